Source: an optimization exercise on an open RTL-to-GDS flow (aim: small area, a short achievable clock period and few clock cycles per item). Production flows keep margins and buffers that such runs may drop.
Function was checked by simulation only, so behaviour that the tests miss may differ from the original.
Order is by start time. A run may have started before the one above it ended, and the first run may already hold edits.
Not every run is shown, and edits may drop behaviour that the tests do not exercise.
Power and IR drop assume default switching activity.

==> design.v <==
module bf16_classify (
    input  wire [1:0]  sel,    
    input  wire [15:0] a,
    output reg  [15:0] r
);
    wire [7:0] e = a[14:7];
    wire [6:0] m = a[6:0];
    wire is_zero = (e == 8'd0)   && (m == 7'd0);
    wire is_den  = (e == 8'd0)   && (m != 7'd0);
    wire is_inf  = (e == 8'd255) && (m == 7'd0);
    wire is_nan  = (e == 8'd255) && (m != 7'd0);
    reg [2:0] code;
    always @* begin
        if (is_zero)     code = 3'd0;
        else if (is_inf) code = 3'd1;
        else if (is_nan) code = 3'd2;
        else if (is_den) code = 3'd4;
        else             code = 3'd3;
        case (sel)
            2'd0:    r = {15'd0, is_zero};
            2'd1:    r = {15'd0, is_nan};
            2'd2:    r = {15'd0, is_inf};
            default: r = {13'd0, code};
        endcase
    end
endmodule
module bf16_addsub (
    input  wire        sub,
    input  wire [15:0] a,
    input  wire [15:0] b_in,
    output reg  [15:0] r
);
    wire [15:0] b = {b_in[15] ^ sub, b_in[14:0]};
    wire       sa = a[15];
    wire [7:0] ea = a[14:7];
    wire [6:0] ma = a[6:0];
    wire       sb = b[15];
    wire [7:0] eb = b[14:7];
    wire [6:0] mb = b[6:0];
    reg [7:0] siga, sigb;     
    reg [7:0] d;              
    reg [8:0] re;             
    reg [8:0] x;              
    reg       rs;             
    reg [3:0] k;              
    integer   i;
    always @* begin
        siga = (ea != 8'd0) ? {1'b1, ma} : {1'b0, ma};
        sigb = (eb != 8'd0) ? {1'b1, mb} : {1'b0, mb};
        d    = 8'd0;
        re   = 9'd0;
        x    = 9'd0;
        rs   = 1'b0;
        k    = 4'd0;
        r    = 16'h0000;
        if (ea == 8'd255) begin
            if (ma != 7'd0)       r = a;             
            else if (eb == 8'd255) begin
                if (mb != 7'd0)   r = b;             
                else if (sa == sb) r = a;            
                else              r = 16'h7FC0;      
            end else              r = a;             
        end else if (eb == 8'd255) begin
            r = b;                                   
        end else if (ea == 8'd0 && ma == 7'd0) begin
            r = b;                                   
        end else if (eb == 8'd0 && mb == 7'd0) begin
            r = a;                                   
        end else if (ea > eb && (ea - eb) > 8'd8) begin
            r = a;                                   
        end else if (eb > ea && (eb - ea) > 8'd8) begin
            r = b;                                   
        end else begin
            if (ea >= eb) begin
                d    = ea - eb;
                re   = {1'b0, ea};
                sigb = sigb >> d;
            end else begin
                d    = eb - ea;
                re   = {1'b0, eb};
                siga = siga >> d;
            end
            if (sa == sb) begin
                rs = sa;
                x  = {1'b0, siga} + {1'b0, sigb};
                if (x[8]) begin
                    x  = x >> 1;
                    re = re + 9'd1;
                end
                if (re >= 9'd255) r = {rs, 15'h7F80};    
                else              r = {rs, re[7:0], x[6:0]};
            end else begin
                if (siga >= sigb) begin
                    rs = sa;
                    x  = {1'b0, siga - sigb};
                end else begin
                    rs = sb;
                    x  = {1'b0, sigb - siga};
                end
                if (x == 9'd0) begin
                    r = 16'h0000;                        
                end else begin
                    k = 4'd8;
                    for (i = 0; i < 8; i = i + 1)
                        if (x[i]) k = 4'd7 - i[3:0];
                    if (k != 4'd0 && re <= {5'd0, k}) begin
                        r = {rs, 15'd0};                 
                    end else begin
                        x  = x << k;
                        re = re - {5'd0, k};
                        r  = {rs, re[7:0], x[6:0]};
                    end
                end
            end
        end
    end
endmodule
module bf16_mul (
    input  wire [15:0] a,
    input  wire [15:0] b,
    output reg  [15:0] r
);
    wire       sa = a[15];
    wire [7:0] ea = a[14:7];
    wire [6:0] ma = a[6:0];
    wire       sb = b[15];
    wire [7:0] eb = b[14:7];
    wire [6:0] mb = b[6:0];
    wire       rs = sa ^ sb;
    wire a_nan  = (ea == 8'd255) && (ma != 7'd0);
    wire b_nan  = (eb == 8'd255) && (mb != 7'd0);
    wire a_inf  = (ea == 8'd255) && (ma == 7'd0);
    wire b_inf  = (eb == 8'd255) && (mb == 7'd0);
    wire a_zero = (ea == 8'd0)   && (ma == 7'd0);
    wire b_zero = (eb == 8'd0)   && (mb == 7'd0);
    reg  [7:0]  siga, sigb;
    reg  [2:0]  ka, kb;           
    reg  [15:0] p;
    reg  [7:0]  sig;
    reg  signed [10:0] re;
    reg  [7:0]  den;
    integer     i;
    always @* begin
        ka = 3'd0;
        kb = 3'd0;
        for (i = 0; i < 7; i = i + 1) begin
            if (ma[i]) ka = 3'd7 - i[2:0];
            if (mb[i]) kb = 3'd7 - i[2:0];
        end
        if (ea == 8'd0) siga = {1'b0, ma} << ka;
        else            siga = {1'b1, ma};
        if (eb == 8'd0) sigb = {1'b0, mb} << kb;
        else            sigb = {1'b1, mb};
        re = $signed({3'b000, (ea == 8'd0) ? 8'd1 : ea})
           + $signed({3'b000, (eb == 8'd0) ? 8'd1 : eb})
           - 11'sd127
           - $signed({8'd0, (ea == 8'd0) ? ka : 3'd0})
           - $signed({8'd0, (eb == 8'd0) ? kb : 3'd0});
        p = siga * sigb;
        if (p[15]) begin
            sig = p[15:8];
            re  = re + 11'sd1;
        end else begin
            sig = p[14:7];
        end
        den = sig >> (11'sd1 - re);
        if (a_nan)                r = a;
        else if (b_nan)           r = b;
        else if (a_inf)           r = b_zero ? 16'h7FC0 : {rs, 15'h7F80};
        else if (b_inf)           r = a_zero ? 16'h7FC0 : {rs, 15'h7F80};
        else if (a_zero || b_zero) r = {rs, 15'd0};
        else if (re >= 11'sd255)  r = {rs, 15'h7F80};    
        else if (re < -11'sd6)    r = {rs, 15'd0};       
        else if (re <= 11'sd0)    r = {rs, 8'd0, den[6:0]};
        else                      r = {rs, re[7:0], sig[6:0]};
    end
endmodule
module bf16_div (
    input  wire [15:0] a,
    input  wire [15:0] b,
    output reg  [15:0] r
);
    wire       sa = a[15];
    wire [7:0] ea = a[14:7];
    wire [6:0] ma = a[6:0];
    wire       sb = b[15];
    wire [7:0] eb = b[14:7];
    wire [6:0] mb = b[6:0];
    wire       rs = sa ^ sb;
    wire a_nan  = (ea == 8'd255) && (ma != 7'd0);
    wire b_nan  = (eb == 8'd255) && (mb != 7'd0);
    wire a_inf  = (ea == 8'd255) && (ma == 7'd0);
    wire b_inf  = (eb == 8'd255) && (mb == 7'd0);
    wire a_zero = (ea == 8'd0)   && (ma == 7'd0);
    wire b_zero = (eb == 8'd0)   && (mb == 7'd0);
    wire [7:0] siga = (ea != 8'd0) ? {1'b1, ma} : {1'b0, ma};
    wire [7:0] sigb = (eb != 8'd0) ? {1'b1, mb} : {1'b0, mb};
    reg  [22:0] rem;
    reg  [22:0] t;
    reg  [15:0] q;
    reg  [3:0]  k;
    reg  signed [10:0] re;
    integer     i;
    always @* begin
        rem = {siga, 15'd0};
        q   = 16'd0;
        for (i = 0; i < 16; i = i + 1) begin
            t = {15'd0, sigb} << (15 - i);
            if (rem >= t) begin
                rem       = rem - t;
                q[15 - i] = 1'b1;
            end
        end
        re = $signed({3'b000, ea}) - $signed({3'b000, eb}) + 11'sd127
           + ((ea == 8'd0) ? 11'sd1 : 11'sd0)
           - ((eb == 8'd0) ? 11'sd1 : 11'sd0);
        k = 4'd0;
        for (i = 0; i < 16; i = i + 1)
            if (q[i]) k = 4'd15 - i[3:0];
        q  = q << k;
        re = re - $signed({7'd0, k});
        if (a_nan)                 r = a;
        else if (b_nan)            r = b;
        else if (a_inf && b_inf)   r = 16'h7FC0;
        else if (a_zero && b_zero) r = 16'h7FC0;
        else if (a_inf)            r = {rs, 15'h7F80};
        else if (b_inf)            r = {rs, 15'd0};
        else if (b_zero)           r = {rs, 15'h7F80};
        else if (a_zero)           r = {rs, 15'd0};
        else if (re >= 11'sd255)   r = {rs, 15'h7F80};   
        else if (re <= 11'sd0)     r = {rs, 15'd0};      
        else                       r = {rs, re[7:0], q[14:8]};
    end
endmodule
module bf16_alu (
    input  wire        clk,
    input  wire        rst,         
    input  wire        in_valid,
    output wire        in_ready,
    input  wire [2:0]  op,
    input  wire [15:0] a,
    input  wire [15:0] b,
    output reg         out_valid,
    output reg  [15:0] r
);
    assign in_ready = 1'b1;
    reg        req_valid;
    reg [2:0]  req_op;
    reg [15:0] req_a, req_b;
    always @(posedge clk) begin
        if (rst) req_valid <= 1'b0;
        else     req_valid <= in_valid;
        if (in_valid) begin
            req_op <= op;
            req_a  <= a;
            req_b  <= b;
        end
    end
    wire [15:0] r_add, r_mul, r_div, r_cls;
    bf16_addsub u_addsub (.sub(req_op[0]), .a(req_a), .b_in(req_b), .r(r_add));
    bf16_mul    u_mul    (.a(req_a), .b(req_b), .r(r_mul));
    bf16_div    u_div    (.a(req_a), .b(req_b), .r(r_div));
    bf16_classify u_cls  (.sel(req_op[1:0]), .a(req_a), .r(r_cls));
    reg [15:0] result;
    always @* begin
        case (req_op)
            3'b000, 3'b001: result = r_add;
            3'b010:         result = r_mul;
            3'b011:         result = r_div;
            default:        result = r_cls;
        endcase
    end
    always @(posedge clk) begin
        if (rst) out_valid <= 1'b0;
        else     out_valid <= req_valid;
        if (req_valid) r <= result;
    end
endmodule
==> run.sh <==
#!/bin/bash
# synth_recipe.tcl (not shown) runs the flow's synth.tcl, then flattens the netlist and writes it again
# the make line also repeats each setting of config.mk as NAME=value (left out here)
make -C /OpenROAD-flow-scripts/flow DESIGN_CONFIG=/design/flow/config.mk WORK_HOME=/design/flow/orfs CLKGATE_MAP_FILE= SYNTH_SCRIPT=/design/flow/synth_recipe.tcl finish
==> config.mk <==
export PLATFORM = sky130hd
export DESIGN_NAME = bf16_alu
export DESIGN_NICKNAME = bf16_alu
export VERILOG_FILES = /design/flow/design.v
export SDC_FILE = /design/flow/constraint.sdc
export NUM_CORES = 4
export LEC_CHECK = 0
export CAP_MARGIN = 20
export CORE_MARGIN = 2
export CORE_UTILIZATION = 40
export SLEW_MARGIN = 20
==> constraint.sdc <==
create_clock -name core_clock -period 46.0 [get_ports {clk}]
set_input_delay 9.2000 -clock core_clock [delete_from_list [all_inputs] [get_ports {clk}]]
set_output_delay 9.2000 -clock core_clock [all_outputs]
set_load 0.01 [all_outputs]
==> results of run 1 <==
worst max path at each step:
stage                  start  cells past startpoint   end
detailed placement  req_a[0]                    217  r[5]
finish              req_b[6]                    214  r[1]
floorplan           req_b[1]                    233  r[5]
CTS                 req_a[0]                    216  r[1]
global route        req_a[0]                    222  r[5]
global placement    req_a[0]                    218  r[5]
sequential cells by signal, indices dropped and copies added, names as in the netlist:
name and count:
r 16, req_valid 1, req_a 16, req_b 16
out_valid 1, req_op 3
final cells by class:
cell class	count	area share, %
Clock inverter	3	0.138
Multi-Input combinational cell	2731	80.7
Timing Repair Buffer	164	5.57
Inverter	185	2.85
Clock buffer	5	0.512
Tap cell	748	3.83
Sequential cell	53	6.43
cells in the final DEF (no fill, tap or decap), types with 14 or more instances in the layout:
cell type,n
o221ai_1,15
nor2_1,322
a21oi_1,235
nor2b_1,39
and2_1,34
and3_1,26
or2_2,22
o21ai_1,22
a221oi_1,20
fa_1,49
buf_4,110
mux2_2,30
clkdlybuf4s50_1,53
a211oi_1,29
o22ai_1,29
mux2i_1,65
a22oi_1,15
o21ai_0,182
nand3_1,76
o31a_1,17
xor2_1,57
inv_1,179
xnor2_1,107
nor4_1,14
and4_1,21
o211ai_1,44
o21a_1,58
nor3_1,84
nand2b_1,51
a31oi_1,30
nand2_1,266
or3_1,24
edfxtp_1,51
o31ai_1,41
o21bai_1,16
nand4_1,40
a21o_1,103
ha_1,228
metal layers:
metal	share of wire [%]	routed length, um	global-route usage [%]
met5	0	0	0
met4	2.5	1920	6.38
met3	5.4	4200	2.33
met2	47	36800	45.1
met1	45	35500	36.0
stage by stage:
| stage | std cells | setup TNS, ns | setup WS [ns] | instance area (um2) | utilization (%) |
|---|---|---|---|---|---|
| 2_1_floorplan | 3107 | 0 | 1.08 | 22300 | - |
| 3_3_place_gp | 3853 | 0 | 1.13 | 23800 | 43.2 |
| 3_5_place_dp | 3853 | -0.119 | -0.119 | 23800 | 43.2 |
| 4_1_cts | 3861 | 0 | 0.0879 | 23900 | 43.5 |
| 5_1_grt | 3889 | -0.206 | -0.142 | 24400 | 44.4 |
| 6_report | 3889 | 0 | 2.99 | 24400 | 44.4 |
kinds of logic after synthesis:
kind of cell	after synthesis	share of synthesized area, %
xor gates and xnor gates	168	6.75
AOI/OAI and AO/OA	1059	32.6
adders and majority gates	279	17.3
other	1	0.0169
DFF	53	7.06
and+or+nand+nor	1114	25.0
buffers and inverters	323	5.70
muxes	110	5.49
what timing repair did:
action	CTS	global route
pin swaps	0	17
setup endpoints to repair	3	15
gates cloned	0	0
gates resized for setup	2	73
setup buffers	0	28
==> out/metrics.yaml, run 1 <==
syn_nets: 3423
clk_pin_slew_worst_paths_ns: 0.08
vias: 24300
drtIter0Drc: 2032
clock_sinks: 53
num_rows: 86
cp.arrival_ns: 43.16
synth-edff-count: 51
yosys.area.top_type_share_pct: 12.9
worstHoldPathType: "reg -> reg"
area_growth_pct: 9.87
critical_path_class: "reg -> reg"
finalCriticalPeriod_ns: 43.01
synth_most_common_cell: "nor2_1"
h-tree-depth: 2
io_pins: 56
crit_path_end_kind: "flop"
setup_viol: 0
synth_area_leaders: "ha_1 13%, edfxtp_1 6.9%, nor2_1 5.5%"
syn_area_um2: 22300
hold_depth: 0
multi_input_area_um2: 19700
numCtsBuffers: 5
slew_viol_final: 0
synth.cells.most_frequent: "329 x nor2_1, 267 x nand2_1, 240 x a21oi_1"
postCtsHoldBufs: 0
wl_mm: 78.4
crit_family: "compound AO/OA/AOI/OAI gates"
synth_ff_type: "edfxtp_1"
antenna_found_initial: 0
synth_top_area_cell: "ha_1"
crit_top_cell: "a21o_1"
clk_latency_ns: 0.32
min_to: "r[14]"
period_share_pct: 93.5
cp_max_fo: 19
yosys_warnings: 5
grt.total_usage_pct: 26.5
die_h_um: 240
dieArea_um2: 57500
drc: 0
cts-root-buf: "clkbuf_16"
nFillCells: 5675
vias_per_cell: 6.24
wl_per_cell_um: 20.2
netlist_instances: 3107
dr.pass1.iters: 8
avgSynthCellArea_um2: 7.16
synth-async-reset-ratio_pct: 0
r2r_setup_slack_ns: 2.99
core_um2: 55100
rr_endpoint: "r[1]"
overflow: 0
antenna_cells: 0
slowest_stage: "edfxtp_1"
drive_above_1_share_pct: 9.20
portBuffers: 54
grt_pass1_wl_mm: 125
hold_start: "req_valid"
fmax_mhz: 23.2
r2r_start: "req_b[6]"
slew_headroom_pct: 28.4
required_ns: 46.14
place_congestion: 0.975
grt_pass1_vias: 23200
tightestPinTransition_ns: 1.06
hold_viol: 0
die_w_um: 240
regArea_um2: 1570
worst_hold_slack_ns: 0.898
seq_area_frac_synth_pct: 7.06
status: "no timing/DRC/antenna violations"
final_nets: 3456
rr_worst_depth: 214
cp_num_buf_inv: 12
slowest_delay_ns: 0.61
fin_skew_ns: 0.00915
ys_types: 123
clockBufferDepth: 2
ant_nets: 0
grt_start_max_net_pins: 43
max_cap_violations: 0
yosys_register_bits: 53
tritoncts: "done"
startpoint_type: "flop"
dp_hpwl_mm: 62.2
start_util_pct: 40.4
Testbench counts, summed over its fixed seeds: cycles 32,016, items 32,000.
Power of run 1 is left out: the tool's default activity adds up to more than one toggle a clock period on the data nets, which glitch-free logic cannot reach.
==> run 2: changes to the inputs <==
==> design.v (replaced) <==
module bf16_classify (
    input  wire [15:0] a,
    output wire        e_zero,    
    output wire        e_max,     
    output wire        m_zero,    
    output wire [6:0]  nm,        
    output wire [2:0]  k          
);
    assign e_zero = (a[14:7] == 8'd0);
    assign e_max  = (a[14:7] == 8'd255);
    assign m_zero = (a[6:0] == 7'd0);
    wire [6:0] m = a[6:0];
    reg  [2:0] kk;
    always @* begin
        casez (m)
            7'b1??????: kk = 3'd1;
            7'b01?????: kk = 3'd2;
            7'b001????: kk = 3'd3;
            7'b0001???: kk = 3'd4;
            7'b00001??: kk = 3'd5;
            7'b000001?: kk = 3'd6;
            default:    kk = 3'd7;
        endcase
    end
    assign k  = e_zero ? kk : 3'd0;
    wire [7:0] sh = {1'b0, m} << k;
    assign nm = sh[6:0];
endmodule
module bf16_addsub (
    input  wire        sub,
    input  wire [15:0] a,
    input  wire [15:0] b_in,
    output reg         raw,       
    output reg  [15:0] r_raw,
    output wire        rs,
    output wire        eff_sub,
    output wire [7:0]  eb,        
    output wire [8:0]  x          
);
    wire [15:0] b = {b_in[15] ^ sub, b_in[14:0]};
    wire a_emax = (a[14:7] == 8'd255);
    wire b_emax = (b[14:7] == 8'd255);
    wire a_mz   = (a[6:0] == 7'd0);
    wire b_mz   = (b[6:0] == 7'd0);
    wire a_zero = (a[14:0] == 15'd0);
    wire swap = (b[14:0] > a[14:0]) | a_zero;
    wire [15:0] big = swap ? b : a;
    wire [15:0] sml = swap ? a : b;
    wire [7:0] eS = sml[14:7];
    assign eb = big[14:7];
    wire [7:0] sigB = {eb != 8'd0, big[6:0]};
    wire [7:0] sigS = {eS != 8'd0, sml[6:0]};
    wire [7:0] d = eb - eS;
    wire far = (d > 8'd8) | (sml[14:0] == 15'd0);
    wire [7:0] sigS_sh = sigS >> d[3:0];
    assign eff_sub = a[15] ^ b[15];
    assign rs = big[15];
    assign x = eff_sub ? {1'b0, sigB - sigS_sh} : {1'b0, sigB} + {1'b0, sigS_sh};
    always @* begin
        raw = 1'b1;
        if (a_emax & ~a_mz)                          r_raw = a;
        else if (b_emax & ~b_mz)                     r_raw = b;
        else if (a_emax & b_emax & eff_sub)          r_raw = 16'h7FC0;
        else if (a_emax)                             r_raw = a;
        else if (b_emax)                             r_raw = b;
        else begin
            r_raw = big;
            raw   = far;
        end
    end
endmodule
module bf16_addsub_fin (
    input  wire        rs,
    input  wire        eff_sub,
    input  wire [7:0]  eb,
    input  wire [8:0]  x,
    output reg  [15:0] r
);
    reg [3:0] k;
    always @* begin
        casez (x[7:0])
            8'b1???????: k = 4'd0;
            8'b01??????: k = 4'd1;
            8'b001?????: k = 4'd2;
            8'b0001????: k = 4'd3;
            8'b00001???: k = 4'd4;
            8'b000001??: k = 4'd5;
            8'b0000001?: k = 4'd6;
            8'b00000001: k = 4'd7;
            default:     k = 4'd8;
        endcase
    end
    wire [7:0] xn   = x[7:0] << k[2:0];
    wire [7:0] eb_k = eb - {4'd0, k};
    wire [7:0] eb_1 = eb + 8'd1;
    always @* begin
        if (!eff_sub) begin
            if (x[8]) r = (eb == 8'd254) ? {rs, 15'h7F80} : {rs, eb_1, x[7:1]};
            else      r = {rs, eb, x[6:0]};
        end else begin
            if (k == 4'd8)                         r = 16'h0000;
            else if (k != 4'd0 && eb <= {4'd0, k}) r = {rs, 15'd0};
            else                                   r = {rs, eb_k, xn[6:0]};
        end
    end
endmodule
module bf16_mul (
    input  wire [15:0] a,
    input  wire [15:0] b,
    input  wire        a_ez, a_em, a_mz, b_ez, b_em, b_mz,
    input  wire [6:0]  a_nm, b_nm,
    input  wire [2:0]  a_k, b_k,
    output reg         raw,
    output reg  [15:0] r_raw,
    output wire [8:0]  p,         
    output wire [9:0]  re         
);
    wire rs = a[15] ^ b[15];
    wire a_zero = a_ez & a_mz;
    wire b_zero = b_ez & b_mz;
    wire [15:0] pp = {1'b1, a_nm} * {1'b1, b_nm};
    assign p = pp[15:7];
    assign re = {2'b00, a[14:8], a[7] | a_ez} + {2'b00, b[14:8], b[7] | b_ez}
              - 10'd127 - {7'd0, a_k} - {7'd0, b_k};
    always @* begin
        raw = 1'b1;
        if (a_em & ~a_mz)          r_raw = a;
        else if (b_em & ~b_mz)     r_raw = b;
        else if (a_em)             r_raw = b_zero ? 16'h7FC0 : {rs, 15'h7F80};
        else if (b_em)             r_raw = a_zero ? 16'h7FC0 : {rs, 15'h7F80};
        else if (a_zero || b_zero) r_raw = {rs, 15'd0};
        else begin
            r_raw = {rs, 15'd0};
            raw   = 1'b0;
        end
    end
endmodule
module bf16_mul_fin (
    input  wire        rs,
    input  wire [8:0]  p,
    input  wire [9:0]  re_in,
    output reg  [15:0] r
);
    wire signed [10:0] re = $signed({re_in[9], re_in}) + $signed({10'd0, p[8]});
    wire [7:0] sig = p[8] ? p[8:1] : p[7:0];
    wire [2:0] dsh = 3'd1 - re[2:0];    
    wire [7:0] den = sig >> dsh;
    always @* begin
        if (re >= 11'sd255)      r = {rs, 15'h7F80};
        else if (re < -11'sd6)   r = {rs, 15'd0};
        else if (re <= 11'sd0)   r = {rs, 8'd0, den[6:0]};
        else                     r = {rs, re[7:0], sig[6:0]};
    end
endmodule
module bf16_div #(parameter SPLIT = 3) (
    input  wire [15:0] a,
    input  wire [15:0] b,
    input  wire        a_ez, a_em, a_mz, b_ez, b_em, b_mz,
    input  wire [6:0]  a_nm, b_nm,
    input  wire [2:0]  a_k, b_k,
    output reg         raw,
    output reg  [15:0] r_raw,
    output wire [7:0]  re,         
    output reg  [7:0]  rem,        
    output reg  [6:0]  mq          
);
    wire rs = a[15] ^ b[15];
    wire a_zero = a_ez & a_mz;
    wire b_zero = b_ez & b_mz;
    wire [7:0] x = {1'b1, a_nm};
    wire [7:0] y = {1'b1, b_nm};
    wire       ge = (x >= y);
    wire [8:0] d1 = {1'b0, x} - {1'b0, y};
    wire [8:0] d2 = {x, 1'b0} - {1'b0, y};
    reg  [8:0] t;
    integer i;
    always @* begin
        rem = ge ? d1[7:0] : d2[7:0];
        mq  = 7'd0;
        for (i = 6; i > 6 - SPLIT; i = i - 1) begin
            t     = {rem, 1'b0} - {1'b0, y};
            mq[i] = ~t[8] | rem[7];
            if (mq[i]) rem = t[7:0];
            else       rem = {rem[6:0], 1'b0};
        end
    end
    wire signed [4:0] lp = $signed({2'b00, b_k}) - $signed({2'b00, a_k}) - $signed({4'd0, ~ge});
    wire sat = (lp > 5'sd0);
    wire signed [10:0] re0 = $signed({3'b000, a[14:8], a[7] | a_ez})
                           - $signed({3'b000, b[14:8], b[7] | b_ez}) + 11'sd127;
    wire signed [10:0] ref_ = sat ? re0 : re0 + $signed({{6{lp[4]}}, lp});
    assign re = ref_[7:0];
    always @* begin
        raw = 1'b1;
        if (a_em & ~a_mz)          r_raw = a;
        else if (b_em & ~b_mz)     r_raw = b;
        else if (a_em & b_em)      r_raw = 16'h7FC0;
        else if (a_zero & b_zero)  r_raw = 16'h7FC0;
        else if (a_em)             r_raw = {rs, 15'h7F80};
        else if (b_em)             r_raw = {rs, 15'd0};
        else if (b_zero)           r_raw = {rs, 15'h7F80};
        else if (a_zero)           r_raw = {rs, 15'd0};
        else if (ref_ >= 11'sd255) r_raw = {rs, 15'h7F80};
        else if (ref_ <= 11'sd0)   r_raw = {rs, 15'd0};
        else if (sat)              r_raw = {rs, ref_[7:0], 7'h7F};
        else begin
            r_raw = {rs, 15'd0};
            raw   = 1'b0;
        end
    end
endmodule
module bf16_div_fin #(parameter SPLIT = 3) (
    input  wire [7:0]  rem_in,
    input  wire [6:0]  y_m,
    input  wire [6:0]  mq_in,
    output reg  [6:0]  mq
);
    wire [7:0] y = {1'b1, y_m};
    reg  [7:0] rem;
    reg  [8:0] t;
    integer i;
    always @* begin
        rem = rem_in;
        mq  = mq_in;
        for (i = 6 - SPLIT; i >= 0; i = i - 1) begin
            t     = {rem, 1'b0} - {1'b0, y};
            mq[i] = ~t[8] | rem[7];
            if (mq[i]) rem = t[7:0];
            else       rem = {rem[6:0], 1'b0};
        end
    end
endmodule
module bf16_alu (
    input  wire        clk,
    input  wire        rst,         
    input  wire        in_valid,
    output wire        in_ready,
    input  wire [2:0]  op,
    input  wire [15:0] a,
    input  wire [15:0] b,
    output reg         out_valid,
    output reg  [15:0] r
);
    localparam SPLIT = 3;
    assign in_ready = 1'b1;
    reg        v0;
    reg [2:0]  op0;
    reg [15:0] a0, b0;
    always @(posedge clk) begin
        v0  <= ~rst & in_valid;
        op0 <= op;
        a0  <= a;
        b0  <= b;
    end
    wire a_ez, a_em, a_mz, b_ez, b_em, b_mz;
    wire [6:0] a_nm, b_nm;
    wire [2:0] a_k, b_k;
    bf16_classify ca (.a(a0), .e_zero(a_ez), .e_max(a_em), .m_zero(a_mz), .nm(a_nm), .k(a_k));
    bf16_classify cb (.a(b0), .e_zero(b_ez), .e_max(b_em), .m_zero(b_mz), .nm(b_nm), .k(b_k));
    wire        add_raw, add_rs, add_sub;
    wire [15:0] add_r;
    wire [7:0]  add_e;
    wire [8:0]  add_x;
    bf16_addsub u_add (.sub(op0[0]), .a(a0), .b_in(b0), .raw(add_raw), .r_raw(add_r),
                       .rs(add_rs), .eff_sub(add_sub), .eb(add_e), .x(add_x));
    wire        mul_raw;
    wire [15:0] mul_r;
    wire [8:0]  mul_p;
    wire [9:0]  mul_e;
    bf16_mul u_mul (.a(a0), .b(b0), .a_ez(a_ez), .a_em(a_em), .a_mz(a_mz),
                    .b_ez(b_ez), .b_em(b_em), .b_mz(b_mz), .a_nm(a_nm), .b_nm(b_nm),
                    .a_k(a_k), .b_k(b_k), .raw(mul_raw), .r_raw(mul_r), .p(mul_p), .re(mul_e));
    wire        div_raw;
    wire [15:0] div_r;
    wire [7:0]  div_e, div_rem;
    wire [6:0]  div_mq;
    bf16_div #(.SPLIT(SPLIT)) u_div (.a(a0), .b(b0), .a_ez(a_ez), .a_em(a_em), .a_mz(a_mz),
                    .b_ez(b_ez), .b_em(b_em), .b_mz(b_mz), .a_nm(a_nm), .b_nm(b_nm),
                    .a_k(a_k), .b_k(b_k), .raw(div_raw), .r_raw(div_r), .re(div_e),
                    .rem(div_rem), .mq(div_mq));
    wire a_zero = a_ez & a_mz;
    wire a_inf  = a_em & a_mz;
    wire a_nan  = a_em & ~a_mz;
    wire a_den  = a_ez & ~a_mz;
    wire [2:0] cls_code = {a_den, ~a_zero & ~a_inf & ~a_den, a_inf | ~a_zero & ~a_den & ~a_nan};
    reg  [1:0]  m_d;
    reg  [15:0] raw_d;
    reg         s_d, sub_d;
    reg  [9:0]  e_d;
    reg  [8:0]  x_d;
    reg  [6:0]  y_d, q_d;
    always @* begin
        m_d   = 2'd0;
        raw_d = 16'd0;
        s_d   = add_rs;
        sub_d = add_sub;
        e_d   = {2'b00, add_e};
        x_d   = add_x;
        y_d   = b_nm;
        q_d   = div_mq;
        case (op0)
            3'd0, 3'd1: begin m_d = add_raw ? 2'd0 : 2'd1; raw_d = add_r; end
            3'd2: begin
                m_d = mul_raw ? 2'd0 : 2'd2; raw_d = mul_r;
                s_d = a0[15] ^ b0[15]; e_d = mul_e; x_d = mul_p;
            end
            3'd3: begin
                m_d = div_raw ? 2'd0 : 2'd3; raw_d = div_r;
                s_d = a0[15] ^ b0[15]; e_d = {2'b00, div_e}; x_d = {1'b0, div_rem};
            end
            3'd4: raw_d = {15'd0, a_zero};
            3'd5: raw_d = {15'd0, a_nan};
            3'd6: raw_d = {15'd0, a_inf};
            default: raw_d = {13'd0, cls_code};
        endcase
    end
    reg        v1;
    reg [1:0]  m1;
    reg [15:0] raw1;
    reg        s1, sub1;
    reg [9:0]  e1;
    reg [8:0]  x1;
    reg [6:0]  y1, q1;
    always @(posedge clk) begin
        v1   <= ~rst & v0;
        m1   <= m_d;
        raw1 <= raw_d;
        s1   <= s_d;
        sub1 <= sub_d;
        e1   <= e_d;
        x1   <= x_d;
        y1   <= y_d;
        q1   <= q_d;
    end
    wire [15:0] add_f, mul_f;
    wire [6:0]  div_m;
    bf16_addsub_fin u_addf (.rs(s1), .eff_sub(sub1), .eb(e1[7:0]), .x(x1), .r(add_f));
    bf16_mul_fin    u_mulf (.rs(s1), .p(x1), .re_in(e1), .r(mul_f));
    bf16_div_fin #(.SPLIT(SPLIT)) u_divf (.rem_in(x1[7:0]), .y_m(y1), .mq_in(q1), .mq(div_m));
    reg [15:0] res;
    always @* begin
        case (m1)
            2'd0: res = raw1;
            2'd1: res = add_f;
            2'd2: res = mul_f;
            default: res = {s1, e1[7:0], div_m};
        endcase
    end
    always @(posedge clk) begin
        out_valid <= ~rst & v1;
        r         <= res;
    end
endmodule
==> out/metrics.yaml, run 2 <==
ys_types: 93
r2r_start: "a0[11]"
critical_path_class: "reg -> reg"
area_growth_pct: 8.07
clock_sinks: 103
rr_endpoint: "x1[1]"
dr.pass1.iters: 5
postCtsSetupRepairBufs: 0
layout_common_cells: "210 x nor2_1, 181 x ha_1, 178 x inv_1"
syn_area_um2: 14600
grt_pass1_wl_mm: 72.2
power_density_nw_per_um2: 52.9
place_congestion: 0.914
status: "no timing/DRC/antenna violations"
synth_most_common_cell: "nor2_1"
layout_commonest_cell: "nor2_1"
overflow: 0
regArea_um2: 2060
slowest_stage: "nor2_1"
yosys_warnings: 8
ant_nets: 0
hold_start: "v0"
avgSynthCellArea_um2: 7.43
fin_skew_ns: 0.0146
rr_worst_depth: 41
final.setup.tns_ns: 0
start_util_pct: 40.7
synth_ff_type: "dfxtp_1"
p_leak_uw: 0.00691
postCtsHoldBufs: 0
grt_pass1_vias: 13300
hold_depth: 1
grt_start_max_net_pins: 37
tritoncts: "done"
antenna_cells: 0
vias_per_cell: 5.85
yosys_register_bits: 103
setup_ws_ns: 34.39
vdd_ir_drop_max_v: 0.0000255
multi_input_area_um2: 11400
hold_viol: 0
crit_path_end_kind: "flop"
grt.total_usage_pct: 23.5
synth_top_area_cell: "ha_1"
clockBufferDepth: 2
portBuffers: 54
required_ns: 46.26
slew_headroom_pct: 35.6
seq_area_frac_synth_pct: 14.2
slowest_delay_ns: 0.67
final_cell_count_no_fill: 2416
synth-edff-count: 0
worst_hold_slack_ns: 0.452
worstHoldPathType: "reg -> reg"
yosys.area.top_type_share_pct: 15.6
drc: 0
vias: 14100
num_rows: 69
min_to: "v1"
syn_nets: 2228
wl_mm: 44.9
crit_top_cell: "ha_1"
tightestPinTransition_ns: 0.962
synth.cells.most_frequent: "210 x nor2_1, 181 x ha_1, 178 x inv_1"
synth-async-reset-ratio_pct: 0
final_nets: 2218
netlist_instances: 1960
clk_pin_slew_worst_paths_ns: 0.08
finalCriticalPeriod_ns: 11.61
fmax_mhz: 86.2
drtIter0Drc: 1350
h-tree-depth: 3
place_inst: 2400
wl_per_cell_um: 18.6
r2r_setup_slack_ns: 34.39
max_cap_violations: 0
period_share_pct: 25.2
dp_slack_ns: 34.53
drive_above_1_share_pct: 4.30
cp_max_fo: 12
clk_latency_ns: 0.38
dp_hpwl_mm: 36.1
cts-root-buf: "clkbuf_16"
nFillCells: 3698
cts_resized: 0
setup_viol: 0
startpoint_type: "flop"
numCtsBuffers: 9
rsz0062_at_grt: "no"
dieArea_um2: 37900
cp.arrival_ns: 11.86
slew_viol_final: 0
antenna_found_initial: 1
die_h_um: 195
die_w_um: 195
synth_area_leaders: "ha_1 16%, dfxtp_1 14%, fa_1 6.7%"
core_um2: 35700
io_pins: 56
[run 2: cell types whose count changed in the layout (fill, tap and decap cells not counted), moves of 62 or more]
cell / previous run / this run
o21ai_0: 182 / 116
nand2_1: 266 / 169
a21o_1: 103 / 34
a21oi_1: 235 / 173
nor2_1: 322 / 210
buf_4: 110 / 14
dfxtp_1: 2 / 103
[run 2: worst max-delay path by stage]
| stage | from | endpoint | slack [ns] | depth (start not counted) |
|---|---|---|---|---|
| detailed placement | a0[10] | x1[4] | 34.53 | 41 |
| global route | a0[10] | x1[6] | 33.31 | 41 |
| finish | a0[11] | x1[1] | 34.39 | 41 |
| global placement | a0[10] | x1[1] | 34.89 | 41 |
| floorplan | out_valid | out_valid | 36.47 | 0 |
| CTS | a0[11] | x1[2] | 34.47 | 41 |
[run 2: layout make-up]
cell class                 instances  area share (%)
multi-input combinational       1586            72.7
clock buffer                       9            1.43
clock inverter                     7           0.612
inverter                         182            4.34
timing repair buffer              68            4.10
sequential                       103            13.1
tap                              461            3.67
[run 2: layer usage]
layer / up-vias / GRT usage [%] / wire length, um
li1: 6915 / - / -
met4: 0 / 6.25 / 982
met3: 58 / 2.20 / 2550
met5: - / 0 / 0
met1: 6697 / 34.5 / 22100
met2: 469 / 36.6 / 19300
[run 2: power breakdown]
group	internal, uW	switching [uW]	total, uW
clock network	39.6	41.9	81.5
logic	271	347	618
registers	104	28.3	132
[run 2: worst max-delay path: cells and delay by family (launching register included)]
family,cells,cell delay (ns)
adders and majority gates,4,1.43
muxes,3,0.99
AOI/OAI and AO/OA,22,5.54
DFF,1,0.38
and+or+nand+nor,9,2.56
buffers and inverters,3,0.58
[run 2: metrics by stage]
step | power [uW] | utilization (%) | instance area (um2)
final | 832 | 44.0 | 15700
after CTS | 831 | 44.0 | 15700
after detailed placement | 746 | 43.1 | 15400
after global placement | 735 | 43.1 | 15400
after floorplan | 611 | - | 14600
after global routing | 920 | 44.0 | 15700
[run 2: kinds of logic (layout without fill, tap and decap cells)]
group | Yosys count | in the layout | share of synthesized area, %
AND/OR/NAND/NOR | 612 | 612 | 19.5
AO/OA/AOI/OAI | 590 | 590 | 26.4
buffers and inverters | 271 | 266 | 7.30
adder cells (fa/ha/maj) | 230 | 230 | 22.3
flip-flops | 103 | 103 | 14.2
XOR/XNOR | 90 | 90 | 5.60
multiplexers | 63 | 63 | 4.73
other | 1 | 1 | 0.0258
Testbench counts for the RTL of run 2, summed over its fixed seeds: cycles 32,024, items 32,000.
==> run 3: changes to the inputs <==
==> design.v (replaced) <==
module bf16_classify (
    input  wire [15:0] a,
    output wire        e_zero,    
    output wire        e_max,     
    output wire        m_zero,    
    output wire [6:0]  nm,        
    output wire [2:0]  k,         
    output wire [9:0]  ee         
);
    wire [6:0] m = a[6:0];
    assign e_zero = (a[14:7] == 8'd0);
    assign e_max  = (a[14:7] == 8'd255);
    assign m_zero = (m == 7'd0);
    reg [2:0] kk;
    always @* begin
        casez (m)
            7'b1??????: kk = 3'd1;
            7'b01?????: kk = 3'd2;
            7'b001????: kk = 3'd3;
            7'b0001???: kk = 3'd4;
            7'b00001??: kk = 3'd5;
            7'b000001?: kk = 3'd6;
            default:    kk = 3'd7;
        endcase
    end
    assign k  = e_zero ? kk : 3'd0;
    wire [7:0] sh = {1'b0, m} << kk;
    assign nm = e_zero ? sh[6:0] : m;
    assign ee = e_zero ? 10'd1 - {7'd0, kk} : {2'b00, a[14:7]};
endmodule
module bf16_addsub (
    input  wire [15:0] a,
    input  wire [15:0] b,         
    input  wire        a_zero,
    output wire        swap,      
    output wire        far,       
    output wire        rs,
    output wire        eff_sub,
    output wire [7:0]  eb,        
    output wire [8:0]  x          
);
    assign swap = (b[14:0] > a[14:0]) | a_zero;
    wire [15:0] big = swap ? b : a;
    wire [14:0] sml = swap ? a[14:0] : b[14:0];
    wire [7:0] es = sml[14:7];
    assign eb = big[14:7];
    wire [7:0] sigb = {eb != 8'd0, big[6:0]};
    wire [7:0] sigs = {es != 8'd0, sml[6:0]};
    wire [7:0] d = eb - es;
    assign far = (d > 8'd8) | (sml == 15'd0);
    wire [7:0] sigs_sh = sigs >> d[3:0];
    assign eff_sub = a[15] ^ b[15];
    assign rs = big[15];
    assign x = eff_sub ? {1'b0, sigb - sigs_sh} : {1'b0, sigb} + {1'b0, sigs_sh};
endmodule
module bf16_addsub_fin (
    input  wire        rs,
    input  wire [7:0]  eb,
    input  wire [7:0]  x,
    output reg  [15:0] r
);
    reg [3:0] k;
    always @* begin
        casez (x)
            8'b1???????: k = 4'd0;
            8'b01??????: k = 4'd1;
            8'b001?????: k = 4'd2;
            8'b0001????: k = 4'd3;
            8'b00001???: k = 4'd4;
            8'b000001??: k = 4'd5;
            8'b0000001?: k = 4'd6;
            8'b00000001: k = 4'd7;
            default:     k = 4'd8;
        endcase
    end
    wire [7:0] xn  = x << k[2:0];
    wire [8:0] e_k = {1'b0, eb} - {5'd0, k};
    always @* begin
        if (k == 4'd8)                           r = 16'h0000;    
        else if (k != 4'd0 && (e_k[8] || e_k[7:0] == 8'd0)) r = {rs, 15'd0};
        else                                     r = {rs, e_k[7:0], xn[6:0]};
    end
endmodule
module bf16_mul (
    input  wire [6:0]  a_nm,
    input  wire [6:0]  b_nm,
    output wire [8:0]  p           
);
    wire [15:0] pp = {1'b1, a_nm} * {1'b1, b_nm};
    assign p = pp[15:7];
endmodule
module bf16_mul_fin (
    input  wire        rs,
    input  wire        is_mul,
    input  wire [8:0]  x,
    input  wire [9:0]  re_in,
    output reg  [15:0] r
);
    wire [9:0] re  = re_in + {9'd0, x[8]};
    wire [7:0] sig = x[8] ? x[8:1] : x[7:0];
    wire [2:0] dsh = 3'd1 - re[2:0];    
    wire [7:0] den = sig >> dsh;
    wire neg = re[9];
    always @* begin
        if (!neg && re[8:0] >= 9'd255)               r = {rs, 15'h7F80};
        else if (is_mul && (neg || re == 10'd0)) begin
            if (neg && re < 10'h3FA)                 r = {rs, 15'd0};       
            else                                     r = {rs, 8'd0, den[6:0]};
        end else                                     r = {rs, re[7:0], sig[6:0]};
    end
endmodule
module bf16_div #(parameter N = 3) (
    input  wire [6:0]  a_nm,
    input  wire [6:0]  b_nm,
    output wire        ge,         
    output reg  [7:0]  rem,        
    output reg  [6:0]  mq          
);
    wire [7:0] x = {1'b1, a_nm};
    wire [7:0] y = {1'b1, b_nm};
    assign ge = (a_nm >= b_nm);
    wire [7:0] d1 = x - y;
    wire [7:0] d2 = {a_nm, 1'b0} - y;        
    reg  [8:0] t;
    integer i;
    always @* begin
        rem = ge ? d1 : d2;
        mq  = 7'd0;
        for (i = 6; i > 6 - N; i = i - 1) begin
            t     = {rem, 1'b0} - {1'b0, y};
            mq[i] = ~t[8] | rem[7];
            if (mq[i]) rem = t[7:0];
            else       rem = {rem[6:0], 1'b0};
        end
    end
endmodule
module bf16_div_fin #(parameter N = 3) (
    input  wire [7:0]  rem_in,
    input  wire [6:0]  b_nm,
    input  wire [6:0]  mq_in,
    output reg  [6:0]  mq
);
    wire [7:0] y = {1'b1, b_nm};
    reg  [7:0] rem;
    reg  [8:0] t;
    integer i;
    always @* begin
        rem = rem_in;
        mq  = mq_in;
        for (i = 6 - N; i >= 0; i = i - 1) begin
            t     = {rem, 1'b0} - {1'b0, y};
            mq[i] = ~t[8] | rem[7];
            if (mq[i]) rem = t[7:0];
            else       rem = {rem[6:0], 1'b0};
        end
    end
endmodule
module bf16_alu (
    input  wire        clk,
    input  wire        rst,         
    input  wire        in_valid,
    output wire        in_ready,
    input  wire [2:0]  op,
    input  wire [15:0] a,
    input  wire [15:0] b,
    output reg         out_valid,
    output reg  [15:0] r
);
    localparam N = 2;                      
    localparam RAW = 2'd0, DIV = 2'd1, NRM = 2'd2, SUM = 2'd3;
    assign in_ready = 1'b1;
    reg        v0;
    reg [2:0]  op0;
    reg [15:0] a0, b0;
    always @(posedge clk) begin
        v0  <= ~rst & in_valid;
        op0 <= op;
        a0  <= a;
        b0  <= b;
    end
    wire is_add = (op0[2:1] == 2'b00);
    wire is_mul = (op0 == 3'd2);
    wire is_div = (op0 == 3'd3);
    wire [15:0] bx = {b0[15] ^ (op0 == 3'd1), b0[14:0]};    
    wire a_ez, a_em, a_mz, b_ez, b_em, b_mz;
    wire [6:0] a_nm, b_nm;
    wire [2:0] a_k, b_k;
    wire [9:0] a_ee, b_ee;
    bf16_classify ca (.a(a0), .e_zero(a_ez), .e_max(a_em), .m_zero(a_mz), .nm(a_nm), .k(a_k), .ee(a_ee));
    bf16_classify cb (.a(b0), .e_zero(b_ez), .e_max(b_em), .m_zero(b_mz), .nm(b_nm), .k(b_k), .ee(b_ee));
    wire a_zero = a_ez & a_mz, a_inf = a_em & a_mz, a_nan = a_em & ~a_mz, a_den = a_ez & ~a_mz;
    wire b_zero = b_ez & b_mz, b_inf = b_em & b_mz, b_nan = b_em & ~b_mz;
    wire rs_md  = a0[15] ^ b0[15];
    wire       add_swap, add_far, add_rs, add_sub;
    wire [7:0] add_e;
    wire [8:0] add_x;
    bf16_addsub u_add (.a(a0), .b(bx), .a_zero(a_zero), .swap(add_swap), .far(add_far),
                       .rs(add_rs), .eff_sub(add_sub), .eb(add_e), .x(add_x));
    wire [8:0] mul_p;
    bf16_mul u_mul (.a_nm(a_nm), .b_nm(b_nm), .p(mul_p));
    wire       div_ge;
    wire [7:0] div_rem;
    wire [6:0] div_mq;
    bf16_div #(.N(N)) u_div (.a_nm(a_nm), .b_nm(b_nm), .ge(div_ge), .rem(div_rem), .mq(div_mq));
    wire [4:0] lp  = {2'b00, b_k} - {2'b00, a_k} - {4'd0, ~div_ge};
    wire div_sat   = ~lp[4] & (lp != 5'd0);
    wire [8:0] sat_e = {1'b0, a0[14:8], a0[7] | a_ez} + 9'd126;    
    wire [9:0] re_md = a_ee + (b_ee ^ {10{is_div}}) + (is_div ? 10'd127 : 10'h381)
                     + {9'd0, is_div & div_ge};
    wire md_ovf = ~re_md[9] & (re_md[8:0] >= 9'd255);
    wire md_unf = re_md[9] | (re_md == 10'd0);
    reg        sel_a, sel_b, sel_nan, sel_inf, sel_zero, sel_sat;
    reg  [1:0] mode;
    always @* begin
        sel_a = 1'b0; sel_b = 1'b0; sel_nan = 1'b0; sel_inf = 1'b0; sel_zero = 1'b0;
        sel_sat = 1'b0; mode = RAW;
        if (op0[2]) begin
        end else if (a_nan)     sel_a = 1'b1;
        else if (b_nan)         sel_b = 1'b1;
        else if (is_add) begin
            if (a_inf & b_inf & add_sub) sel_nan = 1'b1;
            else if (a_inf)              sel_a = 1'b1;
            else if (b_inf)              sel_b = 1'b1;
            else if (add_far) begin
                sel_a = ~add_swap;
                sel_b = add_swap;
            end else mode = add_sub ? NRM : SUM;
        end else if (is_mul) begin
            if ((a_inf & b_zero) | (b_inf & a_zero)) sel_nan = 1'b1;
            else if (a_inf | b_inf)                  sel_inf = 1'b1;
            else if (a_zero | b_zero)                sel_zero = 1'b1;
            else                                     mode = SUM;
        end else begin
            if ((a_inf & b_inf) | (a_zero & b_zero)) sel_nan = 1'b1;
            else if (a_inf | b_zero)                 sel_inf = 1'b1;
            else if (b_inf | a_zero)                 sel_zero = 1'b1;
            else if (div_sat) begin
                if (sat_e[8] | (sat_e[7:0] == 8'd255)) sel_inf = 1'b1;
                else                                   sel_sat = 1'b1;
            end
            else if (md_ovf)                         sel_inf = 1'b1;
            else if (md_unf)                         sel_zero = 1'b1;
            else                                     mode = DIV;
        end
    end
    wire [2:0] cls_code = {a_den, ~a_zero & ~a_inf & ~a_den, a_inf | ~a_zero & ~a_den & ~a_nan};
    reg  [2:0] ucode;
    always @* begin
        case (op0[1:0])
            2'd0:    ucode = {2'b00, a_zero};
            2'd1:    ucode = {2'b00, a_nan};
            2'd2:    ucode = {2'b00, a_inf};
            default: ucode = cls_code;
        endcase
    end
    reg        s_d;
    reg  [9:0] e_d;
    reg  [8:0] x_d;
    always @* begin
        if (sel_a)             begin s_d = a0[15]; e_d = {2'b00, a0[14:7]}; x_d = {2'b00, a0[6:0]}; end
        else if (sel_b)        begin s_d = bx[15]; e_d = {2'b00, bx[14:7]}; x_d = {2'b00, bx[6:0]}; end
        else if (sel_nan)      begin s_d = 1'b0;   e_d = 10'd255;           x_d = 9'h040; end
        else if (sel_inf)      begin s_d = rs_md;  e_d = 10'd255;           x_d = 9'h000; end
        else if (sel_zero)     begin s_d = rs_md;  e_d = 10'd0;             x_d = 9'h000; end
        else if (sel_sat)      begin s_d = rs_md;  e_d = {2'b00, sat_e[7:0]}; x_d = 9'h07F; end
        else if (op0[2])       begin s_d = 1'b0;   e_d = 10'd0;             x_d = {6'd0, ucode}; end
        else if (is_add)       begin s_d = add_rs; e_d = {2'b00, add_e};    x_d = add_x; end
        else if (is_mul)       begin s_d = rs_md;  e_d = re_md;             x_d = mul_p; end
        else                   begin s_d = rs_md;  e_d = re_md;             x_d = {1'b0, div_rem}; end
    end
    reg        v1;
    reg [1:0]  m1;
    reg        mul1;
    reg        s1;
    reg [9:0]  e1;
    reg [8:0]  x1;
    reg [6:0]  y1, q1;
    always @(posedge clk) begin
        v1   <= ~rst & v0;
        m1   <= mode;
        mul1 <= is_mul;
        s1   <= s_d;
        e1   <= e_d;
        x1   <= x_d;
        y1   <= b_nm;
        q1   <= div_mq;
    end
    wire [15:0] nrm_r, sum_r;
    wire [6:0]  div_m;
    bf16_addsub_fin u_nrm (.rs(s1), .eb(e1[7:0]), .x(x1[7:0]), .r(nrm_r));
    bf16_mul_fin    u_sum (.rs(s1), .is_mul(mul1), .x(x1), .re_in(e1), .r(sum_r));
    bf16_div_fin #(.N(N)) u_divf (.rem_in(x1[7:0]), .b_nm(y1), .mq_in(q1), .mq(div_m));
    reg [15:0] res;
    always @* begin
        case (m1)
            RAW:     res = {s1, e1[7:0], x1[6:0]};
            DIV:     res = {s1, e1[7:0], div_m};
            NRM:     res = nrm_r;
            default: res = sum_r;
        endcase
    end
    always @(posedge clk) begin
        out_valid <= ~rst & v1;
        r         <= res;
    end
endmodule
==> out/metrics.yaml, run 3 <==
antenna_found_initial: 0
postLayoutCellArea_um2: 14000
synth_most_common_cell: "nor2_1"
layout_common_cells: "175 x nor2_1, 154 x nand2_1, 151 x a21oi_1"
use_met3_pct: 3.44
drc: 0
final_nets: 1965
status: "no timing/DRC/antenna violations"
grt_pass1_wl_mm: 63.6
portBuffers: 54
rsz0062_at_grt: "no"
synth_top_area_cell: "ha_1"
grt_start_max_net_pins: 31
setup_ws_ns: 35.16
placed_cell_area_um2: 13700
die_h_um: 183
grt.total_usage_pct: 23.6
reg_top3: "a0 (16), b0 (16), r (16)"
critical_path_class: "reg -> reg"
synth_ff_type: "dfxtp_1"
cts-root-buf: "clkbuf_16"
numCtsBuffers: 9
synth-edff-count: 0
startpoint_type: "flop"
core_um2: 31600
r2r_start: "a0[10]"
grt_use_met1_pct: 33.0
synth.cells.most_frequent: "176 x nor2_1, 154 x nand2_1, 151 x a21oi_1"
required_ns: 46.23
slew_headroom_pct: 27.7
rr_worst_depth: 36
final.setup.tns_ns: 0
grt.busiest_layer: "met2"
yosys.area.top_type_share_pct: 14.5
grt_pass1_vias: 12000
syn_area_um2: 12800
avgSynthCellArea_um2: 7.36
cts_resized: 0
hold_viol: 0
start_util_pct: 40.6
vias: 12800
overflow: 0
syn_nets: 1969
rr_endpoint: "x1[2]"
clock_sinks: 86
netlist_instances: 1741
area_growth_pct: 9.28
setup_viol: 0
cp_max_fo: 16
fmax_mhz: 92.2
cp_num_buf_inv: 1
finalCriticalPeriod_ns: 10.84
dp_hpwl_mm: 30.6
clockBufferDepth: 2
clk_latency_ns: 0.37
wl_per_cell_um: 18.5
vias_per_cell: 5.96
place_congestion: 0.941
worst_hold_slack_ns: 0.437
grtUsageMet2_pct: 38.0
power_density_nw_per_um2: 63.6
max_cap_violations: 0
synth-async-reset-ratio_pct: 0
postCtsHoldBufs: 0
drive_above_1_share_pct: 5.34
endpoint: "x1[2]"
crit_path_end_kind: "flop"
slew_viol_final: 0
num_rows: 65
layout_commonest_cell: "nor2_1"
drtIter0Drc: 1331
dr.pass1.iters: 6
die_w_um: 183
yosys_register_bits: 86
critical_path.startpoint: "a0[10]"
dp_slack_ns: 35.05
yosys_warnings: 6
tritoncts: "done"
wl_mm: 39.7
clk_pin_slew_worst_paths_ns: 0.07
worstHoldPathType: "reg -> reg"
period_share_pct: 23.6
antenna_cells: 0
r2r_setup_slack_ns: 35.16
crit_family: "compound AO/OA/AOI/OAI gates"
tightestPinTransition_ns: 1.08
fin_skew_ns: 0.00867
seq_area_frac_synth_pct: 13.4
cp.depth: 36
postCtsSetupRepairBufs: 0
cp.arrival_ns: 11.07
vdd_ir_drop_max_v: 0.0000768
io_pins: 56
h-tree-depth: 3
ys_types: 87
slowest_stage: "a21boi_1"
ant_nets: 0
p_leak_uw: 0.00613
power.total_uw: 891
synth_area_leaders: "ha_1 14%, dfxtp_1 13%, fa_1 6.6%"
slowest_delay_ns: 0.85
dieArea_um2: 33500
[run 3: metal layers]
metal	up-vias	wire length (um)
met2	460	17700
met3	66	2550
met1	6020	18500
met5	-	0
met4	0	939
li1	6225	-
[run 3: stage by stage]
stage          utilization [%]  std cells
3_3_place_gp              43.3       2128
2_1_floorplan                -       1741
5_1_grt                   44.3       2144
6_report                  44.3       2144
4_1_cts                   44.3       2144
3_5_place_dp              43.3       2128
[run 3: area by class of cell]
class | instances | area (um2)
fill | 3226 | 17600
clock inverter | 6 | 97.6
inverter | 137 | 514
multi-input combinational | 1427 | 10200
sequential | 86 | 1720
clock buffer | 10 | 239
tap | 402 | 503
timing repair buffer | 76 | 706
[run 3: cell families after synthesis]
family,count (synthesis),share of synthesized area [%]
AO/OA/AOI/OAI,541,27.2
XOR/XNOR,74,5.06
adder cells (fa/ha/maj),190,21.0
buffers and inverters,228,6.91
flip-flops,86,13.4
multiplexers,56,4.73
other,1,0.0293
AND/OR/NAND/NOR,565,21.6
[run 3: how the worst min path moves through the flow]
stage	slack (ns)	cells past startpoint	end	from
6_report	0.44	1	v1	v0
5_1_grt	0.47	1	v1	v0
4_1_cts	0.44	1	v1	v0
3_5_place_dp	0.42	1	v1	v0
3_3_place_gp	0.42	1	v1	v0
2_1_floorplan	0.41	1	r[15]	s1
[run 3: where the power goes]
group          leakage (uW)  switching [uW]  internal, uW
sequential         0.000722            23.7          88.7
combinational       0.00524             385           306
clock              0.000166            37.3          50.1
Testbench counts for the RTL of run 3, summed over its fixed seeds: cycles 32,024, items 32,000.
==> run 4: changes to the inputs <==
--- a/config.mk
+++ b/config.mk
@@ -7,5 +7,6 @@
 export LEC_CHECK = 0
 export CAP_MARGIN = 20
 export CORE_MARGIN = 2
-export CORE_UTILIZATION = 40
+export CORE_UTILIZATION = 70
+export PLACE_DENSITY = 0.8
 export SLEW_MARGIN = 20
==> out/metrics.yaml, run 4 <==
met2WireLength_mm: 16.9
slew_viol_final: 0
place_inst: 1954
rr_worst_depth: 46
postCtsHoldBufs: 0
power.total_uw: 892
antenna_found_initial: 0
cts-root-buf: "clkbuf_16"
layout_common_cells: "176 x nor2_1, 154 x nand2_1, 151 x a21oi_1"
slowest_stage: "o31ai_1"
die_w_um: 139
slowest_delay_ns: 0.61
vdd_ir_drop_max_v: 0.000166
grt_start_max_net_pins: 34
final_cell_count_no_fill: 1968
routed-wl-met3_mm: 4.40
h-tree-depth: 3
max_cap_violations: 0
rr_endpoint: "r[0]"
synth-async-reset-ratio_pct: 0
avgSynthCellArea_um2: 7.36
die_h_um: 139
numCtsBuffers: 9
maxUsedRoutingLayer: "met4"
wl_mm: 38.6
critical_path_class: "reg -> reg"
dr.pass1.iters: 6
dieArea_um2: 19400
core_um2: 18000
finalCriticalPeriod_ns: 10.52
vias_per_cell: 6.80
synth_top_area_cell: "ha_1"
drive_above_1_share_pct: 5.06
crit_top_cell: "o21a_1"
grt_pass1_wl_mm: 62.7
yosys.area.top_type_share_pct: 14.5
vias: 13400
synth_most_common_cell: "nor2_1"
setup_viol: 0
seq_area_frac_synth_pct: 13.4
final.setup.tns_ns: 0
r2r_start: "x1[0]"
wl_met1_mm: 15.8
fmax_mhz: 95.1
place_congestion: 1.05
tritoncts: "done"
hold_depth: 1
clockBufferDepth: 2
yosys_warnings: 6
syn_nets: 1969
cp.arrival_ns: 10.76
r2r_setup_slack_ns: 35.48
worstHoldPathType: "reg -> reg"
startpoint_type: "flop"
overflow: 0
dp_hpwl_mm: 29.9
tightestPinTransition_ns: 1.05
syn_area_um2: 12800
ant_nets: 0
synth_ff_type: "dfxtp_1"
netlist_instances: 1741
period_share_pct: 22.9
drtIter0Drc: 1267
slew_headroom_pct: 29.5
clk_latency_ns: 0.37
io_pins: 56
start_util_pct: 71.3
clock_sinks: 86
reg_top3: "a0 (16), b0 (16), r (16)"
ys_types: 87
worst_hold_slack_ns: 0.438
area_growth_pct: 7.22
cp_max_fo: 12
min_to: "r[15]"
drc: 0
hold_viol: 0
grt_pass1_vias: 12700
layout_commonest_cell: "nor2_1"
final_nets: 1964
postCtsSetupRepairBufs: 0
num_rows: 49
p_leak_uw: 0.00611
fin_skew_ns: 0.0216
grt.total_usage_pct: 39.3
portBuffers: 54
status: "no timing/DRC/antenna violations"
antenna_cells: 0
synth_area_leaders: "ha_1 14%, dfxtp_1 13%, fa_1 6.6%"
synth-edff-count: 0
power_density_nw_per_um2: 65.0
required_ns: 46.24
crit_path_end_kind: "flop"
cts_resized: 0
hold_start: "s1"
clk_pin_slew_worst_paths_ns: 0.07
wl_per_cell_um: 19.6
synth.cells.most_frequent: "176 x nor2_1, 154 x nand2_1, 151 x a21oi_1"
rsz0062_at_grt: "no"
yosys_register_bits: 86
run 4: cell counts after synthesis:
Identical to the previous run, type by type.
run 4: cell families after synthesis:
group,share of synthesized area (%)
and+or+nand+nor,21.6
adders and majority gates,21.0
DFF,13.4
muxes,4.73
other,0.0293
buffers and inverters,6.91
AOI/OAI and AO/OA,27.2
xor gates and xnor gates,5.06
run 4: power by group:
part           switching [uW]  total [uW]  leakage, uW  internal (uW)
combinational             393         700      0.00524            307
clock                    32.7        79.7     0.000148           47.0
sequential               23.3         112     0.000722           88.8
run 4: worst max-delay path by stage:
stage | end | startpoint | depth (start not counted) | slack (ns)
2_1_floorplan | out_valid | out_valid | 0 | 36.47
3_3_place_gp | r[0] | r[0] | 1 | 35.99
3_5_place_dp | x1[5] | b0[3] | 41 | 35.82
4_1_cts | r[2] | r[2] | 1 | 35.58
5_1_grt | r[0] | x1[0] | 47 | 34.60
6_report | r[0] | x1[0] | 46 | 35.48
run 4: final cells by class:
type | count | area [um2]
Multi-Input combinational cell | 1427 | 10200
Timing Repair Buffer | 75 | 698
Clock buffer | 10 | 229
Tap cell | 229 | 287
Clock inverter | 4 | 73.8
Inverter | 137 | 514
Sequential cell | 86 | 1720
Fill cell | 1407 | 4230
run 4: through the flow:
| step | area, um2 | util [%] | setup WS (ns) |
|---|---|---|---|
| 2_1_floorplan | 12800 | - | 36.47 |
| 3_3_place_gp | 13400 | 74.7 | 35.99 |
| 3_5_place_dp | 13400 | 74.7 | 35.82 |
| 4_1_cts | 13700 | 76.4 | 35.58 |
| 5_1_grt | 13700 | 76.4 | 34.60 |
| 6_report | 13700 | 76.4 | 35.48 |
run 4: layer usage:
metal / track usage (%) / up-vias
li1: - / 6248
met4: 18.1 / 0
met5: 0 / -
met1: 51.9 / 6149
met2: 62.0 / 852
met3: 8.12 / 125
run 4: worst max-delay path: cells and delay by family, from the launching register on:
| family | cells | cell delay, ns |
|---|---|---|
| adder cells (fa/ha/maj) | 5 | 1.72 |
| flip-flops | 1 | 0.57 |
| multiplexers | 3 | 0.67 |
| AND/OR/NAND/NOR | 9 | 0.88 |
| AO/OA/AOI/OAI | 28 | 6.41 |
| buffers and inverters | 1 | 0.11 |
==> run 5: changes to the inputs <==
==> flow/run.sh (new file) <==
#!/bin/bash
# Standard layout, with the resizer's setup repair aiming for slack well
# beyond the 46 ns clock, so that it sizes the critical paths for speed.
export SETUP_SLACK_MARGIN=35.5
bash standard.sh > standard.log 2>&1
==> standard.sh (new file) <==
#!/bin/bash
# synth_recipe.tcl (not shown) runs the flow's synth.tcl, then flattens the netlist and writes it again
# the make line also repeats each setting of config.mk as NAME=value (left out here)
make -C /OpenROAD-flow-scripts/flow DESIGN_CONFIG=/design/flow/config.mk WORK_HOME=/design/flow/orfs CLKGATE_MAP_FILE= SYNTH_SCRIPT=/design/flow/synth_recipe.tcl "${@:-finish}"
--- a/config.mk
+++ b/config.mk
@@ -7,6 +7,5 @@
 export LEC_CHECK = 0
 export CAP_MARGIN = 20
 export CORE_MARGIN = 2
-export CORE_UTILIZATION = 70
-export PLACE_DENSITY = 0.8
+export CORE_UTILIZATION = 40
 export SLEW_MARGIN = 20
removed: run.sh
==> out/metrics.yaml, run 5 <==
clk_pin_slew_worst_paths_ns: 0.07
cp.depth: 1
r2r_start: "x1[0]"
crit_family: "buffers and inverters"
overflow: 0
p_leak_uw: 0.00614
cp_max_fo: 1
area_growth_pct: 9.62
synth_ff_type: "dfxtp_1"
yosys_register_bits: 86
cts-root-buf: "clkbuf_16"
grt_start_max_net_pins: 31
grt_pass1_wl_mm: 63.6
hold_viol: 0
power_density_nw_per_um2: 64.0
synth_most_common_cell: "nor2_1"
synthAdderAreaFrac_pct: 21.0
rsz0062_at_grt: "no"
wl_per_cell_um: 18.6
cp.arrival_ns: 1.22
synth_comb_area_leader: "compound AO/OA/AOI/OAI gates"
num_rows: 65
yosys.area.top_type_share_pct: 14.5
syn_nets: 1969
synth_compound_area_share_pct: 27.2
dr.pass1.iters: 6
min_to: "v1"
rr_worst_depth: 47
clock_sinks: 86
h-tree-depth: 3
grt.total_usage_pct: 23.6
wl_mm: 39.8
status: "no timing/DRC/antenna violations"
synth_top_area_cell: "ha_1"
drtIter0Drc: 1201
period_share_pct: 22.6
hold_start: "v0"
fin_skew_ns: 0.0117
final_nets: 1965
final_cell_count_no_fill: 2144
ant_nets: 0
dp_hpwl_mm: 30.6
die_w_um: 183
slowest_delay_ns: 0.54
max_cap_violations: 0
core_um2: 31600
vias_per_cell: 5.99
numCtsBuffers: 9
clk_latency_ns: 0.37
start_util_pct: 40.6
io_pins: 56
avgSynthCellArea_um2: 7.36
grt_pass1_vias: 12000
netlist_instances: 1741
startpoint_type: "flop"
place_inst: 2128
antenna_found_initial: 0
slowest_stage: "clkdlybuf4s50_1"
slew_viol_final: 0
fin_util_pct: 44.5
vias: 12800
synth-edff-count: 0
synthMuxAreaShare_pct: 4.73
yosys.area_share.simple_pct: 21.6
rr_endpoint: "r[0]"
critical_path_class: "reg -> out"
crit_chain: "clkdlybuf4s50_1"
die_h_um: 183
drc: 0
synth_xor_xnor_area_share_pct: 5.06
fmax_mhz: 96.0
postCtsSetupRepairBufs: 0
synth-async-reset-ratio_pct: 0
dieArea_um2: 33500
reg_top3: "a0 (16), b0 (16), r (16)"
worstHoldPathType: "reg -> reg"
final.setup.tns_ns: 0
r2r_setup_slack_ns: 36.29
seq_area_frac_synth_pct: 13.4
required_ns: 36.80
synth.cells.most_frequent: "176 x nor2_1, 154 x nand2_1, 151 x a21oi_1"
ys_types: 87
tightestPinTransition_ns: 0.967
antenna_cells: 0
hold_depth: 1
cp_num_buf_inv: 1
layout_common_cells: "175 x nor2_1, 154 x nand2_1, 150 x a21oi_1"
vdd_ir_drop_max_v: 0.0000769
slew_headroom_pct: 35.1
synth_area_leaders: "ha_1 14%, dfxtp_1 13%, fa_1 6.6%"
setup_viol: 0
finalCriticalPeriod_ns: 10.42
place_congestion: 0.941
tritoncts: "done"
syn_area_um2: 12800
portBuffers: 54
crit_path_end_kind: "primary output"
clockBufferDepth: 2
yosys_warnings: 6
layout_commonest_cell: "nor2_1"
drive_above_1_share_pct: 5.80
run 5: changes by cell type in the layout (fill, tap and decap cells not counted), sizes merged:
cell	previous run	this run
inv	133	137
buf	21	22
clkinv	6	4
run 5: what timing repair did:
action | in CTS | in global routing
setup endpoints to repair | 8 | 10
cloned | 0 | 0
resized for setup | 2 | 9
hold buffers | 0 | 0
run 5: layout make-up:
| class | count | area [um2] |
|---|---|---|
| Sequential cell | 86 | 1720 |
| Inverter | 137 | 514 |
| Multi-Input combinational cell | 1427 | 10300 |
| Timing Repair Buffer | 76 | 706 |
| Clock inverter | 6 | 97.6 |
| Fill cell | 3224 | 17500 |
| Clock buffer | 10 | 239 |
| Tap cell | 402 | 503 |
run 5: stage by stage:
stage	hold slack, ns	instance area, um2	worst slack, ns	power, uW
2_1_floorplan	0.410	12800	36.47	646
3_3_place_gp	0.415	13700	35.10	786
3_5_place_dp	0.422	13700	35.05	796
4_1_cts	0.440	14000	35.55	890
5_1_grt	0.471	14000	35.50	984
6_report	0.437	14000	35.58	898
run 5: layer usage:
layer  part of all wire (%)  vias up  GRT usage (%)
met5                      0        -              0
met4                    2.2        0           6.40
met3                    6.3       59           3.44
met2                     45      471           38.0
met1                     47     6069           33.0
li1                       -     6240              -
run 5: kinds of logic (layout without fill, tap and decap cells):
family,Yosys count,in the layout
XOR/XNOR,74,74
AO/OA/AOI/OAI,541,541
adder cells (fa/ha/maj),190,190
AND/OR/NAND/NOR,565,565
buffers and inverters,228,229
flip-flops,86,86
multiplexers,56,56
other,1,1
run 5: worst max-delay path by stage:
stage	start	end
2_1_floorplan	out_valid	out_valid
3_3_place_gp	a0[10]	x1[2]
3_5_place_dp	a0[10]	x1[2]
4_1_cts	r[2]	r[2]
5_1_grt	a0[10]	x1[2]
6_report	r[2]	r[2]
run 5: where the power goes:
part           switching [uW]  internal [uW]
logic                     389            309
clock network            37.7           50.2
registers                23.7           88.7
==> run 6: changes to the inputs <==
--- a/design.v
+++ b/design.v
@@ -118,13 +118,13 @@
 );
     wire [7:0] x = {1'b1, a_nm};
     wire [7:0] y = {1'b1, b_nm};
-    assign ge = (a_nm >= b_nm);
-    wire [7:0] d1 = x - y;
+    wire [8:0] d1 = {1'b0, x} - {1'b0, y};
+    assign ge = ~d1[8];
     wire [7:0] d2 = {a_nm, 1'b0} - y;        
     reg  [8:0] t;
     integer i;
     always @* begin
-        rem = ge ? d1 : d2;
+        rem = ge ? d1[7:0] : d2;
         mq  = 7'd0;
         for (i = 6; i > 6 - N; i = i - 1) begin
             t     = {rem, 1'b0} - {1'b0, y};
@@ -209,11 +209,10 @@
                      + {9'd0, is_div & div_ge};
     wire md_ovf = ~re_md[9] & (re_md[8:0] >= 9'd255);
     wire md_unf = re_md[9] | (re_md == 10'd0);
-    reg        sel_a, sel_b, sel_nan, sel_inf, sel_zero, sel_sat;
-    reg  [1:0] mode;
+    reg sel_a, sel_b, sel_nan, sel_inf, sel_zero, sel_sat, sel_add, sel_mul, sel_div;
     always @* begin
         sel_a = 1'b0; sel_b = 1'b0; sel_nan = 1'b0; sel_inf = 1'b0; sel_zero = 1'b0;
-        sel_sat = 1'b0; mode = RAW;
+        sel_sat = 1'b0; sel_add = 1'b0; sel_mul = 1'b0; sel_div = 1'b0;
         if (op0[2]) begin
         end else if (a_nan)     sel_a = 1'b1;
         else if (b_nan)         sel_b = 1'b1;
@@ -224,12 +223,12 @@
             else if (add_far) begin
                 sel_a = ~add_swap;
                 sel_b = add_swap;
-            end else mode = add_sub ? NRM : SUM;
+            end else sel_add = 1'b1;
         end else if (is_mul) begin
             if ((a_inf & b_zero) | (b_inf & a_zero)) sel_nan = 1'b1;
             else if (a_inf | b_inf)                  sel_inf = 1'b1;
             else if (a_zero | b_zero)                sel_zero = 1'b1;
-            else                                     mode = SUM;
+            else                                     sel_mul = 1'b1;
         end else begin
             if ((a_inf & b_inf) | (a_zero & b_zero)) sel_nan = 1'b1;
             else if (a_inf | b_zero)                 sel_inf = 1'b1;
@@ -240,9 +239,11 @@
             end
             else if (md_ovf)                         sel_inf = 1'b1;
             else if (md_unf)                         sel_zero = 1'b1;
-            else                                     mode = DIV;
+            else                                     sel_div = 1'b1;
         end
     end
+    wire sel_un = op0[2];
+    wire [1:0] mode = sel_div ? DIV : (sel_add & add_sub) ? NRM : (sel_add | sel_mul) ? SUM : RAW;
     wire [2:0] cls_code = {a_den, ~a_zero & ~a_inf & ~a_den, a_inf | ~a_zero & ~a_den & ~a_nan};
     reg  [2:0] ucode;
     always @* begin
@@ -253,21 +254,22 @@
             default: ucode = cls_code;
         endcase
     end
-    reg        s_d;
-    reg  [9:0] e_d;
-    reg  [8:0] x_d;
-    always @* begin
-        if (sel_a)             begin s_d = a0[15]; e_d = {2'b00, a0[14:7]}; x_d = {2'b00, a0[6:0]}; end
-        else if (sel_b)        begin s_d = bx[15]; e_d = {2'b00, bx[14:7]}; x_d = {2'b00, bx[6:0]}; end
-        else if (sel_nan)      begin s_d = 1'b0;   e_d = 10'd255;           x_d = 9'h040; end
-        else if (sel_inf)      begin s_d = rs_md;  e_d = 10'd255;           x_d = 9'h000; end
-        else if (sel_zero)     begin s_d = rs_md;  e_d = 10'd0;             x_d = 9'h000; end
-        else if (sel_sat)      begin s_d = rs_md;  e_d = {2'b00, sat_e[7:0]}; x_d = 9'h07F; end
-        else if (op0[2])       begin s_d = 1'b0;   e_d = 10'd0;             x_d = {6'd0, ucode}; end
-        else if (is_add)       begin s_d = add_rs; e_d = {2'b00, add_e};    x_d = add_x; end
-        else if (is_mul)       begin s_d = rs_md;  e_d = re_md;             x_d = mul_p; end
-        else                   begin s_d = rs_md;  e_d = re_md;             x_d = {1'b0, div_rem}; end
-    end
+    wire s_d = (sel_a & a0[15]) | (sel_b & bx[15]) | (sel_add & add_rs)
+             | ((sel_inf | sel_zero | sel_sat | sel_mul | sel_div) & rs_md);
+    wire [9:0] e_d = ({10{sel_a}} & {2'b00, a0[14:7]})
+                   | ({10{sel_b}} & {2'b00, bx[14:7]})
+                   | ({10{sel_nan | sel_inf}} & 10'd255)
+                   | ({10{sel_sat}} & {2'b00, sat_e[7:0]})
+                   | ({10{sel_add}} & {2'b00, add_e})
+                   | ({10{sel_mul | sel_div}} & re_md);
+    wire [8:0] x_d = ({9{sel_a}} & {2'b00, a0[6:0]})
+                   | ({9{sel_b}} & {2'b00, bx[6:0]})
+                   | ({9{sel_nan}} & 9'h040)
+                   | ({9{sel_sat}} & 9'h07F)
+                   | ({9{sel_un}} & {6'd0, ucode})
+                   | ({9{sel_add}} & add_x)
+                   | ({9{sel_mul}} & mul_p)
+                   | ({9{sel_div}} & {1'b0, div_rem});
     reg        v1;
     reg [1:0]  m1;
     reg        mul1;
@@ -290,15 +292,10 @@
     bf16_addsub_fin u_nrm (.rs(s1), .eb(e1[7:0]), .x(x1[7:0]), .r(nrm_r));
     bf16_mul_fin    u_sum (.rs(s1), .is_mul(mul1), .x(x1), .re_in(e1), .r(sum_r));
     bf16_div_fin #(.N(N)) u_divf (.rem_in(x1[7:0]), .b_nm(y1), .mq_in(q1), .mq(div_m));
-    reg [15:0] res;
-    always @* begin
-        case (m1)
-            RAW:     res = {s1, e1[7:0], x1[6:0]};
-            DIV:     res = {s1, e1[7:0], div_m};
-            NRM:     res = nrm_r;
-            default: res = sum_r;
-        endcase
-    end
+    wire [15:0] res = ({16{m1 == RAW}} & {s1, e1[7:0], x1[6:0]})
+                    | ({16{m1 == DIV}} & {s1, e1[7:0], div_m})
+                    | ({16{m1 == NRM}} & nrm_r)
+                    | ({16{m1 == SUM}} & sum_r);
     always @(posedge clk) begin
         out_valid <= ~rst & v1;
         r         <= res;
--- a/config.mk
+++ b/config.mk
@@ -7,5 +7,6 @@
 export LEC_CHECK = 0
 export CAP_MARGIN = 20
 export CORE_MARGIN = 2
-export CORE_UTILIZATION = 40
+export CORE_UTILIZATION = 70
+export PLACE_DENSITY = 0.8
 export SLEW_MARGIN = 20
==> out/metrics.yaml, run 6 <==
max_cap_violations: 0
synth_area_leaders: "ha_1 15%, dfxtp_1 13%, fa_1 6.9%"
reg_top3: "a0 (16), b0 (16), r (16)"
power_density_nw_per_um2: 50.7
dieArea_um2: 19400
antenna_found_initial: 0
h-tree-depth: 3
fmax_mhz: 95.9
r2r_start: "x1[1]"
tightestPinTransition_ns: 1.07
yosys_warnings: 6
portBuffers: 54
place_inst: 1914
ant_nets: 0
clk_pin_slew_worst_paths_ns: 0.07
critical_path_class: "reg -> out"
grt_pass1_wl_mm: 59.7
yosys_register_bits: 86
slowest_stage: "clkdlybuf4s50_1"
synth.cells.most_frequent: "161 x nor2_1, 153 x ha_1, 149 x inv_1"
fin_skew_ns: 0.0178
synth_top_area_cell: "ha_1"
p_seq_share_pct: 15.5
comb_power_share_pct: 73.7
use_met3_pct: 7.09
drive_above_1_share_pct: 6.51
grt_use_met1_pct: 48.3
swShare_pct: 49.2
crit_family: "buffers and inverters"
required_ns: 36.80
avgSynthCellArea_um2: 7.56
crit_path_end_kind: "primary output"
rr_worst_depth: 48
die_w_um: 139
dr.pass1.iters: 6
startpoint_type: "flop"
hold_depth: 1
overflow: 0
layout_commonest_cell: "nor2_1"
grt_pass1_vias: 12200
p_leak_uw: 0.00618
finalCriticalPeriod_ns: 10.43
numCtsBuffers: 9
hold_viol: 0
min_to: "out_valid"
hold_start: "v1"
yosys.area.top_type_share_pct: 14.9
synth-async-reset-ratio_pct: 0
r2r_setup_slack_ns: 36.19
final_cell_count_no_fill: 1933
area_growth_pct: 7.12
place_congestion: 1.01
status: "no timing/DRC/antenna violations"
clock_sinks: 86
netlist_instances: 1698
synth_most_common_cell: "nor2_1"
ys_types: 105
seq_area_frac_synth_pct: 13.4
slew_viol_final: 0
clk_latency_ns: 0.37
p_clk_share_pct: 10.9
vias_per_cell: 6.60
synth-edff-count: 0
cp_max_fo: 1
grtUsageMet2_pct: 59.9
syn_nets: 1933
grt.busiest_layer: "met2"
crit_chain: "clkdlybuf4s50_1"
rr_endpoint: "r[0]"
switchingPower_uw: 343
setup_viol: 0
grt.total_usage_pct: 37.1
wl_mm: 36.4
slowest_delay_ns: 0.56
drc: 0
start_util_pct: 71.4
final.setup.tns_ns: 0
vias: 12800
cp.arrival_ns: 1.23
final_nets: 1934
antenna_cells: 0
tritoncts: "done"
grt_start_max_net_pins: 29
layout_common_cells: "160 x nor2_1, 153 x ha_1, 149 x inv_1"
die_h_um: 139
worstHoldPathType: "reg -> reg"
dp_hpwl_mm: 28.3
syn_area_um2: 12800
synth_ff_type: "dfxtp_1"
core_um2: 18000
vdd_ir_drop_max_v: 0.000106
cp_num_buf_inv: 1
rsz0062_at_grt: "no"
cts-root-buf: "clkbuf_16"
io_pins: 56
drtIter0Drc: 934
num_rows: 49
wl_per_cell_um: 18.9
period_share_pct: 22.7
clockBufferDepth: 2
power.internal_uw: 354
slew_headroom_pct: 28.6
run 6: stage by stage:
step / hold slack (ns) / total power [uW] / instance area (um2) / worst slack, ns / utilization [%]
2_1_floorplan: 0.410 / 495 / 12800 / 36.47 / -
3_3_place_gp: 0.420 / 588 / 13400 / 35.78 / 74.5
3_5_place_dp: 0.426 / 602 / 13400 / 35.46 / 74.6
4_1_cts: 0.442 / 681 / 13700 / 35.53 / 76.3
5_1_grt: 0.462 / 757 / 13700 / 35.49 / 76.5
6_report: 0.437 / 696 / 13700 / 35.57 / 76.5
run 6: cells by family (layout without fill, tap and decap cells):
kind of cell    count (synthesis)  in the layout  synth area share, %
compound gates                481            481                 25.5
xor+xnor                       76             76                 5.19
fa+ha+maj                     197            197                 21.8
buf+inv                       229            235                 7.15
flops                          86             86                 13.4
mux                            55             55                 4.59
other cells                     1              1               0.0292
simple gates                  573            573                 22.3
run 6: layout make-up:
| class | count | area, um2 |
|---|---|---|
| Fill cell | 1446 | 4220 |
| Sequential cell | 86 | 1720 |
| Clock buffer | 9 | 225 |
| Tap cell | 229 | 287 |
| Multi-Input combinational cell | 1383 | 10200 |
| Timing Repair Buffer | 68 | 646 |
| Inverter | 151 | 567 |
| Clock inverter | 7 | 78.8 |
run 6: power by group through the flow:
stage	registers [uW]	logic [uW]	clock network, uW
floorplan	97.2	398	0
global route	109	568	79.2
CTS	107	498	76.1
detailed placement	108	493	0
finish	108	513	75.8
global placement	108	480	0
run 6: what timing repair did:
| item | in CTS | in global routing |
|---|---|---|
| setup endpoints to repair | 1 | 1 |
| resized for setup | 1 | 7 |
| pin swaps | 0 | 1 |
| hold buffers | 0 | 0 |
| setup buffers | 0 | 3 |
run 6: layer usage:
metal	wire length, um	share of wire, %
met1	14800	41
met2	16200	44
met3	3730	10
met4	1720	4.7
met5	0	0
run 6: how the worst max path moves through the flow:
stage                   start         to  slack, ns  cells after the start
finish                   r[0]       r[0]      35.57                      1
global placement        x1[0]       r[0]      35.78                     50
CTS                      r[0]       r[0]      35.53                      1
detailed placement      x1[0]       r[0]      35.46                     50
floorplan           out_valid  out_valid      36.47                      0
global route            x1[0]       r[0]      35.49                     50
Testbench counts for the RTL of run 6, summed over its fixed seeds: cycles 32,024, items 32,000.
==> run 7: changes to the inputs <==
--- a/design.v
+++ b/design.v
@@ -51,7 +51,8 @@
     wire [7:0] sigs_sh = sigs >> d[3:0];
     assign eff_sub = a[15] ^ b[15];
     assign rs = big[15];
-    assign x = eff_sub ? {1'b0, sigb - sigs_sh} : {1'b0, sigb} + {1'b0, sigs_sh};
+    wire [8:0] sum = {1'b0, sigb} + {1'b0, sigs_sh ^ {8{eff_sub}}} + {8'd0, eff_sub};
+    assign x = {sum[8] & ~eff_sub, sum[7:0]};
 endmodule
 module bf16_addsub_fin (
     input  wire        rs,
@@ -118,13 +119,13 @@
 );
     wire [7:0] x = {1'b1, a_nm};
     wire [7:0] y = {1'b1, b_nm};
-    wire [8:0] d1 = {1'b0, x} - {1'b0, y};
-    assign ge = ~d1[8];
-    wire [7:0] d2 = {a_nm, 1'b0} - y;        
+    assign ge = (a_nm >= b_nm);
+    wire [8:0] xs = ge ? {1'b0, x} : {x, 1'b0};
+    wire [8:0] d0 = xs - {1'b0, y};      
     reg  [8:0] t;
     integer i;
     always @* begin
-        rem = ge ? d1[7:0] : d2;
+        rem = d0[7:0];
         mq  = 7'd0;
         for (i = 6; i > 6 - N; i = i - 1) begin
             t     = {rem, 1'b0} - {1'b0, y};
==> flow/run.sh (replaced) <==
#!/bin/bash
# Standard layout, with two changes in how it is made:
# - the port buffers are plain buffers (buf_2) instead of the default delay cell;
# - the resizer's setup repair aims for slack well beyond the 46 ns clock,
#   so that it sizes the critical paths for speed.
export BUFFER_PORTS_ARGS="-buffer_cell sky130_fd_sc_hd__buf_2"
export SETUP_SLACK_MARGIN=36.0
bash standard.sh > standard.log 2>&1
==> out/metrics.yaml, run 7 <==
status: "no timing/DRC/antenna violations"
hold_viol: 0
reg_top3: "a0 (16), b0 (16), r (16)"
critical_path_class: "reg -> out"
die_w_um: 136
vdd_ir_drop_max_v: 0.000102
synth_most_common_cell: "nor2_1"
portBuffers: 54
antenna_cells: 0
ys_types: 81
worstHoldPathType: "reg -> reg"
slew_headroom_pct: 26.5
start_util_pct: 71.2
io_pins: 56
final.setup.tns_ns: 0
required_ns: 36.80
die_h_um: 136
slowest_stage: "dfxtp_2"
layout_common_cells: "171 x nor2_1, 145 x inv_1, 140 x ha_1"
grt_pass1_vias: 11200
wl_per_cell_um: 18.8
yosys_warnings: 6
seq_area_frac_synth_pct: 14.0
cp.arrival_ns: 0.83
drtIter0Drc: 1304
synth-edff-count: 0
tightestPinTransition_ns: 1.10
drc: 0
max_cap_violations: 0
vias: 12300
synth-async-reset-ratio_pct: 0
synth.cells.most_frequent: "171 x nor2_1, 145 x inv_1, 140 x ha_1"
startpoint_type: "flop"
vias_per_cell: 6.59
cp_max_fo: 1
antenna_found_initial: 0
power_density_nw_per_um2: 58.2
crit_chain: "buf_6"
crit_path_end_kind: "primary output"
period_share_pct: 21.8
clk_latency_ns: 0.36
synth_top_area_cell: "ha_1"
avgSynthCellArea_um2: 7.45
yosys.area.top_type_share_pct: 14.3
dieArea_um2: 18600
tritoncts: "done"
nFillCells: 1327
syn_nets: 1866
ant_nets: 0
dp_slack_ns: 35.41
crit_family: "flip-flops"
rsz0062_at_grt: "yes"
p_leak_uw: 0.00588
placed_cell_area_um2: 12500
fmax_mhz: 99.7
synth_ff_type: "dfxtp_1"
cp_num_buf_inv: 1
clock_sinks: 86
wl_mm: 35.2
fin_skew_ns: 0.0105
syn_area_um2: 12300
yosys_register_bits: 86
clockBufferDepth: 2
grt_start_max_net_pins: 27
netlist_instances: 1647
grt_pass1_wl_mm: 55.3
num_rows: 48
layout_commonest_cell: "nor2_1"
dp_hpwl_mm: 26.9
slew_viol_final: 0
setup_viol: 0
dr.pass1.iters: 8
grt.total_usage_pct: 37.1
finalCriticalPeriod_ns: 10.03
synth_area_leaders: "ha_1 14%, dfxtp_1 14%, fa_1 6.7%"
clk_pin_slew_worst_paths_ns: 0.07
drive_above_1_share_pct: 9.65
overflow: 0
setup_ws_ns: 35.97
place_congestion: 1.05
final_nets: 1861
numCtsBuffers: 9
postLayoutCellArea_um2: 13100
cts-root-buf: "clkbuf_16"
area_growth_pct: 6.46
slowest_delay_ns: 0.37
core_um2: 17200
h-tree-depth: 3
-- run 7: per-layer routing --
layer / vias up / GRT usage, % / routed length [um]
met5: - / 0 / 0
met4: 0 / 13.7 / 1100
met3: 100 / 4.96 / 3410
met2: 666 / 59.5 / 16000
met1: 5701 / 50.9 / 14600
li1: 5874 / - / -
-- run 7: what timing repair did --
item	in CTS	in global routing
resized for setup	10	35
hold buffers	0	0
gates cloned	0	1
pin swaps	1	6
setup buffers	3	3
endpoints found under the hold margin	0	0
endpoints found under the setup margin	2	23
-- run 7: where the power goes --
part / total (uW) / switching, uW / internal (uW)
logic: 573 / 312 / 261
registers: 112 / 24.1 / 88.4
clock network: 74.8 / 36.3 / 38.4
total: 760 / 372 / 388
-- run 7: cell type report --
class / instances / area, um2 / area share (%)
Clock buffer: 9 / 225 / 1.72
Sequential cell: 86 / 1740 / 13.3
Multi-Input combinational cell: 1330 / 9720 / 74.5
Timing Repair Buffer: 68 / 457 / 3.50
Clock inverter: 7 / 77.6 / 0.594
Inverter: 147 / 552 / 4.23
Tap cell: 225 / 282 / 2.16
-- run 7: logic make-up (layout without fill, tap and decap cells) --
logic type	after synthesis	in the layout	share of synthesized area, %
simple gates	542	542	21.3
compound gates	466	467	25.1
buf+inv	232	231	7.28
fa+ha+maj	182	182	21.1
flops	86	86	14.0
xor+xnor	70	70	5.00
mux	68	68	6.20
other cells	1	1	0.0306
-- run 7: worst paths after layout --
path / startpoint / end / slack (ns) / cells past startpoint
min reg2reg: v1 / out_valid / 0.45 / 1
max reg2reg: x1[2] / r[0] / 36.15 / 48
min: v1 / out_valid / 0.45 / 1
max: r[0] / r[0] / 35.97 / 1
-- run 7: stage by stage --
stage          util [%]  total power, uW  cells  hold WS [ns]
6_report           75.7              760   1872         0.449
5_1_grt            75.7              822   1872         0.450
4_1_cts            74.8              723   1868         0.449
3_5_place_dp       72.8              641   1849         0.439
3_3_place_gp       72.8              628   1849         0.419
2_1_floorplan         -              534   1647         0.410
Testbench counts for the RTL of run 7, summed over its fixed seeds: cycles 32,024, items 32,000.
==> run 8: changes to the inputs <==
--- a/design.v
+++ b/design.v
@@ -82,13 +82,102 @@
         else                                     r = {rs, e_k[7:0], xn[6:0]};
     end
 endmodule
-module bf16_mul (
-    input  wire [6:0]  a_nm,
-    input  wire [6:0]  b_nm,
-    output wire [8:0]  p           
-);
-    wire [15:0] pp = {1'b1, a_nm} * {1'b1, b_nm};
-    assign p = pp[15:7];
+module bf16_mul (input wire [6:0] a_nm, input wire [6:0] b_nm, output wire [8:0] p);
+  wire [6:0] a = a_nm;
+  wire [6:0] b = b_nm;
+  wire n1 = (a[6] & b[0]) ^ (a[5] & b[1]);
+  wire n2 = (a[6] & b[0]) & (a[5] & b[1]);
+  wire n3 = b[0] ^ (a[6] & b[1]) ^ (a[5] & b[2]);
+  wire n4 = (b[0] & (a[6] & b[1])) | (b[0] & (a[5] & b[2])) | ((a[6] & b[1]) & (a[5] & b[2]));
+  wire n5 = (a[4] & b[3]) ^ (a[3] & b[4]);
+  wire n6 = (a[4] & b[3]) & (a[3] & b[4]);
+  wire n7 = b[1] ^ (a[6] & b[2]) ^ (a[5] & b[3]);
+  wire n8 = (b[1] & (a[6] & b[2])) | (b[1] & (a[5] & b[3])) | ((a[6] & b[2]) & (a[5] & b[3]));
+  wire n9 = (a[4] & b[4]) ^ (a[3] & b[5]);
+  wire n10 = (a[4] & b[4]) & (a[3] & b[5]);
+  wire n11 = b[2] ^ (a[6] & b[3]) ^ (a[5] & b[4]);
+  wire n12 = (b[2] & (a[6] & b[3])) | (b[2] & (a[5] & b[4])) | ((a[6] & b[3]) & (a[5] & b[4]));
+  wire n13 = (a[4] & b[0]) ^ (a[3] & b[1]);
+  wire n14 = (a[4] & b[0]) & (a[3] & b[1]);
+  wire n15 = (a[5] & b[0]) ^ (a[4] & b[1]) ^ (a[3] & b[2]);
+  wire n16 = ((a[5] & b[0]) & (a[4] & b[1])) | ((a[5] & b[0]) & (a[3] & b[2])) | ((a[4] & b[1]) & (a[3] & b[2]));
+  wire n17 = (a[2] & b[3]) ^ (a[1] & b[4]);
+  wire n18 = (a[2] & b[3]) & (a[1] & b[4]);
+  wire n19 = n1 ^ (a[4] & b[2]) ^ (a[3] & b[3]);
+  wire n20 = (n1 & (a[4] & b[2])) | (n1 & (a[3] & b[3])) | ((a[4] & b[2]) & (a[3] & b[3]));
+  wire n21 = (a[2] & b[4]) ^ (a[1] & b[5]) ^ (a[0] & b[6]);
+  wire n22 = ((a[2] & b[4]) & (a[1] & b[5])) | ((a[2] & b[4]) & (a[0] & b[6])) | ((a[1] & b[5]) & (a[0] & b[6]));
+  wire n23 = n2 ^ n3 ^ n5;
+  wire n24 = (n2 & n3) | (n2 & n5) | (n3 & n5);
+  wire n25 = (a[2] & b[5]) ^ (a[1] & b[6]) ^ a[0];
+  wire n26 = ((a[2] & b[5]) & (a[1] & b[6])) | ((a[2] & b[5]) & a[0]) | ((a[1] & b[6]) & a[0]);
+  wire n27 = n4 ^ n6 ^ n7;
+  wire n28 = (n4 & n6) | (n4 & n7) | (n6 & n7);
+  wire n29 = n9 ^ (a[2] & b[6]) ^ a[1];
+  wire n30 = (n9 & (a[2] & b[6])) | (n9 & a[1]) | ((a[2] & b[6]) & a[1]);
+  wire n31 = n8 ^ n10 ^ n11;
+  wire n32 = (n8 & n10) | (n8 & n11) | (n10 & n11);
+  wire n33 = (a[4] & b[5]) ^ (a[3] & b[6]) ^ a[2];
+  wire n34 = ((a[4] & b[5]) & (a[3] & b[6])) | ((a[4] & b[5]) & a[2]) | ((a[3] & b[6]) & a[2]);
+  wire n35 = n12 ^ b[3] ^ (a[6] & b[4]);
+  wire n36 = (n12 & b[3]) | (n12 & (a[6] & b[4])) | (b[3] & (a[6] & b[4]));
+  wire n37 = (a[5] & b[5]) ^ (a[4] & b[6]) ^ a[3];
+  wire n38 = ((a[5] & b[5]) & (a[4] & b[6])) | ((a[5] & b[5]) & a[3]) | ((a[4] & b[6]) & a[3]);
+  wire n39 = b[4] ^ (a[6] & b[5]) ^ (a[5] & b[6]);
+  wire n40 = (b[4] & (a[6] & b[5])) | (b[4] & (a[5] & b[6])) | ((a[6] & b[5]) & (a[5] & b[6]));
+  wire n41 = (a[3] & b[0]) ^ (a[2] & b[1]);
+  wire n42 = (a[3] & b[0]) & (a[2] & b[1]);
+  wire n43 = n13 ^ (a[2] & b[2]) ^ (a[1] & b[3]);
+  wire n44 = (n13 & (a[2] & b[2])) | (n13 & (a[1] & b[3])) | ((a[2] & b[2]) & (a[1] & b[3]));
+  wire n45 = n14 ^ n15 ^ n17;
+  wire n46 = (n14 & n15) | (n14 & n17) | (n15 & n17);
+  wire n47 = n16 ^ n18 ^ n19;
+  wire n48 = (n16 & n18) | (n16 & n19) | (n18 & n19);
+  wire n49 = n20 ^ n22 ^ n23;
+  wire n50 = (n20 & n22) | (n20 & n23) | (n22 & n23);
+  wire n51 = n24 ^ n26 ^ n27;
+  wire n52 = (n24 & n26) | (n24 & n27) | (n26 & n27);
+  wire n53 = n28 ^ n30 ^ n31;
+  wire n54 = (n28 & n30) | (n28 & n31) | (n30 & n31);
+  wire n55 = n32 ^ n34 ^ n35;
+  wire n56 = (n32 & n34) | (n32 & n35) | (n34 & n35);
+  wire n57 = n36 ^ n38 ^ n39;
+  wire n58 = (n36 & n38) | (n36 & n39) | (n38 & n39);
+  wire n59 = n40 ^ b[5] ^ (a[6] & b[6]);
+  wire n60 = (n40 & b[5]) | (n40 & (a[6] & b[6])) | (b[5] & (a[6] & b[6]));
+  wire n61 = (a[2] & b[0]) ^ (a[1] & b[1]);
+  wire n62 = (a[2] & b[0]) & (a[1] & b[1]);
+  wire n63 = n41 ^ (a[1] & b[2]) ^ (a[0] & b[3]);
+  wire n64 = (n41 & (a[1] & b[2])) | (n41 & (a[0] & b[3])) | ((a[1] & b[2]) & (a[0] & b[3]));
+  wire n65 = n42 ^ n43 ^ (a[0] & b[4]);
+  wire n66 = (n42 & n43) | (n42 & (a[0] & b[4])) | (n43 & (a[0] & b[4]));
+  wire n67 = n44 ^ n45 ^ (a[0] & b[5]);
+  wire n68 = (n44 & n45) | (n44 & (a[0] & b[5])) | (n45 & (a[0] & b[5]));
+  wire n69 = n46 ^ n47 ^ n21;
+  wire n70 = (n46 & n47) | (n46 & n21) | (n47 & n21);
+  wire n71 = n48 ^ n49 ^ n25;
+  wire n72 = (n48 & n49) | (n48 & n25) | (n49 & n25);
+  wire n73 = n50 ^ n51 ^ n29;
+  wire n74 = (n50 & n51) | (n50 & n29) | (n51 & n29);
+  wire n75 = n52 ^ n53 ^ n33;
+  wire n76 = (n52 & n53) | (n52 & n33) | (n53 & n33);
+  wire n77 = n54 ^ n55 ^ n37;
+  wire n78 = (n54 & n55) | (n54 & n37) | (n55 & n37);
+  wire n79 = n56 ^ n57 ^ a[4];
+  wire n80 = (n56 & n57) | (n56 & a[4]) | (n57 & a[4]);
+  wire n81 = n58 ^ n59 ^ a[5];
+  wire n82 = (n58 & n59) | (n58 & a[5]) | (n59 & a[5]);
+  wire n83 = n60 ^ b[6] ^ a[6];
+  wire n84 = (n60 & b[6]) | (n60 & a[6]) | (b[6] & a[6]);
+  wire [15:0] r0 = {1'b0, n84, n82, n80, n78, n76, n74, n72, n70, n68, n66, n64, n62, n61, (a[1] & b[0]), (a[0] & b[0])};
+  wire [15:0] r1 = {1'b0, 1'b1, n83, n81, n79, n77, n75, n73, n71, n69, n67, n65, n63, (a[0] & b[2]), (a[0] & b[1]), 1'b0};
+  wire [16:0] c;
+  assign c[0] = 1'b0;
+  genvar k;
+  generate for (k = 0; k < 16; k = k + 1) begin : g
+    assign c[k+1] = (r0[k] & r1[k]) | (r0[k] & c[k]) | (r1[k] & c[k]);
+  end endgenerate
+  assign p = r0[15:7] ^ r1[15:7] ^ c[15:7];
 endmodule
 module bf16_mul_fin (
     input  wire        rs,
==> out/metrics.yaml, run 8 <==
die_h_um: 135
grt.total_usage_pct: 40.3
portBuffers: 54
period_share_pct: 21.7
slowest_delay_ns: 0.32
place_congestion: 1.02
layout_common_cells: "176 x nor2_1, 132 x inv_1, 124 x nand2_1"
cp.depth: 1
avgSynthCellArea_um2: 7.47
dp_slack_ns: 35.87
cp_max_fo: 1
numCtsBuffers: 9
synth_most_common_cell: "nor2_1"
start_util_pct: 70.8
rsz0062_at_grt: "yes"
grt_pass1_vias: 11700
area_growth_pct: 6.92
antenna_found_initial: 0
synth_top_area_cell: "dfxtp_1"
die_w_um: 135
fin_util_pct: 75.7
wl_mm: 37.3
antenna_cells: 0
synth.cells.most_frequent: "179 x nor2_1, 132 x inv_1, 125 x nand2_1"
final.setup.tns_ns: 0
critical_path_class: "reg -> out"
synth_ff_type: "dfxtp_1"
endpoint: "r[8]"
dr.pass1.iters: 6
r2r_setup_slack_ns: 36.49
synth_area_leaders: "dfxtp_1 14%, ha_1 12%, fa_1 7.6%"
clock_sinks: 86
postCtsHoldBufs: 0
grt_pass1_wl_mm: 58.8
worstHoldPathType: "reg -> reg"
layout_commonest_cell: "nor2_1"
startpoint_type: "flop"
drc: 0
p_leak_uw: 0.00570
finalCriticalPeriod_ns: 10.0
max_cap_violations: 0
netlist_instances: 1616
drive_above_1_share_pct: 9.79
yosys.area.top_type_share_pct: 14.3
power_density_nw_per_um2: 61.5
crit_path_end_kind: "primary output"
core_um2: 17100
worst_hold_slack_ns: 0.444
vias: 12500
yosys_register_bits: 86
setup_ws_ns: 36.00
reg_top3: "a0 (16), b0 (16), r (16)"
fin_skew_ns: 0.0113
status: "no timing/DRC/antenna violations"
overflow: 0
rr_endpoint: "x1[5]"
slew_headroom_pct: 30.5
cts-root-buf: "clkbuf_16"
clockBufferDepth: 2
crit_chain: "buf_6"
ys_types: 94
setup_viol: 0
dieArea_um2: 18300
r2r_start: "b0[10]"
syn_nets: 1816
tightestPinTransition_ns: 1.04
io_pins: 56
synth-async-reset-ratio_pct: 0
tritoncts: "done"
critical_path.startpoint: "r[8]"
final_nets: 1819
fmax_mhz: 100
vdd_ir_drop_max_v: 0.000124
dp_hpwl_mm: 28.5
seq_area_frac_synth_pct: 14.3
cp_num_buf_inv: 1
num_rows: 48
wl_per_cell_um: 20.2
slew_viol_final: 0
rr_worst_depth: 42
required_ns: 36.80
nFillCells: 1338
yosys_warnings: 6
drtIter0Drc: 1555
clk_pin_slew_worst_paths_ns: 0.07
hold_viol: 0
slowest_stage: "dfxtp_2"
h-tree-depth: 3
synth-edff-count: 0
cp.arrival_ns: 0.80
crit_family: "flip-flops"
grt_start_max_net_pins: 24
clk_latency_ns: 0.36
vias_per_cell: 6.77
ant_nets: 0
syn_area_um2: 12100
[run 8: cell types whose count changed after synthesis, sizes merged, moves of 8 or more]
cell	before	now
ha	140	116
nor2b	30	16
o21ai	116	102
o211ai	13	26
inv	146	134
a21o	28	37
a221oi	5	14
nand3	25	34
nor2	171	180
clkbuf	75	67
nand2	133	125
[run 8: cells by family (layout without fill, tap and decap cells)]
group	Yosys count	count (layout)	synth area share, %
xor gates and xnor gates	70	70	5.08
other	1	1	0.0311
and+or+nand+nor	534	534	21.2
muxes	61	61	5.55
AOI/OAI and AO/OA	484	484	27.2
adders and majority gates	166	166	20.0
buffers and inverters	214	222	6.78
DFF	86	86	14.3
[run 8: final cells by class]
type / count / area [um2] / share of cell area (%)
clock buffer: 10 / 239 / 1.85
clock inverter: 6 / 100 / 0.775
inverter: 138 / 520 / 4.03
multi-input combinational: 1316 / 9630 / 74.6
sequential: 86 / 1740 / 13.5
tap: 225 / 282 / 2.18
timing repair buffer: 68 / 400 / 3.10
[run 8: worst min path at each step]
stage	slack, ns	from	endpoint	cells after the start
floorplan	0.41	s1	r[15]	1
global placement	0.42	v0	v1	1
detailed placement	0.43	v1	out_valid	1
CTS	0.45	v1	out_valid	1
global route	0.46	v1	out_valid	1
finish	0.44	v1	out_valid	1
[run 8: layer usage]
layer	vias up	global-route usage [%]	wire length, um
met1	5761	51.3	14800
met4	0	20.2	1970
met3	156	8.34	3610
met2	765	65.1	16900
met5	-	0	0
li1	5844	-	-
[run 8: through the flow]
stage	power [uW]	instance area [um2]	instances
after floorplan	547	12100	1616
after global placement	662	12400	1829
after detailed placement	673	12400	1829
after CTS	766	12700	1845
after global routing	859	12900	1849
final	793	12900	1849
[run 8: where the power goes]
group | switching [uW] | internal (uW)
Clock | 36.4 | 50.3
Sequential | 25.1 | 88.6
Combinational | 334 | 259
Total | 396 | 398
[run 8: timing repair]
action,CTS,global route
setup endpoints to repair,2,24
gates resized for setup,2,37
pin swaps,0,2
setup buffers,0,4
Testbench counts for the RTL of run 8, summed over its fixed seeds: cycles 32,024, items 32,000.
==> run 9: changes to the inputs <==
--- a/config.mk
+++ b/config.mk
@@ -5,6 +5,7 @@
 export SDC_FILE = /design/flow/constraint.sdc
 export NUM_CORES = 4
 export LEC_CHECK = 0
+export ABC_AREA = 1
 export CAP_MARGIN = 20
 export CORE_MARGIN = 2
 export CORE_UTILIZATION = 70
==> out/metrics.yaml, run 9 <==
netlist_instances: 1871
core_um2: 16600
synthMuxAreaShare_pct: 0.167
max_cap_violations: 0
nFillCells: 1396
finalCriticalPeriod_ns: 9.99
dp_hpwl_mm: 27.0
power_density_nw_per_um2: 56.8
antenna_cells: 0
period_share_pct: 21.7
syn_area_um2: 12000
slew_headroom_pct: 42.2
synth.cells.most_frequent: "463 x nand2_1, 284 x inv_1, 170 x nor2_1"
synth_most_common_cell: "nand2_1"
drc: 0
portBuffers: 54
crit_chain: "buf_2"
clockBufferDepth: 2
synth-async-reset-ratio_pct: 0
setup_viol: 0
crit_path_end_kind: "primary output"
rsz0062_at_grt: "yes"
fmax_mhz: 100
synth_ff_type: "dfxtp_1"
dieArea_um2: 18100
yosys_warnings: 6
required_ns: 36.80
synthAdderAreaFrac_pct: 19.8
overflow: 0
startpoint_type: "flop"
layout_commonest_cell: "nand2_1"
die_h_um: 135
multi_input_area_um2: 8890
numCtsBuffers: 9
grt.total_usage_pct: 37.3
reg_top3: "a0 (16), b0 (16), r (16)"
start_util_pct: 71.8
fin_skew_ns: 0.0133
slowest_stage: "dfxtp_1"
vdd_ir_drop_max_v: 0.000118
tritoncts: "done"
clk_latency_ns: 0.36
cts-root-buf: "clkbuf_16"
synth_compound_area_share_pct: 16.6
synth_area_leaders: "nand2_1 15%, dfxtp_1 14%, ha_1 12%"
grt_pass1_vias: 11800
slew_viol_final: 0
syn_nets: 2071
grt_start_max_net_pins: 64
io_pins: 56
worstHoldPathType: "reg -> reg"
regArea_um2: 1730
yosys_register_bits: 86
vias_per_cell: 5.94
ys_types: 62
final_nets: 2113
hold_viol: 0
crit_family: "flip-flops"
tightestPinTransition_ns: 0.864
setup_ws_ns: 36.01
place_congestion: 1.02
drive_above_1_share_pct: 8.45
seq_area_frac_synth_pct: 14.4
num_rows: 47
cp.arrival_ns: 0.79
cp_max_fo: 1
synth_xor_xnor_area_share_pct: 6.01
dp_slack_ns: 36.38
area_growth_pct: 6.35
wl_per_cell_um: 15.7
power.total_uw: 722
synth_comb_area_leader: "simple AND/OR/NAND/NOR gates"
yosys.area_share.simple_pct: 31.7
dr.pass1.iters: 7
avgSynthCellArea_um2: 6.39
p_leak_uw: 0.00653
die_w_um: 135
vias: 12700
clock_sinks: 86
status: "no timing/DRC/antenna violations"
cp_num_buf_inv: 1
ant_nets: 0
final.setup.tns_ns: 0
critical_path_class: "reg -> out"
yosys.area.top_type_share_pct: 14.5
h-tree-depth: 3
grt_pass1_wl_mm: 54.9
synth-edff-count: 0
clk_pin_slew_worst_paths_ns: 0.07
synth_top_area_cell: "nand2_1"
drtIter0Drc: 1191
layout_common_cells: "463 x nand2_1, 284 x inv_1, 170 x nor2_1"
wl_mm: 33.6
slowest_delay_ns: 0.32
antenna_found_initial: 0
run 9: cell types whose count changed in the layout (fill, tap and decap cells not counted), sizes merged, moves of 32 or more:
cell    delta
nand2    +364
inv      +174
o21ai     +50
nand3     +70
nand2b    -34
mux2i     -42
a21o      -32
run 9: area by class of cell:
type	instances	share of cell area, %
tap	220	2.17
clock inverter	7	0.669
multi-input combinational	1445	70.0
inverter	313	9.30
sequential	86	13.6
timing repair buffer	58	2.56
clock buffer	9	1.77
run 9: cell families after synthesis:
group | Yosys count
and+or+nand+nor | 857
adders and majority gates | 162
AOI/OAI and AO/OA | 341
buffers and inverters | 340
xor gates and xnor gates | 82
muxes | 2
DFF | 86
other | 1
run 9: what timing repair did:
action | in CTS | in global routing
gates resized for setup | 2 | 6
cloned | 0 | 0
setup buffers | 0 | 0
endpoints found under the setup margin | 1 | 9
hold buffers | 0 | 0
endpoints found under the hold margin | 0 | 0
run 9: through the flow:
step	area (um2)	hold WS [ns]	util, %	cells
finish	12700	0.409	76.4	2138
global route	12700	0.428	76.4	2138
CTS	12700	0.412	76.2	2138
detailed placement	12400	0.402	74.3	2122
global placement	12400	0.398	74.3	2122
floorplan	12000	0.388	-	1871
run 9: path summary, 6_finish.rpt:
path	cells past startpoint	to	slack [ns]	start
hold / removal	2	v1	0.41	v0
hold reg to reg	2	v1	0.41	v0
setup reg to reg	51	r[0]	37.02	x1[0]
setup / recovery	1	r[11]	36.01	r[11]
run 9: where the power goes:
part           internal, uW  total, uW  switching, uW
sequential             87.9        101           13.2
clock                  43.3       79.8           36.5
combinational           205        541            337
total                   336        722            386
run 9: routing by layer:
metal	wire length, um	share of wire (%)	global-route usage, %	vias to the layer above
met1	13800	41	49.0	5703
met3	3520	10	6.57	115
met5	0	0	0	-
met2	15200	45	61.7	685
met4	1110	3.3	13.6	0
li1	-	-	-	6190
==> run 10: changes to the inputs <==
--- a/design.v
+++ b/design.v
@@ -54,15 +54,22 @@
     wire [8:0] sum = {1'b0, sigb} + {1'b0, sigs_sh ^ {8{eff_sub}}} + {8'd0, eff_sub};
     assign x = {sum[8] & ~eff_sub, sum[7:0]};
 endmodule
-module bf16_addsub_fin (
-    input  wire        rs,
-    input  wire [7:0]  eb,
-    input  wire [7:0]  x,
-    output reg  [15:0] r
+module bf16_fin (
+    input  wire [1:0]  mode,      
+    input  wire        is_mul,
+    input  wire        s,
+    input  wire [9:0]  e,
+    input  wire [8:0]  x,
+    input  wire [6:0]  div_m,
+    output wire [15:0] r
 );
+    wire raw = (mode == 2'd0);
+    wire div = (mode == 2'd1);
+    wire nrm = (mode == 2'd2);
+    wire sum = (mode == 2'd3);
     reg [3:0] k;
     always @* begin
-        casez (x)
+        casez (x[7:0])
             8'b1???????: k = 4'd0;
             8'b01??????: k = 4'd1;
             8'b001?????: k = 4'd2;
@@ -74,13 +81,27 @@
             default:     k = 4'd8;
         endcase
     end
-    wire [7:0] xn  = x << k[2:0];
-    wire [8:0] e_k = {1'b0, eb} - {5'd0, k};
-    always @* begin
-        if (k == 4'd8)                           r = 16'h0000;    
-        else if (k != 4'd0 && (e_k[8] || e_k[7:0] == 8'd0)) r = {rs, 15'd0};
-        else                                     r = {rs, e_k[7:0], xn[6:0]};
-    end
+    wire       zero8 = k[3];                        
+    wire [7:0] xn    = x[7:0] << k[2:0];
+    wire [9:0] re    = e + ({10{nrm}} & ~{6'd0, k}) + {9'd0, nrm | x[8]};
+    wire [6:0] msum  = x[8] ? x[7:1] : x[6:0];
+    wire [3:0] dsh   = 4'd1 - e[3:0];                
+    wire [8:0] den   = x >> dsh;
+    wire le0  = re[9] | (re == 10'd0);
+    wire ovf  = ~re[9] & (re[8:0] >= 9'd255);
+    wire ltm6 = re[9] & (re < 10'h3FA);              
+    wire n_ok  = nrm & ~le0 & ~zero8;
+    wire s_ok  = sum & ~ovf & ~(is_mul & le0);
+    wire s_den = sum & is_mul & le0 & ~ltm6;
+    wire [7:0] ex = ({8{raw | div}} & e[7:0])
+                  | ({8{n_ok | s_ok}} & re[7:0])
+                  | ({8{sum & ovf}} & 8'hFF);
+    wire [6:0] mx = ({7{raw}} & x[6:0])
+                  | ({7{div}} & div_m)
+                  | ({7{n_ok}} & xn[6:0])
+                  | ({7{s_ok}} & msum)
+                  | ({7{s_den}} & den[6:0]);
+    assign r = {s & ~(nrm & zero8), ex, mx};
 endmodule
 module bf16_mul (input wire [6:0] a_nm, input wire [6:0] b_nm, output wire [8:0] p);
   wire [6:0] a = a_nm;
@@ -179,26 +200,6 @@
   end endgenerate
   assign p = r0[15:7] ^ r1[15:7] ^ c[15:7];
 endmodule
-module bf16_mul_fin (
-    input  wire        rs,
-    input  wire        is_mul,
-    input  wire [8:0]  x,
-    input  wire [9:0]  re_in,
-    output reg  [15:0] r
-);
-    wire [9:0] re  = re_in + {9'd0, x[8]};
-    wire [7:0] sig = x[8] ? x[8:1] : x[7:0];
-    wire [2:0] dsh = 3'd1 - re[2:0];    
-    wire [7:0] den = sig >> dsh;
-    wire neg = re[9];
-    always @* begin
-        if (!neg && re[8:0] >= 9'd255)               r = {rs, 15'h7F80};
-        else if (is_mul && (neg || re == 10'd0)) begin
-            if (neg && re < 10'h3FA)                 r = {rs, 15'd0};       
-            else                                     r = {rs, 8'd0, den[6:0]};
-        end else                                     r = {rs, re[7:0], sig[6:0]};
-    end
-endmodule
 module bf16_div #(parameter N = 3) (
     input  wire [6:0]  a_nm,
     input  wire [6:0]  b_nm,
@@ -377,15 +378,10 @@
         y1   <= b_nm;
         q1   <= div_mq;
     end
-    wire [15:0] nrm_r, sum_r;
     wire [6:0]  div_m;
-    bf16_addsub_fin u_nrm (.rs(s1), .eb(e1[7:0]), .x(x1[7:0]), .r(nrm_r));
-    bf16_mul_fin    u_sum (.rs(s1), .is_mul(mul1), .x(x1), .re_in(e1), .r(sum_r));
+    wire [15:0] res;
     bf16_div_fin #(.N(N)) u_divf (.rem_in(x1[7:0]), .b_nm(y1), .mq_in(q1), .mq(div_m));
-    wire [15:0] res = ({16{m1 == RAW}} & {s1, e1[7:0], x1[6:0]})
-                    | ({16{m1 == DIV}} & {s1, e1[7:0], div_m})
-                    | ({16{m1 == NRM}} & nrm_r)
-                    | ({16{m1 == SUM}} & sum_r);
+    bf16_fin u_fin (.mode(m1), .is_mul(mul1), .s(s1), .e(e1), .x(x1), .div_m(div_m), .r(res));
     always @(posedge clk) begin
         out_valid <= ~rst & v1;
         r         <= res;
==> out/metrics.yaml, run 10 <==
status: "no timing/DRC/antenna violations"
grt_start_max_net_pins: 50
critical_path.startpoint: "out_valid"
worstHoldPathType: "reg -> reg"
layout_common_cells: "469 x nand2_1, 303 x inv_1, 153 x nor2_1"
worst_hold_slack_ns: 0.403
hold_viol: 0
p_clk_share_pct: 13.1
grt_pass1_vias: 11600
h-tree-depth: 3
numCtsBuffers: 9
tritoncts: "done"
synth_ff_type: "dfxtp_1"
postCtsSetupRepairBufs: 0
max_cap_violations: 0
clk_latency_ns: 0.36
required_ns: 36.80
yosys_register_bits: 86
layout_commonest_cell: "nand2_1"
synth.cells.most_frequent: "469 x nand2_1, 303 x inv_1, 153 x nor2_1"
hold_start: "v1"
place_congestion: 1.02
num_rows: 47
fmax_mhz: 100
wl_per_cell_um: 16.2
synth_top_area_cell: "nand2_1"
ant_nets: 0
cts-root-buf: "clkbuf_16"
synth_most_common_cell: "nand2_1"
slowest_delay_ns: 0.31
tightestPinTransition_ns: 0.932
portBuffers: 54
r2r_start: "b0[6]"
cp_max_fo: 1
p_leak_uw: 0.00665
slew_headroom_pct: 37.4
drtIter0Drc: 1370
synth-async-reset-ratio_pct: 0
avgSynthCellArea_um2: 6.41
die_h_um: 135
reg_top3: "a0 (16), b0 (16), r (16)"
comb_power_share_pct: 70.6
power.internal_uw: 286
finalCriticalPeriod_ns: 9.99
startpoint_type: "flop"
grt_pass1_wl_mm: 56.0
fin_skew_ns: 0.0149
final_nets: 2113
netlist_instances: 1864
syn_nets: 2070
ys_types: 60
power.total_uw: 597
area_growth_pct: 5.98
vdd_ir_drop_max_v: 0.0000776
slowest_stage: "dfxtp_2"
drive_above_1_share_pct: 7.79
synth-edff-count: 0
clk_pin_slew_worst_paths_ns: 0.07
clock_sinks: 86
final.setup.tns_ns: 0
swShare_pct: 52.1
start_util_pct: 71.8
synth_area_leaders: "nand2_1 15%, dfxtp_1 14%, ha_1 12%"
p_seq_share_pct: 16.3
cp.arrival_ns: 0.79
rsz0062_at_grt: "yes"
slew_viol_final: 0
crit_family: "flip-flops"
drc: 0
core_um2: 16600
clockBufferDepth: 2
dieArea_um2: 18100
crit_chain: "buf_2"
power_density_nw_per_um2: 47.1
setup_viol: 0
die_w_um: 135
cp_num_buf_inv: 1
dp_hpwl_mm: 27.6
vias: 12700
period_share_pct: 21.7
syn_area_um2: 11900
seq_area_frac_synth_pct: 14.4
wl_mm: 34.5
critical_path_class: "reg -> out"
crit_path_end_kind: "primary output"
yosys.area.top_type_share_pct: 14.7
grt.total_usage_pct: 38.4
fin_util_pct: 76.1
switchingPower_uw: 311
antenna_found_initial: 1
io_pins: 56
dr.pass1.iters: 6
r2r_setup_slack_ns: 37.01
yosys_warnings: 5
vias_per_cell: 5.96
overflow: 0
run 10: worst paths after layout:
path,end,depth (start not counted)
hold / removal,out_valid,2
hold reg to reg,out_valid,2
setup reg to reg,x1[7],48
setup / recovery,out_valid,1
run 10: cell type report:
cell class	instances	area, um2
well taps	220	275
diodes	1	2.50
fillers	1342	3980
clock buffers	10	229
clock inverters	6	75.1
inverters	319	1200
flip-flops and latches	86	1730
repair buffers	59	320
multi-input cells	1432	8830
run 10: per-layer routing:
metal / track usage, % / share of wire [%] / wire [um] / vias to the layer above
met1: 50.8 / 41 / 14300 / 5732
met2: 62.2 / 45 / 15600 / 694
met4: 15.2 / 3.4 / 1170 / 0
met5: 0 / 0 / 0 / -
li1: - / - / - / 6171
met3: 6.98 / 10 / 3510 / 109
run 10: power by group through the flow:
stage / Combinational, uW / Sequential (uW) / Clock, uW
after floorplan: 322 / 94.6 / 0
after global placement: 395 / 97.9 / 0
after detailed placement: 411 / 98.1 / 0
after CTS: 414 / 96.4 / 77.8
after global routing: 476 / 98.2 / 80.2
final: 421 / 97.3 / 78.3
run 10: through the flow:
step	setup WS, ns	cell area, um2	std cells
6_report	36.01	12700	2133
5_1_grt	35.99	12700	2132
4_1_cts	36.01	12600	2132
3_5_place_dp	36.39	12300	2116
3_3_place_gp	36.40	12300	2116
2_1_floorplan	36.47	11900	1864
run 10: cell families (layout without fill, tap and decap cells):
kind of cell | count (synthesis) | after routing | share of synthesized area [%]
and+or+nand+nor | 851 | 851 | 31.0
other | 1 | 2 | 0.0314
buffers and inverters | 346 | 394 | 11.6
adders and majority gates | 168 | 168 | 20.7
DFF | 86 | 86 | 14.4
xor gates and xnor gates | 79 | 79 | 5.79
AOI/OAI and AO/OA | 333 | 333 | 16.4
run 10: what timing repair did:
action	4_1_cts	5_1_grt
endpoints found under the hold margin	0	0
endpoints found under the setup margin	0	5
hold buffers	0	0
resized for setup	0	5
Testbench counts for the RTL of run 10, summed over its fixed seeds: cycles 32,024, items 32,000.
==> run 11: changes to the inputs <==
--- a/config.mk
+++ b/config.mk
@@ -8,6 +8,8 @@
 export ABC_AREA = 1
 export CAP_MARGIN = 20
 export CORE_MARGIN = 2
-export CORE_UTILIZATION = 70
-export PLACE_DENSITY = 0.8
+export CORE_UTILIZATION = 80
+export CTS_CLUSTER_DIAMETER = 300
+export CTS_CLUSTER_SIZE = 100
+export PLACE_DENSITY = 0.88
 export SLEW_MARGIN = 20
==> out/metrics.yaml, run 11 <==
status: "no timing/DRC/antenna violations"
setup_viol: 0
final_cell_count_no_fill: 2096
worstHoldPathType: "reg -> reg"
vias_per_cell: 6.29
cp_max_fo: 1
vdd_ir_drop_max_v: 0.0000560
h-tree-depth: 3
yosys_warnings: 5
p_leak_uw: 0.00665
required_ns: 36.80
clk_pin_slew_worst_paths_ns: 0.07
power_density_nw_per_um2: 48.0
wl_per_cell_um: 16.8
grt.total_usage_pct: 44.2
syn_area_um2: 11900
cts-root-buf: "clkbuf_16"
nFillCells: 942
period_share_pct: 21.7
max_cap_violations: 0
layout_common_cells: "469 x nand2_1, 303 x inv_1, 153 x nor2_1"
hold_depth: 2
antenna_cells: 0
slowest_stage: "dfxtp_2"
crit_chain: "buf_6"
rr_worst_depth: 46
cp.arrival_ns: 0.78
drive_above_1_share_pct: 7.74
place_congestion: 1.08
ant_nets: 0
synth_area_leaders: "nand2_1 15%, dfxtp_1 14%, ha_1 12%"
num_rows: 44
start_util_pct: 82.2
synth_most_common_cell: "nand2_1"
grt_pass1_vias: 12700
slowest_delay_ns: 0.32
drtIter0Drc: 1737
clock_sinks: 86
overflow: 0
cp.depth: 1
grt_pass1_wl_mm: 57.9
synth-edff-count: 0
startpoint_type: "flop"
seq_area_frac_synth_pct: 14.4
layout_commonest_cell: "nand2_1"
slew_viol_final: 0
netlist_instances: 1864
synth_ff_type: "dfxtp_1"
grt_start_max_net_pins: 50
tritoncts: "done"
multi_input_area_um2: 8830
syn_nets: 2070
reg_top3: "a0 (16), b0 (16), r (16)"
synthMuxAreaShare_pct: 0
die_w_um: 126
regArea_um2: 1720
synth_compound_area_share_pct: 16.4
clk_latency_ns: 0.37
crit_path_end_kind: "primary output"
final.setup.tns_ns: 0
final_nets: 2113
synthAdderAreaFrac_pct: 20.7
synth_comb_area_leader: "simple AND/OR/NAND/NOR gates"
hold_viol: 0
dieArea_um2: 15900
ys_types: 60
slew_headroom_pct: 35.3
dr.pass1.iters: 7
vias: 13200
place_inst: 2080
critical_path_class: "reg -> out"
clockBufferDepth: 2
numCtsBuffers: 9
cp_num_buf_inv: 1
fmax_mhz: 100
postCtsHoldBufs: 0
io_pins: 56
synth_top_area_cell: "nand2_1"
synth-async-reset-ratio_pct: 0
wl_mm: 35.3
dp_hpwl_mm: 27.5
avgSynthCellArea_um2: 6.41
yosys.area.top_type_share_pct: 14.7
portBuffers: 54
die_h_um: 126
finalCriticalPeriod_ns: 9.98
synth_xor_xnor_area_share_pct: 5.79
worst_hold_slack_ns: 0.413
drc: 0
postCtsSetupRepairBufs: 0
synth.cells.most_frequent: "469 x nand2_1, 303 x inv_1, 153 x nor2_1"
crit_family: "flip-flops"
area_growth_pct: 5.41
tightestPinTransition_ns: 0.964
antenna_found_initial: 1
fin_skew_ns: 0.0136
power.total_uw: 604
yosys_register_bits: 86
core_um2: 14500
rsz0062_at_grt: "yes"
yosys.area_share.simple_pct: 31.0
[run 11: path summary, 6_finish.rpt]
check	endpoint	from	slack [ns]
setup / recovery	r[1]	r[1]	36.02
hold reg to reg	out_valid	v1	0.41
setup reg to reg	x1[7]	a0[8]	36.92
hold / removal	out_valid	v1	0.41
[run 11: through the flow]
step / utilization [%] / instance area (um2) / setup WS [ns]
2_1_floorplan: - / 11900 / 36.47
3_5_place_dp: 84.6 / 12300 / 36.38
4_1_cts: 86.6 / 12600 / 36.00
3_3_place_gp: 84.6 / 12300 / 36.40
5_1_grt: 86.6 / 12600 / 35.99
6_report: 86.6 / 12600 / 36.02
[run 11: repair_timing]
item,4_1_cts,5_1_grt
cloned,0,0
resized for setup,1,1
pin swaps,0,0
endpoints found under the setup margin,1,5
[run 11: report_power, final]
group | internal [uW] | switching, uW
Sequential | 85.2 | 12.0
Combinational | 158 | 275
Clock | 38.0 | 36.5
[run 11: cell type report]
class	count	area share, %
clock inverters	7	0.527
flip-flops and latches	86	13.7
clock buffers	9	1.79
inverters	319	9.52
repair buffers	59	2.49
well taps	184	1.83
multi-input cells	1432	70.2
[run 11: logic make-up (layout without fill, tap and decap cells)]
family / Yosys count / in the layout
other: 1 / 1
buffers and inverters: 346 / 394
AND/OR/NAND/NOR: 851 / 851
adder cells (fa/ha/maj): 168 / 168
flip-flops: 86 / 86
AO/OA/AOI/OAI: 333 / 333
XOR/XNOR: 79 / 79
[run 11: routing by layer]
| layer | global-route usage [%] | part of all wire [%] | vias up |
|---|---|---|---|
| li1 | - | - | 6167 |
| met1 | 53.6 | 36 | 5846 |
| met2 | 72.5 | 45 | 949 |
| met3 | 10.2 | 13 | 219 |
| met4 | 24.3 | 5.2 | 2 |
| met5 | 0 | 0.034 | - |
==> run 12: changes to the inputs <==
--- a/design.v
+++ b/design.v
@@ -47,16 +47,16 @@
     wire [7:0] sigb = {eb != 8'd0, big[6:0]};
     wire [7:0] sigs = {es != 8'd0, sml[6:0]};
     wire [7:0] d = eb - es;
-    assign far = (d > 8'd8) | (sml == 15'd0);
-    wire [7:0] sigs_sh = sigs >> d[3:0];
-    assign eff_sub = a[15] ^ b[15];
+    assign far = (d > 8'd8) | (sml == 15'd0) | (eb == 8'd255);    
+    wire [7:0] sigs_sh = far ? 8'd0 : sigs >> d[3:0];
+    assign eff_sub = (a[15] ^ b[15]) & ~far;
     assign rs = big[15];
     wire [8:0] sum = {1'b0, sigb} + {1'b0, sigs_sh ^ {8{eff_sub}}} + {8'd0, eff_sub};
     assign x = {sum[8] & ~eff_sub, sum[7:0]};
 endmodule
 module bf16_fin (
     input  wire [1:0]  mode,      
-    input  wire        is_mul,
+    input  wire        aux,       
     input  wire        s,
     input  wire [9:0]  e,
     input  wire [8:0]  x,
@@ -67,6 +67,7 @@
     wire div = (mode == 2'd1);
     wire nrm = (mode == 2'd2);
     wire sum = (mode == 2'd3);
+    wire mul = sum & aux;
     reg [3:0] k;
     always @* begin
         casez (x[7:0])
@@ -83,21 +84,26 @@
     end
     wire       zero8 = k[3];                        
     wire [7:0] xn    = x[7:0] << k[2:0];
-    wire [9:0] re    = e + ({10{nrm}} & ~{6'd0, k}) + {9'd0, nrm | x[8]};
+    wire [9:0] d  = ({10{nrm}} & ~{6'd0, k})
+                  | ({10{mul}} & 10'h381)
+                  | ({10{div}} & 10'd127);
+    wire       ci = nrm | (sum & x[8]) | (div & aux);
+    wire [9:0] re = e + d + {9'd0, ci};
     wire [6:0] msum  = x[8] ? x[7:1] : x[6:0];
-    wire [3:0] dsh   = 4'd1 - e[3:0];                
+    wire [3:0] dsh   = 4'd0 - e[3:0];                
     wire [8:0] den   = x >> dsh;
     wire le0  = re[9] | (re == 10'd0);
     wire ovf  = ~re[9] & (re[8:0] >= 9'd255);
     wire ltm6 = re[9] & (re < 10'h3FA);              
     wire n_ok  = nrm & ~le0 & ~zero8;
-    wire s_ok  = sum & ~ovf & ~(is_mul & le0);
-    wire s_den = sum & is_mul & le0 & ~ltm6;
-    wire [7:0] ex = ({8{raw | div}} & e[7:0])
-                  | ({8{n_ok | s_ok}} & re[7:0])
-                  | ({8{sum & ovf}} & 8'hFF);
+    wire s_ok  = sum & ~ovf & ~(mul & le0);
+    wire d_ok  = div & ~ovf & ~le0;
+    wire s_den = mul & le0 & ~ltm6;
+    wire [7:0] ex = ({8{raw}} & e[7:0])
+                  | ({8{n_ok | s_ok | d_ok}} & re[7:0])
+                  | ({8{(sum | div) & ovf}} & 8'hFF);
     wire [6:0] mx = ({7{raw}} & x[6:0])
-                  | ({7{div}} & div_m)
+                  | ({7{d_ok}} & div_m)
                   | ({7{n_ok}} & xn[6:0])
                   | ({7{s_ok}} & msum)
                   | ({7{s_den}} & den[6:0]);
@@ -296,10 +302,7 @@
     wire [4:0] lp  = {2'b00, b_k} - {2'b00, a_k} - {4'd0, ~div_ge};
     wire div_sat   = ~lp[4] & (lp != 5'd0);
     wire [8:0] sat_e = {1'b0, a0[14:8], a0[7] | a_ez} + 9'd126;    
-    wire [9:0] re_md = a_ee + (b_ee ^ {10{is_div}}) + (is_div ? 10'd127 : 10'h381)
-                     + {9'd0, is_div & div_ge};
-    wire md_ovf = ~re_md[9] & (re_md[8:0] >= 9'd255);
-    wire md_unf = re_md[9] | (re_md == 10'd0);
+    wire [9:0] re_md = a_ee + (b_ee ^ {10{is_div}});
     reg sel_a, sel_b, sel_nan, sel_inf, sel_zero, sel_sat, sel_add, sel_mul, sel_div;
     always @* begin
         sel_a = 1'b0; sel_b = 1'b0; sel_nan = 1'b0; sel_inf = 1'b0; sel_zero = 1'b0;
@@ -308,13 +311,8 @@
         end else if (a_nan)     sel_a = 1'b1;
         else if (b_nan)         sel_b = 1'b1;
         else if (is_add) begin
-            if (a_inf & b_inf & add_sub) sel_nan = 1'b1;
-            else if (a_inf)              sel_a = 1'b1;
-            else if (b_inf)              sel_b = 1'b1;
-            else if (add_far) begin
-                sel_a = ~add_swap;
-                sel_b = add_swap;
-            end else sel_add = 1'b1;
+            if (a_inf & b_inf & (a0[15] ^ bx[15])) sel_nan = 1'b1;
+            else                         sel_add = 1'b1;
         end else if (is_mul) begin
             if ((a_inf & b_zero) | (b_inf & a_zero)) sel_nan = 1'b1;
             else if (a_inf | b_inf)                  sel_inf = 1'b1;
@@ -328,8 +326,6 @@
                 if (sat_e[8] | (sat_e[7:0] == 8'd255)) sel_inf = 1'b1;
                 else                                   sel_sat = 1'b1;
             end
-            else if (md_ovf)                         sel_inf = 1'b1;
-            else if (md_unf)                         sel_zero = 1'b1;
             else                                     sel_div = 1'b1;
         end
     end
@@ -363,7 +359,7 @@
                    | ({9{sel_div}} & {1'b0, div_rem});
     reg        v1;
     reg [1:0]  m1;
-    reg        mul1;
+    reg        mul1;                  
     reg        s1;
     reg [9:0]  e1;
     reg [8:0]  x1;
@@ -371,7 +367,7 @@
     always @(posedge clk) begin
         v1   <= ~rst & v0;
         m1   <= mode;
-        mul1 <= is_mul;
+        mul1 <= sel_div ? div_ge : is_mul;
         s1   <= s_d;
         e1   <= e_d;
         x1   <= x_d;
@@ -381,7 +377,7 @@
     wire [6:0]  div_m;
     wire [15:0] res;
     bf16_div_fin #(.N(N)) u_divf (.rem_in(x1[7:0]), .b_nm(y1), .mq_in(q1), .mq(div_m));
-    bf16_fin u_fin (.mode(m1), .is_mul(mul1), .s(s1), .e(e1), .x(x1), .div_m(div_m), .r(res));
+    bf16_fin u_fin (.mode(m1), .aux(mul1), .s(s1), .e(e1), .x(x1), .div_m(div_m), .r(res));
     always @(posedge clk) begin
         out_valid <= ~rst & v1;
         r         <= res;
--- a/config.mk
+++ b/config.mk
@@ -8,8 +8,6 @@
 export ABC_AREA = 1
 export CAP_MARGIN = 20
 export CORE_MARGIN = 2
-export CORE_UTILIZATION = 80
-export CTS_CLUSTER_DIAMETER = 300
-export CTS_CLUSTER_SIZE = 100
-export PLACE_DENSITY = 0.88
+export CORE_UTILIZATION = 70
+export PLACE_DENSITY = 0.8
 export SLEW_MARGIN = 20
==> out/metrics.yaml, run 12 <==
finalCriticalPeriod_ns: 9.98
vias_per_cell: 5.87
yosys_register_bits: 86
wl_per_cell_um: 15.7
postCtsSetupRepairBufs: 0
vias: 12100
hold_viol: 0
synth_top_area_cell: "dfxtp_1"
final.setup.tns_ns: 0
synth.cells.most_frequent: "417 x nand2_1, 289 x inv_1, 168 x nor2_1"
place_congestion: 0.985
dieArea_um2: 17700
dr.pass1.iters: 7
syn_area_um2: 11700
slew_headroom_pct: 38.7
layout_common_cells: "417 x nand2_1, 289 x inv_1, 168 x nor2_1"
synth-async-reset-ratio_pct: 0
avgSynthCellArea_um2: 6.54
antenna_found_initial: 0
clockBufferDepth: 2
synthAdderAreaFrac_pct: 21.5
num_rows: 47
slew_viol_final: 0
tritoncts: "done"
clk_pin_slew_worst_paths_ns: 0.07
synthMuxAreaShare_pct: 0.0856
synth_area_leaders: "dfxtp_1 15%, nand2_1 13%, ha_1 13%"
layout_commonest_cell: "nand2_1"
syn_nets: 1996
drtIter0Drc: 1328
h-tree-depth: 3
rsz0062_at_grt: "yes"
area_growth_pct: 6.32
drive_above_1_share_pct: 8.17
cp_num_buf_inv: 1
yosys_warnings: 5
clk_latency_ns: 0.36
postCtsHoldBufs: 0
antenna_cells: 0
final_nets: 2040
clock_sinks: 86
status: "no timing/DRC/antenna violations"
drc: 0
tightestPinTransition_ns: 0.911
required_ns: 36.80
dp_hpwl_mm: 25.8
numCtsBuffers: 9
seq_area_frac_synth_pct: 14.7
fmax_mhz: 100
core_um2: 16500
synth_xor_xnor_area_share_pct: 5.76
cts-root-buf: "clkbuf_16"
synth_most_common_cell: "nand2_1"
crit_path_end_kind: "primary output"
reg_top3: "a0 (16), b0 (16), r (16)"
synth-edff-count: 0
cp_max_fo: 1
cp.arrival_ns: 0.78
slowest_stage: "dfxtp_1"
netlist_instances: 1787
power_density_nw_per_um2: 63.3
grt_pass1_wl_mm: 52.5
power.total_uw: 787
ys_types: 71
vdd_ir_drop_max_v: 0.000137
crit_chain: "buf_2"
startpoint_type: "flop"
die_w_um: 133
fin_util_pct: 75.5
slowest_delay_ns: 0.31
start_util_pct: 71.0
overflow: 0
yosys.area.top_type_share_pct: 14.7
p_leak_uw: 0.00647
placed_cell_area_um2: 12100
postLayoutCellArea_um2: 12400
critical_path_class: "reg -> out"
synth_comb_area_leader: "simple AND/OR/NAND/NOR gates"
wl_mm: 32.3
grt.total_usage_pct: 36.3
worstHoldPathType: "reg -> reg"
worst_hold_slack_ns: 0.403
max_cap_violations: 0
period_share_pct: 21.7
portBuffers: 54
setup_viol: 0
yosys.area_share.simple_pct: 29.1
die_h_um: 133
crit_family: "flip-flops"
synth_ff_type: "dfxtp_1"
grt_start_max_net_pins: 53
io_pins: 56
fin_skew_ns: 0.0170
grt_pass1_vias: 11200
synth_compound_area_share_pct: 17.7
ant_nets: 0
## run 12: cell types whose count changed in the layout (fill, tap and decap cells not counted), moves of 4 or more
cell | previous run | this run
nand2_1 | 469 | 417
nor2_1 | 153 | 168
nor3_1 | 21 | 6
inv_1 | 303 | 289
a21oi_1 | 91 | 81
nand2_2 | 27 | 18
o21ai_0 | 120 | 111
o21ai_1 | 15 | 23
a22oi_1 | 7 | 13
xnor2_1 | 32 | 26
a2111oi_0 | 0 | 4
nand4_1 | 26 | 22
nor4_1 | 10 | 6
o211ai_1 | 21 | 25
## run 12: final cells by class
cell class / count / area, um2
fill: 1357 / 4040
timing repair buffer: 60 / 328
clock buffer: 10 / 239
sequential: 86 / 1720
tap: 220 / 275
clock inverter: 6 / 51.3
inverter: 307 / 1150
multi-input combinational: 1367 / 8660
## run 12: per-layer routing
layer | global-route usage [%] | routed length, um | vias up | part of all wire [%]
li1 | - | - | 5956 | -
met1 | 48.4 | 13800 | 5451 | 43
met2 | 61.2 | 14800 | 573 | 46
met3 | 4.60 | 2710 | 94 | 8.4
met4 | 12.1 | 940 | 0 | 2.9
met5 | 0 | 0 | - | 0
## run 12: power breakdown
part / total [uW] / switching [uW] / internal, uW
clock network: 72.9 / 33.9 / 39.0
registers: 105 / 15.8 / 89.1
logic: 609 / 380 / 229
## run 12: cell families (layout without fill, tap and decap cells)
| kind of cell | count (synthesis) | in the layout |
|---|---|---|
| AND/OR/NAND/NOR | 780 | 780 |
| AO/OA/AOI/OAI | 338 | 338 |
| buffers and inverters | 334 | 383 |
| adder cells (fa/ha/maj) | 171 | 171 |
| flip-flops | 86 | 86 |
| XOR/XNOR | 76 | 76 |
| other | 1 | 1 |
| multiplexers | 1 | 1 |
## run 12: path summary, 6_finish.rpt
kind         startpoint         to  slack [ns]  cells after the start
max                r[7]       r[7]       36.02                      1
min                  v1  out_valid        0.40                      2
max reg2reg       b0[2]      x1[7]       37.13                     51
min reg2reg          v1  out_valid        0.40                      2
## run 12: metrics by stage
step | setup slack, ns | std cells
6_report | 36.02 | 2056
5_1_grt | 35.99 | 2056
3_5_place_dp | 36.38 | 2040
3_3_place_gp | 36.40 | 2040
2_1_floorplan | 36.47 | 1787
4_1_cts | 36.00 | 2056
## run 12: what timing repair did
action,CTS,global route
hold endpoints to repair,0,0
gates resized for setup,0,4
setup endpoints to repair,0,7
Testbench counts for the RTL of run 12, summed over its fixed seeds: cycles 32,024, items 32,000.
==> run 13: changes to the inputs <==
==> flow/run.sh (replaced) <==
#!/bin/bash
# Standard layout, with two changes in how it is made:
# - the port buffers are plain buffers (buf_1) instead of the default delay cell;
# - the resizer's setup repair aims for slack well beyond the 46 ns clock,
#   so that it sizes the critical paths for speed.
export BUFFER_PORTS_ARGS="-buffer_cell sky130_fd_sc_hd__buf_1"
export SETUP_SLACK_MARGIN=36.0
bash standard.sh > standard.log 2>&1
--- a/config.mk
+++ b/config.mk
@@ -9,5 +9,6 @@
 export CAP_MARGIN = 20
 export CORE_MARGIN = 2
 export CORE_UTILIZATION = 70
+export CTS_BUF_LIST = sky130_fd_sc_hd__clkbuf_4 sky130_fd_sc_hd__clkbuf_8
 export PLACE_DENSITY = 0.8
 export SLEW_MARGIN = 20
==> out/metrics.yaml, run 13 <==
grt_start_max_net_pins: 53
slew_headroom_pct: 39.8
vdd_ir_drop_max_v: 0.000157
worst_hold_slack_ns: 0.409
tritoncts: "done"
hold_viol: 0
synth.cells.most_frequent: "417 x nand2_1, 289 x inv_1, 168 x nor2_1"
fin_util_pct: 74.6
wl_mm: 31.8
crit_chain: "buf_2"
num_rows: 47
use_met3_pct: 4.98
dieArea_um2: 17700
grtUsageMet2_pct: 59.7
synth_top_area_cell: "dfxtp_1"
synth_ff_type: "dfxtp_1"
synthAdderAreaFrac_pct: 21.5
synth_comb_area_leader: "simple AND/OR/NAND/NOR gates"
dp_slack_ns: 36.36
ant_nets: 0
fmax_mhz: 99.7
grt_use_met1_pct: 48.9
placed_cell_area_um2: 12000
status: "no timing/DRC/antenna violations"
fin_skew_ns: 0.0203
clk_pin_slew_worst_paths_ns: 0.10
setup_viol: 0
crit_family: "flip-flops"
synth-async-reset-ratio_pct: 0
h-tree-depth: 3
portBuffers: 54
slowest_stage: "dfxtp_2"
drive_above_1_share_pct: 5.95
required_ns: 36.80
drc: 0
crit_path_end_kind: "primary output"
p_leak_uw: 0.00633
slowest_delay_ns: 0.32
clockBufferDepth: 2
grt_pass1_vias: 10900
cp_num_buf_inv: 1
tightestPinTransition_ns: 0.895
seq_area_frac_synth_pct: 14.7
grt.busiest_layer: "met2"
vias_per_cell: 5.86
area_growth_pct: 5.13
syn_area_um2: 11700
final.setup.tns_ns: 0
cp.arrival_ns: 0.83
die_w_um: 133
die_h_um: 133
synth-edff-count: 0
synth_xor_xnor_area_share_pct: 5.76
vias: 12000
synth_most_common_cell: "nand2_1"
rsz0062_at_grt: "yes"
yosys.area_share.simple_pct: 29.1
slew_viol_final: 0
drtIter0Drc: 1352
yosys_register_bits: 86
syn_nets: 1996
cts-root-buf: "clkbuf_8"
antenna_found_initial: 0
numCtsBuffers: 9
finalCriticalPeriod_ns: 10.03
reg_top3: "a0 (16), b0 (16), r (16)"
synth_area_leaders: "dfxtp_1 15%, nand2_1 13%, ha_1 13%"
core_um2: 16500
max_cap_violations: 0
dr.pass1.iters: 6
avgSynthCellArea_um2: 6.54
wl_per_cell_um: 15.5
postCtsSetupRepairBufs: 0
critical_path_class: "reg -> out"
layout_commonest_cell: "nand2_1"
io_pins: 56
synth_compound_area_share_pct: 17.7
worstHoldPathType: "reg -> reg"
clock_sinks: 86
cp_max_fo: 1
power_density_nw_per_um2: 62.5
yosys_warnings: 5
overflow: 0
period_share_pct: 21.8
startpoint_type: "flop"
yosys.area.top_type_share_pct: 14.7
grt.total_usage_pct: 36.1
dp_hpwl_mm: 25.6
final_nets: 2037
nFillCells: 1424
layout_common_cells: "417 x nand2_1, 289 x inv_1, 168 x nor2_1"
synthMuxAreaShare_pct: 0.0856
postCtsHoldBufs: 0
ys_types: 71
postLayoutCellArea_um2: 12300
antenna_cells: 0
start_util_pct: 71.0
grt_pass1_wl_mm: 52.2
netlist_instances: 1787
clk_latency_ns: 0.40
place_congestion: 1.01
setup_ws_ns: 35.97
run 13: layer usage:
layer  wire [um]  up-vias  part of all wire (%)
met5           0        -                     0
met4         969        0                   3.0
met3        2940       91                   9.2
met2       14500      584                    46
met1       13400     5424                    42
li1            -     5930                     -
run 13: path summary, 6_finish.rpt:
check	start	endpoint	slack [ns]	cells past startpoint
setup / recovery	r[14]	r[14]	35.97	1
hold / removal	v1	out_valid	0.41	2
setup reg to reg	b0[12]	x1[7]	37.14	51
hold reg to reg	v1	out_valid	0.41	2
run 13: kinds of logic after synthesis:
kind of cell	Yosys count
compound gates	338
fa+ha+maj	171
flops	86
mux	1
xor+xnor	76
other cells	1
buf+inv	334
simple gates	780
run 13: final cells by class:
class	instances	area [um2]	area share (%)
multi-input combinational	1367	8660	70.4
sequential	86	1720	14.0
inverter	307	1150	9.39
tap	220	275	2.24
timing repair buffer	57	246	2.01
clock buffer	9	124	1.01
clock inverter	7	110	0.896
run 13: report_power, final:
group | leakage, uW | internal, uW | switching, uW
combinational | 0.00549 | 227 | 374
clock | 0.000116 | 31.9 | 31.6
sequential | 0.000721 | 88.9 | 15.1
total | 0.00633 | 347 | 421
run 13: timing repair:
item	CTS	global route
endpoints found under the setup margin	17	17
hold endpoints to repair	0	0
resized for setup	17	1
run 13: through the flow:
| step | total power [uW] | cells |
|---|---|---|
| global route | 857 | 2053 |
| detailed placement | 694 | 2037 |
| CTS | 762 | 2053 |
| finish | 768 | 2053 |
| floorplan | 574 | 1787 |
| global placement | 678 | 2037 |
==> run 14: changes to the inputs <==
--- a/design.v
+++ b/design.v
@@ -83,15 +83,17 @@
         endcase
     end
     wire       zero8 = k[3];                        
-    wire [7:0] xn    = x[7:0] << k[2:0];
     wire [9:0] d  = ({10{nrm}} & ~{6'd0, k})
                   | ({10{mul}} & 10'h381)
                   | ({10{div}} & 10'd127);
     wire       ci = nrm | (sum & x[8]) | (div & aux);
     wire [9:0] re = e + d + {9'd0, ci};
     wire [6:0] msum  = x[8] ? x[7:1] : x[6:0];
-    wire [3:0] dsh   = 4'd0 - e[3:0];                
-    wire [8:0] den   = x >> dsh;
+    wire [3:0]  dsh  = 4'd0 - e[3:0];
+    wire [3:0]  t    = nrm ? 4'd7 - {1'b0, k[2:0]} : dsh + 4'd7;
+    wire [15:0] win  = {x, 7'd0} >> t;
+    wire [6:0]  xn   = win[6:0];
+    wire [6:0]  den  = win[6:0];
     wire le0  = re[9] | (re == 10'd0);
     wire ovf  = ~re[9] & (re[8:0] >= 9'd255);
     wire ltm6 = re[9] & (re < 10'h3FA);              
@@ -104,9 +106,9 @@
                   | ({8{(sum | div) & ovf}} & 8'hFF);
     wire [6:0] mx = ({7{raw}} & x[6:0])
                   | ({7{d_ok}} & div_m)
-                  | ({7{n_ok}} & xn[6:0])
+                  | ({7{n_ok}} & xn)
                   | ({7{s_ok}} & msum)
-                  | ({7{s_den}} & den[6:0]);
+                  | ({7{s_den}} & den);
     assign r = {s & ~(nrm & zero8), ex, mx};
 endmodule
 module bf16_mul (input wire [6:0] a_nm, input wire [6:0] b_nm, output wire [8:0] p);
@@ -302,7 +304,8 @@
     wire [4:0] lp  = {2'b00, b_k} - {2'b00, a_k} - {4'd0, ~div_ge};
     wire div_sat   = ~lp[4] & (lp != 5'd0);
     wire [8:0] sat_e = {1'b0, a0[14:8], a0[7] | a_ez} + 9'd126;    
-    wire [9:0] re_md = a_ee + (b_ee ^ {10{is_div}});
+    wire [9:0] re_md;
+    rca10 u_re (.a(a_ee), .b(b_ee ^ {10{is_div}}), .s(re_md));
     reg sel_a, sel_b, sel_nan, sel_inf, sel_zero, sel_sat, sel_add, sel_mul, sel_div;
     always @* begin
         sel_a = 1'b0; sel_b = 1'b0; sel_nan = 1'b0; sel_inf = 1'b0; sel_zero = 1'b0;
@@ -383,3 +386,18 @@
         r         <= res;
     end
 endmodule
+module rca10 (
+    input  wire [9:0] a,
+    input  wire [9:0] b,
+    output wire [9:0] s
+);
+    wire [10:0] c;
+    assign c[0] = 1'b0;
+    genvar j;
+    generate
+        for (j = 0; j < 10; j = j + 1) begin : g
+            assign s[j] = a[j] ^ b[j] ^ c[j];
+            assign c[j + 1] = (a[j] & b[j]) | (a[j] & c[j]) | (b[j] & c[j]);
+        end
+    endgenerate
+endmodule
==> out/metrics.yaml, run 14 <==
core_um2: 15900
overflow: 0
fin_util_pct: 75.3
fmax_mhz: 99.8
final_cell_count_no_fill: 2029
synth_compound_area_share_pct: 16.4
required_ns: 36.80
ant_nets: 0
finalCriticalPeriod_ns: 10.02
critical_path_class: "reg -> out"
grt_pass1_vias: 11200
postLayoutCellArea_um2: 12000
crit_family: "flip-flops"
synth_xor_xnor_area_share_pct: 4.84
fin_skew_ns: 0.0213
synth-edff-count: 0
nFillCells: 1378
clk_latency_ns: 0.40
layout_commonest_cell: "nand2_1"
drc: 0
vias_per_cell: 5.89
dp_hpwl_mm: 25.1
numCtsBuffers: 9
setup_ws_ns: 35.98
startpoint_type: "flop"
dieArea_um2: 17300
start_util_pct: 71.7
cp.arrival_ns: 0.82
slew_headroom_pct: 31.4
wl_per_cell_um: 15.5
status: "no timing/DRC/antenna violations"
yosys.area.top_type_share_pct: 15.1
dr.pass1.iters: 7
grt_pass1_wl_mm: 52.3
clock_sinks: 86
avgSynthCellArea_um2: 6.45
synth_ff_type: "dfxtp_1"
drive_above_1_share_pct: 5.13
cp_num_buf_inv: 1
cp_max_fo: 1
slew_viol_final: 0
placed_cell_area_um2: 11800
cts-root-buf: "clkbuf_8"
yosys_register_bits: 86
dp_slack_ns: 36.36
synth_top_area_cell: "dfxtp_1"
tightestPinTransition_ns: 1.02
antenna_cells: 0
regArea_um2: 1720
vdd_ir_drop_max_v: 0.000170
multi_input_area_um2: 8390
synth_area_leaders: "dfxtp_1 15%, nand2_1 15%, ha_1 12%"
postCtsSetupRepairBufs: 0
layout_common_cells: "446 x nand2_1, 286 x inv_1, 146 x nor2_1"
portBuffers: 54
synthAdderAreaFrac_pct: 22.3
grt_start_max_net_pins: 48
vias: 12000
setup_viol: 0
num_rows: 46
clk_pin_slew_worst_paths_ns: 0.08
syn_area_um2: 11400
max_cap_violations: 0
yosys.area_share.simple_pct: 30.2
crit_path_end_kind: "primary output"
crit_chain: "buf_2"
grt.total_usage_pct: 36.6
drtIter0Drc: 1224
die_h_um: 132
synth.cells.most_frequent: "446 x nand2_1, 286 x inv_1, 146 x nor2_1"
slowest_stage: "dfxtp_2"
yosys_warnings: 5
worstHoldPathType: "reg -> reg"
synthMuxAreaShare_pct: 0
antenna_found_initial: 0
period_share_pct: 21.8
slowest_delay_ns: 0.32
ys_types: 61
die_w_um: 132
area_growth_pct: 5.04
syn_nets: 1972
seq_area_frac_synth_pct: 15.1
final_nets: 2015
p_leak_uw: 0.00620
hold_viol: 0
reg_top3: "a0 (16), b0 (16), r (16)"
rsz0062_at_grt: "yes"
final.setup.tns_ns: 0
synth_comb_area_leader: "simple AND/OR/NAND/NOR gates"
tritoncts: "done"
clockBufferDepth: 2
power_density_nw_per_um2: 63.5
h-tree-depth: 3
synth-async-reset-ratio_pct: 0
place_inst: 2013
io_pins: 56
place_congestion: 0.971
synth_most_common_cell: "nand2_1"
wl_mm: 31.5
netlist_instances: 1765
-- run 14: area by class of cell --
type                       instances  share of cell area [%]
clock buffer                      10                    1.15
inverter                         302                    9.47
sequential                        86                    14.4
tap                              216                    2.26
clock inverter                     6                   0.429
multi-input combinational       1350                    70.1
timing repair buffer              59                    2.19
-- run 14: report_power, final --
group | internal [uW] | total, uW | switching [uW]
logic | 227 | 604 | 377
registers | 89.1 | 103 | 14.3
clock network | 21.9 | 53.4 | 31.6
-- run 14: cell families (layout without fill, tap and decap cells) --
| logic type | after synthesis | after routing |
|---|---|---|
| buffers and inverters | 329 | 377 |
| XOR/XNOR | 63 | 63 |
| adder cells (fa/ha/maj) | 169 | 169 |
| other | 1 | 1 |
| AO/OA/AOI/OAI | 318 | 318 |
| AND/OR/NAND/NOR | 799 | 799 |
| flip-flops | 86 | 86 |
-- run 14: final timing paths --
check        startpoint     to  slack (ns)  cells after the start
max                r[3]   r[3]       35.98                      1
min                  v0     v1        0.41                      2
max reg2reg      b0[11]  x1[2]       37.33                     44
min reg2reg          v0     v1        0.41                      2
-- run 14: metrics by stage --
step / power [uW] / hold slack (ns)
floorplan: 569 / 0.388
global route: 845 / 0.443
global placement: 670 / 0.402
detailed placement: 693 / 0.395
finish: 760 / 0.405
CTS: 750 / 0.406
-- run 14: what timing repair did --
item	in CTS	in global routing
endpoints found under the setup margin	17	17
hold buffers	0	0
gates resized for setup	17	1
-- run 14: metal layers --
| layer | wire length [um] | global-route usage (%) |
|---|---|---|
| met1 | 13200 | 48.4 |
| met2 | 14000 | 58.4 |
| met3 | 3090 | 6.33 |
| met4 | 1090 | 17.0 |
| met5 | 0 | 0 |
Testbench counts for the RTL of run 14, summed over its fixed seeds: cycles 32,024, items 32,000.
==> run 15: changes to the inputs <==
--- a/config.mk
+++ b/config.mk
@@ -9,6 +9,6 @@
 export CAP_MARGIN = 20
 export CORE_MARGIN = 2
 export CORE_UTILIZATION = 70
-export CTS_BUF_LIST = sky130_fd_sc_hd__clkbuf_4 sky130_fd_sc_hd__clkbuf_8
+export CTS_BUF_LIST = sky130_fd_sc_hd__clkbuf_8
 export PLACE_DENSITY = 0.8
 export SLEW_MARGIN = 20
==> out/metrics.yaml, run 15 <==
status: "no timing/DRC/antenna violations"
clk_pin_slew_worst_paths_ns: 0.08
slew_viol_final: 0
startpoint_type: "flop"
drive_above_1_share_pct: 5.13
netlist_instances: 1765
final.setup.tns_ns: 0
power_density_nw_per_um2: 63.5
crit_family: "flip-flops"
dr.pass1.iters: 7
grt.total_usage_pct: 36.6
num_rows: 46
avgSynthCellArea_um2: 6.45
io_pins: 56
synth_top_area_cell: "dfxtp_1"
yosys.area.top_type_share_pct: 15.1
area_growth_pct: 5.04
fmax_mhz: 99.8
dp_hpwl_mm: 25.1
yosys.area_share.simple_pct: 30.2
tightestPinTransition_ns: 1.02
tritoncts: "done"
synthAdderAreaFrac_pct: 22.3
hold_viol: 0
finalCriticalPeriod_ns: 10.02
crit_chain: "buf_2"
cts-root-buf: "clkbuf_8"
synth_compound_area_share_pct: 16.4
max_cap_violations: 0
yosys_warnings: 5
reg_top3: "a0 (16), b0 (16), r (16)"
ant_nets: 0
place_congestion: 0.971
syn_nets: 1972
synth_xor_xnor_area_share_pct: 4.84
synth.cells.most_frequent: "446 x nand2_1, 286 x inv_1, 146 x nor2_1"
core_um2: 15900
synth_comb_area_leader: "simple AND/OR/NAND/NOR gates"
period_share_pct: 21.8
final_nets: 2015
numCtsBuffers: 9
die_h_um: 132
synth_most_common_cell: "nand2_1"
layout_commonest_cell: "nand2_1"
slowest_delay_ns: 0.32
vias_per_cell: 5.89
crit_path_end_kind: "primary output"
die_w_um: 132
worstHoldPathType: "reg -> reg"
layout_common_cells: "446 x nand2_1, 286 x inv_1, 146 x nor2_1"
seq_area_frac_synth_pct: 15.1
clk_latency_ns: 0.40
synthMuxAreaShare_pct: 0
critical_path_class: "reg -> out"
yosys_register_bits: 86
drtIter0Drc: 1224
slowest_stage: "dfxtp_2"
antenna_cells: 0
postCtsHoldBufs: 0
p_seq_share_pct: 13.6
grt_use_met1_pct: 48.4
p_clk_share_pct: 7.0
grt_start_max_net_pins: 48
cp.arrival_ns: 0.82
setup_viol: 0
dieArea_um2: 17300
clock_sinks: 86
overflow: 0
ys_types: 61
rsz0062_at_grt: "yes"
grt_pass1_wl_mm: 52.3
p_leak_uw: 0.00620
synth-async-reset-ratio_pct: 0
synth-edff-count: 0
drc: 0
comb_power_share_pct: 79.4
use_met3_pct: 6.33
clockBufferDepth: 2
cp_max_fo: 1
vias: 12000
slew_headroom_pct: 31.4
start_util_pct: 71.7
antenna_found_initial: 0
setup_ws_ns: 35.98
power.internal_uw: 338
wl_per_cell_um: 15.5
fin_skew_ns: 0.0213
swShare_pct: 55.6
grt_pass1_vias: 11200
vdd_ir_drop_max_v: 0.000170
syn_area_um2: 11400
switchingPower_uw: 423
h-tree-depth: 3
cp_num_buf_inv: 1
grtUsageMet2_pct: 58.4
synth_area_leaders: "dfxtp_1 15%, nand2_1 15%, ha_1 12%"
synth_ff_type: "dfxtp_1"
portBuffers: 54
dp_slack_ns: 36.36
required_ns: 36.80
wl_mm: 31.5
grt.busiest_layer: "met2"
==> run 15: cell counts after synthesis <==
Identical to the previous run, type by type.
==> run 15: metal layers <==
metal,vias up,share of wire [%]
li1,5828,-
met1,5381,42
met2,634,45
met3,115,9.8
met4,0,3.5
met5,-,0
==> run 15: what timing repair did <==
action	4_1_cts	5_1_grt
pin swaps	0	0
endpoints found under the setup margin	17	17
gates resized for setup	17	1
setup buffers	0	0
==> run 15: through the flow <==
stage               hold WS, ns  instance area [um2]  util (%)  power (uW)  instances
floorplan                 0.388                11400         -         569       1765
global placement          0.402                11800      74.0         670       2013
detailed placement        0.395                11800      74.0         693       2013
CTS                       0.406                12000      75.3         750       2029
global route              0.443                12000      75.3         845       2029
finish                    0.405                12000      75.3         760       2029
==> run 15: power by group through the flow <==
| stage | clock [uW] | combinational [uW] | sequential, uW |
|---|---|---|---|
| floorplan | 0 | 467 | 102 |
| global placement | 0 | 565 | 104 |
| detailed placement | 0 | 589 | 105 |
| CTS | 53.7 | 594 | 103 |
| global route | 56.7 | 684 | 105 |
| finish | 53.4 | 604 | 103 |
==> run 15: cell type report <==
| class | count | area, um2 |
|---|---|---|
| clock inverter | 6 | 51.3 |
| tap | 216 | 270 |
| timing repair buffer | 59 | 262 |
| multi-input combinational | 1350 | 8390 |
| sequential | 86 | 1720 |
| fill | 1378 | 3920 |
| clock buffer | 10 | 138 |
| inverter | 302 | 1130 |
==> run 15: logic make-up (layout without fill, tap and decap cells) <==
logic type | Yosys count | in the layout
AO/OA/AOI/OAI | 318 | 318
flip-flops | 86 | 86
other | 1 | 1
buffers and inverters | 329 | 377
XOR/XNOR | 63 | 63
adder cells (fa/ha/maj) | 169 | 169
AND/OR/NAND/NOR | 799 | 799
==> run 15: worst register-to-register path: cells and delay by family, from the launching register on <==
kind,cells,cell delay (ns)
AO/OA/AOI/OAI,9,1.67
XOR/XNOR,1,0.24
adder cells (fa/ha/maj),4,1.38
buffers and inverters,7,1.04
flip-flops,1,0.41
AND/OR/NAND/NOR,23,3.79
==> run 15: worst paths after layout <==
path | from | cells past startpoint | slack, ns | end
max | r[3] | 1 | 35.98 | r[3]
min | v0 | 2 | 0.41 | v1
max reg2reg | b0[11] | 44 | 37.33 | x1[2]
min reg2reg | v0 | 2 | 0.41 | v1
==> run 16: changes to the inputs <==
--- a/design.v
+++ b/design.v
@@ -46,12 +46,15 @@
     assign eb = big[14:7];
     wire [7:0] sigb = {eb != 8'd0, big[6:0]};
     wire [7:0] sigs = {es != 8'd0, sml[6:0]};
-    wire [7:0] d = eb - es;
+    wire [7:0] d;
+    bf16_rca #(.W(8)) u_d (.a(eb), .b(~es), .ci(1'b1), .s(d), .co());
     assign far = (d > 8'd8) | (sml == 15'd0) | (eb == 8'd255);    
     wire [7:0] sigs_sh = far ? 8'd0 : sigs >> d[3:0];
     assign eff_sub = (a[15] ^ b[15]) & ~far;
     assign rs = big[15];
-    wire [8:0] sum = {1'b0, sigb} + {1'b0, sigs_sh ^ {8{eff_sub}}} + {8'd0, eff_sub};
+    wire [8:0] sum;
+    bf16_rca #(.W(8)) u_sum (.a(sigb), .b(sigs_sh ^ {8{eff_sub}}), .ci(eff_sub),
+                             .s(sum[7:0]), .co(sum[8]));
     assign x = {sum[8] & ~eff_sub, sum[7:0]};
 endmodule
 module bf16_fin (
@@ -87,7 +90,8 @@
                   | ({10{mul}} & 10'h381)
                   | ({10{div}} & 10'd127);
     wire       ci = nrm | (sum & x[8]) | (div & aux);
-    wire [9:0] re = e + d + {9'd0, ci};
+    wire [9:0] re;
+    bf16_rca #(.W(10)) u_re (.a(e), .b(d), .ci(ci), .s(re), .co());
     wire [6:0] msum  = x[8] ? x[7:1] : x[6:0];
     wire [3:0]  dsh  = 4'd0 - e[3:0];
     wire [3:0]  t    = nrm ? 4'd7 - {1'b0, k[2:0]} : dsh + 4'd7;
@@ -219,7 +223,8 @@
     wire [7:0] y = {1'b1, b_nm};
     assign ge = (a_nm >= b_nm);
     wire [8:0] xs = ge ? {1'b0, x} : {x, 1'b0};
-    wire [8:0] d0 = xs - {1'b0, y};      
+    wire [8:0] d0;
+    bf16_rca #(.W(9)) u_d0 (.a(xs), .b(~{1'b0, y}), .ci(1'b1), .s(d0), .co());      
     reg  [8:0] t;
     integer i;
     always @* begin
@@ -305,7 +310,7 @@
     wire div_sat   = ~lp[4] & (lp != 5'd0);
     wire [8:0] sat_e = {1'b0, a0[14:8], a0[7] | a_ez} + 9'd126;    
     wire [9:0] re_md;
-    rca10 u_re (.a(a_ee), .b(b_ee ^ {10{is_div}}), .s(re_md));
+    bf16_rca #(.W(10)) u_re (.a(a_ee), .b(b_ee ^ {10{is_div}}), .ci(1'b0), .s(re_md), .co());
     reg sel_a, sel_b, sel_nan, sel_inf, sel_zero, sel_sat, sel_add, sel_mul, sel_div;
     always @* begin
         sel_a = 1'b0; sel_b = 1'b0; sel_nan = 1'b0; sel_inf = 1'b0; sel_zero = 1'b0;
@@ -386,18 +391,21 @@
         r         <= res;
     end
 endmodule
-module rca10 (
-    input  wire [9:0] a,
-    input  wire [9:0] b,
-    output wire [9:0] s
+module bf16_rca #(parameter W = 10) (
+    input  wire [W-1:0] a,
+    input  wire [W-1:0] b,
+    input  wire         ci,
+    output wire [W-1:0] s,
+    output wire         co
 );
-    wire [10:0] c;
-    assign c[0] = 1'b0;
+    wire [W:0] c;
+    assign c[0] = ci;
     genvar j;
     generate
-        for (j = 0; j < 10; j = j + 1) begin : g
+        for (j = 0; j < W; j = j + 1) begin : g
             assign s[j] = a[j] ^ b[j] ^ c[j];
             assign c[j + 1] = (a[j] & b[j]) | (a[j] & c[j]) | (b[j] & c[j]);
         end
     endgenerate
+    assign co = c[W];
 endmodule
--- a/config.mk
+++ b/config.mk
@@ -9,6 +9,6 @@
 export CAP_MARGIN = 20
 export CORE_MARGIN = 2
 export CORE_UTILIZATION = 70
-export CTS_BUF_LIST = sky130_fd_sc_hd__clkbuf_8
+export CTS_BUF_LIST = sky130_fd_sc_hd__clkbuf_4 sky130_fd_sc_hd__clkbuf_8
 export PLACE_DENSITY = 0.8
 export SLEW_MARGIN = 20
==> out/metrics.yaml, run 16 <==
dp_hpwl_mm: 22.5
grt_pass1_wl_mm: 46.4
drtIter0Drc: 1187
setup_viol: 0
rr_endpoint: "x1[0]"
vdd_ir_drop_max_v: 0.000103
die_h_um: 128
clockBufferDepth: 2
finalCriticalPeriod_ns: 10.03
seq_area_frac_synth_pct: 16.0
final.setup.tns_ns: 0
tritoncts: "done"
min_to: "out_valid"
yosys.area.top_type_share_pct: 16.0
worstHoldPathType: "reg -> reg"
place_inst: 1801
synth-async-reset-ratio_pct: 0
dr.pass1.iters: 7
avgSynthCellArea_um2: 6.82
drc: 0
portBuffers: 54
synth-edff-count: 0
r2r_setup_slack_ns: 37.02
yosys_warnings: 5
ys_types: 62
final_nets: 1827
core_um2: 15100
nFillCells: 1290
rr_worst_depth: 39
required_ns: 36.80
clock_sinks: 86
netlist_instances: 1578
crit_chain: "buf_2"
grt.total_usage_pct: 35.5
io_pins: 56
synth_ff_type: "dfxtp_1"
layout_common_cells: "343 x nand2_1, 259 x inv_1, 138 x nor2_1"
area_growth_pct: 5.44
hold_start: "v1"
hold_depth: 2
hold_viol: 0
num_rows: 45
max_cap_violations: 0
antenna_found_initial: 0
regArea_um2: 1720
grt_pass1_vias: 9884
synth_most_common_cell: "nand2_1"
syn_nets: 1781
place_congestion: 0.973
rsz0062_at_grt: "yes"
crit_family: "flip-flops"
die_w_um: 128
multi_input_area_um2: 7850
cts-root-buf: "clkbuf_8"
r2r_start: "b0[13]"
fin_skew_ns: 0.0151
synth.cells.most_frequent: "343 x nand2_1, 259 x inv_1, 138 x nor2_1"
period_share_pct: 21.8
final_cell_count_no_fill: 1816
layout_commonest_cell: "nand2_1"
overflow: 0
start_util_pct: 71.3
p_leak_uw: 0.00560
vias_per_cell: 5.91
cp.depth: 1
slew_viol_final: 0
numCtsBuffers: 9
clk_pin_slew_worst_paths_ns: 0.09
synth_area_leaders: "dfxtp_1 16%, fa_1 14%, nand2_1 12%"
cp_max_fo: 1
drive_above_1_share_pct: 6.27
fmax_mhz: 99.7
wl_mm: 28.1
critical_path_class: "reg -> out"
vias: 10700
ant_nets: 0
cp.arrival_ns: 0.83
cp_num_buf_inv: 1
crit_path_end_kind: "primary output"
wl_per_cell_um: 15.5
antenna_cells: 0
slowest_delay_ns: 0.32
power_density_nw_per_um2: 62.7
clk_latency_ns: 0.40
slew_headroom_pct: 32.2
yosys_register_bits: 86
startpoint_type: "flop"
status: "no timing/DRC/antenna violations"
slowest_stage: "dfxtp_1"
grt_start_max_net_pins: 59
dieArea_um2: 16400
postCtsHoldBufs: 0
syn_area_um2: 10800
reg_top3: "a0 (16), b0 (16), r (16)"
h-tree-depth: 3
tightestPinTransition_ns: 1.01
synth_top_area_cell: "dfxtp_1"
[run 16: cell count changes in the layout (fill, tap and decap cells not counted), sizes merged, moves of 7 or more]
cell and delta:
nand2 -98, fa +18, nor3 +7, a21oi -10, a22oi -9, inv -31
ha -22, nand3 -39, o21ai +14, o211ai -8, nor2 -8
[run 16: cell type report]
type | count | share of cell area [%]
clock inverters | 6 | 0.838
repair buffers | 61 | 2.55
well taps | 188 | 2.07
multi-input cells | 1194 | 69.2
flip-flops and latches | 86 | 15.2
inverters | 272 | 9.02
clock buffers | 9 | 1.09
[run 16: where the power goes]
group | total, uW | internal (uW) | switching [uW]
Combinational | 549 | 208 | 341
Sequential | 102 | 89.0 | 12.6
Clock | 60.9 | 30.8 | 30.1
Total | 712 | 328 | 383
[run 16: repair_timing]
action                                  in CTS  in global routing
setup buffers                                0                  0
hold endpoints to repair                     0                  0
endpoints found under the setup margin      17                 17
resized for setup                           19                  2
[run 16: cells by family after synthesis]
family                     count (synthesis)  synth area share, %
xor gates and xnor gates                  63                 5.37
and+or+nand+nor                          658                 26.6
buffers and inverters                    298                 11.0
DFF                                       86                 16.0
adders and majority gates                166                 24.4
AOI/OAI and AO/OA                        306                 16.5
other                                      1               0.0349
[run 16: worst max path at each step]
| stage | startpoint | end |
|---|---|---|
| after detailed placement | r[13] | r[13] |
| final | r[7] | r[7] |
| after global placement | r[7] | r[7] |
| after global routing | out_valid | out_valid |
| after CTS | r[13] | r[13] |
| after floorplan | out_valid | out_valid |
[run 16: metrics by stage]
| stage | utilization, % | cell area [um2] | total power (uW) | hold slack (ns) | setup WS [ns] |
|---|---|---|---|---|---|
| 5_1_grt | 75.2 | 11300 | 793 | 0.427 | 35.94 |
| 3_5_place_dp | 73.5 | 11100 | 641 | 0.399 | 36.35 |
| 3_3_place_gp | 73.5 | 11100 | 623 | 0.394 | 36.38 |
| 4_1_cts | 75.1 | 11300 | 706 | 0.415 | 35.95 |
| 2_1_floorplan | - | 10800 | 524 | 0.388 | 36.47 |
| 6_report | 75.2 | 11300 | 712 | 0.410 | 35.97 |
[run 16: layer usage]
metal | track usage, % | wire (um) | vias up
met5 | 0 | 0 | -
met4 | 13.8 | 982 | 0
met3 | 6.68 | 2750 | 87
met2 | 57.9 | 12900 | 552
met1 | 46.9 | 11500 | 4886
li1 | - | - | 5201
Testbench counts for the RTL of run 16, summed over its fixed seeds: cycles 32,024, items 32,000.
==> run 17: changes to the inputs <==
--- a/design.v
+++ b/design.v
@@ -39,7 +39,15 @@
     output wire [7:0]  eb,        
     output wire [8:0]  x          
 );
-    assign swap = (b[14:0] > a[14:0]) | a_zero;
+    wire [15:0] cb;
+    assign cb[0] = 1'b1;
+    genvar j;
+    generate
+        for (j = 0; j < 15; j = j + 1) begin : g
+            assign cb[j + 1] = (a[j] & ~b[j]) | (a[j] & cb[j]) | (~b[j] & cb[j]);
+        end
+    endgenerate
+    assign swap = ~cb[15] | a_zero;
     wire [15:0] big = swap ? b : a;
     wire [14:0] sml = swap ? a[14:0] : b[14:0];
     wire [7:0] es = sml[14:7];
==> out/metrics.yaml, run 17 <==
wl_mm: 28.4
r2r_start: "b0[5]"
grt_start_max_net_pins: 59
start_util_pct: 72.3
max_cap_violations: 0
setup_ws_ns: 35.96
fmax_mhz: 99.6
fin_skew_ns: 0.0253
yosys_register_bits: 86
ys_types: 65
ant_nets: 0
period_share_pct: 21.8
p_seq_share_pct: 15.6
place_congestion: 1.02
dr.pass1.iters: 6
grt.total_usage_pct: 36.3
cts-root-buf: "clkbuf_8"
endpoint: "r[12]"
postCtsSetupRepairBufs: 0
synth_top_area_cell: "dfxtp_1"
netlist_instances: 1563
dp_hpwl_mm: 22.5
clk_pin_slew_worst_paths_ns: 0.10
tightestPinTransition_ns: 1.13
synthAdderAreaFrac_pct: 23.9
tritoncts: "done"
syn_nets: 1759
synthMuxAreaShare_pct: 0
drtIter0Drc: 1057
critical_path.startpoint: "r[12]"
startpoint_type: "flop"
placed_cell_area_um2: 10900
power.internal_uw: 301
reg_top3: "a0 (16), b0 (16), r (16)"
cp_num_buf_inv: 1
synth_most_common_cell: "nand2_1"
fin_util_pct: 76.3
layout_commonest_cell: "nand2_1"
layout_common_cells: "361 x nand2_1, 238 x inv_1, 121 x nor2_1"
drc: 0
final.setup.tns_ns: 0
synth_comb_area_leader: "simple AND/OR/NAND/NOR gates"
synth-async-reset-ratio_pct: 0
vias: 10700
portBuffers: 54
synth-edff-count: 0
yosys_warnings: 5
postLayoutCellArea_um2: 11200
core_um2: 14600
crit_path_end_kind: "primary output"
wl_per_cell_um: 15.8
hold_viol: 0
overflow: 0
rr_worst_depth: 45
critical_path_class: "reg -> out"
syn_area_um2: 10600
final_cell_count_no_fill: 1796
dp_slack_ns: 36.34
synth_compound_area_share_pct: 17.7
rsz0062_at_grt: "yes"
clock_sinks: 86
vias_per_cell: 5.94
antenna_found_initial: 0
p_leak_uw: 0.00547
clk_latency_ns: 0.41
multi_input_area_um2: 7690
h-tree-depth: 3
clockBufferDepth: 2
slew_headroom_pct: 24.4
finalCriticalPeriod_ns: 10.04
nFillCells: 1202
avgSynthCellArea_um2: 6.78
cp.depth: 1
place_inst: 1780
power_density_nw_per_um2: 59.0
io_pins: 56
synth_ff_type: "dfxtp_1"
area_growth_pct: 5.43
cp.arrival_ns: 0.84
status: "no timing/DRC/antenna violations"
synth.cells.most_frequent: "361 x nand2_1, 239 x inv_1, 123 x nor2_1"
comb_power_share_pct: 76.0
cp_max_fo: 1
setup_viol: 0
grt_pass1_vias: 10000
slowest_delay_ns: 0.33
required_ns: 36.80
grt_pass1_wl_mm: 47.3
yosys.area.top_type_share_pct: 16.3
regArea_um2: 1720
p_clk_share_pct: 8.4
die_w_um: 127
numCtsBuffers: 9
seq_area_frac_synth_pct: 16.3
synth_xor_xnor_area_share_pct: 4.46
r2r_setup_slack_ns: 36.75
dieArea_um2: 16100
num_rows: 44
die_h_um: 127
yosys.area_share.simple_pct: 26.3
final_nets: 1803
switchingPower_uw: 359
swShare_pct: 54.4
slew_viol_final: 0
crit_chain: "buf_6"
worstHoldPathType: "reg -> reg"
crit_family: "flip-flops"
vdd_ir_drop_max_v: 0.0000912
antenna_cells: 0
drive_above_1_share_pct: 7.51
rr_endpoint: "x1[1]"
slowest_stage: "dfxtp_2"
synth_area_leaders: "dfxtp_1 16%, fa_1 14%, nand2_1 13%"
-- run 17: changes by cell type in the layout (fill, tap and decap cells not counted), sizes merged, moves of 4 or more --
cell     before  now
or2           8   14
a21oi        80   74
nand3        86   74
o211ai        6   12
nand2       362  375
a31oi         7    2
nor3         22   26
ha           91   84
nor2        149  130
clkinv        4    8
xnor2        24   16
o2111ai      10   15
-- run 17: timing repair --
action | 4_1_cts | 5_1_grt
endpoints found under the setup margin | 17 | 25
endpoints found under the hold margin | 0 | 0
hold buffers | 0 | 0
gates resized for setup | 17 | 8
-- run 17: metal layers --
metal  part of all wire (%)  global-route usage, %  routed length (um)
met5                      0                      0                   0
met4                    3.6                   15.2                1020
met3                     10                   7.62                2890
met2                     44                   57.1               12500
met1                     42                   48.9               12000
-- run 17: logic make-up after synthesis --
| logic type | Yosys count |
|---|---|
| AOI/OAI and AO/OA | 314 |
| xor gates and xnor gates | 54 |
| adders and majority gates | 158 |
| buffers and inverters | 302 |
| DFF | 86 |
| other | 1 |
| and+or+nand+nor | 648 |
-- run 17: how the worst min path moves through the flow --
stage	slack (ns)	startpoint	end	cells past startpoint
5_1_grt	0.44	v0	v1	2
6_report	0.41	v1	out_valid	2
4_1_cts	0.41	v1	out_valid	2
3_5_place_dp	0.40	v1	out_valid	2
3_3_place_gp	0.39	v0	v1	2
2_1_floorplan	0.39	v1	out_valid	2
-- run 17: area by class of cell --
class / count / area share (%)
Multi-Input combinational cell: 1175 / 68.8
Sequential cell: 86 / 15.4
Inverter: 275 / 9.41
Timing Repair Buffer: 60 / 2.46
Tap cell: 184 / 2.06
Clock buffer: 9 / 1.11
Clock inverter: 7 / 0.695
-- run 17: tightest hold or removal path, delay by kind of cell, from the launching register on --
family	cells	cell delay (ns)
DFF	1	0.31
and+or+nand+nor	1	0.03
buffers and inverters	1	0.04
-- run 17: metrics by stage --
step | total power, uW | hold WS, ns
3_5_place_dp | 594 | 0.395
6_report | 659 | 0.410
5_1_grt | 732 | 0.438
3_3_place_gp | 579 | 0.390
4_1_cts | 653 | 0.410
2_1_floorplan | 487 | 0.388
-- run 17: power groups by stage --
stage / registers, uW / clock network, uW / logic (uW)
final: 103 / 55.5 / 501
after CTS: 102 / 55.3 / 495
after global routing: 104 / 58.6 / 569
after floorplan: 102 / 0 / 385
after global placement: 104 / 0 / 475
after detailed placement: 104 / 0 / 490
Testbench counts for the RTL of run 17, summed over its fixed seeds: cycles 32,024, items 32,000.
==> run 18: changes to the inputs <==
--- a/design.v
+++ b/design.v
@@ -229,18 +229,44 @@
 );
     wire [7:0] x = {1'b1, a_nm};
     wire [7:0] y = {1'b1, b_nm};
-    assign ge = (a_nm >= b_nm);
+    wire [7:0] cg;
+    assign cg[0] = 1'b1;
+    genvar j;
+    generate
+        for (j = 0; j < 7; j = j + 1) begin : g
+            assign cg[j + 1] = (a_nm[j] & ~b_nm[j]) | (a_nm[j] & cg[j]) | (~b_nm[j] & cg[j]);
+        end
+    endgenerate
+    assign ge = cg[7];
     wire [8:0] xs = ge ? {1'b0, x} : {x, 1'b0};
     wire [8:0] d0;
     bf16_rca #(.W(9)) u_d0 (.a(xs), .b(~{1'b0, y}), .ci(1'b1), .s(d0), .co());      
+    function [8:0] rsub(input [7:0] r, input [7:0] yy);
+        reg [9:0] c;
+        reg [8:0] u, w;
+        integer j;
+        begin
+            u = {r, 1'b0}; w = ~{1'b0, yy}; c[0] = 1'b1;
+            for (j = 0; j < 9; j = j + 1) begin
+                rsub[j] = u[j] ^ w[j] ^ c[j];
+                c[j + 1] = (u[j] & w[j]) | (u[j] & c[j]) | (w[j] & c[j]);
+            end
+            rsub[8] = c[9];
+        end
+    endfunction
     reg  [8:0] t;
     integer i;
     always @* begin
         rem = d0[7:0];
         mq  = 7'd0;
         for (i = 6; i > 6 - N; i = i - 1) begin
-            t     = {rem, 1'b0} - {1'b0, y};
-            mq[i] = ~t[8] | rem[7];
+            if (i > 6 - 2) begin
+                t     = rsub(rem, y);
+                mq[i] = t[8] | rem[7];
+            end else begin
+                t     = {rem, 1'b0} - {1'b0, y};
+                mq[i] = ~t[8] | rem[7];
+            end
             if (mq[i]) rem = t[7:0];
             else       rem = {rem[6:0], 1'b0};
         end
@@ -254,14 +280,32 @@
 );
     wire [7:0] y = {1'b1, b_nm};
     reg  [7:0] rem;
+    function [8:0] rsub(input [7:0] r, input [7:0] yy);
+        reg [9:0] c;
+        reg [8:0] u, w;
+        integer j;
+        begin
+            u = {r, 1'b0}; w = ~{1'b0, yy}; c[0] = 1'b1;
+            for (j = 0; j < 9; j = j + 1) begin
+                rsub[j] = u[j] ^ w[j] ^ c[j];
+                c[j + 1] = (u[j] & w[j]) | (u[j] & c[j]) | (w[j] & c[j]);
+            end
+            rsub[8] = c[9];
+        end
+    endfunction
     reg  [8:0] t;
     integer i;
     always @* begin
         rem = rem_in;
         mq  = mq_in;
         for (i = 6 - N; i >= 0; i = i - 1) begin
-            t     = {rem, 1'b0} - {1'b0, y};
-            mq[i] = ~t[8] | rem[7];
+            if (i > 6 - N - 0) begin
+                t     = rsub(rem, y);
+                mq[i] = t[8] | rem[7];
+            end else begin
+                t     = {rem, 1'b0} - {1'b0, y};
+                mq[i] = ~t[8] | rem[7];
+            end
             if (mq[i]) rem = t[7:0];
             else       rem = {rem[6:0], 1'b0};
         end
==> out/metrics.yaml, run 18 <==
wl_mm: 26.7
synth_top_area_cell: "dfxtp_1"
cp_num_buf_inv: 1
worstHoldPathType: "reg -> reg"
switchingPower_uw: 326
yosys_warnings: 5
clockBufferDepth: 2
dieArea_um2: 15700
netlist_instances: 1484
postCtsHoldBufs: 0
area_growth_pct: 5.40
place_congestion: 0.974
fmax_mhz: 99.6
grt.total_usage_pct: 34.5
clock_sinks: 86
fin_skew_ns: 0.0223
vdd_ir_drop_max_v: 0.0000574
ant_nets: 0
grt_start_max_net_pins: 60
cp_max_fo: 1
overflow: 0
die_h_um: 125
critical_path_class: "reg -> out"
drc: 0
layout_common_cells: "355 x nand2_1, 229 x inv_1, 120 x nor2_1"
p_clk_share_pct: 9.1
cp.arrival_ns: 0.84
crit_chain: "buf_2"
tritoncts: "done"
slew_headroom_pct: 25.5
yosys_register_bits: 86
seq_area_frac_synth_pct: 16.7
setup_ws_ns: 35.96
postCtsSetupRepairBufs: 0
syn_nets: 1668
finalCriticalPeriod_ns: 10.04
drtIter0Drc: 1163
comb_power_share_pct: 74.4
clk_latency_ns: 0.41
h-tree-depth: 3
numCtsBuffers: 9
io_pins: 56
final_nets: 1708
nFillCells: 1176
slowest_stage: "dfxtp_1"
ys_types: 63
slowest_delay_ns: 0.33
core_um2: 14500
synth-async-reset-ratio_pct: 0
avgSynthCellArea_um2: 6.95
dp_slack_ns: 36.36
multi_input_area_um2: 7480
p_seq_share_pct: 16.4
tightestPinTransition_ns: 1.11
dp_hpwl_mm: 21.2
synth.cells.most_frequent: "356 x nand2_1, 229 x inv_1, 121 x nor2_1"
drive_above_1_share_pct: 8.44
reg_top3: "a0 (16), b0 (16), r (16)"
yosys.area.top_type_share_pct: 16.7
antenna_found_initial: 0
startpoint_type: "flop"
grt_pass1_wl_mm: 44.5
die_w_um: 125
rsz0062_at_grt: "yes"
grt_pass1_vias: 9376
layout_commonest_cell: "nand2_1"
cts-root-buf: "clkbuf_8"
vias_per_cell: 5.88
power.internal_uw: 284
synth-edff-count: 0
final.setup.tns_ns: 0
synth_area_leaders: "dfxtp_1 17%, fa_1 17%, nand2_1 13%"
start_util_pct: 71.2
max_cap_violations: 0
syn_area_um2: 10300
required_ns: 36.80
crit_path_end_kind: "primary output"
power_density_nw_per_um2: 56.2
dr.pass1.iters: 6
vias: 10100
synth_most_common_cell: "nand2_1"
period_share_pct: 21.8
antenna_cells: 0
p_leak_uw: 0.00523
status: "no timing/DRC/antenna violations"
crit_family: "flip-flops"
swShare_pct: 53.4
setup_viol: 0
wl_per_cell_um: 15.6
clk_pin_slew_worst_paths_ns: 0.10
portBuffers: 54
hold_viol: 0
synth_ff_type: "dfxtp_1"
slew_viol_final: 0
regArea_um2: 1730
num_rows: 44
[run 18: changes by cell type in the layout (fill, tap and decap cells not counted), moves of 9 or more]
cell | previous run | this run
inv_1 | 238 | 229
inv_2 | 30 | 21
nor3_1 | 24 | 12
a21oi_1 | 73 | 59
fa_1 | 74 | 85
ha_1 | 84 | 61
o21ai_1 | 33 | 23
nand3_1 | 72 | 62
[run 18: power groups by stage]
stage          Clock (uW)  Sequential (uW)  Combinational, uW
5_1_grt              58.9              102                521
3_3_place_gp            0              102                434
2_1_floorplan           0              101                350
6_report             55.8              100                454
3_5_place_dp            0              102                446
4_1_cts              56.2             99.7                449
[run 18: path summary, 6_finish.rpt]
kind	depth (start not counted)	startpoint	end	slack [ns]
worst max-delay path	1	r[15]	r[15]	35.96
worst min register to register	2	v1	out_valid	0.40
worst min-delay path	2	v1	out_valid	0.40
worst max register to register	40	b0[13]	x1[5]	36.62
[run 18: layout make-up]
| class | instances | area share, % |
|---|---|---|
| clock inverter | 7 | 0.737 |
| clock buffer | 9 | 1.14 |
| timing repair buffer | 58 | 2.45 |
| inverter | 254 | 8.84 |
| multi-input combinational | 1115 | 68.8 |
| tap | 184 | 2.12 |
| sequential | 86 | 15.9 |
[run 18: metal layers]
metal | global-route usage, % | wire length [um] | up-vias
met1 | 47.3 | 11200 | 4546
met4 | 12.7 | 908 | 0
met2 | 54.4 | 11900 | 540
met3 | 7.10 | 2700 | 90
met5 | 0 | 0 | -
li1 | - | - | 4891
[run 18: metrics by stage]
stage | hold WS (ns) | power (uW) | std cells | utilization [%] | cell area, um2
finish | 0.403 | 611 | 1713 | 75.1 | 10900
global route | 0.415 | 682 | 1713 | 75.1 | 10900
CTS | 0.406 | 605 | 1713 | 74.7 | 10800
detailed placement | 0.392 | 547 | 1697 | 73.2 | 10600
global placement | 0.392 | 535 | 1697 | 73.2 | 10600
floorplan | 0.388 | 451 | 1484 | - | 10300
[run 18: kinds of logic (layout without fill, tap and decap cells)]
group                    after synthesis  count (layout)  synth area share (%)
AND/OR/NAND/NOR                      618             618                  25.7
adder cells (fa/ha/maj)              146             146                  23.9
AO/OA/AOI/OAI                        293             293                  17.6
flip-flops                            86              86                  16.7
multiplexers                           5               5                 0.558
XOR/XNOR                              52              52                  4.42
other                                  1               1                0.0364
buffers and inverters                283             328                  11.1
[run 18: what timing repair did]
action                     CTS  global route
resized for setup           17            10
gates cloned                 0             0
setup endpoints to repair   17            26
Testbench counts for the RTL of run 18, summed over its fixed seeds: cycles 32,024, items 32,000.

re-timing with driven ports:
The results above use ideal ports. As a check the final layouts listed here were re-extracted and re-timed, cells and wires unchanged.
Step 1 sets driving cells, clkbuf_16 on the clock port and buf_2 on the other inputs (assumed; they add their load-dependent delay and slew).
Step 2, shift: input delay + t, output delay - t, t = (earliest + latest rising clock arrival at the registers) / 2. This alone moves slack from input paths to output paths.
a / b / c = no drivers / after step 1 / after step 2; a / b = the first two.
| run | t, ns | slack for setup (ns) | worst setup path after step 2 | worst data-port slew with drivers (ns) |
|---|---|---|---|---|
| run 1 | 0.350 | 2.987 / 2.987 / 2.987 | register to register | 0.04 |
| run 2 | 0.413 | 34.395 / 34.395 / 34.395 | register to register | 0.05 |
| run 3 | 0.417 | 35.156 / 35.156 / 35.156 | register to register | 0.04 |
| run 4 | 0.410 | 35.482 / 35.482 / 35.482 | register to register | 0.03 |
| run 5 | 0.417 | 35.582 / 35.532 / 35.949 | register to output | 0.04 |
| run 6 | 0.409 | 35.571 / 35.522 / 35.931 | register to output | 0.03 |
| run 7 | 0.398 | 35.972 / 35.927 / 36.151 | register to register | 0.04 |
| run 8 | 0.403 | 36.005 / 35.958 / 36.361 | register to output | 0.03 |
| run 9 | 0.407 | 36.010 / 35.960 / 36.367 | register to output | 0.03 |
| run 10 | 0.404 | 36.009 / 35.960 / 36.365 | register to output | 0.04 |
| run 11 | 0.408 | 36.016 / 35.968 / 36.376 | register to output | 0.03 |
| run 12 | 0.403 | 36.016 / 35.966 / 36.369 | register to output | 0.03 |
| run 13 | 0.434 | 35.967 / 35.921 / 36.355 | register to output | 0.04 |
| run 14 | 0.432 | 35.978 / 35.934 / 36.367 | register to output | 0.03 |
| run 15 | 0.432 | 35.978 / 35.934 / 36.367 | register to output | 0.03 |
| run 16 | 0.429 | 35.970 / 35.928 / 36.358 | register to output | 0.03 |
| run 17 | 0.442 | 35.956 / 35.912 / 36.354 | register to output | 0.03 |
| run 18 | 0.436 | 35.964 / 35.922 / 36.358 | register to output | 0.03 |
After both steps setup and hold are still met in every run listed.
